Context: an optimization exercise on an open-source flow, tuned for small area, a short achievable clock period and few clock cycles. The choices shown serve that exercise and are no tape-out recipe.
The RTL was checked by simulation tests, not by an equivalence proof against the original design.
The runs stand in the order in which they began. Some may have run side by side, so a run need not build on the results above it, and the first need not be the original design.
The series may have gaps, and a smaller design here may also do less where the tests do not look.

## flow/constraint.sdc

```tcl
create_clock -name core_clock -period 5.0 [get_ports {clk}]
set_input_delay 1.0000 -clock core_clock [delete_from_list [all_inputs] [get_ports {clk}]]
set_output_delay 1.0000 -clock core_clock [all_outputs]
set_load 0.01 [all_outputs]
```

## flow/config.mk

```make
export PLATFORM = sky130hd
export DESIGN_NAME = rs_codec
export DESIGN_NICKNAME = rs_codec
export VERILOG_FILES = /design/flow/design.v
export SDC_FILE = /design/flow/constraint.sdc
export NUM_CORES = 4
export LEC_CHECK = 0
export CAP_MARGIN = 20
export CORE_MARGIN = 2
export CORE_UTILIZATION = 40
export SLEW_MARGIN = 20
```

## flow/design.v

```verilog
module rs_codec (
    input  wire       clk,
    input  wire       rst_n,
    input  wire       cmd_valid,
    output wire       cmd_ready,
    input  wire       cmd_op,
    input  wire [3:0] cmd_lvl,
    input  wire [7:0] cmd_len,
    input  wire       in_valid,
    output wire       in_ready,
    input  wire [7:0] in_data,
    output wire       out_valid,
    input  wire       out_ready,
    output wire [7:0] out_data,
    output reg        done,
    output reg  [3:0] err,
    output reg  [7:0] out_len
);
  localparam [3:0] ERR_NONE          = 4'd0;
  localparam [3:0] ERR_INVALID_INPUT = 4'd1;
  localparam [3:0] ERR_UNCORRECTABLE = 4'd3;
  localparam [1:0] S_IDLE = 2'd0;
  localparam [1:0] S_IN   = 2'd1;
  localparam [1:0] S_OUT  = 2'd2;
  localparam [1:0] S_FIN  = 2'd3;
  function [7:0] gf_mul(input [7:0] a, input [7:0] b);
    integer i;
    reg [7:0] p;
    reg [7:0] s;
    begin
      p = 8'h00;
      s = a;
      for (i = 0; i < 8; i = i + 1) begin
        if (b[i]) p = p ^ s;
        s = {s[6:0], 1'b0} ^ (s[7] ? 8'h1D : 8'h00);
      end
      gf_mul = p;
    end
  endfunction
  function [7:0] nsym_of(input [1:0] lvl);
    begin
      case (lvl)
        2'd1:    nsym_of = 8'd16;
        2'd2:    nsym_of = 8'd32;
        default: nsym_of = 8'd64;
      endcase
    end
  endfunction
  localparam [8*65-1:0] GEN_L1 = {8'h00, 8'h00, 8'h00, 8'h00, 8'h00, 8'h00, 8'h00, 8'h00, 8'h00, 8'h00, 8'h00, 8'h00, 8'h00, 8'h00, 8'h00, 8'h00, 8'h00, 8'h00, 8'h00, 8'h00, 8'h00, 8'h00, 8'h00, 8'h00, 8'h00, 8'h00, 8'h00, 8'h00, 8'h00, 8'h00, 8'h00, 8'h00, 8'h00, 8'h00, 8'h00, 8'h00, 8'h00, 8'h00, 8'h00, 8'h00, 8'h00, 8'h00, 8'h00, 8'h00, 8'h00, 8'h00, 8'h00, 8'h00, 8'h3B, 8'h24, 8'h32, 8'h62, 8'hE5, 8'h29, 8'h41, 8'hA3, 8'h08, 8'h1E, 8'hD1, 8'h44, 8'hBD, 8'h68, 8'h0D, 8'h3B, 8'h01};
  localparam [8*65-1:0] GEN_L2 = {8'h00, 8'h00, 8'h00, 8'h00, 8'h00, 8'h00, 8'h00, 8'h00, 8'h00, 8'h00, 8'h00, 8'h00, 8'h00, 8'h00, 8'h00, 8'h00, 8'h00, 8'h00, 8'h00, 8'h00, 8'h00, 8'h00, 8'h00, 8'h00, 8'h00, 8'h00, 8'h00, 8'h00, 8'h00, 8'h00, 8'h00, 8'h00, 8'h58, 8'hAC, 8'h37, 8'h8E, 8'h14, 8'hFD, 8'h8A, 8'h18, 8'hB9, 8'hB3, 8'h2F, 8'h94, 8'hE4, 8'hFD, 8'h37, 8'h3B, 8'h0C, 8'hE1, 8'hC5, 8'hB0, 8'h9D, 8'h21, 8'h21, 8'hA2, 8'hC2, 8'h10, 8'h7E, 8'h36, 8'hAE, 8'h34, 8'h40, 8'h74, 8'h01};
  localparam [8*65-1:0] GEN_L3 = {8'hF5, 8'hF2, 8'hE4, 8'h9B, 8'h7D, 8'hAB, 8'hE8, 8'hDD, 8'hC0, 8'hB0, 8'hF4, 8'h84, 8'hD0, 8'h86, 8'hA1, 8'h0B, 8'hB0, 8'h33, 8'h64, 8'h64, 8'h84, 8'h23, 8'h9A, 8'h95, 8'h23, 8'hA3, 8'hC3, 8'h10, 8'hA2, 8'h2B, 8'h55, 8'h51, 8'hE4, 8'h4D, 8'h8F, 8'h30, 8'h79, 8'h0E, 8'hB6, 8'hE6, 8'h28, 8'hCC, 8'h06, 8'h93, 8'hA4, 8'h15, 8'h78, 8'h1C, 8'h8E, 8'hDC, 8'hDD, 8'hDB, 8'hC5, 8'h5B, 8'h93, 8'h99, 8'h8C, 8'h73, 8'hB7, 8'h80, 8'h3A, 8'hFF, 8'h0A, 8'hC1, 8'h01};
  localparam [8*64-1:0] ALPHA_POW = {8'hA1, 8'hDE, 8'h6F, 8'hB9, 8'hD2, 8'h69, 8'hBA, 8'h5D, 8'hA0, 8'h50, 8'h28, 8'h14, 8'h0A, 8'h05, 8'h8C, 8'h46, 8'h23, 8'h9F, 8'hC1, 8'hEE, 8'h77, 8'hB5, 8'hD4, 8'h6A, 8'h35, 8'h94, 8'h4A, 8'h25, 8'h9C, 8'h4E, 8'h27, 8'h9D, 8'hC0, 8'h60, 8'h30, 8'h18, 8'h0C, 8'h06, 8'h03, 8'h8F, 8'hC9, 8'hEA, 8'h75, 8'hB4, 8'h5A, 8'h2D, 8'h98, 8'h4C, 8'h26, 8'h13, 8'h87, 8'hCD, 8'hE8, 8'h74, 8'h3A, 8'h1D, 8'h80, 8'h40, 8'h20, 8'h10, 8'h08, 8'h04, 8'h02, 8'h01};
  reg  [1:0] state;
  reg        op;         
  reg  [1:0] lvl;
  reg  [7:0] len;
  reg  [7:0] cnt;        
  reg  [7:0] par [0:63];  
  reg  [7:0] syn [0:63];  
  wire [7:0] par_next [0:63];  
  wire [7:0] syn_next [0:63];  
  wire [7:0] nsym = nsym_of(lvl);
  assign cmd_ready = (state == S_IDLE);
  assign in_ready  = (state == S_IN);
  assign out_valid = (state == S_OUT);
  assign out_data  = par[0];
  wire cmd_fire = cmd_valid & cmd_ready;
  wire in_fire  = in_valid & in_ready;
  wire out_fire = out_valid & out_ready;
  wire       lvl_ok    = (cmd_lvl == 4'd1) | (cmd_lvl == 4'd2) | (cmd_lvl == 4'd3);
  wire [8:0] cmd_nsym  = {1'b0, nsym_of(cmd_lvl[1:0])};
  wire       len_ok    = cmd_op ? ({1'b0, cmd_len} >= cmd_nsym)
                                : ({1'b0, cmd_len} + cmd_nsym <= 9'd255);
  wire       cmd_ok    = lvl_ok & len_ok;
  wire [7:0] fb = in_data ^ par[0];
  genvar g;
  generate
    for (g = 0; g < 64; g = g + 1) begin : step
      wire [7:0] coef = (lvl == 2'd1) ? GEN_L1[8*(g+1) +: 8] :
                        (lvl == 2'd2) ? GEN_L2[8*(g+1) +: 8] :
                                        GEN_L3[8*(g+1) +: 8];
      wire [7:0] shift_in;
      if (g < 63) begin : inner
        assign shift_in = (g + 1 < nsym) ? par[g+1] : 8'h00;
      end else begin : last
        assign shift_in = 8'h00;
      end
      assign par_next[g] = shift_in ^ gf_mul(fb, coef);
      assign syn_next[g] = gf_mul(syn[g], ALPHA_POW[8*g +: 8]) ^ in_data;
    end
  endgenerate
  reg syn_nz;
  integer n;
  always @(*) begin
    syn_nz = 1'b0;
    for (n = 0; n < 64; n = n + 1)
      if (n < nsym && syn[n] != 8'h00) syn_nz = 1'b1;
  end
  integer j;
  always @(posedge clk) begin
    if (!rst_n) begin
      state   <= S_IDLE;
      op      <= 1'b0;
      lvl     <= 2'd1;
      len     <= 8'd0;
      cnt     <= 8'd0;
      done    <= 1'b0;
      err     <= ERR_NONE;
      out_len <= 8'd0;
      for (j = 0; j < 64; j = j + 1) begin
        par[j] <= 8'h00;
        syn[j] <= 8'h00;
      end
    end else begin
      done <= 1'b0;
      case (state)
        S_IDLE: begin
          if (cmd_fire) begin
            if (!cmd_ok) begin
              done    <= 1'b1;
              err     <= ERR_INVALID_INPUT;
              out_len <= 8'd0;
            end else begin
              op  <= cmd_op;
              lvl <= cmd_lvl[1:0];
              len <= cmd_len;
              for (j = 0; j < 64; j = j + 1) begin
                par[j] <= 8'h00;
                syn[j] <= 8'h00;
              end
              if (cmd_len == 8'd0) begin
                state <= S_OUT;
                cnt   <= cmd_nsym[7:0];
              end else begin
                state <= S_IN;
                cnt   <= cmd_len;
              end
            end
          end
        end
        S_IN: begin
          if (in_fire) begin
            if (!op) begin
              for (j = 0; j < 64; j = j + 1)
                par[j] <= par_next[j];
            end else begin
              for (j = 0; j < 64; j = j + 1)
                syn[j] <= syn_next[j];
            end
            cnt <= cnt - 8'd1;
            if (cnt == 8'd1) begin
              if (!op) begin
                state <= S_OUT;
                cnt   <= nsym;
              end else begin
                state <= S_FIN;
              end
            end
          end
        end
        S_OUT: begin
          if (out_fire) begin
            for (j = 0; j < 63; j = j + 1)
              par[j] <= par[j+1];
            par[63] <= 8'h00;
            cnt <= cnt - 8'd1;
            if (cnt == 8'd1) state <= S_FIN;
          end
        end
        S_FIN: begin
          state <= S_IDLE;
          done  <= 1'b1;
          if (!op) begin
            err     <= ERR_NONE;
            out_len <= len + nsym;
          end else if (syn_nz) begin
            err     <= ERR_UNCORRECTABLE;
            out_len <= 8'd0;
          end else begin
            err     <= ERR_NONE;
            out_len <= len - nsym;
          end
        end
      endcase
    end
  end
endmodule
```

## flow/run.sh

```bash
#!/bin/bash
# synth_recipe.tcl (not shown) runs the flow's synth.tcl, then flattens the netlist and writes it again
# the make line also repeats each setting of config.mk as NAME=value (left out here)
make -C /OpenROAD-flow-scripts/flow DESIGN_CONFIG=/design/flow/config.mk WORK_HOME=/design/flow/orfs CLKGATE_MAP_FILE= SYNTH_SCRIPT=/design/flow/synth_recipe.tcl finish
```

==> reports/qor.txt, run 1 <==
===========================================================================================
Result of the run                                          no timing/DRC/antenna violations
Clock tree from TritonCTS                                                             built
Netlist Area Pre-Place                                                           71900 um^2
Slack of the worst reg-to-reg path                                                   630 ps
Fraction of layout instances using a drive strength above 1                           8.18%
Htree depth                                                                               4
Max Slew Vio Count                                                                        0
# rows                                                                                  155
Top flip-flop cell by instance count after synthesis                                dfxtp_1
Number of warnings reported in the yosys synthesis log                                    3
Setup clock skew after layout                                                       23.3 ps
Per-cell routed wire length                                                         25.7 um
Most Frequent Cell on Critical Path                                                 xnor2_1
Via total after detailed routing                                                      68666
RSZ-0062 raised after global routing                                                     no
Path class of the lowest-slack min-delay path                                  register to register
Final net count                                                                        9293
Max Freq                                                                          0.229 GHz
Final number of hold-violating endpoints                                                  0
Highest-delay cell along the critical path                                           xor2_1
Largest driver fanout on the critical path                                               15
Number of design-rule violations left by the first detailed-router iteration           9088
Stage delay of the slowest cell on the critical path                                1000 ps
Post-synthesis cell type count                                                           82
Die height                                                                           428 um
Post-detailed-route via-to-cell ratio                                                  5.89
Clk buf depth                                                                             3
Overall die area                                                                183000 um^2
Startpoint type of the worst setup path                                            register
Number of buffers added by the clock tree synthesis step                                131
Fill count                                                                            17611
Synthesized area divided by synthesized cell count                                7.66 um^2
Count of cells along the worst hold path                                                  2
Initial antenna violation count                                                           8
Part of the Yosys area used for sequential elements                                   29.4%
Share of flip-flops with an asynchronous set or reset                                    0%
Number of cells traversed by the worst register-to-register path                          8
Number of cells produced by synthesis                                                  9386
Post-CTS setup buffers                                                                    0
Critical R2R Capture                                                             par[13][6]
Drt drc                                                                                   0
FF+latch count, synth                                                                  1056
Smallest setup slack after layout                                                    634 ps
Startpoint of the lowest-slack register-to-register path                          par[0][7]
CTS clock-pin slew for the worst setup and hold paths                                 60 ps
Width of the die                                                                     428 um
Max-slew headroom at the worst pin                                                    11.6%
Slew at the pin closest to its max-slew limit                                       1320 ps
Via count of the first global-routing pass                                            63684
Sinks on Clock Net                                                                     1056
Initial cell density of the core                                                      40.3%
Cell type group with the largest total delay on the critical path              XOR/XNOR gates
Half-perimeter wire length of the detailed placement result                       199000 um
Hold-fix buffers, CTS                                                                     0
End of the worst hold path                                                       par[39][5]
Post-synth EDFFs                                                                          0
WP data required                                                                    5680 ps
Overall Global Routing Usage                                                          31.4%
Multi-input logic area                                                           47500 um^2
Post-route insts no fill                                                              11655
Tcrit/Tclk final                                                                      87.3%
# Max-Cap Violations                                                                      0
Setup TNS                                                                              0 ps
IO Count                                                                                 50
Reg area                                                                         21100 um^2
GRT Residual Overflow                                                                     0
Final min period                                                                    4370 ps
Element type at the critical path end                                              register
Wire length after detailed routing                                                300000 um
Area Overhead vs Synth                                                                13.3%
Routability cong.                                                                      1.04
Skew-Pair Late Insertion Delay                                                       810 ps
Number of detailed-route iterations in the first pass                                     9
Bufs and invs on worst path                                                               1
First-pass GRT wire length                                                        437000 um
Ordered cell list for the critical path                                        xnor2_4 > buf_12 > xnor2_1 > xor2_1 > o21ai_0 > xnor2_1 > nor2_1 > a221o_1
Pre-CTS setup slack                                                                  340 ps
Clk Tree Root Cell                                                                clkbuf_16
Placed instance count                                                                 11413
Final count of negative-setup-slack endpoints                                             0
Floorplan Core Area                                                             178000 um^2
Startpoint of the most critical hold path                                        par[39][5]
Category of the most critical setup path                                       register to register
Largest net degree at the start of global routing                                       216
Data arrival, critical path                                                         5050 ps
Post-CTS Resized                                                                          0
Number of input and output port buffers inserted                                         47
DRT antenna net count                                                                     0
===========================================================================================
[worst max-delay path by stage]
stage | slack [ps] | startpoint | endpoint | cells after the start
after floorplan | 940 | cmd_lvl[0] | syn[61][5] | 15
after global placement | 300 | cmd_lvl[0] | par[46][4] | 15
after detailed placement | 340 | cmd_lvl[0] | par[46][4] | 15
after CTS | 920 | par[0][7] | par[13][6] | 7
after global routing | 770 | par[0][5] | par[9][6] | 10
final | 630 | par[0][7] | par[13][6] | 8
[cell type report]
cell class | count | area share [%]
clock buffers | 189 | 4.83
diodes | 8 | 0.0246
clock inverters | 45 | 0.702
flip-flops and latches | 1056 | 26.0
inverters | 134 | 0.635
well taps | 2355 | 3.62
multi-input cells | 7380 | 58.4
repair buffers | 488 | 5.84
[logic make-up (layout without fill, tap and decap cells)]
logic type / after synthesis / count (layout) / synth area share [%]
AO/OA/AOI/OAI: 1962 / 1962 / 16.2
XOR/XNOR: 2313 / 2313 / 29.3
adder cells (fa/ha/maj): 76 / 76 / 1.35
buffers and inverters: 951 / 856 / 5.03
flip-flops: 1056 / 1056 / 29.4
multiplexers: 96 / 96 / 1.34
other: 1 / 10 / 0.00522
AND/OR/NAND/NOR: 2931 / 2931 / 17.4
[worst register-to-register path, cell delays in order (launching register included)]
cell,delay (ps)
dfxtp_1,670
xnor2_4,270
buf_12,250
xnor2_1,730
xor2_1,1000
o21ai_0,690
xnor2_1,330
nor2_1,50
a221o_1,270
[state kept, by name (all words and copies together), names as in the netlist]
name / count
op: 1
lvl: 2
state: 2
cnt: 8
err: 2
done: 1
syn: 512
len: 8
par: 512
out_len: 8
[per-layer routing]
| layer | GRT usage, % | vias to the layer above | share of wire (%) |
|---|---|---|---|
| li1 | - | 31017 | - |
| met1 | 41.9 | 33188 | 41 |
| met2 | 46.4 | 3604 | 42 |
| met3 | 7.96 | 849 | 11 |
| met4 | 16.3 | 8 | 5.8 |
| met5 | 0.442 | - | 0.099 |
[metrics by stage]
step / hold WS (ps) / util (%) / area, um^2
final: 454 / 45.6 / 81400
after global routing: 470 / 45.6 / 81400
after CTS: 452 / 45.6 / 81400
after detailed placement: 446 / 43.1 / 76900
after global placement: 439 / 43.1 / 76900
after floorplan: 432 / - / 71900
[layout by cell type, fill, tap and decap left out, types with 11 or more instances in the layout]
cell type	netlist	layout
a21oi_1	800	799
o21ai_0	517	517
xor2_1	508	505
ha_1	73	68
clkdlybuf4s50_1	0	38
clkinv_2	0	20
mux2i_1	95	95
and3_1	16	16
dfxtp_1	1056	1056
nand4_1	33	33
nand2_1	1242	1239
inv_1	131	128
a22oi_1	315	315
nor2_1	819	810
o31ai_1	24	24
clkbuf_1	677	19
nor3_1	179	179
buf_4	4	367
nor2b_1	18	17
or3_1	33	32
a221oi_1	63	63
a211oi_1	24	24
nand3b_1	12	12
o22ai_1	21	21
buf_12	0	79
a22o_1	35	35
clkbuf_8	0	35
a31oi_1	16	16
o21a_1	11	11
a32oi_1	15	15
xnor3_1	35	34
xnor2_1	1740	1720
clkbuf_16	0	135
a21o_1	33	32
nand3_1	401	401
o211ai_1	15	15
nand2b_1	33	32
xnor2_2	21	36
nor4_1	108	108
a221o_1	19	19
[synthesized netlist by cell type, types with 19 or more instances]
library cell | number | area share (%)
o21ai_0 | 517 | 3.6
nand3_1 | 401 | 2.8
xnor2_1 | 1740 | 21
a22oi_1 | 315 | 3.3
buf_2 | 25 | 0.17
inv_1 | 131 | 0.68
mux2i_1 | 95 | 1.3
clkbuf_1 | 677 | 3.5
o31ai_1 | 24 | 0.25
xor2_1 | 508 | 6.2
dfxtp_1 | 1056 | 29
nand4_1 | 33 | 0.29
or3_1 | 33 | 0.29
xnor2_2 | 21 | 0.48
nand2_1 | 1242 | 6.5
a22o_1 | 35 | 0.43
xnor3_1 | 35 | 1.1
nor4_1 | 108 | 0.94
nor2_1 | 819 | 4.3
a221oi_1 | 63 | 0.77
ha_1 | 73 | 1.3
nor3_1 | 179 | 1.2
a21o_1 | 33 | 0.34
o22ai_1 | 21 | 0.18
a211oi_1 | 24 | 0.25
a21oi_1 | 800 | 5.6
a221o_1 | 19 | 0.26
nand2b_1 | 33 | 0.29
buf_1 | 110 | 0.57
Testbench counts, summed over its fixed seeds: cycles 44,468.
Power of run 1 is not shown: the default activity estimate is doubtful for this run.
==> run 2, diff against run 1 <==
==> flow/design.v (replaced) <==
module rs_codec (
    input  wire       clk,
    input  wire       rst_n,
    input  wire       cmd_valid,
    output wire       cmd_ready,
    input  wire       cmd_op,
    input  wire [3:0] cmd_lvl,
    input  wire [7:0] cmd_len,
    input  wire       in_valid,
    output wire       in_ready,
    input  wire [7:0] in_data,
    output wire       out_valid,
    input  wire       out_ready,
    output wire [7:0] out_data,
    output reg        done,
    output reg  [3:0] err,
    output reg  [7:0] out_len
);
  localparam [3:0] ERR_NONE          = 4'd0;
  localparam [3:0] ERR_INVALID_INPUT = 4'd1;
  localparam [3:0] ERR_UNCORRECTABLE = 4'd3;
  reg        a_v;        
  reg        a_op;
  reg        a_lok;      
  reg  [2:0] a_lvl;      
  reg  [7:0] a_len;
  reg        cmd_rdy;
  reg        in_rdy;
  reg        ibv, ib2v;
  reg  [7:0] ib, ib2;
  reg  [7:0] par [0:63];  
  reg        ph_out;                  
  reg  [6:0] ocnt;                    
  reg        out_v;
  reg        ph_in, ph_fin;           
  reg        bop, binv;
  reg        l1, l2, l3;              
  reg        pfx;                     
  reg  [7:0] bcnt;                    
  reg  [7:0] bolen;                   
  reg  [7:0] fb;                      
  assign cmd_ready = cmd_rdy;
  assign in_ready  = in_rdy;
  assign out_valid = out_v;
  assign out_data  = par[0];
  wire cmd_fire = cmd_valid & cmd_rdy;
  wire in_fire  = in_valid & in_rdy;
  wire out_fire = out_v & out_ready;
  wire       step    = ph_out ? out_fire : (ph_in & ibv);
  wire       cons    = ph_in & ibv & step;    
  wire       clr     = ph_fin | ~rst_n;
  wire       hold    = ~step & ~clr;
  wire [7:0] inj     = {8{cons & bop}} & ib;  
  wire [511:0] prod;
  wire [255:0] lf;
  assign lf[0] = 1'b0;
  assign lf[1] = fb[0];
  assign lf[2] = fb[1];
  assign lf[3] = lf[1] ^ lf[2];
  assign lf[4] = fb[2];
  assign lf[5] = lf[1] ^ lf[4];
  assign lf[6] = lf[2] ^ lf[4];
  assign lf[7] = lf[1] ^ lf[6];
  assign lf[8] = fb[3];
  assign lf[9] = lf[1] ^ lf[8];
  assign lf[10] = lf[2] ^ lf[8];
  assign lf[11] = lf[1] ^ lf[10];
  assign lf[12] = lf[4] ^ lf[8];
  assign lf[13] = lf[1] ^ lf[12];
  assign lf[14] = lf[2] ^ lf[12];
  assign lf[15] = lf[3] ^ lf[12];
  assign lf[16] = fb[4];
  assign lf[17] = lf[1] ^ lf[16];
  assign lf[18] = lf[2] ^ lf[16];
  assign lf[19] = lf[1] ^ lf[18];
  assign lf[20] = lf[4] ^ lf[16];
  assign lf[21] = lf[1] ^ lf[20];
  assign lf[22] = lf[2] ^ lf[20];
  assign lf[23] = lf[3] ^ lf[20];
  assign lf[24] = lf[8] ^ lf[16];
  assign lf[25] = lf[1] ^ lf[24];
  assign lf[26] = lf[2] ^ lf[24];
  assign lf[27] = lf[3] ^ lf[24];
  assign lf[28] = lf[4] ^ lf[24];
  assign lf[29] = lf[5] ^ lf[24];
  assign lf[30] = lf[6] ^ lf[24];
  assign lf[31] = lf[3] ^ lf[28];
  assign lf[32] = fb[5];
  assign lf[33] = lf[1] ^ lf[32];
  assign lf[34] = lf[2] ^ lf[32];
  assign lf[35] = lf[1] ^ lf[34];
  assign lf[36] = lf[4] ^ lf[32];
  assign lf[37] = lf[1] ^ lf[36];
  assign lf[38] = lf[2] ^ lf[36];
  assign lf[39] = lf[3] ^ lf[36];
  assign lf[40] = lf[8] ^ lf[32];
  assign lf[41] = lf[1] ^ lf[40];
  assign lf[42] = lf[2] ^ lf[40];
  assign lf[43] = lf[3] ^ lf[40];
  assign lf[44] = lf[4] ^ lf[40];
  assign lf[45] = lf[5] ^ lf[40];
  assign lf[46] = lf[6] ^ lf[40];
  assign lf[47] = lf[3] ^ lf[44];
  assign lf[48] = lf[16] ^ lf[32];
  assign lf[49] = lf[1] ^ lf[48];
  assign lf[50] = lf[2] ^ lf[48];
  assign lf[51] = lf[3] ^ lf[48];
  assign lf[52] = lf[4] ^ lf[48];
  assign lf[53] = lf[5] ^ lf[48];
  assign lf[54] = lf[6] ^ lf[48];
  assign lf[55] = lf[3] ^ lf[52];
  assign lf[56] = lf[8] ^ lf[48];
  assign lf[57] = lf[9] ^ lf[48];
  assign lf[58] = lf[10] ^ lf[48];
  assign lf[59] = lf[3] ^ lf[56];
  assign lf[60] = lf[12] ^ lf[48];
  assign lf[61] = lf[5] ^ lf[56];
  assign lf[62] = lf[6] ^ lf[56];
  assign lf[63] = lf[7] ^ lf[56];
  assign lf[64] = fb[6];
  assign lf[65] = lf[1] ^ lf[64];
  assign lf[66] = lf[2] ^ lf[64];
  assign lf[67] = lf[1] ^ lf[66];
  assign lf[68] = lf[4] ^ lf[64];
  assign lf[69] = lf[1] ^ lf[68];
  assign lf[70] = lf[2] ^ lf[68];
  assign lf[71] = lf[3] ^ lf[68];
  assign lf[72] = lf[8] ^ lf[64];
  assign lf[73] = lf[1] ^ lf[72];
  assign lf[74] = lf[2] ^ lf[72];
  assign lf[75] = lf[3] ^ lf[72];
  assign lf[76] = lf[4] ^ lf[72];
  assign lf[77] = lf[5] ^ lf[72];
  assign lf[78] = lf[6] ^ lf[72];
  assign lf[79] = lf[3] ^ lf[76];
  assign lf[80] = lf[16] ^ lf[64];
  assign lf[81] = lf[1] ^ lf[80];
  assign lf[82] = lf[2] ^ lf[80];
  assign lf[83] = lf[3] ^ lf[80];
  assign lf[84] = lf[4] ^ lf[80];
  assign lf[85] = lf[5] ^ lf[80];
  assign lf[86] = lf[6] ^ lf[80];
  assign lf[87] = lf[3] ^ lf[84];
  assign lf[88] = lf[8] ^ lf[80];
  assign lf[89] = lf[9] ^ lf[80];
  assign lf[90] = lf[10] ^ lf[80];
  assign lf[91] = lf[3] ^ lf[88];
  assign lf[92] = lf[12] ^ lf[80];
  assign lf[93] = lf[5] ^ lf[88];
  assign lf[94] = lf[6] ^ lf[88];
  assign lf[95] = lf[7] ^ lf[88];
  assign lf[96] = lf[32] ^ lf[64];
  assign lf[97] = lf[1] ^ lf[96];
  assign lf[98] = lf[2] ^ lf[96];
  assign lf[99] = lf[3] ^ lf[96];
  assign lf[100] = lf[4] ^ lf[96];
  assign lf[101] = lf[5] ^ lf[96];
  assign lf[102] = lf[6] ^ lf[96];
  assign lf[103] = lf[3] ^ lf[100];
  assign lf[104] = lf[8] ^ lf[96];
  assign lf[105] = lf[9] ^ lf[96];
  assign lf[106] = lf[10] ^ lf[96];
  assign lf[107] = lf[3] ^ lf[104];
  assign lf[108] = lf[12] ^ lf[96];
  assign lf[109] = lf[5] ^ lf[104];
  assign lf[110] = lf[6] ^ lf[104];
  assign lf[111] = lf[7] ^ lf[104];
  assign lf[112] = lf[16] ^ lf[96];
  assign lf[113] = lf[17] ^ lf[96];
  assign lf[114] = lf[18] ^ lf[96];
  assign lf[115] = lf[3] ^ lf[112];
  assign lf[116] = lf[20] ^ lf[96];
  assign lf[117] = lf[5] ^ lf[112];
  assign lf[118] = lf[6] ^ lf[112];
  assign lf[119] = lf[7] ^ lf[112];
  assign lf[120] = lf[24] ^ lf[96];
  assign lf[121] = lf[9] ^ lf[112];
  assign lf[122] = lf[10] ^ lf[112];
  assign lf[123] = lf[11] ^ lf[112];
  assign lf[124] = lf[12] ^ lf[112];
  assign lf[125] = lf[13] ^ lf[112];
  assign lf[126] = lf[14] ^ lf[112];
  assign lf[127] = lf[7] ^ lf[120];
  assign lf[128] = fb[7];
  assign lf[129] = lf[1] ^ lf[128];
  assign lf[130] = lf[2] ^ lf[128];
  assign lf[131] = lf[1] ^ lf[130];
  assign lf[132] = lf[4] ^ lf[128];
  assign lf[133] = lf[1] ^ lf[132];
  assign lf[134] = lf[2] ^ lf[132];
  assign lf[135] = lf[3] ^ lf[132];
  assign lf[136] = lf[8] ^ lf[128];
  assign lf[137] = lf[1] ^ lf[136];
  assign lf[138] = lf[2] ^ lf[136];
  assign lf[139] = lf[3] ^ lf[136];
  assign lf[140] = lf[4] ^ lf[136];
  assign lf[141] = lf[5] ^ lf[136];
  assign lf[142] = lf[6] ^ lf[136];
  assign lf[143] = lf[3] ^ lf[140];
  assign lf[144] = lf[16] ^ lf[128];
  assign lf[145] = lf[1] ^ lf[144];
  assign lf[146] = lf[2] ^ lf[144];
  assign lf[147] = lf[3] ^ lf[144];
  assign lf[148] = lf[4] ^ lf[144];
  assign lf[149] = lf[5] ^ lf[144];
  assign lf[150] = lf[6] ^ lf[144];
  assign lf[151] = lf[3] ^ lf[148];
  assign lf[152] = lf[8] ^ lf[144];
  assign lf[153] = lf[9] ^ lf[144];
  assign lf[154] = lf[10] ^ lf[144];
  assign lf[155] = lf[3] ^ lf[152];
  assign lf[156] = lf[12] ^ lf[144];
  assign lf[157] = lf[5] ^ lf[152];
  assign lf[158] = lf[6] ^ lf[152];
  assign lf[159] = lf[7] ^ lf[152];
  assign lf[160] = lf[32] ^ lf[128];
  assign lf[161] = lf[1] ^ lf[160];
  assign lf[162] = lf[2] ^ lf[160];
  assign lf[163] = lf[3] ^ lf[160];
  assign lf[164] = lf[4] ^ lf[160];
  assign lf[165] = lf[5] ^ lf[160];
  assign lf[166] = lf[6] ^ lf[160];
  assign lf[167] = lf[3] ^ lf[164];
  assign lf[168] = lf[8] ^ lf[160];
  assign lf[169] = lf[9] ^ lf[160];
  assign lf[170] = lf[10] ^ lf[160];
  assign lf[171] = lf[3] ^ lf[168];
  assign lf[172] = lf[12] ^ lf[160];
  assign lf[173] = lf[5] ^ lf[168];
  assign lf[174] = lf[6] ^ lf[168];
  assign lf[175] = lf[7] ^ lf[168];
  assign lf[176] = lf[16] ^ lf[160];
  assign lf[177] = lf[17] ^ lf[160];
  assign lf[178] = lf[18] ^ lf[160];
  assign lf[179] = lf[3] ^ lf[176];
  assign lf[180] = lf[20] ^ lf[160];
  assign lf[181] = lf[5] ^ lf[176];
  assign lf[182] = lf[6] ^ lf[176];
  assign lf[183] = lf[7] ^ lf[176];
  assign lf[184] = lf[24] ^ lf[160];
  assign lf[185] = lf[9] ^ lf[176];
  assign lf[186] = lf[10] ^ lf[176];
  assign lf[187] = lf[11] ^ lf[176];
  assign lf[188] = lf[12] ^ lf[176];
  assign lf[189] = lf[13] ^ lf[176];
  assign lf[190] = lf[14] ^ lf[176];
  assign lf[191] = lf[7] ^ lf[184];
  assign lf[192] = lf[64] ^ lf[128];
  assign lf[193] = lf[1] ^ lf[192];
  assign lf[194] = lf[2] ^ lf[192];
  assign lf[195] = lf[3] ^ lf[192];
  assign lf[196] = lf[4] ^ lf[192];
  assign lf[197] = lf[5] ^ lf[192];
  assign lf[198] = lf[6] ^ lf[192];
  assign lf[199] = lf[3] ^ lf[196];
  assign lf[200] = lf[8] ^ lf[192];
  assign lf[201] = lf[9] ^ lf[192];
  assign lf[202] = lf[10] ^ lf[192];
  assign lf[203] = lf[3] ^ lf[200];
  assign lf[204] = lf[12] ^ lf[192];
  assign lf[205] = lf[5] ^ lf[200];
  assign lf[206] = lf[6] ^ lf[200];
  assign lf[207] = lf[7] ^ lf[200];
  assign lf[208] = lf[16] ^ lf[192];
  assign lf[209] = lf[17] ^ lf[192];
  assign lf[210] = lf[18] ^ lf[192];
  assign lf[211] = lf[3] ^ lf[208];
  assign lf[212] = lf[20] ^ lf[192];
  assign lf[213] = lf[5] ^ lf[208];
  assign lf[214] = lf[6] ^ lf[208];
  assign lf[215] = lf[7] ^ lf[208];
  assign lf[216] = lf[24] ^ lf[192];
  assign lf[217] = lf[9] ^ lf[208];
  assign lf[218] = lf[10] ^ lf[208];
  assign lf[219] = lf[11] ^ lf[208];
  assign lf[220] = lf[12] ^ lf[208];
  assign lf[221] = lf[13] ^ lf[208];
  assign lf[222] = lf[14] ^ lf[208];
  assign lf[223] = lf[7] ^ lf[216];
  assign lf[224] = lf[32] ^ lf[192];
  assign lf[225] = lf[33] ^ lf[192];
  assign lf[226] = lf[34] ^ lf[192];
  assign lf[227] = lf[3] ^ lf[224];
  assign lf[228] = lf[36] ^ lf[192];
  assign lf[229] = lf[5] ^ lf[224];
  assign lf[230] = lf[6] ^ lf[224];
  assign lf[231] = lf[7] ^ lf[224];
  assign lf[232] = lf[40] ^ lf[192];
  assign lf[233] = lf[9] ^ lf[224];
  assign lf[234] = lf[10] ^ lf[224];
  assign lf[235] = lf[11] ^ lf[224];
  assign lf[236] = lf[12] ^ lf[224];
  assign lf[237] = lf[13] ^ lf[224];
  assign lf[238] = lf[14] ^ lf[224];
  assign lf[239] = lf[7] ^ lf[232];
  assign lf[240] = lf[48] ^ lf[192];
  assign lf[241] = lf[17] ^ lf[224];
  assign lf[242] = lf[18] ^ lf[224];
  assign lf[243] = lf[19] ^ lf[224];
  assign lf[244] = lf[20] ^ lf[224];
  assign lf[245] = lf[21] ^ lf[224];
  assign lf[246] = lf[22] ^ lf[224];
  assign lf[247] = lf[7] ^ lf[240];
  assign lf[248] = lf[24] ^ lf[224];
  assign lf[249] = lf[25] ^ lf[224];
  assign lf[250] = lf[26] ^ lf[224];
  assign lf[251] = lf[11] ^ lf[240];
  assign lf[252] = lf[28] ^ lf[224];
  assign lf[253] = lf[13] ^ lf[240];
  assign lf[254] = lf[14] ^ lf[240];
  assign lf[255] = lf[15] ^ lf[240];
  assign prod[0] = (l1 & lf[57]) | (l2 & lf[28]) | (l3 & lf[39]);
  assign prod[1] = (l1 & lf[115]) | (l2 & lf[56]) | (l3 & lf[78]);
  assign prod[2] = (l1 & lf[222]) | (l2 & lf[109]) | (l3 & lf[186]);
  assign prod[3] = (l1 & lf[133]) | (l2 & lf[198]) | (l3 & lf[82]);
  assign prod[4] = (l1 & lf[51]) | (l2 & lf[145]) | (l3 & lf[130]);
  assign prod[5] = (l1 & lf[103]) | (l2 & lf[35]) | (l3 & lf[4]);
  assign prod[6] = (l1 & lf[206]) | (l2 & lf[71]) | (l3 & lf[9]);
  assign prod[7] = (l1 & lf[156]) | (l2 & lf[142]) | (l3 & lf[19]);
  assign prod[8] = (l1 & lf[97]) | (l2 & lf[196]) | (l3 & lf[160]);
  assign prod[9] = (l1 & lf[194]) | (l2 & lf[136]) | (l3 & lf[65]);
  assign prod[10] = (l1 & lf[229]) | (l2 & lf[212]) | (l3 & lf[34]);
  assign prod[11] = (l1 & lf[171]) | (l2 & lf[108]) | (l3 & lf[229]);
  assign prod[12] = (l1 & lf[54]) | (l2 & lf[28]) | (l3 & lf[106]);
  assign prod[13] = (l1 & lf[108]) | (l2 & lf[56]) | (l3 & lf[212]);
  assign prod[14] = (l1 & lf[216]) | (l2 & lf[113]) | (l3 & lf[168]);
  assign prod[15] = (l1 & lf[176]) | (l2 & lf[226]) | (l3 & lf[80]);
  assign prod[16] = (l1 & lf[108]) | (l2 & lf[216]) | (l3 & lf[95]);
  assign prod[17] = (l1 & lf[216]) | (l2 & lf[176]) | (l3 & lf[191]);
  assign prod[18] = (l1 & lf[220]) | (l2 & lf[185]) | (l3 & lf[33]);
  assign prod[19] = (l1 & lf[213]) | (l2 & lf[170]) | (l3 & lf[29]);
  assign prod[20] = (l1 & lf[198]) | (l2 & lf[141]) | (l3 & lf[101]);
  assign prod[21] = (l1 & lf[141]) | (l2 & lf[27]) | (l3 & lf[203]);
  assign prod[22] = (l1 & lf[27]) | (l2 & lf[54]) | (l3 & lf[151]);
  assign prod[23] = (l1 & lf[54]) | (l2 & lf[108]) | (l3 & lf[47]);
  assign prod[24] = (l1 & lf[27]) | (l2 & lf[138]) | (l3 & lf[56]);
  assign prod[25] = (l1 & lf[54]) | (l2 & lf[21]) | (l3 & lf[113]);
  assign prod[26] = (l1 & lf[119]) | (l2 & lf[161]) | (l3 & lf[218]);
  assign prod[27] = (l1 & lf[245]) | (l2 & lf[201]) | (l3 & lf[141]);
  assign prod[28] = (l1 & lf[241]) | (l2 & lf[24]) | (l3 & lf[35]);
  assign prod[29] = (l1 & lf[227]) | (l2 & lf[49]) | (l3 & lf[71]);
  assign prod[30] = (l1 & lf[198]) | (l2 & lf[98]) | (l3 & lf[142]);
  assign prod[31] = (l1 & lf[141]) | (l2 & lf[197]) | (l3 & lf[28]);
  assign prod[32] = (l1 & lf[132]) | (l2 & lf[88]) | (l3 & lf[226]);
  assign prod[33] = (l1 & lf[8]) | (l2 & lf[177]) | (l3 & lf[196]);
  assign prod[34] = (l1 & lf[149]) | (l2 & lf[59]) | (l3 & lf[106]);
  assign prod[35] = (l1 & lf[174]) | (l2 & lf[46]) | (l3 & lf[54]);
  assign prod[36] = (l1 & lf[216]) | (l2 & lf[5]) | (l3 & lf[142]);
  assign prod[37] = (l1 & lf[176]) | (l2 & lf[11]) | (l3 & lf[28]);
  assign prod[38] = (l1 & lf[97]) | (l2 & lf[22]) | (l3 & lf[56]);
  assign prod[39] = (l1 & lf[194]) | (l2 & lf[44]) | (l3 & lf[113]);
  assign prod[40] = (l1 & lf[55]) | (l2 & lf[188]) | (l3 & lf[187]);
  assign prod[41] = (l1 & lf[110]) | (l2 & lf[121]) | (l3 & lf[119]);
  assign prod[42] = (l1 & lf[234]) | (l2 & lf[79]) | (l3 & lf[85]);
  assign prod[43] = (l1 & lf[226]) | (l2 & lf[35]) | (l3 & lf[16]);
  assign prod[44] = (l1 & lf[243]) | (l2 & lf[251]) | (l3 & lf[155]);
  assign prod[45] = (l1 & lf[230]) | (l2 & lf[247]) | (l3 & lf[55]);
  assign prod[46] = (l1 & lf[205]) | (l2 & lf[239]) | (l3 & lf[110]);
  assign prod[47] = (l1 & lf[155]) | (l2 & lf[222]) | (l3 & lf[221]);
  assign prod[48] = (l1 & lf[240]) | (l2 & lf[16]) | (l3 & lf[221]);
  assign prod[49] = (l1 & lf[225]) | (l2 & lf[32]) | (l3 & lf[187]);
  assign prod[50] = (l1 & lf[51]) | (l2 & lf[80]) | (l3 & lf[170]);
  assign prod[51] = (l1 & lf[151]) | (l2 & lf[176]) | (l3 & lf[136]);
  assign prod[52] = (l1 & lf[223]) | (l2 & lf[113]) | (l3 & lf[205]);
  assign prod[53] = (l1 & lf[190]) | (l2 & lf[226]) | (l3 & lf[155]);
  assign prod[54] = (l1 & lf[124]) | (l2 & lf[196]) | (l3 & lf[55]);
  assign prod[55] = (l1 & lf[248]) | (l2 & lf[136]) | (l3 & lf[110]);
  assign prod[56] = (l1 & lf[32]) | (l2 & lf[166]) | (l3 & lf[130]);
  assign prod[57] = (l1 & lf[64]) | (l2 & lf[77]) | (l3 & lf[4]);
  assign prod[58] = (l1 & lf[160]) | (l2 & lf[60]) | (l3 & lf[139]);
  assign prod[59] = (l1 & lf[97]) | (l2 & lf[222]) | (l3 & lf[149]);
  assign prod[60] = (l1 & lf[226]) | (l2 & lf[26]) | (l3 & lf[168]);
  assign prod[61] = (l1 & lf[196]) | (l2 & lf[52]) | (l3 & lf[80]);
  assign prod[62] = (l1 & lf[136]) | (l2 & lf[105]) | (l3 & lf[160]);
  assign prod[63] = (l1 & lf[16]) | (l2 & lf[211]) | (l3 & lf[65]);
  assign prod[64] = (l1 & lf[235]) | (l2 & lf[234]) | (l3 & lf[211]);
  assign prod[65] = (l1 & lf[215]) | (l2 & lf[213]) | (l3 & lf[166]);
  assign prod[66] = (l1 & lf[68]) | (l2 & lf[64]) | (l3 & lf[158]);
  assign prod[67] = (l1 & lf[98]) | (l2 & lf[106]) | (l3 & lf[239]);
  assign prod[68] = (l1 & lf[46]) | (l2 & lf[62]) | (l3 & lf[13]);
  assign prod[69] = (l1 & lf[93]) | (l2 & lf[125]) | (l3 & lf[26]);
  assign prod[70] = (l1 & lf[186]) | (l2 & lf[250]) | (l3 & lf[52]);
  assign prod[71] = (l1 & lf[117]) | (l2 & lf[245]) | (l3 & lf[105]);
  assign prod[72] = (l1 & lf[197]) | (l2 & lf[137]) | (l3 & lf[115]);
  assign prod[73] = (l1 & lf[138]) | (l2 & lf[18]) | (l3 & lf[231]);
  assign prod[74] = (l1 & lf[208]) | (l2 & lf[172]) | (l3 & lf[188]);
  assign prod[75] = (l1 & lf[100]) | (l2 & lf[208]) | (l3 & lf[10]);
  assign prod[76] = (l1 & lf[12]) | (l2 & lf[40]) | (l3 & lf[103]);
  assign prod[77] = (l1 & lf[24]) | (l2 & lf[81]) | (l3 & lf[206]);
  assign prod[78] = (l1 & lf[49]) | (l2 & lf[162]) | (l3 & lf[156]);
  assign prod[79] = (l1 & lf[98]) | (l2 & lf[68]) | (l3 & lf[57]);
  assign prod[80] = (l1 & lf[169]) | (l2 & lf[137]) | (l3 & lf[117]);
  assign prod[81] = (l1 & lf[82]) | (l2 & lf[18]) | (l3 & lf[235]);
  assign prod[82] = (l1 & lf[12]) | (l2 & lf[172]) | (l3 & lf[162]);
  assign prod[83] = (l1 & lf[177]) | (l2 & lf[208]) | (l3 & lf[49]);
  assign prod[84] = (l1 & lf[202]) | (l2 & lf[40]) | (l3 & lf[23]);
  assign prod[85] = (l1 & lf[149]) | (l2 & lf[81]) | (l3 & lf[46]);
  assign prod[86] = (l1 & lf[42]) | (l2 & lf[162]) | (l3 & lf[93]);
  assign prod[87] = (l1 & lf[84]) | (l2 & lf[68]) | (l3 & lf[186]);
  assign prod[88] = (l1 & lf[239]) | (l2 & lf[147]) | (l3 & lf[103]);
  assign prod[89] = (l1 & lf[222]) | (l2 & lf[38]) | (l3 & lf[206]);
  assign prod[90] = (l1 & lf[83]) | (l2 & lf[223]) | (l3 & lf[251]);
  assign prod[91] = (l1 & lf[72]) | (l2 & lf[45]) | (l3 & lf[144]);
  assign prod[92] = (l1 & lf[126]) | (l2 & lf[201]) | (l3 & lf[70]);
  assign prod[93] = (l1 & lf[253]) | (l2 & lf[146]) | (l3 & lf[140]);
  assign prod[94] = (l1 & lf[251]) | (l2 & lf[36]) | (l3 & lf[25]);
  assign prod[95] = (l1 & lf[247]) | (l2 & lf[73]) | (l3 & lf[51]);
  assign prod[96] = (l1 & lf[204]) | (l2 & lf[122]) | (l3 & lf[151]);
  assign prod[97] = (l1 & lf[153]) | (l2 & lf[244]) | (l3 & lf[47]);
  assign prod[98] = (l1 & lf[254]) | (l2 & lf[146]) | (l3 & lf[200]);
  assign prod[99] = (l1 & lf[48]) | (l2 & lf[94]) | (l3 & lf[7]);
  assign prod[100] = (l1 & lf[172]) | (l2 & lf[199]) | (l3 & lf[153]);
  assign prod[101] = (l1 & lf[89]) | (l2 & lf[143]) | (l3 & lf[50]);
  assign prod[102] = (l1 & lf[179]) | (l2 & lf[30]) | (l3 & lf[101]);
  assign prod[103] = (l1 & lf[102]) | (l2 & lf[61]) | (l3 & lf[203]);
  assign prod[104] = (l1 & lf[24]) | (l2 & lf[103]) | (l3 & lf[87]);
  assign prod[105] = (l1 & lf[49]) | (l2 & lf[206]) | (l3 & lf[174]);
  assign prod[106] = (l1 & lf[122]) | (l2 & lf[251]) | (l3 & lf[11]);
  assign prod[107] = (l1 & lf[236]) | (l2 & lf[144]) | (l3 & lf[65]);
  assign prod[108] = (l1 & lf[193]) | (l2 & lf[70]) | (l3 & lf[213]);
  assign prod[109] = (l1 & lf[131]) | (l2 & lf[140]) | (l3 & lf[170]);
  assign prod[110] = (l1 & lf[6]) | (l2 & lf[25]) | (l3 & lf[85]);
  assign prod[111] = (l1 & lf[12]) | (l2 & lf[51]) | (l3 & lf[171]);
  assign prod[112] = (l1 & lf[200]) | (l2 & lf[175]) | (l3 & lf[86]);
  assign prod[113] = (l1 & lf[144]) | (l2 & lf[94]) | (l3 & lf[172]);
  assign prod[114] = (l1 & lf[233]) | (l2 & lf[18]) | (l3 & lf[15]);
  assign prod[115] = (l1 & lf[26]) | (l2 & lf[138]) | (l3 & lf[73]);
  assign prod[116] = (l1 & lf[252]) | (l2 & lf[186]) | (l3 & lf[197]);
  assign prod[117] = (l1 & lf[249]) | (l2 & lf[117]) | (l3 & lf[138]);
  assign prod[118] = (l1 & lf[242]) | (l2 & lf[235]) | (l3 & lf[21]);
  assign prod[119] = (l1 & lf[228]) | (l2 & lf[215]) | (l3 & lf[43]);
  assign prod[120] = (l1 & lf[57]) | (l2 & lf[96]) | (l3 & lf[2]);
  assign prod[121] = (l1 & lf[115]) | (l2 & lf[192]) | (l3 & lf[5]);
  assign prod[122] = (l1 & lf[222]) | (l2 & lf[225]) | (l3 & lf[9]);
  assign prod[123] = (l1 & lf[133]) | (l2 & lf[163]) | (l3 & lf[17]);
  assign prod[124] = (l1 & lf[51]) | (l2 & lf[38]) | (l3 & lf[32]);
  assign prod[125] = (l1 & lf[103]) | (l2 & lf[76]) | (l3 & lf[64]);
  assign prod[126] = (l1 & lf[206]) | (l2 & lf[152]) | (l3 & lf[128]);
  assign prod[127] = (l1 & lf[156]) | (l2 & lf[48]) | (l3 & lf[1]);
  assign prod[128] = (l2 & lf[57]) | (l3 & lf[112]);
  assign prod[129] = (l2 & lf[115]) | (l3 & lf[224]);
  assign prod[130] = (l2 & lf[222]) | (l3 & lf[177]);
  assign prod[131] = (l2 & lf[133]) | (l3 & lf[19]);
  assign prod[132] = (l2 & lf[51]) | (l3 & lf[87]);
  assign prod[133] = (l2 & lf[103]) | (l3 & lf[174]);
  assign prod[134] = (l2 & lf[206]) | (l3 & lf[92]);
  assign prod[135] = (l2 & lf[156]) | (l3 & lf[184]);
  assign prod[136] = (l2 & lf[89]) | (l3 & lf[124]);
  assign prod[137] = (l2 & lf[179]) | (l3 & lf[248]);
  assign prod[138] = (l2 & lf[63]) | (l3 & lf[140]);
  assign prod[139] = (l2 & lf[38]) | (l3 & lf[101]);
  assign prod[140] = (l2 & lf[21]) | (l3 & lf[183]);
  assign prod[141] = (l2 & lf[43]) | (l3 & lf[111]);
  assign prod[142] = (l2 & lf[86]) | (l3 & lf[223]);
  assign prod[143] = (l2 & lf[172]) | (l3 & lf[190]);
  assign prod[144] = (l2 & lf[223]) | (l3 & lf[81]);
  assign prod[145] = (l2 & lf[190]) | (l3 & lf[162]);
  assign prod[146] = (l2 & lf[163]) | (l3 & lf[21]);
  assign prod[147] = (l2 & lf[153]) | (l3 & lf[122]);
  assign prod[148] = (l2 & lf[237]) | (l3 & lf[165]);
  assign prod[149] = (l2 & lf[219]) | (l3 & lf[74]);
  assign prod[150] = (l2 & lf[183]) | (l3 & lf[148]);
  assign prod[151] = (l2 & lf[111]) | (l3 & lf[40]);
  assign prod[152] = (l2 & lf[238]) | (l3 & lf[42]);
  assign prod[153] = (l2 & lf[220]) | (l3 & lf[84]);
  assign prod[154] = (l2 & lf[87]) | (l3 & lf[131]);
  assign prod[155] = (l2 & lf[64]) | (l3 & lf[44]);
  assign prod[156] = (l2 & lf[110]) | (l3 & lf[114]);
  assign prod[157] = (l2 & lf[221]) | (l3 & lf[229]);
  assign prod[158] = (l2 & lf[187]) | (l3 & lf[202]);
  assign prod[159] = (l2 & lf[119]) | (l3 & lf[149]);
  assign prod[160] = (l2 & lf[178]) | (l3 & lf[115]);
  assign prod[161] = (l2 & lf[100]) | (l3 & lf[231]);
  assign prod[162] = (l2 & lf[123]) | (l3 & lf[188]);
  assign prod[163] = (l2 & lf[68]) | (l3 & lf[10]);
  assign prod[164] = (l2 & lf[59]) | (l3 & lf[103]);
  assign prod[165] = (l2 & lf[118]) | (l3 & lf[206]);
  assign prod[166] = (l2 & lf[236]) | (l3 & lf[156]);
  assign prod[167] = (l2 & lf[217]) | (l3 & lf[57]);
  assign prod[168] = (l2 & lf[105]) | (l3 & lf[192]);
  assign prod[169] = (l2 & lf[211]) | (l3 & lf[129]);
  assign prod[170] = (l2 & lf[207]) | (l3 & lf[195]);
  assign prod[171] = (l2 & lf[247]) | (l3 & lf[70]);
  assign prod[172] = (l2 & lf[134]) | (l3 & lf[76]);
  assign prod[173] = (l2 & lf[13]) | (l3 & lf[152]);
  assign prod[174] = (l2 & lf[26]) | (l3 & lf[48]);
  assign prod[175] = (l2 & lf[52]) | (l3 & lf[96]);
  assign prod[176] = (l2 & lf[251]) | (l3 & lf[70]);
  assign prod[177] = (l2 & lf[247]) | (l3 & lf[140]);
  assign prod[178] = (l2 & lf[20]) | (l3 & lf[95]);
  assign prod[179] = (l2 & lf[210]) | (l3 & lf[249]);
  assign prod[180] = (l2 & lf[95]) | (l3 & lf[180]);
  assign prod[181] = (l2 & lf[191]) | (l3 & lf[104]);
  assign prod[182] = (l2 & lf[126]) | (l3 & lf[209]);
  assign prod[183] = (l2 & lf[253]) | (l3 & lf[163]);
  assign prod[184] = (l2 & lf[91]) | (l3 & lf[168]);
  assign prod[185] = (l2 & lf[182]) | (l3 & lf[80]);
  assign prod[186] = (l2 & lf[54]) | (l3 & lf[8]);
  assign prod[187] = (l2 & lf[55]) | (l3 & lf[185]);
  assign prod[188] = (l2 & lf[53]) | (l3 & lf[218]);
  assign prod[189] = (l2 & lf[107]) | (l3 & lf[181]);
  assign prod[190] = (l2 & lf[214]) | (l3 & lf[106]);
  assign prod[191] = (l2 & lf[173]) | (l3 & lf[212]);
  assign prod[192] = (l2 & lf[48]) | (l3 & lf[110]);
  assign prod[193] = (l2 & lf[96]) | (l3 & lf[221]);
  assign prod[194] = (l2 & lf[240]) | (l3 & lf[213]);
  assign prod[195] = (l2 & lf[209]) | (l3 & lf[196]);
  assign prod[196] = (l2 & lf[147]) | (l3 & lf[230]);
  assign prod[197] = (l2 & lf[38]) | (l3 & lf[205]);
  assign prod[198] = (l2 & lf[76]) | (l3 & lf[155]);
  assign prod[199] = (l2 & lf[152]) | (l3 & lf[55]);
  assign prod[200] = (l2 & lf[66]) | (l3 & lf[186]);
  assign prod[201] = (l2 & lf[133]) | (l3 & lf[117]);
  assign prod[202] = (l2 & lf[72]) | (l3 & lf[81]);
  assign prod[203] = (l2 & lf[211]) | (l3 & lf[24]);
  assign prod[204] = (l2 & lf[228]) | (l3 & lf[139]);
  assign prod[205] = (l2 & lf[200]) | (l3 & lf[23]);
  assign prod[206] = (l2 & lf[144]) | (l3 & lf[46]);
  assign prod[207] = (l2 & lf[33]) | (l3 & lf[93]);
  assign prod[208] = (l2 & lf[223]) | (l3 & lf[224]);
  assign prod[209] = (l2 & lf[190]) | (l3 & lf[193]);
  assign prod[210] = (l2 & lf[163]) | (l3 & lf[99]);
  assign prod[211] = (l2 & lf[153]) | (l3 & lf[39]);
  assign prod[212] = (l2 & lf[237]) | (l3 & lf[174]);
  assign prod[213] = (l2 & lf[219]) | (l3 & lf[92]);
  assign prod[214] = (l2 & lf[183]) | (l3 & lf[184]);
  assign prod[215] = (l2 & lf[111]) | (l3 & lf[112]);
  assign prod[216] = (l2 & lf[80]) | (l3 & lf[125]);
  assign prod[217] = (l2 & lf[160]) | (l3 & lf[250]);
  assign prod[218] = (l2 & lf[17]) | (l3 & lf[136]);
  assign prod[219] = (l2 & lf[114]) | (l3 & lf[109]);
  assign prod[220] = (l2 & lf[181]) | (l3 & lf[167]);
  assign prod[221] = (l2 & lf[106]) | (l3 & lf[79]);
  assign prod[222] = (l2 & lf[212]) | (l3 & lf[159]);
  assign prod[223] = (l2 & lf[168]) | (l3 & lf[62]);
  assign prod[224] = (l2 & lf[2]) | (l3 & lf[152]);
  assign prod[225] = (l2 & lf[5]) | (l3 & lf[48]);
  assign prod[226] = (l2 & lf[9]) | (l3 & lf[248]);
  assign prod[227] = (l2 & lf[17]) | (l3 & lf[104]);
  assign prod[228] = (l2 & lf[32]) | (l3 & lf[73]);
  assign prod[229] = (l2 & lf[64]) | (l3 & lf[147]);
  assign prod[230] = (l2 & lf[128]) | (l3 & lf[38]);
  assign prod[231] = (l2 & lf[1]) | (l3 & lf[76]);
  assign prod[232] = (l2 & lf[89]) | (l3 & lf[3]);
  assign prod[233] = (l2 & lf[179]) | (l3 & lf[7]);
  assign prod[234] = (l2 & lf[63]) | (l3 & lf[13]);
  assign prod[235] = (l2 & lf[38]) | (l3 & lf[25]);
  assign prod[236] = (l2 & lf[21]) | (l3 & lf[48]);
  assign prod[237] = (l2 & lf[43]) | (l3 & lf[96]);
  assign prod[238] = (l2 & lf[86]) | (l3 & lf[192]);
  assign prod[239] = (l2 & lf[172]) | (l3 & lf[129]);
  assign prod[240] = (l2 & lf[10]) | (l3 & lf[165]);
  assign prod[241] = (l2 & lf[20]) | (l3 & lf[74]);
  assign prod[242] = (l2 & lf[35]) | (l3 & lf[49]);
  assign prod[243] = (l2 & lf[77]) | (l3 & lf[199]);
  assign prod[244] = (l2 & lf[144]) | (l3 & lf[42]);
  assign prod[245] = (l2 & lf[33]) | (l3 & lf[84]);
  assign prod[246] = (l2 & lf[66]) | (l3 & lf[169]);
  assign prod[247] = (l2 & lf[133]) | (l3 & lf[82]);
  assign prod[248] = (l2 & lf[244]) | (l3 & lf[238]);
  assign prod[249] = (l2 & lf[232]) | (l3 & lf[220]);
  assign prod[250] = (l2 & lf[36]) | (l3 & lf[87]);
  assign prod[251] = (l2 & lf[189]) | (l3 & lf[64]);
  assign prod[252] = (l2 & lf[143]) | (l3 & lf[110]);
  assign prod[253] = (l2 & lf[30]) | (l3 & lf[221]);
  assign prod[254] = (l2 & lf[61]) | (l3 & lf[187]);
  assign prod[255] = (l2 & lf[122]) | (l3 & lf[119]);
  assign prod[256] = (l3 & lf[213]);
  assign prod[257] = (l3 & lf[170]);
  assign prod[258] = (l3 & lf[128]);
  assign prod[259] = (l3 & lf[212]);
  assign prod[260] = (l3 & lf[125]);
  assign prod[261] = (l3 & lf[250]);
  assign prod[262] = (l3 & lf[245]);
  assign prod[263] = (l3 & lf[234]);
  assign prod[264] = (l3 & lf[149]);
  assign prod[265] = (l3 & lf[42]);
  assign prod[266] = (l3 & lf[193]);
  assign prod[267] = (l3 & lf[22]);
  assign prod[268] = (l3 & lf[185]);
  assign prod[269] = (l3 & lf[114]);
  assign prod[270] = (l3 & lf[229]);
  assign prod[271] = (l3 & lf[202]);
  assign prod[272] = (l3 & lf[41]);
  assign prod[273] = (l3 & lf[83]);
  assign prod[274] = (l3 & lf[142]);
  assign prod[275] = (l3 & lf[53]);
  assign prod[276] = (l3 & lf[66]);
  assign prod[277] = (l3 & lf[133]);
  assign prod[278] = (l3 & lf[10]);
  assign prod[279] = (l3 & lf[20]);
  assign prod[280] = (l3 & lf[234]);
  assign prod[281] = (l3 & lf[213]);
  assign prod[282] = (l3 & lf[64]);
  assign prod[283] = (l3 & lf[106]);
  assign prod[284] = (l3 & lf[62]);
  assign prod[285] = (l3 & lf[125]);
  assign prod[286] = (l3 & lf[250]);
  assign prod[287] = (l3 & lf[245]);
  assign prod[288] = (l3 & lf[16]);
  assign prod[289] = (l3 & lf[32]);
  assign prod[290] = (l3 & lf[80]);
  assign prod[291] = (l3 & lf[176]);
  assign prod[292] = (l3 & lf[113]);
  assign prod[293] = (l3 & lf[226]);
  assign prod[294] = (l3 & lf[196]);
  assign prod[295] = (l3 & lf[136]);
  assign prod[296] = (l3 & lf[167]);
  assign prod[297] = (l3 & lf[79]);
  assign prod[298] = (l3 & lf[56]);
  assign prod[299] = (l3 & lf[214]);
  assign prod[300] = (l3 & lf[10]);
  assign prod[301] = (l3 & lf[20]);
  assign prod[302] = (l3 & lf[41]);
  assign prod[303] = (l3 & lf[83]);
  assign prod[304] = (l3 & lf[235]);
  assign prod[305] = (l3 & lf[215]);
  assign prod[306] = (l3 & lf[68]);
  assign prod[307] = (l3 & lf[98]);
  assign prod[308] = (l3 & lf[46]);
  assign prod[309] = (l3 & lf[93]);
  assign prod[310] = (l3 & lf[186]);
  assign prod[311] = (l3 & lf[117]);
  assign prod[312] = (l3 & lf[9]);
  assign prod[313] = (l3 & lf[19]);
  assign prod[314] = (l3 & lf[46]);
  assign prod[315] = (l3 & lf[84]);
  assign prod[316] = (l3 & lf[160]);
  assign prod[317] = (l3 & lf[65]);
  assign prod[318] = (l3 & lf[130]);
  assign prod[319] = (l3 & lf[4]);
  assign prod[320] = (l3 & lf[179]);
  assign prod[321] = (l3 & lf[102]);
  assign prod[322] = (l3 & lf[127]);
  assign prod[323] = (l3 & lf[76]);
  assign prod[324] = (l3 & lf[43]);
  assign prod[325] = (l3 & lf[86]);
  assign prod[326] = (l3 & lf[172]);
  assign prod[327] = (l3 & lf[89]);
  assign prod[328] = (l3 & lf[82]);
  assign prod[329] = (l3 & lf[165]);
  assign prod[330] = (l3 & lf[24]);
  assign prod[331] = (l3 & lf[99]);
  assign prod[332] = (l3 & lf[149]);
  assign prod[333] = (l3 & lf[42]);
  assign prod[334] = (l3 & lf[84]);
  assign prod[335] = (l3 & lf[169]);
  assign prod[336] = (l3 & lf[9]);
  assign prod[337] = (l3 & lf[19]);
  assign prod[338] = (l3 & lf[46]);
  assign prod[339] = (l3 & lf[84]);
  assign prod[340] = (l3 & lf[160]);
  assign prod[341] = (l3 & lf[65]);
  assign prod[342] = (l3 & lf[130]);
  assign prod[343] = (l3 & lf[4]);
  assign prod[344] = (l3 & lf[162]);
  assign prod[345] = (l3 & lf[68]);
  assign prod[346] = (l3 & lf[43]);
  assign prod[347] = (l3 & lf[244]);
  assign prod[348] = (l3 & lf[74]);
  assign prod[349] = (l3 & lf[148]);
  assign prod[350] = (l3 & lf[40]);
  assign prod[351] = (l3 & lf[81]);
  assign prod[352] = (l3 & lf[12]);
  assign prod[353] = (l3 & lf[24]);
  assign prod[354] = (l3 & lf[61]);
  assign prod[355] = (l3 & lf[118]);
  assign prod[356] = (l3 & lf[224]);
  assign prod[357] = (l3 & lf[193]);
  assign prod[358] = (l3 & lf[131]);
  assign prod[359] = (l3 & lf[6]);
  assign prod[360] = (l3 & lf[12]);
  assign prod[361] = (l3 & lf[24]);
  assign prod[362] = (l3 & lf[61]);
  assign prod[363] = (l3 & lf[118]);
  assign prod[364] = (l3 & lf[224]);
  assign prod[365] = (l3 & lf[193]);
  assign prod[366] = (l3 & lf[131]);
  assign prod[367] = (l3 & lf[6]);
  assign prod[368] = (l3 & lf[25]);
  assign prod[369] = (l3 & lf[51]);
  assign prod[370] = (l3 & lf[126]);
  assign prod[371] = (l3 & lf[228]);
  assign prod[372] = (l3 & lf[209]);
  assign prod[373] = (l3 & lf[163]);
  assign prod[374] = (l3 & lf[70]);
  assign prod[375] = (l3 & lf[140]);
  assign prod[376] = (l3 & lf[122]);
  assign prod[377] = (l3 & lf[244]);
  assign prod[378] = (l3 & lf[146]);
  assign prod[379] = (l3 & lf[94]);
  assign prod[380] = (l3 & lf[199]);
  assign prod[381] = (l3 & lf[143]);
  assign prod[382] = (l3 & lf[30]);
  assign prod[383] = (l3 & lf[61]);
  assign prod[384] = (l3 & lf[161]);
  assign prod[385] = (l3 & lf[67]);
  assign prod[386] = (l3 & lf[38]);
  assign prod[387] = (l3 & lf[237]);
  assign prod[388] = (l3 & lf[122]);
  assign prod[389] = (l3 & lf[244]);
  assign prod[390] = (l3 & lf[232]);
  assign prod[391] = (l3 & lf[208]);
  assign prod[392] = (l3 & lf[107]);
  assign prod[393] = (l3 & lf[214]);
  assign prod[394] = (l3 & lf[198]);
  assign prod[395] = (l3 & lf[230]);
  assign prod[396] = (l3 & lf[166]);
  assign prod[397] = (l3 & lf[77]);
  assign prod[398] = (l3 & lf[154]);
  assign prod[399] = (l3 & lf[53]);
  assign prod[400] = (l3 & lf[34]);
  assign prod[401] = (l3 & lf[69]);
  assign prod[402] = (l3 & lf[169]);
  assign prod[403] = (l3 & lf[112]);
  assign prod[404] = (l3 & lf[194]);
  assign prod[405] = (l3 & lf[132]);
  assign prod[406] = (l3 & lf[8]);
  assign prod[407] = (l3 & lf[17]);
  assign prod[408] = (l3 & lf[54]);
  assign prod[409] = (l3 & lf[108]);
  assign prod[410] = (l3 & lf[238]);
  assign prod[411] = (l3 & lf[234]);
  assign prod[412] = (l3 & lf[227]);
  assign prod[413] = (l3 & lf[198]);
  assign prod[414] = (l3 & lf[141]);
  assign prod[415] = (l3 & lf[27]);
  assign prod[416] = (l3 & lf[162]);
  assign prod[417] = (l3 & lf[68]);
  assign prod[418] = (l3 & lf[43]);
  assign prod[419] = (l3 & lf[244]);
  assign prod[420] = (l3 & lf[74]);
  assign prod[421] = (l3 & lf[148]);
  assign prod[422] = (l3 & lf[40]);
  assign prod[423] = (l3 & lf[81]);
  assign prod[424] = (l3 & lf[254]);
  assign prod[425] = (l3 & lf[252]);
  assign prod[426] = (l3 & lf[7]);
  assign prod[427] = (l3 & lf[240]);
  assign prod[428] = (l3 & lf[31]);
  assign prod[429] = (l3 & lf[63]);
  assign prod[430] = (l3 & lf[127]);
  assign prod[431] = (l3 & lf[255]);
  assign prod[432] = (l3 & lf[122]);
  assign prod[433] = (l3 & lf[244]);
  assign prod[434] = (l3 & lf[146]);
  assign prod[435] = (l3 & lf[94]);
  assign prod[436] = (l3 & lf[199]);
  assign prod[437] = (l3 & lf[143]);
  assign prod[438] = (l3 & lf[30]);
  assign prod[439] = (l3 & lf[61]);
  assign prod[440] = (l3 & lf[38]);
  assign prod[441] = (l3 & lf[76]);
  assign prod[442] = (l3 & lf[190]);
  assign prod[443] = (l3 & lf[90]);
  assign prod[444] = (l3 & lf[146]);
  assign prod[445] = (l3 & lf[36]);
  assign prod[446] = (l3 & lf[73]);
  assign prod[447] = (l3 & lf[147]);
  assign prod[448] = (l3 & lf[87]);
  assign prod[449] = (l3 & lf[174]);
  assign prod[450] = (l3 & lf[11]);
  assign prod[451] = (l3 & lf[65]);
  assign prod[452] = (l3 & lf[213]);
  assign prod[453] = (l3 & lf[170]);
  assign prod[454] = (l3 & lf[85]);
  assign prod[455] = (l3 & lf[171]);
  assign prod[456] = (l3 & lf[142]);
  assign prod[457] = (l3 & lf[28]);
  assign prod[458] = (l3 & lf[182]);
  assign prod[459] = (l3 & lf[227]);
  assign prod[460] = (l3 & lf[72]);
  assign prod[461] = (l3 & lf[145]);
  assign prod[462] = (l3 & lf[35]);
  assign prod[463] = (l3 & lf[71]);
  assign prod[464] = (l3 & lf[203]);
  assign prod[465] = (l3 & lf[151]);
  assign prod[466] = (l3 & lf[228]);
  assign prod[467] = (l3 & lf[3]);
  assign prod[468] = (l3 & lf[204]);
  assign prod[469] = (l3 & lf[153]);
  assign prod[470] = (l3 & lf[50]);
  assign prod[471] = (l3 & lf[101]);
  assign prod[472] = (l3 & lf[61]);
  assign prod[473] = (l3 & lf[122]);
  assign prod[474] = (l3 & lf[201]);
  assign prod[475] = (l3 & lf[175]);
  assign prod[476] = (l3 & lf[99]);
  assign prod[477] = (l3 & lf[199]);
  assign prod[478] = (l3 & lf[143]);
  assign prod[479] = (l3 & lf[30]);
  assign prod[480] = (l3 & lf[83]);
  assign prod[481] = (l3 & lf[167]);
  assign prod[482] = (l3 & lf[28]);
  assign prod[483] = (l3 & lf[107]);
  assign prod[484] = (l3 & lf[133]);
  assign prod[485] = (l3 & lf[10]);
  assign prod[486] = (l3 & lf[20]);
  assign prod[487] = (l3 & lf[41]);
  assign prod[488] = (l3 & lf[238]);
  assign prod[489] = (l3 & lf[220]);
  assign prod[490] = (l3 & lf[87]);
  assign prod[491] = (l3 & lf[64]);
  assign prod[492] = (l3 & lf[110]);
  assign prod[493] = (l3 & lf[221]);
  assign prod[494] = (l3 & lf[187]);
  assign prod[495] = (l3 & lf[119]);
  assign prod[496] = (l3 & lf[62]);
  assign prod[497] = (l3 & lf[125]);
  assign prod[498] = (l3 & lf[196]);
  assign prod[499] = (l3 & lf[182]);
  assign prod[500] = (l3 & lf[83]);
  assign prod[501] = (l3 & lf[167]);
  assign prod[502] = (l3 & lf[79]);
  assign prod[503] = (l3 & lf[159]);
  assign prod[504] = (l3 & lf[255]);
  assign prod[505] = (l3 & lf[254]);
  assign prod[506] = (l3 & lf[3]);
  assign prod[507] = (l3 & lf[248]);
  assign prod[508] = (l3 & lf[15]);
  assign prod[509] = (l3 & lf[31]);
  assign prod[510] = (l3 & lf[63]);
  assign prod[511] = (l3 & lf[127]);
  wire [7:0] base0;
  genvar g;
  generate
    for (g = 0; g < 64; g = g + 1) begin : slot
      wire [7:0] sin;
      if (g == 15) begin : s15
        assign sin = ({8{l2 | l3}} & par[16]) ^ ({8{l1}} & inj);
      end else if (g == 31) begin : s31
        assign sin = ({8{l3}} & par[32]) ^ ({8{l2}} & inj);
      end else if (g == 63) begin : s63
        assign sin = {8{l3}} & inj;
      end else begin : sn
        assign sin = par[g+1];
      end
      wire [7:0] nxt = sin ^ prod[8*g +: 8];
      always @(posedge clk)
        par[g] <= ({8{step}} & nxt) | ({8{hold}} & par[g]);
      if (g == 0) begin : b0
        assign base0 = ({8{step}} & sin) | ({8{hold}} & par[0]);
      end
    end
  endgenerate
  reg nz;
  integer n;
  always @(*) begin
    nz = 1'b0;
    for (n = 0; n < 64; n = n + 1)
      nz = nz | (|par[n]);
  end
  wire       bcnt1    = (bcnt == 8'd1);
  wire       last_out = out_fire & (ocnt == 7'd1);
  wire       pfx_end  = cons & pfx & bcnt1;
  wire       last_in  = cons & bcnt1 & (~pfx | (bolen == 8'd0));
  wire       enc_end  = last_in & ~bop;             
  wire [6:0] b_ns     = l1 ? 7'd16 : l2 ? 7'd32 : 7'd64;
  wire       o_act_n  = (ph_out & ~last_out) | enc_end;
  wire [6:0] ocnt_n   = enc_end ? b_ns : (out_fire ? ocnt - 7'd1 : ocnt);
  wire [7:0] a_ns   = a_lvl[0] ? 8'd16 : a_lvl[1] ? 8'd32 : 8'd64;
  wire       a_inv  = ~a_lok | (a_op ? (a_len < a_ns) : ({1'b0, a_len} + {1'b0, a_ns} > 9'd255));
  wire       a_enc0 = ~a_op & (a_len == 8'd0);
  wire       i_free = (~ph_in & ~ph_fin) | ph_fin | enc_end;
  wire       a_fits = (a_op & ~a_inv) ? ({1'b0, ocnt_n} <= a_ns) : 1'b0;
  wire       load   = a_v & i_free & (~o_act_n | a_fits)
                    & (~a_enc0 | (~ph_in & ~ph_fin & ~ph_out));
  wire       ph_in_n = load ? (~a_inv & ~a_enc0) : (ph_in & ~last_in);
  wire       pfx_n   = load ? a_op : (pfx & ~pfx_end);
  wire       bop_n   = load ? a_op : bop;
  wire       a_v_n   = (a_v & ~load) | cmd_fire;
  wire       pop     = cons;
  wire       ibv_n   = pop ? (ib2v | in_fire) : (ibv | in_fire);
  wire       ib2v_n  = pop ? (ib2v & in_fire) : (ibv & (ib2v | in_fire));
  wire [7:0] ib_n    = (pop | ~ibv) ? (ib2v ? ib2 : in_data) : ib;
  wire       stfb_n  = ph_in_n & ibv_n & ~pfx_n;
  wire [7:0] fb_e    = {8{stfb_n}} & (({8{~bop_n}} & ib_n) ^ base0);
  wire [7:0] fb_n    = fb_e ^ ({8{stfb_n}} & prod[7:0]);
  always @(posedge clk) begin
    if (!rst_n) begin
      a_v     <= 1'b0;
      cmd_rdy <= 1'b0;
      in_rdy  <= 1'b0;
      ibv     <= 1'b0;
      ib2v    <= 1'b0;
      fb      <= 8'h00;
      ph_in   <= 1'b0;
      ph_out  <= 1'b0;
      ph_fin  <= 1'b0;
      out_v   <= 1'b0;
      done    <= 1'b0;
    end else begin
      cmd_rdy <= ~a_v_n;
      a_v     <= a_v_n;
      if (cmd_fire) begin
        a_op  <= cmd_op;
        a_lok <= (cmd_lvl == 4'd1) | (cmd_lvl == 4'd2) | (cmd_lvl == 4'd3);
        a_lvl <= {cmd_lvl[1:0] == 2'd3, cmd_lvl[1:0] == 2'd2, cmd_lvl[1:0] == 2'd1};
        a_len <= cmd_len;
      end
      ibv    <= ibv_n;
      ib2v   <= ib2v_n;
      ib     <= ib_n;
      if (in_fire & ibv & ~pop) ib2 <= in_data;
      else if (in_fire & ib2v & pop) ib2 <= in_data;
      in_rdy <= ~(ibv_n & ib2v_n);
      fb     <= fb_n;
      done   <= 1'b0;
      ph_out <= o_act_n | (load & ~a_inv & a_enc0);
      ocnt   <= (load & ~a_inv & a_enc0) ? a_ns[6:0] : ocnt_n;
      out_v  <= (o_act_n & (~ph_in_n | ~bop_n | ibv_n | (out_v & ~out_fire)))
              | (load & ~a_inv & a_enc0);
      if (last_out) done <= 1'b1;
      if (enc_end) begin
        err     <= ERR_NONE;
        out_len <= bolen;
      end
      ph_in <= ph_in_n;
      pfx   <= pfx_n;
      bop   <= bop_n;
      if (load) begin
        ph_fin <= a_inv;
        binv   <= a_inv;
        {l3, l2, l1} <= a_lvl;
        bcnt   <= a_op ? a_ns : a_len;
        bolen  <= a_op ? a_len - a_ns : a_len + a_ns;
        if (~a_inv & a_enc0) begin
          err     <= ERR_NONE;
          out_len <= a_len + a_ns;
        end
      end else begin
        if (cons) bcnt <= (pfx_end) ? bolen : bcnt - 8'd1;
        if (last_in & bop) ph_fin <= 1'b1;
        if (ph_fin) ph_fin <= 1'b0;
      end
      if (ph_fin) begin
        done <= 1'b1;
        if (binv) begin
          err     <= ERR_INVALID_INPUT;
          out_len <= 8'd0;
        end else if (nz) begin
          err     <= ERR_UNCORRECTABLE;
          out_len <= 8'd0;
        end else begin
          err     <= ERR_NONE;
          out_len <= bolen;
        end
      end
    end
  end
endmodule
==> run 2 against run 1 <==
  * Non-clock buffer count down 321
  * Worst hold slack better by 2.3 ps
  * Global-route usage up 1.9 points
  * Still clean on timing, DRC and antenna
  * Count of clock-buffer cells in the layout down 95
  * Setup slack better by 130 ps
  * First-iteration DRC count down 52%
  * Die area down 55%
  * Register-to-register slack better by 140 ps
  * Area after synthesis down 55%
  * Fmax up 3.0%
  * Critical path depth up 5
  * Flip-flop and latch count down 456
==> reports/qor.txt, run 2 <==
===========================================================================================
Reg area                                                                         12700 um^2   -40%
First-pass GRT wire length                                                        197000 um   -55%
Area Overhead vs Synth                                                                12.9%
Floorplan Core Area                                                              79100 um^2   -56%
Final net count                                                                        3807   -59%
# Max-Cap Violations                                                                      0   unchanged
Number of detailed-route iterations in the first pass                                    10   +1
CTS clock-pin slew for the worst setup and hold paths                                 60 ps   about the same
Post-synthesis cell type count                                                           65   -21%
Overall Global Routing Usage                                                          33.2%   +1.9 points
Combinational family with the most area after synthesis                        XOR/XNOR gates
FF+latch count, synth                                                                   600   -43%
Category of the most critical setup path                                       input pin to register
Top flip-flop cell by instance count after synthesis                                dfxtp_1
Clock tree from TritonCTS                                                             built
Area leader, netlist                                                                dfxtp_1
Final count of negative-setup-slack endpoints                                             0   unchanged
Startpoint of the most critical hold path                                          a_lvl[2]
Clk Tree Root Cell                                                                clkbuf_16
Post-synthesis xor/xnor area fraction                                                 22.1%   -7.1 points
End of the worst hold path                                                               l3
Clk buf depth                                                                             3   unchanged
Die height                                                                           287 um   -33%
Final min period                                                                    4240 ps   -126 ps
Slew at the pin closest to its max-slew limit                                       1260 ps   -53.7 ps
Most frequent cell after synthesis                                                  o21ai_0
Initial cell density of the core                                                      40.4%   +0.15 points
Largest driver fanout on the critical path                                                6   -9
Startpoint of the lowest-slack register-to-register path                           bolen[0]
Max Slew Vio Count                                                                        0   unchanged
Max-slew headroom at the worst pin                                                    15.8%   +4.2 points
Most frequent cells after synthesis                                            555 x o21ai_0, 531 x nand3_1, 530 x dfxtp_1
Area contributors post-synth                                                   dfxtp_1 33%, xor2_1 14%, o21ai_0 8.7%
Leading cell types in the layout, fill and taps excluded                       554 x o21ai_0, 531 x nand3_1, 529 x dfxtp_1
Largest net degree at the start of global routing                                       176   -19%
Number of design-rule violations left by the first detailed-router iteration           4375   -52%
Part of the Yosys area used for sequential elements                                   39.7%   +10 points
Fraction of layout instances using a drive strength above 1                           7.02%   -1.2 points
IO Count                                                                                 50   unchanged
Initial antenna violation count                                                           1   -7
Post-synth EDFFs                                                                         70   +70
Tcrit/Tclk final                                                                      84.8%   -2.5 points
Half-perimeter wire length of the detailed placement result                       105000 um   -47%
Path class of the lowest-slack min-delay path                                  register to register
Result of the run                                          no timing/DRC/antenna violations
Via count of the first global-routing pass                                            26706   -58%
Routability cong.                                                                      1.07   +2.9%
Number of cells produced by synthesis                                                  3816   -59%
GRT Residual Overflow                                                                     0   unchanged
Data arrival, critical path                                                         4590 ps   -460 ps
DRT antenna net count                                                                     0   unchanged
Post-CTS setup buffers                                                                    0   unchanged
Slack of the worst reg-to-reg path                                                   770 ps   +140 ps
Post-detailed-route via-to-cell ratio                                                  5.96   +1.1%
Count of cells along the worst hold path                                                  0   -2
Share of flip-flops with an asynchronous set or reset                                    0%   unchanged
Mux contribution to synthesized area                                                 0.567%   -0.77 points
Number of cells traversed by the worst register-to-register path                         12   +4
Compound-cell area share of the yosys netlist                                         13.2%   -2.9 points
Element type at the critical path end                                              register
Most flop-heavy register                                                                par
Startpoint type of the worst setup path                                           input pin
Top-area cell type share of the netlist area                                          33.2%   +3.8 points
Sinks on Clock Net                                                                      600   -43%
Width of the die                                                                     287 um   -33%
Leading cell type in the layout, fill and taps excluded                             o21ai_0
Number of flip-flops in the largest register                                            512
Netlist Area Pre-Place                                                           32000 um^2   -55%
N_diodes                                                                                  0   -8
Drt drc                                                                                   0   unchanged
Setup clock skew after layout                                                       26.9 ps   +3.57 ps
Max Freq                                                                          0.236 GHz   +3.0%
Fraction of the mapped netlist area in adder cells                                   0.634%   -0.72 points
Via total after detailed routing                                                      28990   -58%
RSZ-0062 raised after global routing                                                     no
Fill count                                                                             7839   -55%
Wire length after detailed routing                                                140000 um   -53%
WP data required                                                                    5350 ps   -330 ps
Skew-Pair Late Insertion Delay                                                       640 ps   -170 ps
Htree depth                                                                               3   -1
Multi-input logic area                                                           18200 um^2   -62%
Final number of hold-violating endpoints                                                  0   unchanged
Number of warnings reported in the yosys synthesis log                                    2   -1
Post-CTS Resized                                                                          0   unchanged
Number of input and output port buffers inserted                                         49   +4.3%
Hold-fix buffers, CTS                                                                     0   unchanged
Per-cell routed wire length                                                         28.8 um   +12%
Setup TNS                                                                              0 ps   unchanged
Number of buffers added by the clock tree synthesis step                                 69   -47%
Overall die area                                                                 82200 um^2   -55%
Synthesized area divided by synthesized cell count                                8.38 um^2   +9.5%
# rows                                                                                  103   -34%
Critical R2R Capture                                                                     l1
Simple-gate portion of the synthesized area                                           19.8%   +2.4 points
===========================================================================================
-- run 2: cell types whose count changed after synthesis, sizes merged, moves of 78 or more --
cell,previous run,this run
nand3,401,531
nor2,823,55
nand2,1243,491
xnor2,1764,291
a21oi,800,71
clkbuf,678,200
nor3,179,11
mux2i,95,17
inv,132,16
dfxtp,1056,530
a22oi,315,29
-- run 2: kinds of logic (layout without fill, tap and decap cells) --
logic type	after synthesis	count (layout)
compound gates	749	749
xor+xnor	796	796
fa+ha+maj	15	15
buf+inv	305	305
flops	600	600
mux	18	18
simple gates	1333	1333
-- run 2: layer usage --
layer	vias to the layer above	GRT usage (%)	part of all wire [%]	routed length (um)
met5	-	0.349	0.058	81
met4	4	19.8	7.1	9880
met3	402	8.43	11	14900
met2	1579	47.1	40	56200
met1	13797	45.3	42	59000
li1	13208	-	-	-
-- run 2: area by class of cell --
cell class | instances | share of cell area, %
clock buffer | 94 | 5.58
inverter | 17 | 0.177
timing repair buffer | 167 | 4.42
sequential | 600 | 35.2
tap | 1050 | 3.64
multi-input combinational | 2911 | 50.3
clock inverter | 27 | 0.669
-- run 2: worst max-delay path: stages --
cell	delay [ps]
clkdlybuf4s50_1	510
nand2_1	110
a2111oi_4	400
nand3b_2	170
o31ai_1	330
ha_1	320
nor2b_1	140
a221oi_1	330
a21boi_0	170
a211oi_1	380
a21o_1	290
and2_1	240
buf_4	160
-- run 2: metrics by stage --
step,setup slack (ps),area (um^2),instances,hold WS [ps],utilization (%)
3_5_place_dp,112,33800,4745,431,42.8
4_1_cts,764,36100,4866,447,45.6
2_1_floorplan,309,32000,3816,400,-
3_3_place_gp,159,33800,4745,439,42.8
5_1_grt,377,36100,4866,478,45.6
6_report,760,36100,4866,456,45.6
-- run 2: how the worst max path moves through the flow --
| stage | slack [ps] | depth (start not counted) | to | from |
|---|---|---|---|---|
| 6_report | 760 | 13 | l1 | out_ready |
| 2_1_floorplan | 310 | 14 | bcnt[0] | out_ready |
| 5_1_grt | 380 | 13 | fb[3] | bolen[4] |
| 4_1_cts | 760 | 13 | l1 | out_ready |
| 3_5_place_dp | 110 | 13 | binv | out_ready |
| 3_3_place_gp | 160 | 13 | l3 | out_ready |
Testbench counts for the RTL of run 2, summed over its fixed seeds: cycles 42,121.
Power of run 2 is not shown: the default activity estimate is doubtful for this run.
==> run 3, diff against run 2 <==
--- a/flow/design.v
+++ b/flow/design.v
@@ -22,2 +22,3 @@
   reg        a_v;        
+  reg        a_r;        
   reg        a_op;
@@ -27,5 +28,7 @@
   reg        cmd_rdy;
+  reg        d_inv;      
+  reg        d_enc0;     
   reg        in_rdy;
-  reg        ibv, ib2v;
-  reg  [7:0] ib, ib2;
+  reg        v0, ibv, ib2v;
+  reg  [7:0] ib0, ib, ib2;
   reg  [7:0] par [0:63];  
@@ -33,2 +36,3 @@
   reg  [6:0] ocnt;                    
+  reg        o1;                      
   reg        out_v;
@@ -39,4 +43,8 @@
   reg  [7:0] bcnt;                    
+  reg        b1;                      
   reg  [7:0] bolen;                   
-  reg  [7:0] fb;                      
+  reg        bz, bo1;                 
+  reg  [15:1] flo, fhi;               
+  reg  [7:0] fbl;                     
+  reg        rclr;                    
   assign cmd_ready = cmd_rdy;
@@ -48,5 +56,5 @@
   wire out_fire = out_v & out_ready;
-  wire       step    = ph_out ? out_fire : (ph_in & ibv);
+  wire       step    = (ph_out & out_v & out_ready) | (~ph_out & ph_in & ibv);
   wire       cons    = ph_in & ibv & step;    
-  wire       clr     = ph_fin | ~rst_n;
+  wire       clr     = ph_fin | rclr;
   wire       hold    = ~step & ~clr;
@@ -54,259 +62,260 @@
   wire [511:0] prod;
+  wire [7:0]   prodl;
   wire [255:0] lf;
   assign lf[0] = 1'b0;
-  assign lf[1] = fb[0];
-  assign lf[2] = fb[1];
-  assign lf[3] = lf[1] ^ lf[2];
-  assign lf[4] = fb[2];
-  assign lf[5] = lf[1] ^ lf[4];
-  assign lf[6] = lf[2] ^ lf[4];
-  assign lf[7] = lf[1] ^ lf[6];
-  assign lf[8] = fb[3];
-  assign lf[9] = lf[1] ^ lf[8];
-  assign lf[10] = lf[2] ^ lf[8];
-  assign lf[11] = lf[1] ^ lf[10];
-  assign lf[12] = lf[4] ^ lf[8];
-  assign lf[13] = lf[1] ^ lf[12];
-  assign lf[14] = lf[2] ^ lf[12];
-  assign lf[15] = lf[3] ^ lf[12];
-  assign lf[16] = fb[4];
-  assign lf[17] = lf[1] ^ lf[16];
-  assign lf[18] = lf[2] ^ lf[16];
-  assign lf[19] = lf[1] ^ lf[18];
-  assign lf[20] = lf[4] ^ lf[16];
-  assign lf[21] = lf[1] ^ lf[20];
-  assign lf[22] = lf[2] ^ lf[20];
-  assign lf[23] = lf[3] ^ lf[20];
-  assign lf[24] = lf[8] ^ lf[16];
-  assign lf[25] = lf[1] ^ lf[24];
-  assign lf[26] = lf[2] ^ lf[24];
-  assign lf[27] = lf[3] ^ lf[24];
-  assign lf[28] = lf[4] ^ lf[24];
-  assign lf[29] = lf[5] ^ lf[24];
-  assign lf[30] = lf[6] ^ lf[24];
-  assign lf[31] = lf[3] ^ lf[28];
-  assign lf[32] = fb[5];
-  assign lf[33] = lf[1] ^ lf[32];
-  assign lf[34] = lf[2] ^ lf[32];
-  assign lf[35] = lf[1] ^ lf[34];
-  assign lf[36] = lf[4] ^ lf[32];
-  assign lf[37] = lf[1] ^ lf[36];
-  assign lf[38] = lf[2] ^ lf[36];
-  assign lf[39] = lf[3] ^ lf[36];
-  assign lf[40] = lf[8] ^ lf[32];
-  assign lf[41] = lf[1] ^ lf[40];
-  assign lf[42] = lf[2] ^ lf[40];
-  assign lf[43] = lf[3] ^ lf[40];
-  assign lf[44] = lf[4] ^ lf[40];
-  assign lf[45] = lf[5] ^ lf[40];
-  assign lf[46] = lf[6] ^ lf[40];
-  assign lf[47] = lf[3] ^ lf[44];
-  assign lf[48] = lf[16] ^ lf[32];
-  assign lf[49] = lf[1] ^ lf[48];
-  assign lf[50] = lf[2] ^ lf[48];
-  assign lf[51] = lf[3] ^ lf[48];
-  assign lf[52] = lf[4] ^ lf[48];
-  assign lf[53] = lf[5] ^ lf[48];
-  assign lf[54] = lf[6] ^ lf[48];
-  assign lf[55] = lf[3] ^ lf[52];
-  assign lf[56] = lf[8] ^ lf[48];
-  assign lf[57] = lf[9] ^ lf[48];
-  assign lf[58] = lf[10] ^ lf[48];
-  assign lf[59] = lf[3] ^ lf[56];
-  assign lf[60] = lf[12] ^ lf[48];
-  assign lf[61] = lf[5] ^ lf[56];
-  assign lf[62] = lf[6] ^ lf[56];
-  assign lf[63] = lf[7] ^ lf[56];
-  assign lf[64] = fb[6];
-  assign lf[65] = lf[1] ^ lf[64];
-  assign lf[66] = lf[2] ^ lf[64];
-  assign lf[67] = lf[1] ^ lf[66];
-  assign lf[68] = lf[4] ^ lf[64];
-  assign lf[69] = lf[1] ^ lf[68];
-  assign lf[70] = lf[2] ^ lf[68];
-  assign lf[71] = lf[3] ^ lf[68];
-  assign lf[72] = lf[8] ^ lf[64];
-  assign lf[73] = lf[1] ^ lf[72];
-  assign lf[74] = lf[2] ^ lf[72];
-  assign lf[75] = lf[3] ^ lf[72];
-  assign lf[76] = lf[4] ^ lf[72];
-  assign lf[77] = lf[5] ^ lf[72];
-  assign lf[78] = lf[6] ^ lf[72];
-  assign lf[79] = lf[3] ^ lf[76];
-  assign lf[80] = lf[16] ^ lf[64];
-  assign lf[81] = lf[1] ^ lf[80];
-  assign lf[82] = lf[2] ^ lf[80];
-  assign lf[83] = lf[3] ^ lf[80];
-  assign lf[84] = lf[4] ^ lf[80];
-  assign lf[85] = lf[5] ^ lf[80];
-  assign lf[86] = lf[6] ^ lf[80];
-  assign lf[87] = lf[3] ^ lf[84];
-  assign lf[88] = lf[8] ^ lf[80];
-  assign lf[89] = lf[9] ^ lf[80];
-  assign lf[90] = lf[10] ^ lf[80];
-  assign lf[91] = lf[3] ^ lf[88];
-  assign lf[92] = lf[12] ^ lf[80];
-  assign lf[93] = lf[5] ^ lf[88];
-  assign lf[94] = lf[6] ^ lf[88];
-  assign lf[95] = lf[7] ^ lf[88];
-  assign lf[96] = lf[32] ^ lf[64];
-  assign lf[97] = lf[1] ^ lf[96];
-  assign lf[98] = lf[2] ^ lf[96];
-  assign lf[99] = lf[3] ^ lf[96];
-  assign lf[100] = lf[4] ^ lf[96];
-  assign lf[101] = lf[5] ^ lf[96];
-  assign lf[102] = lf[6] ^ lf[96];
-  assign lf[103] = lf[3] ^ lf[100];
-  assign lf[104] = lf[8] ^ lf[96];
-  assign lf[105] = lf[9] ^ lf[96];
-  assign lf[106] = lf[10] ^ lf[96];
-  assign lf[107] = lf[3] ^ lf[104];
-  assign lf[108] = lf[12] ^ lf[96];
-  assign lf[109] = lf[5] ^ lf[104];
-  assign lf[110] = lf[6] ^ lf[104];
-  assign lf[111] = lf[7] ^ lf[104];
-  assign lf[112] = lf[16] ^ lf[96];
-  assign lf[113] = lf[17] ^ lf[96];
-  assign lf[114] = lf[18] ^ lf[96];
-  assign lf[115] = lf[3] ^ lf[112];
-  assign lf[116] = lf[20] ^ lf[96];
-  assign lf[117] = lf[5] ^ lf[112];
-  assign lf[118] = lf[6] ^ lf[112];
-  assign lf[119] = lf[7] ^ lf[112];
-  assign lf[120] = lf[24] ^ lf[96];
-  assign lf[121] = lf[9] ^ lf[112];
-  assign lf[122] = lf[10] ^ lf[112];
-  assign lf[123] = lf[11] ^ lf[112];
-  assign lf[124] = lf[12] ^ lf[112];
-  assign lf[125] = lf[13] ^ lf[112];
-  assign lf[126] = lf[14] ^ lf[112];
-  assign lf[127] = lf[7] ^ lf[120];
-  assign lf[128] = fb[7];
-  assign lf[129] = lf[1] ^ lf[128];
-  assign lf[130] = lf[2] ^ lf[128];
-  assign lf[131] = lf[1] ^ lf[130];
-  assign lf[132] = lf[4] ^ lf[128];
-  assign lf[133] = lf[1] ^ lf[132];
-  assign lf[134] = lf[2] ^ lf[132];
-  assign lf[135] = lf[3] ^ lf[132];
-  assign lf[136] = lf[8] ^ lf[128];
-  assign lf[137] = lf[1] ^ lf[136];
-  assign lf[138] = lf[2] ^ lf[136];
-  assign lf[139] = lf[3] ^ lf[136];
-  assign lf[140] = lf[4] ^ lf[136];
-  assign lf[141] = lf[5] ^ lf[136];
-  assign lf[142] = lf[6] ^ lf[136];
-  assign lf[143] = lf[3] ^ lf[140];
-  assign lf[144] = lf[16] ^ lf[128];
-  assign lf[145] = lf[1] ^ lf[144];
-  assign lf[146] = lf[2] ^ lf[144];
-  assign lf[147] = lf[3] ^ lf[144];
-  assign lf[148] = lf[4] ^ lf[144];
-  assign lf[149] = lf[5] ^ lf[144];
-  assign lf[150] = lf[6] ^ lf[144];
-  assign lf[151] = lf[3] ^ lf[148];
-  assign lf[152] = lf[8] ^ lf[144];
-  assign lf[153] = lf[9] ^ lf[144];
-  assign lf[154] = lf[10] ^ lf[144];
-  assign lf[155] = lf[3] ^ lf[152];
-  assign lf[156] = lf[12] ^ lf[144];
-  assign lf[157] = lf[5] ^ lf[152];
-  assign lf[158] = lf[6] ^ lf[152];
-  assign lf[159] = lf[7] ^ lf[152];
-  assign lf[160] = lf[32] ^ lf[128];
-  assign lf[161] = lf[1] ^ lf[160];
-  assign lf[162] = lf[2] ^ lf[160];
-  assign lf[163] = lf[3] ^ lf[160];
-  assign lf[164] = lf[4] ^ lf[160];
-  assign lf[165] = lf[5] ^ lf[160];
-  assign lf[166] = lf[6] ^ lf[160];
-  assign lf[167] = lf[3] ^ lf[164];
-  assign lf[168] = lf[8] ^ lf[160];
-  assign lf[169] = lf[9] ^ lf[160];
-  assign lf[170] = lf[10] ^ lf[160];
-  assign lf[171] = lf[3] ^ lf[168];
-  assign lf[172] = lf[12] ^ lf[160];
-  assign lf[173] = lf[5] ^ lf[168];
-  assign lf[174] = lf[6] ^ lf[168];
-  assign lf[175] = lf[7] ^ lf[168];
-  assign lf[176] = lf[16] ^ lf[160];
-  assign lf[177] = lf[17] ^ lf[160];
-  assign lf[178] = lf[18] ^ lf[160];
-  assign lf[179] = lf[3] ^ lf[176];
-  assign lf[180] = lf[20] ^ lf[160];
-  assign lf[181] = lf[5] ^ lf[176];
-  assign lf[182] = lf[6] ^ lf[176];
-  assign lf[183] = lf[7] ^ lf[176];
-  assign lf[184] = lf[24] ^ lf[160];
-  assign lf[185] = lf[9] ^ lf[176];
-  assign lf[186] = lf[10] ^ lf[176];
-  assign lf[187] = lf[11] ^ lf[176];
-  assign lf[188] = lf[12] ^ lf[176];
-  assign lf[189] = lf[13] ^ lf[176];
-  assign lf[190] = lf[14] ^ lf[176];
-  assign lf[191] = lf[7] ^ lf[184];
-  assign lf[192] = lf[64] ^ lf[128];
-  assign lf[193] = lf[1] ^ lf[192];
-  assign lf[194] = lf[2] ^ lf[192];
-  assign lf[195] = lf[3] ^ lf[192];
-  assign lf[196] = lf[4] ^ lf[192];
-  assign lf[197] = lf[5] ^ lf[192];
-  assign lf[198] = lf[6] ^ lf[192];
-  assign lf[199] = lf[3] ^ lf[196];
-  assign lf[200] = lf[8] ^ lf[192];
-  assign lf[201] = lf[9] ^ lf[192];
-  assign lf[202] = lf[10] ^ lf[192];
-  assign lf[203] = lf[3] ^ lf[200];
-  assign lf[204] = lf[12] ^ lf[192];
-  assign lf[205] = lf[5] ^ lf[200];
-  assign lf[206] = lf[6] ^ lf[200];
-  assign lf[207] = lf[7] ^ lf[200];
-  assign lf[208] = lf[16] ^ lf[192];
-  assign lf[209] = lf[17] ^ lf[192];
-  assign lf[210] = lf[18] ^ lf[192];
-  assign lf[211] = lf[3] ^ lf[208];
-  assign lf[212] = lf[20] ^ lf[192];
-  assign lf[213] = lf[5] ^ lf[208];
-  assign lf[214] = lf[6] ^ lf[208];
-  assign lf[215] = lf[7] ^ lf[208];
-  assign lf[216] = lf[24] ^ lf[192];
-  assign lf[217] = lf[9] ^ lf[208];
-  assign lf[218] = lf[10] ^ lf[208];
-  assign lf[219] = lf[11] ^ lf[208];
-  assign lf[220] = lf[12] ^ lf[208];
-  assign lf[221] = lf[13] ^ lf[208];
-  assign lf[222] = lf[14] ^ lf[208];
-  assign lf[223] = lf[7] ^ lf[216];
-  assign lf[224] = lf[32] ^ lf[192];
-  assign lf[225] = lf[33] ^ lf[192];
-  assign lf[226] = lf[34] ^ lf[192];
-  assign lf[227] = lf[3] ^ lf[224];
-  assign lf[228] = lf[36] ^ lf[192];
-  assign lf[229] = lf[5] ^ lf[224];
-  assign lf[230] = lf[6] ^ lf[224];
-  assign lf[231] = lf[7] ^ lf[224];
-  assign lf[232] = lf[40] ^ lf[192];
-  assign lf[233] = lf[9] ^ lf[224];
-  assign lf[234] = lf[10] ^ lf[224];
-  assign lf[235] = lf[11] ^ lf[224];
-  assign lf[236] = lf[12] ^ lf[224];
-  assign lf[237] = lf[13] ^ lf[224];
-  assign lf[238] = lf[14] ^ lf[224];
-  assign lf[239] = lf[7] ^ lf[232];
-  assign lf[240] = lf[48] ^ lf[192];
-  assign lf[241] = lf[17] ^ lf[224];
-  assign lf[242] = lf[18] ^ lf[224];
-  assign lf[243] = lf[19] ^ lf[224];
-  assign lf[244] = lf[20] ^ lf[224];
-  assign lf[245] = lf[21] ^ lf[224];
-  assign lf[246] = lf[22] ^ lf[224];
-  assign lf[247] = lf[7] ^ lf[240];
-  assign lf[248] = lf[24] ^ lf[224];
-  assign lf[249] = lf[25] ^ lf[224];
-  assign lf[250] = lf[26] ^ lf[224];
-  assign lf[251] = lf[11] ^ lf[240];
-  assign lf[252] = lf[28] ^ lf[224];
-  assign lf[253] = lf[13] ^ lf[240];
-  assign lf[254] = lf[14] ^ lf[240];
-  assign lf[255] = lf[15] ^ lf[240];
+  assign lf[1] = flo[1];
+  assign lf[2] = flo[2];
+  assign lf[3] = flo[3];
+  assign lf[4] = flo[4];
+  assign lf[5] = flo[5];
+  assign lf[6] = flo[6];
+  assign lf[7] = flo[7];
+  assign lf[8] = flo[8];
+  assign lf[9] = flo[9];
+  assign lf[10] = flo[10];
+  assign lf[11] = flo[11];
+  assign lf[12] = flo[12];
+  assign lf[13] = flo[13];
+  assign lf[14] = flo[14];
+  assign lf[15] = flo[15];
+  assign lf[16] = fhi[1];
+  assign lf[17] = flo[1] ^ fhi[1];
+  assign lf[18] = flo[2] ^ fhi[1];
+  assign lf[19] = flo[3] ^ fhi[1];
+  assign lf[20] = flo[4] ^ fhi[1];
+  assign lf[21] = flo[5] ^ fhi[1];
+  assign lf[22] = flo[6] ^ fhi[1];
+  assign lf[23] = flo[7] ^ fhi[1];
+  assign lf[24] = flo[8] ^ fhi[1];
+  assign lf[25] = flo[9] ^ fhi[1];
+  assign lf[26] = flo[10] ^ fhi[1];
+  assign lf[27] = flo[11] ^ fhi[1];
+  assign lf[28] = flo[12] ^ fhi[1];
+  assign lf[29] = flo[13] ^ fhi[1];
+  assign lf[30] = flo[14] ^ fhi[1];
+  assign lf[31] = flo[15] ^ fhi[1];
+  assign lf[32] = fhi[2];
+  assign lf[33] = flo[1] ^ fhi[2];
+  assign lf[34] = flo[2] ^ fhi[2];
+  assign lf[35] = flo[3] ^ fhi[2];
+  assign lf[36] = flo[4] ^ fhi[2];
+  assign lf[37] = flo[5] ^ fhi[2];
+  assign lf[38] = flo[6] ^ fhi[2];
+  assign lf[39] = flo[7] ^ fhi[2];
+  assign lf[40] = flo[8] ^ fhi[2];
+  assign lf[41] = flo[9] ^ fhi[2];
+  assign lf[42] = flo[10] ^ fhi[2];
+  assign lf[43] = flo[11] ^ fhi[2];
+  assign lf[44] = flo[12] ^ fhi[2];
+  assign lf[45] = flo[13] ^ fhi[2];
+  assign lf[46] = flo[14] ^ fhi[2];
+  assign lf[47] = flo[15] ^ fhi[2];
+  assign lf[48] = fhi[3];
+  assign lf[49] = flo[1] ^ fhi[3];
+  assign lf[50] = flo[2] ^ fhi[3];
+  assign lf[51] = flo[3] ^ fhi[3];
+  assign lf[52] = flo[4] ^ fhi[3];
+  assign lf[53] = flo[5] ^ fhi[3];
+  assign lf[54] = flo[6] ^ fhi[3];
+  assign lf[55] = flo[7] ^ fhi[3];
+  assign lf[56] = flo[8] ^ fhi[3];
+  assign lf[57] = flo[9] ^ fhi[3];
+  assign lf[58] = flo[10] ^ fhi[3];
+  assign lf[59] = flo[11] ^ fhi[3];
+  assign lf[60] = flo[12] ^ fhi[3];
+  assign lf[61] = flo[13] ^ fhi[3];
+  assign lf[62] = flo[14] ^ fhi[3];
+  assign lf[63] = flo[15] ^ fhi[3];
+  assign lf[64] = fhi[4];
+  assign lf[65] = flo[1] ^ fhi[4];
+  assign lf[66] = flo[2] ^ fhi[4];
+  assign lf[67] = flo[3] ^ fhi[4];
+  assign lf[68] = flo[4] ^ fhi[4];
+  assign lf[69] = flo[5] ^ fhi[4];
+  assign lf[70] = flo[6] ^ fhi[4];
+  assign lf[71] = flo[7] ^ fhi[4];
+  assign lf[72] = flo[8] ^ fhi[4];
+  assign lf[73] = flo[9] ^ fhi[4];
+  assign lf[74] = flo[10] ^ fhi[4];
+  assign lf[75] = flo[11] ^ fhi[4];
+  assign lf[76] = flo[12] ^ fhi[4];
+  assign lf[77] = flo[13] ^ fhi[4];
+  assign lf[78] = flo[14] ^ fhi[4];
+  assign lf[79] = flo[15] ^ fhi[4];
+  assign lf[80] = fhi[5];
+  assign lf[81] = flo[1] ^ fhi[5];
+  assign lf[82] = flo[2] ^ fhi[5];
+  assign lf[83] = flo[3] ^ fhi[5];
+  assign lf[84] = flo[4] ^ fhi[5];
+  assign lf[85] = flo[5] ^ fhi[5];
+  assign lf[86] = flo[6] ^ fhi[5];
+  assign lf[87] = flo[7] ^ fhi[5];
+  assign lf[88] = flo[8] ^ fhi[5];
+  assign lf[89] = flo[9] ^ fhi[5];
+  assign lf[90] = flo[10] ^ fhi[5];
+  assign lf[91] = flo[11] ^ fhi[5];
+  assign lf[92] = flo[12] ^ fhi[5];
+  assign lf[93] = flo[13] ^ fhi[5];
+  assign lf[94] = flo[14] ^ fhi[5];
+  assign lf[95] = flo[15] ^ fhi[5];
+  assign lf[96] = fhi[6];
+  assign lf[97] = flo[1] ^ fhi[6];
+  assign lf[98] = flo[2] ^ fhi[6];
+  assign lf[99] = flo[3] ^ fhi[6];
+  assign lf[100] = flo[4] ^ fhi[6];
+  assign lf[101] = flo[5] ^ fhi[6];
+  assign lf[102] = flo[6] ^ fhi[6];
+  assign lf[103] = flo[7] ^ fhi[6];
+  assign lf[104] = flo[8] ^ fhi[6];
+  assign lf[105] = flo[9] ^ fhi[6];
+  assign lf[106] = flo[10] ^ fhi[6];
+  assign lf[107] = flo[11] ^ fhi[6];
+  assign lf[108] = flo[12] ^ fhi[6];
+  assign lf[109] = flo[13] ^ fhi[6];
+  assign lf[110] = flo[14] ^ fhi[6];
+  assign lf[111] = flo[15] ^ fhi[6];
+  assign lf[112] = fhi[7];
+  assign lf[113] = flo[1] ^ fhi[7];
+  assign lf[114] = flo[2] ^ fhi[7];
+  assign lf[115] = flo[3] ^ fhi[7];
+  assign lf[116] = flo[4] ^ fhi[7];
+  assign lf[117] = flo[5] ^ fhi[7];
+  assign lf[118] = flo[6] ^ fhi[7];
+  assign lf[119] = flo[7] ^ fhi[7];
+  assign lf[120] = flo[8] ^ fhi[7];
+  assign lf[121] = flo[9] ^ fhi[7];
+  assign lf[122] = flo[10] ^ fhi[7];
+  assign lf[123] = flo[11] ^ fhi[7];
+  assign lf[124] = flo[12] ^ fhi[7];
+  assign lf[125] = flo[13] ^ fhi[7];
+  assign lf[126] = flo[14] ^ fhi[7];
+  assign lf[127] = flo[15] ^ fhi[7];
+  assign lf[128] = fhi[8];
+  assign lf[129] = flo[1] ^ fhi[8];
+  assign lf[130] = flo[2] ^ fhi[8];
+  assign lf[131] = flo[3] ^ fhi[8];
+  assign lf[132] = flo[4] ^ fhi[8];
+  assign lf[133] = flo[5] ^ fhi[8];
+  assign lf[134] = flo[6] ^ fhi[8];
+  assign lf[135] = flo[7] ^ fhi[8];
+  assign lf[136] = flo[8] ^ fhi[8];
+  assign lf[137] = flo[9] ^ fhi[8];
+  assign lf[138] = flo[10] ^ fhi[8];
+  assign lf[139] = flo[11] ^ fhi[8];
+  assign lf[140] = flo[12] ^ fhi[8];
+  assign lf[141] = flo[13] ^ fhi[8];
+  assign lf[142] = flo[14] ^ fhi[8];
+  assign lf[143] = flo[15] ^ fhi[8];
+  assign lf[144] = fhi[9];
+  assign lf[145] = flo[1] ^ fhi[9];
+  assign lf[146] = flo[2] ^ fhi[9];
+  assign lf[147] = flo[3] ^ fhi[9];
+  assign lf[148] = flo[4] ^ fhi[9];
+  assign lf[149] = flo[5] ^ fhi[9];
+  assign lf[150] = flo[6] ^ fhi[9];
+  assign lf[151] = flo[7] ^ fhi[9];
+  assign lf[152] = flo[8] ^ fhi[9];
+  assign lf[153] = flo[9] ^ fhi[9];
+  assign lf[154] = flo[10] ^ fhi[9];
+  assign lf[155] = flo[11] ^ fhi[9];
+  assign lf[156] = flo[12] ^ fhi[9];
+  assign lf[157] = flo[13] ^ fhi[9];
+  assign lf[158] = flo[14] ^ fhi[9];
+  assign lf[159] = flo[15] ^ fhi[9];
+  assign lf[160] = fhi[10];
+  assign lf[161] = flo[1] ^ fhi[10];
+  assign lf[162] = flo[2] ^ fhi[10];
+  assign lf[163] = flo[3] ^ fhi[10];
+  assign lf[164] = flo[4] ^ fhi[10];
+  assign lf[165] = flo[5] ^ fhi[10];
+  assign lf[166] = flo[6] ^ fhi[10];
+  assign lf[167] = flo[7] ^ fhi[10];
+  assign lf[168] = flo[8] ^ fhi[10];
+  assign lf[169] = flo[9] ^ fhi[10];
+  assign lf[170] = flo[10] ^ fhi[10];
+  assign lf[171] = flo[11] ^ fhi[10];
+  assign lf[172] = flo[12] ^ fhi[10];
+  assign lf[173] = flo[13] ^ fhi[10];
+  assign lf[174] = flo[14] ^ fhi[10];
+  assign lf[175] = flo[15] ^ fhi[10];
+  assign lf[176] = fhi[11];
+  assign lf[177] = flo[1] ^ fhi[11];
+  assign lf[178] = flo[2] ^ fhi[11];
+  assign lf[179] = flo[3] ^ fhi[11];
+  assign lf[180] = flo[4] ^ fhi[11];
+  assign lf[181] = flo[5] ^ fhi[11];
+  assign lf[182] = flo[6] ^ fhi[11];
+  assign lf[183] = flo[7] ^ fhi[11];
+  assign lf[184] = flo[8] ^ fhi[11];
+  assign lf[185] = flo[9] ^ fhi[11];
+  assign lf[186] = flo[10] ^ fhi[11];
+  assign lf[187] = flo[11] ^ fhi[11];
+  assign lf[188] = flo[12] ^ fhi[11];
+  assign lf[189] = flo[13] ^ fhi[11];
+  assign lf[190] = flo[14] ^ fhi[11];
+  assign lf[191] = flo[15] ^ fhi[11];
+  assign lf[192] = fhi[12];
+  assign lf[193] = flo[1] ^ fhi[12];
+  assign lf[194] = flo[2] ^ fhi[12];
+  assign lf[195] = flo[3] ^ fhi[12];
+  assign lf[196] = flo[4] ^ fhi[12];
+  assign lf[197] = flo[5] ^ fhi[12];
+  assign lf[198] = flo[6] ^ fhi[12];
+  assign lf[199] = flo[7] ^ fhi[12];
+  assign lf[200] = flo[8] ^ fhi[12];
+  assign lf[201] = flo[9] ^ fhi[12];
+  assign lf[202] = flo[10] ^ fhi[12];
+  assign lf[203] = flo[11] ^ fhi[12];
+  assign lf[204] = flo[12] ^ fhi[12];
+  assign lf[205] = flo[13] ^ fhi[12];
+  assign lf[206] = flo[14] ^ fhi[12];
+  assign lf[207] = flo[15] ^ fhi[12];
+  assign lf[208] = fhi[13];
+  assign lf[209] = flo[1] ^ fhi[13];
+  assign lf[210] = flo[2] ^ fhi[13];
+  assign lf[211] = flo[3] ^ fhi[13];
+  assign lf[212] = flo[4] ^ fhi[13];
+  assign lf[213] = flo[5] ^ fhi[13];
+  assign lf[214] = flo[6] ^ fhi[13];
+  assign lf[215] = flo[7] ^ fhi[13];
+  assign lf[216] = flo[8] ^ fhi[13];
+  assign lf[217] = flo[9] ^ fhi[13];
+  assign lf[218] = flo[10] ^ fhi[13];
+  assign lf[219] = flo[11] ^ fhi[13];
+  assign lf[220] = flo[12] ^ fhi[13];
+  assign lf[221] = flo[13] ^ fhi[13];
+  assign lf[222] = flo[14] ^ fhi[13];
+  assign lf[223] = flo[15] ^ fhi[13];
+  assign lf[224] = fhi[14];
+  assign lf[225] = flo[1] ^ fhi[14];
+  assign lf[226] = flo[2] ^ fhi[14];
+  assign lf[227] = flo[3] ^ fhi[14];
+  assign lf[228] = flo[4] ^ fhi[14];
+  assign lf[229] = flo[5] ^ fhi[14];
+  assign lf[230] = flo[6] ^ fhi[14];
+  assign lf[231] = flo[7] ^ fhi[14];
+  assign lf[232] = flo[8] ^ fhi[14];
+  assign lf[233] = flo[9] ^ fhi[14];
+  assign lf[234] = flo[10] ^ fhi[14];
+  assign lf[235] = flo[11] ^ fhi[14];
+  assign lf[236] = flo[12] ^ fhi[14];
+  assign lf[237] = flo[13] ^ fhi[14];
+  assign lf[238] = flo[14] ^ fhi[14];
+  assign lf[239] = flo[15] ^ fhi[14];
+  assign lf[240] = fhi[15];
+  assign lf[241] = flo[1] ^ fhi[15];
+  assign lf[242] = flo[2] ^ fhi[15];
+  assign lf[243] = flo[3] ^ fhi[15];
+  assign lf[244] = flo[4] ^ fhi[15];
+  assign lf[245] = flo[5] ^ fhi[15];
+  assign lf[246] = flo[6] ^ fhi[15];
+  assign lf[247] = flo[7] ^ fhi[15];
+  assign lf[248] = flo[8] ^ fhi[15];
+  assign lf[249] = flo[9] ^ fhi[15];
+  assign lf[250] = flo[10] ^ fhi[15];
+  assign lf[251] = flo[11] ^ fhi[15];
+  assign lf[252] = flo[12] ^ fhi[15];
+  assign lf[253] = flo[13] ^ fhi[15];
+  assign lf[254] = flo[14] ^ fhi[15];
+  assign lf[255] = flo[15] ^ fhi[15];
   assign prod[0] = (l1 & lf[57]) | (l2 & lf[28]) | (l3 & lf[39]);
@@ -823,3 +832,10 @@
   assign prod[511] = (l3 & lf[127]);
-  wire [7:0] base0;
+  assign prodl[0] = (l1 & (^(fbl & 8'h39))) | (l2 & (^(fbl & 8'h1C))) | (l3 & (^(fbl & 8'h27)));
+  assign prodl[1] = (l1 & (^(fbl & 8'h73))) | (l2 & (^(fbl & 8'h38))) | (l3 & (^(fbl & 8'h4E)));
+  assign prodl[2] = (l1 & (^(fbl & 8'hDE))) | (l2 & (^(fbl & 8'h6D))) | (l3 & (^(fbl & 8'hBA)));
+  assign prodl[3] = (l1 & (^(fbl & 8'h85))) | (l2 & (^(fbl & 8'hC6))) | (l3 & (^(fbl & 8'h52)));
+  assign prodl[4] = (l1 & (^(fbl & 8'h33))) | (l2 & (^(fbl & 8'h91))) | (l3 & (^(fbl & 8'h82)));
+  assign prodl[5] = (l1 & (^(fbl & 8'h67))) | (l2 & (^(fbl & 8'h23))) | (l3 & (^(fbl & 8'h04)));
+  assign prodl[6] = (l1 & (^(fbl & 8'hCE))) | (l2 & (^(fbl & 8'h47))) | (l3 & (^(fbl & 8'h09)));
+  assign prodl[7] = (l1 & (^(fbl & 8'h9C))) | (l2 & (^(fbl & 8'h8E))) | (l3 & (^(fbl & 8'h13)));
   genvar g;
@@ -840,5 +856,2 @@
         par[g] <= ({8{step}} & nxt) | ({8{hold}} & par[g]);
-      if (g == 0) begin : b0
-        assign base0 = ({8{step}} & sin) | ({8{hold}} & par[0]);
-      end
     end
@@ -852,28 +865,43 @@
   end
-  wire       bcnt1    = (bcnt == 8'd1);
-  wire       last_out = out_fire & (ocnt == 7'd1);
-  wire       pfx_end  = cons & pfx & bcnt1;
-  wire       last_in  = cons & bcnt1 & (~pfx | (bolen == 8'd0));
+  wire [7:0] a_ns    = a_lvl[0] ? 8'd16 : a_lvl[1] ? 8'd32 : 8'd64;
+  wire       a_inv   = ~a_lok | (a_op ? (a_len < a_ns) : ({1'b0, a_len} + {1'b0, a_ns} > 9'd255));
+  wire [7:0] a_olen  = a_op ? a_len - a_ns : a_len + a_ns;
+  wire [7:0] a_cnt   = a_op ? a_ns : a_len;
+  wire       o_fit  = a_lvl[0] ? (ocnt <= 7'd16) : a_lvl[1] ? (ocnt <= 7'd32) : 1'b1;
+  wire       load   = a_r & ~ph_in
+                    & (~ph_out | (a_op & ~d_inv & o_fit))
+                    & (~d_enc0 | (~ph_fin & ~ph_out));
+  wire       a_v_n  = (a_v & ~load) | cmd_fire;
+  wire       last_in  = cons & b1 & (~pfx | bz);
+  wire       pfx_end  = cons & b1 & pfx;
   wire       enc_end  = last_in & ~bop;             
+  wire       last_out = out_fire & o1;
   wire [6:0] b_ns     = l1 ? 7'd16 : l2 ? 7'd32 : 7'd64;
   wire       o_act_n  = (ph_out & ~last_out) | enc_end;
-  wire [6:0] ocnt_n   = enc_end ? b_ns : (out_fire ? ocnt - 7'd1 : ocnt);
-  wire [7:0] a_ns   = a_lvl[0] ? 8'd16 : a_lvl[1] ? 8'd32 : 8'd64;
-  wire       a_inv  = ~a_lok | (a_op ? (a_len < a_ns) : ({1'b0, a_len} + {1'b0, a_ns} > 9'd255));
-  wire       a_enc0 = ~a_op & (a_len == 8'd0);
-  wire       i_free = (~ph_in & ~ph_fin) | ph_fin | enc_end;
-  wire       a_fits = (a_op & ~a_inv) ? ({1'b0, ocnt_n} <= a_ns) : 1'b0;
-  wire       load   = a_v & i_free & (~o_act_n | a_fits)
-                    & (~a_enc0 | (~ph_in & ~ph_fin & ~ph_out));
-  wire       ph_in_n = load ? (~a_inv & ~a_enc0) : (ph_in & ~last_in);
-  wire       pfx_n   = load ? a_op : (pfx & ~pfx_end);
+  wire       ld_e0    = load & ~d_inv & d_enc0;     
+  wire       ph_in_n = load ? (~d_inv & ~d_enc0) : (ph_in & ~last_in);
   wire       bop_n   = load ? a_op : bop;
-  wire       a_v_n   = (a_v & ~load) | cmd_fire;
   wire       pop     = cons;
-  wire       ibv_n   = pop ? (ib2v | in_fire) : (ibv | in_fire);
-  wire       ib2v_n  = pop ? (ib2v & in_fire) : (ibv & (ib2v | in_fire));
-  wire [7:0] ib_n    = (pop | ~ibv) ? (ib2v ? ib2 : in_data) : ib;
-  wire       stfb_n  = ph_in_n & ibv_n & ~pfx_n;
-  wire [7:0] fb_e    = {8{stfb_n}} & (({8{~bop_n}} & ib_n) ^ base0);
-  wire [7:0] fb_n    = fb_e ^ ({8{stfb_n}} & prod[7:0]);
+  wire       h_v     = pop ? ib2v : ibv;
+  wire       t_v     = ~pop & ib2v;
+  wire       mv      = v0 & ~t_v;
+  wire       ibv_n   = h_v | mv;
+  wire       ib2v_n  = t_v | (h_v & mv);
+  wire       v0_n    = in_fire | (v0 & ~mv);
+  wire       stin    = ph_in & ibv;
+  wire       fbm_n   = load ? (~d_inv & ~d_enc0 & ~a_op)
+                            : (ph_in & ~last_in & (~pfx | pfx_end));
+  wire [7:0] hd_n    = (stin ? ib2v : ibv) ? (stin ? ib2 : ib) : ib0;
+  wire [7:0] base0   = stin ? par[1] : ({8{~clr}} & par[0]);
+  wire [7:0] fbf     = ({8{~bop_n}} & hd_n) ^ base0 ^ ({8{stin}} & prodl);
+  wire [15:1] flo_n, fhi_n;
+  genvar k;
+  generate
+    for (k = 1; k < 16; k = k + 1) begin : nib
+      assign flo_n[k] = fbm_n & (^(fbf[3:0] & k));
+      assign fhi_n[k] = fbm_n & (^(fbf[7:4] & k));
+    end
+  endgenerate
+  always @(posedge clk) rclr <= ~rst_n;
+  always @(posedge clk) fbl <= {8{fbm_n}} & fbf;
   always @(posedge clk) begin
@@ -881,7 +909,10 @@
       a_v     <= 1'b0;
+      a_r     <= 1'b0;
       cmd_rdy <= 1'b0;
       in_rdy  <= 1'b0;
+      v0      <= 1'b0;
       ibv     <= 1'b0;
       ib2v    <= 1'b0;
-      fb      <= 8'h00;
+      flo     <= 15'h0;
+      fhi     <= 15'h0;
       ph_in   <= 1'b0;
@@ -894,2 +925,3 @@
       a_v     <= a_v_n;
+      a_r     <= a_v & ~load;
       if (cmd_fire) begin
@@ -900,14 +932,26 @@
       end
+      d_inv  <= a_inv;
+      d_enc0 <= ~a_op & (a_len == 8'd0);
+      v0     <= v0_n;
       ibv    <= ibv_n;
       ib2v   <= ib2v_n;
-      ib     <= ib_n;
-      if (in_fire & ibv & ~pop) ib2 <= in_data;
-      else if (in_fire & ib2v & pop) ib2 <= in_data;
-      in_rdy <= ~(ibv_n & ib2v_n);
-      fb     <= fb_n;
+      if (in_fire) ib0 <= in_data;
+      ib     <= h_v ? (pop ? ib2 : ib) : ib0;
+      if (~t_v) ib2 <= ib0;
+      in_rdy <= ~(v0_n & ibv_n & ib2v_n);
+      flo    <= flo_n;
+      fhi    <= fhi_n;
       done   <= 1'b0;
-      ph_out <= o_act_n | (load & ~a_inv & a_enc0);
-      ocnt   <= (load & ~a_inv & a_enc0) ? a_ns[6:0] : ocnt_n;
-      out_v  <= (o_act_n & (~ph_in_n | ~bop_n | ibv_n | (out_v & ~out_fire)))
-              | (load & ~a_inv & a_enc0);
+      ph_out <= o_act_n | ld_e0;
+      if (ld_e0) begin
+        ocnt <= a_ns[6:0];
+        o1   <= 1'b0;
+      end else if (enc_end) begin
+        ocnt <= b_ns;
+        o1   <= 1'b0;
+      end else if (out_fire) begin
+        ocnt <= ocnt - 7'd1;
+        o1   <= (ocnt == 7'd2);
+      end
+      out_v  <= (o_act_n & (~ph_in_n | ~bop_n | ibv_n | (out_v & ~out_fire))) | ld_e0;
       if (last_out) done <= 1'b1;
@@ -917,19 +961,30 @@
       end
+      if (ld_e0) begin
+        err     <= ERR_NONE;
+        out_len <= a_olen;
+      end
       ph_in <= ph_in_n;
-      pfx   <= pfx_n;
       bop   <= bop_n;
       if (load) begin
-        ph_fin <= a_inv;
-        binv   <= a_inv;
+        ph_fin <= d_inv;
+        binv   <= d_inv;
+        pfx    <= a_op;
         {l3, l2, l1} <= a_lvl;
-        bcnt   <= a_op ? a_ns : a_len;
-        bolen  <= a_op ? a_len - a_ns : a_len + a_ns;
-        if (~a_inv & a_enc0) begin
-          err     <= ERR_NONE;
-          out_len <= a_len + a_ns;
-        end
+        bcnt   <= a_cnt;
+        b1     <= (a_cnt == 8'd1);
+        bolen  <= a_olen;
+        bz     <= (a_olen == 8'd0);
+        bo1    <= (a_olen == 8'd1);
       end else begin
-        if (cons) bcnt <= (pfx_end) ? bolen : bcnt - 8'd1;
-        if (last_in & bop) ph_fin <= 1'b1;
-        if (ph_fin) ph_fin <= 1'b0;
+        if (cons) begin
+          if (pfx_end) begin
+            pfx  <= 1'b0;
+            bcnt <= bolen;
+            b1   <= bo1;
+          end else begin
+            bcnt <= bcnt - 8'd1;
+            b1   <= (bcnt == 8'd2);
+          end
+        end
+        ph_fin <= last_in & bop;
       end
--- a/flow/config.mk
+++ b/flow/config.mk
@@ -9,3 +9,7 @@
 export CORE_MARGIN = 2
-export CORE_UTILIZATION = 40
+export CORE_UTILIZATION = 30
+export CTS_BUF_LIST = sky130_fd_sc_hd__clkbuf_16
+export CTS_CLUSTER_DIAMETER = 60
+export CTS_CLUSTER_SIZE = 20
+export SETUP_SLACK_MARGIN = 2.0
 export SLEW_MARGIN = 20
==> run 3 against run 2 <==
  * Register-to-register slack improved by 1100 ps
  * Via count rose by 4.2%
  * Count of clock-buffer cells in the layout fell by 37
  * Non-clock buffer count fell by 40
  * Final area rose by 4.6%
  * First-iteration DRC count rose by 13%
  * Die area rose by 40%
  * Global-route usage fell by 10 points
==> reports/qor.txt, run 3 <==
===========================================================================================
Startpoint type of the worst setup path                                            register
Initial antenna violation count                                                           5   +4
# Max-Cap Violations                                                                      0   unchanged
CTS clock-pin slew for the worst setup and hold paths                                 80 ps   +20 ps
Share of flip-flops with an asynchronous set or reset                                    0%   unchanged
Number of warnings reported in the yosys synthesis log                                    2   unchanged
Slew at the pin closest to its max-slew limit                                       1220 ps   -40.3 ps
Area Overhead vs Synth                                                                11.8%
Clock tree from TritonCTS                                                             built
Number of input and output port buffers inserted                                         47   -4.1%
Per-cell routed wire length                                                         25.7 um   -11%
Area leader, netlist                                                                dfxtp_1
Most flop-heavy register                                                                par
Htree depth                                                                               2   -1
Setup clock skew after layout                                                       59.0 ps   +32.2 ps
Initial cell density of the core                                                      30.2%   -10 points
Data arrival, critical path                                                         3590 ps   -1000 ps
Element type at the critical path end                                              register
Wire length after detailed routing                                                139000 um   -0.83%
Result of the run                                          no timing/DRC/antenna violations
Top flip-flop cell by instance count after synthesis                                dfxtp_1
Fin area                                                                         37800 um^2   +4.6%
Post-synth EDFFs                                                                         82   +17%
Max-slew headroom at the worst pin                                                    18.4%   +2.6 points
First-pass GRT wire length                                                        196000 um   -0.26%
Area contributors post-synth                                                   dfxtp_1 33%, xor2_1 15%, nand3_1 9.0%
Post-DP Area                                                                     35500 um^2   +5.0%
Synthesized area divided by synthesized cell count                                8.46 um^2   +0.89%
Clk buf depth                                                                             3   unchanged
Die height                                                                           340 um   +18%
Category of the most critical setup path                                       register to register
Netlist Area Pre-Place                                                           33800 um^2   +5.6%
Skew-Pair Late Insertion Delay                                                       680 ps   +40 ps
Overall die area                                                                115000 um^2   +40%
Part of the Yosys area used for sequential elements                                   40.7%   +0.91 points
Largest driver fanout on the critical path                                               10   +4
Drt drc                                                                                   0   unchanged
Leading cell types in the layout, fill and taps excluded                       609 x nand3_1, 567 x xor2_1, 556 x dfxtp_1
Final number of hold-violating endpoints                                                  0   unchanged
Largest net degree at the start of global routing                                       294   +67%
Routability cong.                                                                      1.08   +0.84%
Max Slew Vio Count                                                                        0   unchanged
Setup TNS                                                                              0 ps   unchanged
DRT antenna net count                                                                     0   unchanged
Number of design-rule violations left by the first detailed-router iteration           4961   +13%
Number of buffers added by the clock tree synthesis step                                 56   -19%
Biggest regs                                                                   par: 512 flops, fhi: 15 flops, flo: 15 flops
Fraction of layout instances using a drive strength above 1                           6.31%   -0.72 points
FF+latch count, synth                                                                   645   +7.5%
Most frequent cell after synthesis                                                  nand3_1
Path class of the lowest-slack min-delay path                                  register to register
Final count of negative-setup-slack endpoints                                             0   unchanged
Final net count                                                                        3890   +2.2%
Leading cell type in the layout, fill and taps excluded                             nand3_1
Half-perimeter wire length of the detailed placement result                       101000 um   -4.0%
# rows                                                                                  123   +19%
RSZ-0062 raised after global routing                                                    yes
Top-area cell type share of the netlist area                                          33.4%   +0.19 points
GRT Residual Overflow                                                                     0   unchanged
Width of the die                                                                     340 um   +18%
Clk Tree Root Cell                                                                clkbuf_16
Post-synthesis cell type count                                                           66   +1.5%
Most frequent cells after synthesis                                            609 x nand3_1, 568 x xor2_1, 563 x dfxtp_1
Via count of the first global-routing pass                                            27361   +2.5%
Final min period                                                                    3100 ps   -1140 ps
Number of flip-flops in the largest register                                            512   unchanged
Post-detailed-route via-to-cell ratio                                                  5.59   -6.2%
Number of detailed-route iterations in the first pass                                    13   +3
Min Hold Slack                                                                       448 ps   -8.20 ps
Pre-CTS setup slack                                                                  976 ps   +864 ps
WP data required                                                                    5490 ps   +140 ps
Smallest setup slack after layout                                                   1900 ps   +1140 ps
Floorplan Core Area                                                             112000 um^2   +42%
Sinks on Clock Net                                                                      645   +7.5%
Max Freq                                                                          0.323 GHz   +37%
Via total after detailed routing                                                      30195   +4.2%
Tcrit/Tclk final                                                                      62.0%   -23 points
Number of cells produced by synthesis                                                  3995   +4.7%
Overall Global Routing Usage                                                          23.0%   -10 points
IO Count                                                                                 50   unchanged
===========================================================================================
==> run 3: cell count changes after synthesis, sizes merged, moves of 11 or more <==
cell | before | now
nand3 | 531 | 609
xor2 | 505 | 576
clkbuf | 200 | 255
xnor2 | 291 | 238
nand2 | 491 | 453
dfxtp | 530 | 563
nor2 | 55 | 80
o22ai | 0 | 16
buf | 88 | 74
edfxtp | 70 | 82
mux2i | 17 | 6
==> run 3: path summary, 6_finish.rpt <==
path         cells after the start  slack, ps        end      from
max                              6       1900  par[0][5]    flo[3]
min                              0        450         l3  a_lvl[2]
max reg2reg                      6       1900  par[0][5]    flo[3]
min reg2reg                      0        450         l3  a_lvl[2]
==> run 3: routing by layer <==
| metal | vias up | global-route usage, % | share of wire (%) |
|---|---|---|---|
| met5 | - | 0.694 | 0.091 |
| met4 | 6 | 14.3 | 7.6 |
| met3 | 503 | 6.49 | 11 |
| met2 | 1757 | 32.7 | 40 |
| met1 | 14285 | 30.5 | 41 |
| li1 | 13644 | - | - |
==> run 3: through the flow <==
step,std cells,util [%]
after floorplan,3996,-
after global placement,5280,31.7
after detailed placement,5280,31.7
after CTS,5390,33.5
after global routing,5402,33.7
final,5402,33.7
==> run 3: cell families after synthesis <==
group,share of synthesized area [%]
muxes,0.478
AOI/OAI and AO/OA,12.9
other,0.0111
DFF,40.7
xor gates and xnor gates,21.8
adders and majority gates,0.489
and+or+nand+nor,19.7
buffers and inverters,3.99
==> run 3: final cells by class <==
cell class / count / area [um^2]
clock buffers: 57 / 1430
inverters: 22 / 86.3
diodes: 2 / 5.00
flip-flops and latches: 645 / 13700
well taps: 1500 / 1880
fillers: 11722 / 74300
clock inverters: 49 / 477
repair buffers: 127 / 1230
multi-input cells: 3000 / 18900
==> run 3: critical path, cell delays in order (launching register included) <==
cell and delay (ps):
dfxtp_1 1090, buf_4 410, xor2_1 480, nand2_1 300
nand3_1 370, xnor2_1 160, o21ai_0 100
==> run 3: timing repair <==
action | in CTS | in global routing
gates resized for setup | 20 | 16
hold endpoints to repair | 0 | 0
gates cloned | 0 | 0
pin swaps | 3 | 7
setup buffers | 4 | 9
hold buffers | 0 | 0
endpoints found under the setup margin | 59 | 67
Testbench counts for the RTL of run 3, summed over its fixed seeds: cycles 42,257.
Power of run 3 is not shown: the default activity estimate is doubtful for this run.
==> run 4, diff against run 3 <==
--- a/flow/design.v
+++ b/flow/design.v
@@ -36,2 +36,3 @@
   reg  [6:0] ocnt;                    
+  reg        oc16, oc32;              
   reg        o1;                      
@@ -47,3 +48,3 @@
   reg  [15:1] flo, fhi;               
-  reg  [7:0] fbl;                     
+  reg  [15:1] llo, lhi;               
   reg        rclr;                    
@@ -62,3 +63,3 @@
   wire [511:0] prod;
-  wire [7:0]   prodl;
+  wire [15:1]  plo, phi;              
   wire [255:0] lf;
@@ -832,10 +833,32 @@
   assign prod[511] = (l3 & lf[127]);
-  assign prodl[0] = (l1 & (^(fbl & 8'h39))) | (l2 & (^(fbl & 8'h1C))) | (l3 & (^(fbl & 8'h27)));
-  assign prodl[1] = (l1 & (^(fbl & 8'h73))) | (l2 & (^(fbl & 8'h38))) | (l3 & (^(fbl & 8'h4E)));
-  assign prodl[2] = (l1 & (^(fbl & 8'hDE))) | (l2 & (^(fbl & 8'h6D))) | (l3 & (^(fbl & 8'hBA)));
-  assign prodl[3] = (l1 & (^(fbl & 8'h85))) | (l2 & (^(fbl & 8'hC6))) | (l3 & (^(fbl & 8'h52)));
-  assign prodl[4] = (l1 & (^(fbl & 8'h33))) | (l2 & (^(fbl & 8'h91))) | (l3 & (^(fbl & 8'h82)));
-  assign prodl[5] = (l1 & (^(fbl & 8'h67))) | (l2 & (^(fbl & 8'h23))) | (l3 & (^(fbl & 8'h04)));
-  assign prodl[6] = (l1 & (^(fbl & 8'hCE))) | (l2 & (^(fbl & 8'h47))) | (l3 & (^(fbl & 8'h09)));
-  assign prodl[7] = (l1 & (^(fbl & 8'h9C))) | (l2 & (^(fbl & 8'h8E))) | (l3 & (^(fbl & 8'h13)));
+  assign plo[1] = (l1 & (llo[9] ^ lhi[3])) | (l2 & (llo[12] ^ lhi[1])) | (l3 & (llo[7] ^ lhi[2]));
+  assign plo[2] = (l1 & (llo[3] ^ lhi[7])) | (l2 & (llo[8] ^ lhi[3])) | (l3 & (llo[14] ^ lhi[4]));
+  assign plo[3] = (l1 & (llo[10] ^ lhi[4])) | (l2 & (llo[4] ^ lhi[2])) | (l3 & (llo[9] ^ lhi[6]));
+  assign plo[4] = (l1 & (llo[14] ^ lhi[13])) | (l2 & (llo[13] ^ lhi[6])) | (l3 & (llo[10] ^ lhi[11]));
+  assign plo[5] = (l1 & (llo[7] ^ lhi[14])) | (l2 & (llo[1] ^ lhi[7])) | (l3 & (llo[13] ^ lhi[9]));
+  assign plo[6] = (l1 & (llo[13] ^ lhi[10])) | (l2 & (llo[5] ^ lhi[5])) | (l3 & (llo[4] ^ lhi[15]));
+  assign plo[7] = (l1 & (llo[4] ^ lhi[9])) | (l2 & (llo[9] ^ lhi[4])) | (l3 & (llo[3] ^ lhi[13]));
+  assign plo[8] = (l1 & (llo[5] ^ lhi[8])) | (l2 & (llo[6] ^ lhi[12])) | (l3 & (llo[2] ^ lhi[5]));
+  assign plo[9] = (l1 & (llo[12] ^ lhi[11])) | (l2 & (llo[10] ^ lhi[13])) | (l3 & (llo[5] ^ lhi[7]));
+  assign plo[10] = (l1 & (llo[6] ^ lhi[15])) | (l2 & (llo[14] ^ lhi[15])) | (l3 & (llo[12] ^ lhi[1]));
+  assign plo[11] = (l1 & (llo[15] ^ lhi[12])) | (l2 & (llo[2] ^ lhi[14])) | (l3 & (llo[11] ^ lhi[3]));
+  assign plo[12] = (l1 & (llo[11] ^ lhi[5])) | (l2 & (llo[11] ^ lhi[10])) | (l3 & (llo[8] ^ lhi[14]));
+  assign plo[13] = (l1 & (llo[2] ^ lhi[6])) | (l2 & (llo[7] ^ lhi[11])) | (l3 & (llo[15] ^ lhi[12]));
+  assign plo[14] = (l1 & (llo[8] ^ lhi[2])) | (l2 & (llo[3] ^ lhi[9])) | (l3 & (llo[6] ^ lhi[10]));
+  assign plo[15] = (l1 & (llo[1] ^ lhi[1])) | (l2 & (llo[15] ^ lhi[8])) | (l3 & (llo[1] ^ lhi[8]));
+  assign phi[1] = (l1 & (llo[3] ^ lhi[3])) | (l2 & (llo[1] ^ lhi[9])) | (l3 & (llo[2] ^ lhi[8]));
+  assign phi[2] = (l1 & (llo[7] ^ lhi[6])) | (l2 & (llo[3] ^ lhi[2])) | (l3 & (llo[4]));
+  assign phi[3] = (l1 & (llo[4] ^ lhi[5])) | (l2 & (llo[2] ^ lhi[11])) | (l3 & (llo[6] ^ lhi[8]));
+  assign phi[4] = (l1 & (llo[14] ^ lhi[12])) | (l2 & (llo[7] ^ lhi[4])) | (l3 & (llo[9]));
+  assign phi[5] = (l1 & (llo[13] ^ lhi[15])) | (l2 & (llo[6] ^ lhi[13])) | (l3 & (llo[11] ^ lhi[8]));
+  assign phi[6] = (l1 & (llo[9] ^ lhi[10])) | (l2 & (llo[4] ^ lhi[6])) | (l3 & (llo[13]));
+  assign phi[7] = (l1 & (llo[10] ^ lhi[9])) | (l2 & (llo[5] ^ lhi[15])) | (l3 & (llo[15] ^ lhi[8]));
+  assign phi[8] = (l1 & (llo[12] ^ lhi[9])) | (l2 & (llo[14] ^ lhi[8])) | (l3 & (llo[3] ^ lhi[1]));
+  assign phi[9] = (l1 & (llo[15] ^ lhi[10])) | (l2 & (llo[15] ^ lhi[1])) | (l3 & (llo[1] ^ lhi[9]));
+  assign phi[10] = (l1 & (llo[11] ^ lhi[15])) | (l2 & (llo[13] ^ lhi[10])) | (l3 & (llo[7] ^ lhi[1]));
+  assign phi[11] = (l1 & (llo[8] ^ lhi[12])) | (l2 & (llo[12] ^ lhi[3])) | (l3 & (llo[5] ^ lhi[9]));
+  assign phi[12] = (l1 & (llo[2] ^ lhi[5])) | (l2 & (llo[9] ^ lhi[12])) | (l3 & (llo[10] ^ lhi[1]));
+  assign phi[13] = (l1 & (llo[1] ^ lhi[6])) | (l2 & (llo[8] ^ lhi[5])) | (l3 & (llo[8] ^ lhi[9]));
+  assign phi[14] = (l1 & (llo[5] ^ lhi[3])) | (l2 & (llo[10] ^ lhi[14])) | (l3 & (llo[14] ^ lhi[1]));
+  assign phi[15] = (l1 & (llo[6])) | (l2 & (llo[11] ^ lhi[7])) | (l3 & (llo[12] ^ lhi[9]));
   genvar g;
@@ -869,3 +892,3 @@
   wire [7:0] a_cnt   = a_op ? a_ns : a_len;
-  wire       o_fit  = a_lvl[0] ? (ocnt <= 7'd16) : a_lvl[1] ? (ocnt <= 7'd32) : 1'b1;
+  wire       o_fit  = a_lvl[0] ? oc16 : a_lvl[1] ? oc32 : 1'b1;
   wire       load   = a_r & ~ph_in
@@ -895,3 +918,4 @@
   wire [7:0] base0   = stin ? par[1] : ({8{~clr}} & par[0]);
-  wire [7:0] fbf     = ({8{~bop_n}} & hd_n) ^ base0 ^ ({8{stin}} & prodl);
+  wire       fe_n    = load ? (~d_inv & ~d_enc0 & ~a_op)
+                            : (ph_in & ~last_in & (~pfx | pfx_end) & ~bop);
   wire [15:1] flo_n, fhi_n;
@@ -900,4 +924,6 @@
     for (k = 1; k < 16; k = k + 1) begin : nib
-      assign flo_n[k] = fbm_n & (^(fbf[3:0] & k));
-      assign fhi_n[k] = fbm_n & (^(fbf[7:4] & k));
+      assign flo_n[k] = (fbm_n & ((^(base0[3:0] & k)) ^ (stin & plo[k])))
+                      ^ (fe_n & (^(hd_n[3:0] & k)));
+      assign fhi_n[k] = (fbm_n & ((^(base0[7:4] & k)) ^ (stin & phi[k])))
+                      ^ (fe_n & (^(hd_n[7:4] & k)));
     end
@@ -905,3 +931,6 @@
   always @(posedge clk) rclr <= ~rst_n;
-  always @(posedge clk) fbl <= {8{fbm_n}} & fbf;
+  always @(posedge clk) begin
+    llo <= flo_n;
+    lhi <= fhi_n;
+  end
   always @(posedge clk) begin
@@ -948,2 +977,4 @@
         o1   <= 1'b0;
+        oc16 <= a_lvl[0];
+        oc32 <= ~a_lvl[2];
       end else if (enc_end) begin
@@ -951,2 +982,4 @@
         o1   <= 1'b0;
+        oc16 <= l1;
+        oc32 <= ~l3;
       end else if (out_fire) begin
@@ -954,2 +987,4 @@
         o1   <= (ocnt == 7'd2);
+        oc16 <= (ocnt <= 7'd17);
+        oc32 <= (ocnt <= 7'd33);
       end
--- a/flow/config.mk
+++ b/flow/config.mk
@@ -13,3 +13,4 @@
 export CTS_CLUSTER_SIZE = 20
-export SETUP_SLACK_MARGIN = 2.0
+export PLACE_DENSITY = 0.5
+export SETUP_SLACK_MARGIN = 2.6
 export SLEW_MARGIN = 20
==> run 4 against run 3 <==
  * Critical path type unchanged
  * Sequential share of layout area fell by 3.2 points
  * Global-route usage rose by 1.8 points
  * Clock skew is 23 ps lower
  * Still clean
==> reports/qor.txt, run 4 <==
===========================================================================================
Top-area cell type share of the netlist area                                          32.1%   -1.2 points
Floorplan Core Area                                                             120000 um^2   +7.2%
Part of the Yosys area used for sequential elements                                   39.1%   -1.6 points
Clk Tree Root Cell                                                                clkbuf_16
Initial antenna violation count                                                           3   -2
Htree depth                                                                               3   +1
Largest net degree at the start of global routing                                       154   -48%
Setup clock skew after layout                                                       35.7 ps   -23.3 ps
Element type at the critical path end                                              register
Final net count                                                                        4279   +10%
Netlist Area Pre-Place                                                           36400 um^2   +7.9%
# rows                                                                                  127   +3.3%
Sinks on Clock Net                                                                      669   +3.7%
Final min period                                                                    2580 ps   -524 ps
DRT antenna net count                                                                     0   unchanged
Synthesized area divided by synthesized cell count                                8.49 um^2   +0.37%
Clk buf depth                                                                             3   unchanged
Share of flip-flops with an asynchronous set or reset                                    0%   unchanged
Via total after detailed routing                                                      32881   +8.9%
Half-perimeter wire length of the detailed placement result                       116000 um   +15%
Pre-CTS setup slack                                                                  971 ps   -5.84 ps
Drt drc                                                                                   0   unchanged
Max Freq                                                                          0.388 GHz   +20%
Largest driver fanout on the critical path                                               17   +7
Final number of hold-violating endpoints                                                  0   unchanged
Setup crit start                                                                     flo[6]
# Max-Cap Violations                                                                      0   unchanged
Setup TNS                                                                              0 ps   unchanged
Startpoint type of the worst setup path                                            register
Slew at the pin closest to its max-slew limit                                       1310 ps   +91.7 ps
Data arrival, critical path                                                         3170 ps   -420 ps
Path class of the lowest-slack min-delay path                                  register to register
Post-detailed-route via-to-cell ratio                                                  5.56   -0.52%
Area Overhead vs Synth                                                                18.5%
Result of the run                                          no timing/DRC/antenna violations
Overall Global Routing Usage                                                          24.8%   +1.8 points
Final count of negative-setup-slack endpoints                                             0   unchanged
Top flip-flop cell by instance count after synthesis                                dfxtp_1
Number of cells produced by synthesis                                                  4293   +7.5%
CTS clock-pin slew for the worst setup and hold paths                                 70 ps   about the same
Post-synthesis cell type count                                                           69   +4.5%
Startpoint of the most critical hold path                                               a_v
Most frequent cell after synthesis                                                   xor2_1
Startpoint of the lowest-slack register-to-register path                             flo[6]
Clock tree from TritonCTS                                                             built
WP data required                                                                    5600 ps   +110 ps
Overall die area                                                                124000 um^2   +7.8%
Area contributors post-synth                                                   dfxtp_1 32%, xor2_1 16%, nand3_1 8.3%
Number of detailed-route iterations in the first pass                                    10   -3
Number of input and output port buffers inserted                                         47   unchanged
Leading cell types in the layout, fill and taps excluded                       642 x xor2_1, 607 x nand3_1, 547 x dfxtp_1
FF+latch count, synth                                                                   669   +3.7%
Fraction of layout instances using a drive strength above 1                           12.5%   +6.2 points
Per-cell routed wire length                                                         27.3 um   +6.1%
Hold-fix buffers, CTS                                                                     0   unchanged
Wire length after detailed routing                                                161000 um   +16%
First-pass GRT wire length                                                        225000 um   +15%
RSZ-0062 raised after global routing                                                    yes
Number of buffers added by the clock tree synthesis step                                 72   +29%
Leading cell type in the layout, fill and taps excluded                              xor2_1
Width of the die                                                                     353 um   +3.8%
Initial cell density of the core                                                      30.3%   +0.18 points
GRT Residual Overflow                                                                     0   unchanged
Max Slew Vio Count                                                                        0   unchanged
Max-slew headroom at the worst pin                                                    12.4%   -6.0 points
Tcrit/Tclk final                                                                      51.5%   -10 points
Skew-Pair Late Insertion Delay                                                       690 ps   about the same
Routability cong.                                                                      1.05   -2.9%
Category of the most critical setup path                                       register to register
Most frequent cells after synthesis                                            660 x xor2_1, 607 x nand3_1, 585 x dfxtp_1
Post-synth EDFFs                                                                         84   +2.4%
Most flop-heavy register                                                                par
Number of design-rule violations left by the first detailed-router iteration           4630   -6.7%
Die height                                                                           353 um   +3.8%
Number of warnings reported in the yosys synthesis log                                    2   unchanged
Number of flip-flops in the largest register                                            512   unchanged
Smallest setup slack after layout                                                   2420 ps   +524 ps
IO Count                                                                                 50   unchanged
Area leader, netlist                                                                dfxtp_1
Via count of the first global-routing pass                                            30307   +11%
===========================================================================================
run 4: cell types whose count changed in the layout (fill, tap and decap cells not counted), moves of 17 or more:
cell | previous run | this run
nor4_1 | 130 | 113
buf_12 | 12 | 33
nand2_2 | 1 | 18
mux2i_1 | 6 | 26
clkdlybuf4s50_1 | 47 | 24
buf_4 | 66 | 131
clkbuf_16 | 57 | 78
dfxtp_4 | 0 | 20
xor2_1 | 567 | 642
a222oi_1 | 51 | 76
run 4: kinds of logic after synthesis:
group | Yosys count | share of synthesized area, %
compound gates | 798 | 13.3
flops | 669 | 39.1
simple gates | 1466 | 19.3
fa+ha+maj | 13 | 0.488
buf+inv | 400 | 4.48
other cells | 1 | 0.0103
xor+xnor | 908 | 22.3
mux | 38 | 1.12
run 4: stage by stage:
step | util (%) | area (um^2) | cells | hold slack [ps]
6_report | 35.9 | 43200 | 5913 | 490
3_3_place_gp | 32.1 | 38500 | 5685 | 481
4_1_cts | 35.3 | 42400 | 5884 | 488
2_1_floorplan | - | 36600 | 4294 | 427
3_5_place_dp | 32.1 | 38600 | 5686 | 481
5_1_grt | 35.9 | 43200 | 5911 | 506
run 4: final timing paths:
check | to | slack [ps] | depth (start not counted)
setup reg to reg | par[14][0] | 2420 | 4
setup / recovery | par[14][0] | 2420 | 4
hold reg to reg | a_r | 490 | 2
hold / removal | a_r | 490 | 2
run 4: cell type report:
type                    count  area, um^2
repair buffers            239        2560
fillers                 12548       77000
clock buffers              75        1880
clock inverters            58         648
well taps                1612        2020
flip-flops and latches    669       14300
diodes                      2        5.00
multi-input cells        3229       21600
inverters                  29         113
run 4: metal layers:
layer  up-vias  GRT usage, %  routed length (um)
li1      14862             -                   -
met1     15864          32.6               66500
met4         6          13.8               10900
met2      1695          37.6               69000
met5         -             0                  49
met3       454          5.47               14800
run 4: worst max-delay path, stage by stage (launching register included):
cell      delay [ps]
dfxtp_2          860
xor2_1           890
a222oi_1         340
xor2_1           230
o21ai_0          160
run 4: repair_timing:
| item | in CTS | in global routing |
|---|---|---|
| pin swaps | 21 | 37 |
| resized for setup | 185 | 92 |
| cloned | 6 | 3 |
| setup endpoints to repair | 707 | 267 |
| setup buffers | 59 | 23 |
Testbench counts for the RTL of run 4, summed over its fixed seeds: cycles 42,257.
Power of run 4 is not shown: the default activity estimate is doubtful for this run.
==> run 5, diff against run 4 <==
--- a/flow/design.v
+++ b/flow/design.v
@@ -30,2 +30,3 @@
   reg        d_enc0;     
+  reg        d_e1;       
   reg        in_rdy;
@@ -50,2 +51,3 @@
   reg        rclr;                    
+  reg        f2, nzr;                 
   assign cmd_ready = cmd_rdy;
@@ -895,3 +897,4 @@
                     & (~ph_out | (a_op & ~d_inv & o_fit))
-                    & (~d_enc0 | (~ph_fin & ~ph_out));
+                    & (~d_enc0 | (~ph_fin & ~f2 & ~ph_out))
+                    & ~(ph_fin & (d_inv | d_e1));
   wire       a_v_n  = (a_v & ~load) | cmd_fire;
@@ -949,2 +952,3 @@
       ph_fin  <= 1'b0;
+      f2      <= 1'b0;
       out_v   <= 1'b0;
@@ -963,2 +967,3 @@
       d_enc0 <= ~a_op & (a_len == 8'd0);
+      d_e1   <= ~a_op & (a_len == 8'd1);
       v0     <= v0_n;
@@ -1010,4 +1015,4 @@
         bolen  <= a_olen;
-        bz     <= (a_olen == 8'd0);
-        bo1    <= (a_olen == 8'd1);
+        bz     <= a_op & (a_len == a_ns);
+        bo1    <= a_op & (a_len == a_ns + 8'd1);
       end else begin
@@ -1025,13 +1030,13 @@
       end
+      f2 <= ph_fin;
       if (ph_fin) begin
+        nzr     <= nz & ~binv;
+        err     <= binv ? ERR_INVALID_INPUT : ERR_NONE;
+        out_len <= binv ? 8'd0 : bolen;
+      end
+      if (f2) begin
         done <= 1'b1;
-        if (binv) begin
-          err     <= ERR_INVALID_INPUT;
-          out_len <= 8'd0;
-        end else if (nz) begin
+        if (nzr) begin
           err     <= ERR_UNCORRECTABLE;
           out_len <= 8'd0;
-        end else begin
-          err     <= ERR_NONE;
-          out_len <= bolen;
         end
==> run 5 against run 4 <==
  * Global-route usage is 0.45 points lower
  * Count of clock-buffer cells in the layout is 3 higher
  * Via count is 2.0% higher
  * Die area is 0.57% higher
  * Final area is 0.14% lower
  * Still clean
  * Worst hold slack worse by 11 ps
==> reports/qor.txt, run 5 <==
===========================================================================================
Width of the die                                                                     354 um   +0.29%
Largest net degree at the start of global routing                                       175   +14%
Top-area cell type share of the netlist area                                          32.0%   -0.13 points
Bufs and invs on worst path                                                               1   +1
Final net count                                                                        4283   +0.093%
Max Freq                                                                          0.397 GHz   +2.3%
Share of flip-flops with an asynchronous set or reset                                    0%   unchanged
Leading cell types in the layout, fill and taps excluded                       638 x xor2_1, 597 x nand3_1, 549 x dfxtp_1
Skew-Pair Late Insertion Delay                                                       690 ps   about the same
Ordered cell list for the critical path                                        buf_4 > xor2_1 > a222oi_1 > xor2_1 > o21ai_0
Most flop-heavy register                                                                par
Fraction of layout instances using a drive strength above 1                           11.6%   -0.85 points
Stage delay of the slowest cell on the critical path                                 730 ps   -160 ps
Netlist Area Pre-Place                                                           36600 um^2   +0.58%
Final number of hold-violating endpoints                                                  0   unchanged
Number of detailed-route iterations in the first pass                                    11   +1
Area leader, netlist                                                                dfxtp_1
First-pass GRT wire length                                                        224000 um   -0.39%
Clk Tree Root Cell                                                                clkbuf_16
Post-detailed-route via-to-cell ratio                                                  5.65   +1.7%
Half-perimeter wire length of the detailed placement result                       111000 um   -4.1%
Per-cell routed wire length                                                         27.2 um   -0.26%
Via total after detailed routing                                                      33525   +2.0%
Die height                                                                           354 um   +0.29%
Number of warnings reported in the yosys synthesis log                                    2   unchanged
Overall die area                                                                125000 um^2   +0.57%
Hold-fix buffers, CTS                                                                     0   unchanged
Final count of negative-setup-slack endpoints                                             0   unchanged
Area contributors post-synth                                                   dfxtp_1 32%, xor2_1 16%, nand3_1 8.2%
WP data required                                                                    5570 ps   -30 ps
Setup clock skew after layout                                                       49.1 ps   +13.4 ps
DRT antenna net count                                                                     0   unchanged
Element type at the critical path end                                              register
CTS clock-pin slew for the worst setup and hold paths                                 70 ps   about the same
Number of cells produced by synthesis                                                  4320   +0.63%
Number of buffers added by the clock tree synthesis step                                 74   +2.8%
Overall Global Routing Usage                                                          24.4%   -0.45 points
Floorplan Core Area                                                             122000 um^2   +1.2%
RSZ-0062 raised after global routing                                                    yes
Sinks on Clock Net                                                                      674   +0.75%
Slew at the pin closest to its max-slew limit                                       1170 ps   -142 ps
N_diodes                                                                                  0   -2
Post-synth EDFFs                                                                         88   +4.8%
Area Overhead vs Synth                                                                17.6%
Highest-delay cell along the critical path                                           xor2_1
Number of design-rule violations left by the first detailed-router iteration           5250   +13%
# rows                                                                                  128   +0.79%
Most frequent cell after synthesis                                                   xor2_1
FF+latch count, synth                                                                   674   +0.75%
Category of the most critical setup path                                       register to register
Data arrival, critical path                                                         3090 ps   -80 ps
Routability cong.                                                                      1.02   -2.7%
Final min period                                                                    2520 ps   -58.8 ps
Initial cell density of the core                                                      30.1%   -0.18 points
Synthesized area divided by synthesized cell count                                8.48 um^2   about the same
Most Frequent Cell on Critical Path                                                  xor2_1
Cell type group with the largest total delay on the critical path              XOR/XNOR gates
Max-slew headroom at the worst pin                                                    21.9%   +9.5 points
Part of the Yosys area used for sequential elements                                   39.2%   +0.16 points
Via count of the first global-routing pass                                            30463   +0.51%
Most frequent cells after synthesis                                            658 x xor2_1, 597 x nand3_1, 586 x dfxtp_1
Clock tree from TritonCTS                                                             built
# Max-Cap Violations                                                                      0   unchanged
Setup TNS                                                                              0 ps   unchanged
Result of the run                                          no timing/DRC/antenna violations
Startpoint type of the worst setup path                                            register
Path class of the lowest-slack min-delay path                                  register to register
Wire length after detailed routing                                                161000 um   about the same
Post-synthesis cell type count                                                           76   +10%
Drt drc                                                                                   0   unchanged
Tcrit/Tclk final                                                                      50.3%   -1.2 points
Number of flip-flops in the largest register                                            512   unchanged
Leading cell type in the layout, fill and taps excluded                              xor2_1
Number of input and output port buffers inserted                                         49   +4.3%
IO Count                                                                                 50   unchanged
GRT Residual Overflow                                                                     0   unchanged
Top flip-flop cell by instance count after synthesis                                dfxtp_1
Htree depth                                                                               3   unchanged
Clk buf depth                                                                             3   unchanged
Max Slew Vio Count                                                                        0   unchanged
Largest driver fanout on the critical path                                               11   -6
Initial antenna violation count                                                           4   +1
===========================================================================================
[run 5: cell types whose count changed after synthesis, moves of 8 or more]
cell / before / now
a211o_1: 2 / 15
clkbuf_1: 217 / 254
xnor2_2: 8 / 0
a21oi_1: 50 / 82
nand3_1: 607 / 597
nand3b_1: 16 / 8
o211ai_1: 11 / 22
o21ai_0: 544 / 529
xnor3_1: 8 / 0
a21o_1: 5 / 18
buf_2: 48 / 68
nor2_1: 97 / 75
buf_1: 94 / 42
[run 5: stage by stage]
step	hold slack [ps]	utilization, %	instances	area [um^2]	setup slack [ps]
after floorplan	426	-	4320	36700	2390
after global routing	511	35.5	5929	43100	2490
after CTS	478	34.5	5869	42000	2490
after detailed placement	476	31.6	5692	38400	1010
final	479	35.5	5929	43100	2480
after global placement	469	31.6	5692	38400	1040
[run 5: area by class of cell]
| cell class | instances | area [um^2] |
|---|---|---|
| Timing Repair Buffer | 220 | 2420 |
| Clock inverter | 58 | 613 |
| Multi-Input combinational cell | 3250 | 21500 |
| Sequential cell | 674 | 14500 |
| Clock buffer | 78 | 1950 |
| Tap cell | 1625 | 2030 |
| Inverter | 24 | 97.6 |
| Fill cell | 12523 | 78400 |
[run 5: what timing repair did]
item,4_1_cts,5_1_grt
endpoints found under the setup margin,592,281
gates resized for setup,161,110
setup buffers,33,48
gates cloned,8,11
pin swaps,18,35
[run 5: logic make-up (layout without fill, tap and decap cells)]
| family | after synthesis | in the layout | synth area share [%] |
|---|---|---|---|
| AO/OA/AOI/OAI | 864 | 871 | 14.2 |
| adder cells (fa/ha/maj) | 13 | 13 | 0.485 |
| AND/OR/NAND/NOR | 1428 | 1429 | 18.8 |
| buffers and inverters | 404 | 380 | 4.63 |
| flip-flops | 674 | 674 | 39.2 |
| multiplexers | 39 | 39 | 1.12 |
| XOR/XNOR | 898 | 898 | 21.6 |
[run 5: metal layers]
metal  global-route usage (%)  part of all wire, %  vias up
met5                        0                0.019        -
met4                     13.4                  6.8        4
met3                     7.40                   12      496
met2                     35.3                   41     1964
met1                     32.2                   41    16073
li1                         -                    -    14988
[run 5: path summary, 6_finish.rpt]
| check | start | to | slack, ps | depth (start not counted) |
|---|---|---|---|---|
| worst max-delay path | flo[6] | par[14][0] | 2480 | 5 |
| worst min-delay path | a_v | a_r | 480 | 2 |
| worst max register to register | flo[6] | par[14][0] | 2480 | 5 |
| worst min register to register | a_v | a_r | 480 | 2 |
[run 5: worst register-to-register path: cells and delay by family (launching register included)]
kind,cells,cell delay (ps)
AO/OA/AOI/OAI,2,480
XOR/XNOR,2,960
buffers and inverters,1,390
flip-flops,1,610
Testbench counts for the RTL of run 5, summed over its fixed seeds: cycles 42,264.
Power of run 5 is not shown: the default activity estimate is doubtful for this run.
==> run 6, diff against run 5 <==
--- a/flow/design.v
+++ b/flow/design.v
@@ -39,3 +39,5 @@
   reg        o1;                      
-  reg        out_v;
+  reg  [7:0] oq0, oq1;                
+  reg        q0v, q1v;                
+  reg        osh;                     
   reg        ph_in, ph_fin;           
@@ -54,8 +56,8 @@
   assign in_ready  = in_rdy;
-  assign out_valid = out_v;
-  assign out_data  = par[0];
+  assign out_valid = q0v;
+  assign out_data  = oq0;
   wire cmd_fire = cmd_valid & cmd_rdy;
   wire in_fire  = in_valid & in_rdy;
-  wire out_fire = out_v & out_ready;
-  wire       step    = (ph_out & out_v & out_ready) | (~ph_out & ph_in & ibv);
+  wire out_fire = q0v & out_ready;
+  wire       step    = ph_out ? (osh & (~(ph_in & bop) | ibv)) : (ph_in & ibv);
   wire       cons    = ph_in & ibv & step;    
@@ -907,2 +909,11 @@
   wire       ld_e0    = load & ~d_inv & d_enc0;     
+  wire       opop     = out_fire;
+  wire       push     = ph_out & step;
+  wire       q_n0     = opop ? q1v : q0v;           
+  wire       q_n1     = ~opop & q1v;                
+  wire [6:0] ocnt_n   = ld_e0 ? a_ns[6:0] : enc_end ? b_ns : ocnt - {6'd0, opop};
+  wire       qv0_n    = q_n0 | push;
+  wire       qv1_n    = (q_n0 & q_n1) | (q_n0 & push);
+  wire [1:0] qc_n     = {1'b0, qv0_n} + {1'b0, qv1_n};
+  wire       osh_n    = (o_act_n | ld_e0) & ~qv1_n & (ocnt_n > {5'd0, qc_n});
   wire       ph_in_n = load ? (~d_inv & ~d_enc0) : (ph_in & ~last_in);
@@ -953,3 +964,5 @@
       f2      <= 1'b0;
-      out_v   <= 1'b0;
+      q0v     <= 1'b0;
+      q1v     <= 1'b0;
+      osh     <= 1'b0;
       done    <= 1'b0;
@@ -995,3 +1008,8 @@
       end
-      out_v  <= (o_act_n & (~ph_in_n | ~bop_n | ibv_n | (out_v & ~out_fire))) | ld_e0;
+      q0v <= q_n0 | push;
+      q1v <= (q_n0 & q_n1) | (q_n0 & push);
+      if (q_n0) oq0 <= opop ? oq1 : oq0;
+      else      oq0 <= par[0];
+      if (~q_n1) oq1 <= par[0];
+      osh <= osh_n;
       if (last_out) done <= 1'b1;
==> run 6 against run 5 <==
  * Still clean
  * Sequential share of layout area is 1.2 points higher
  * Final area is essentially flat
  * Wire length is 2.3% higher
  * Setup slack gained 48 ps
  * Fmax increased by 2.0%
  * Final cell count is essentially flat
  * Area after synthesis rose by 2.2%
  * Register-to-register slack improved by 50 ps
  * Flip-flop and latch count grew 18
  * Count of clock-buffer cells in the layout shrank 3
==> reports/qor.txt, run 6 <==
===========================================================================================
Top flip-flop cell by instance count after synthesis                                dfxtp_1
Most frequent cell after synthesis                                                   xor2_1
Final min period                                                                    2470 ps   -48.4 ps
Setup clock skew after layout                                                       53.3 ps   +4.17 ps
Fraction of layout instances using a drive strength above 1                           10.6%   -1.0 points
CTS clock-pin slew for the worst setup and hold paths                                 80 ps   about the same
Synthesized area divided by synthesized cell count                                8.59 um^2   +1.3%
Number of cells traversed by the worst register-to-register path                          6   +1
Part of the Yosys area used for sequential elements                                   39.8%   +0.54 points
Width of the die                                                                     357 um   +1.1%
Per-cell routed wire length                                                         27.8 um   +2.3%
FF+latch count, synth                                                                   692   +2.7%
WP data required                                                                    5460 ps   -110 ps
Hold-fix buffers, CTS                                                                     0   unchanged
Most flop-heavy register                                                                par
Placed instance count                                                                  5730   +0.67%
IO Count                                                                                 50   unchanged
Htree depth                                                                               3   unchanged
Number of warnings reported in the yosys synthesis log                                    2   unchanged
Count of cells along the worst hold path                                                  1   -1
GRT Residual Overflow                                                                     0   unchanged
Wire length after detailed routing                                                165000 um   +2.3%
Result of the run                                          no timing/DRC/antenna violations
Startpoint type of the worst setup path                                            register
Sinks on Clock Net                                                                      692   +2.7%
Leading cell types in the layout, fill and taps excluded                       626 x xor2_1, 599 x nand3_1, 562 x dfxtp_1
Area leader, netlist                                                                dfxtp_1
Skew-Pair Late Insertion Delay                                                       730 ps   +40 ps
Die height                                                                           357 um   +1.1%
Category of the most critical setup path                                       register to register
Netlist Area Pre-Place                                                           37500 um^2   +2.2%
# rows                                                                                  129   +0.78%
DRT antenna net count                                                                     0   unchanged
Slew at the pin closest to its max-slew limit                                       1130 ps   -44.9 ps
Overall Global Routing Usage                                                          25.0%   +0.64 points
Share of flip-flops with an asynchronous set or reset                                    0%   unchanged
Drt drc                                                                                   0   unchanged
Routability cong.                                                                      1.04   +2.6%
Number of design-rule violations left by the first detailed-router iteration           5225   -0.48%
Largest net degree at the start of global routing                                       203   +16%
Leading cell type in the layout, fill and taps excluded                              xor2_1
Largest driver fanout on the critical path                                                3   -8
First-pass GRT wire length                                                        231000 um   +2.8%
Clock tree from TritonCTS                                                             built
Final count of negative-setup-slack endpoints                                             0   unchanged
N_diodes                                                                                  0   unchanged
Max-slew headroom at the worst pin                                                    24.9%   +3.0 points
Number of detailed-route iterations in the first pass                                    11   unchanged
Area Overhead vs Synth                                                                15.1%
# Max-Cap Violations                                                                      0   unchanged
Tcrit/Tclk final                                                                      49.4%   -0.97 points
Element type at the critical path end                                              register
Post-detailed-route via-to-cell ratio                                                  5.65   about the same
Half-perimeter wire length of the detailed placement result                       116000 um   +3.8%
Min Hold Slack                                                                       471 ps   -7.51 ps
Setup TNS                                                                              0 ps   unchanged
Final net count                                                                        4276   -0.16%
Number of input and output port buffers inserted                                         49   unchanged
Floorplan Core Area                                                             124000 um^2   +1.8%
Path class of the lowest-slack min-delay path                                  register to register
Initial antenna violation count                                                           6   +2
Post-synth EDFFs                                                                        104   +18%
Area contributors post-synth                                                   dfxtp_1 31%, xor2_1 15%, edfxtp_1 8.3%
Most frequent cells after synthesis                                            645 x xor2_1, 602 x nand3_1, 588 x dfxtp_1
Number of flip-flops in the largest register                                            512   unchanged
Max Freq                                                                          0.405 GHz   +2.0%
Max Slew Vio Count                                                                        0   unchanged
Initial cell density of the core                                                      30.3%   +0.11 points
Post-route insts no fill                                                               5930   +0.017%
Post-synthesis cell type count                                                           68   -11%
Final number of hold-violating endpoints                                                  0   unchanged
Clk buf depth                                                                             3   unchanged
Number of buffers added by the clock tree synthesis step                                 75   +1.4%
Overall die area                                                                128000 um^2   +2.2%
Via total after detailed routing                                                      33501   -0.072%
Number of cells produced by synthesis                                                  4358   +0.88%
Top-area cell type share of the netlist area                                          31.4%   -0.58 points
Clk Tree Root Cell                                                                clkbuf_16
RSZ-0062 raised after global routing                                                    yes
Via count of the first global-routing pass                                            30633   +0.56%
Data arrival, critical path                                                         2930 ps   -160 ps
===========================================================================================
==> run 6: stage by stage <==
stage          setup WS (ps)  util, %  cell area [um^2]
6_report                2530     34.8             43100
5_1_grt                 2450     34.8             43100
4_1_cts                 2540     34.3             42500
3_5_place_dp            1630     31.5             39000
3_3_place_gp            1500     31.5             39000
2_1_floorplan           2460        -             37500
==> run 6: path summary, 6_finish.rpt <==
kind / from / endpoint / slack [ps]
worst max-delay path: par[17][6] / nzr / 2530
worst min-delay path: a_v / cmd_rdy / 470
worst max register to register: par[17][6] / nzr / 2530
worst min register to register: a_v / cmd_rdy / 470
==> run 6: critical path: stages (launching register included) <==
cell	delay, ps
dfxtp_1	360
nor4_2	460
nand4_1	260
nor4_4	470
nand4_1	320
nor2_2	260
nor2_1	60
==> run 6: cell type report <==
cell class                      count  area, um^2
Clock buffer                       75        1880
Clock inverter                     63         781
Fill cell                       12792       80700
Inverter                           22        82.6
Multi-Input combinational cell   3262       21400
Sequential cell                   692       15000
Tap cell                         1637        2050
Timing Repair Buffer              179        1930
==> run 6: repair_timing <==
| item | CTS | global route |
|---|---|---|
| pin swaps | 16 | 13 |
| cloned | 10 | 3 |
| setup buffers | 26 | 22 |
| endpoints found under the setup margin | 617 | 396 |
| resized for setup | 194 | 86 |
==> run 6: cells by family after synthesis <==
logic type               Yosys count  share of synthesized area (%)
XOR/XNOR                         906                           21.7
AO/OA/AOI/OAI                    838                           13.3
multiplexers                      41                           1.15
buffers and inverters            406                           4.67
AND/OR/NAND/NOR                 1455                           18.7
flip-flops                       692                           39.8
adder cells (fa/ha/maj)           20                          0.695
==> run 6: metal layers <==
layer / routed length, um / part of all wire (%) / global-route usage, %
met1: 70300 / 43 / 34.2
met2: 67700 / 41 / 35.4
met4: 9550 / 5.8 / 12.5
met3: 17500 / 11 / 7.66
met5: 57 / 0.035 / 0
Testbench counts for the RTL of run 6, summed over its fixed seeds: cycles 42,422.
Power of run 6 is not shown: the default activity estimate is doubtful for this run.
==> run 7, diff against run 6 <==
--- a/flow/design.v
+++ b/flow/design.v
@@ -39,5 +39,3 @@
   reg        o1;                      
-  reg  [7:0] oq0, oq1;                
-  reg        q0v, q1v;                
-  reg        osh;                     
+  reg        out_v;
   reg        ph_in, ph_fin;           
@@ -56,8 +54,8 @@
   assign in_ready  = in_rdy;
-  assign out_valid = q0v;
-  assign out_data  = oq0;
+  assign out_valid = out_v;
+  assign out_data  = par[0];
   wire cmd_fire = cmd_valid & cmd_rdy;
   wire in_fire  = in_valid & in_rdy;
-  wire out_fire = q0v & out_ready;
-  wire       step    = ph_out ? (osh & (~(ph_in & bop) | ibv)) : (ph_in & ibv);
+  wire out_fire = out_v & out_ready;
+  wire       step    = (ph_out & out_v & out_ready) | (~ph_out & ph_in & ibv);
   wire       cons    = ph_in & ibv & step;    
@@ -909,11 +907,2 @@
   wire       ld_e0    = load & ~d_inv & d_enc0;     
-  wire       opop     = out_fire;
-  wire       push     = ph_out & step;
-  wire       q_n0     = opop ? q1v : q0v;           
-  wire       q_n1     = ~opop & q1v;                
-  wire [6:0] ocnt_n   = ld_e0 ? a_ns[6:0] : enc_end ? b_ns : ocnt - {6'd0, opop};
-  wire       qv0_n    = q_n0 | push;
-  wire       qv1_n    = (q_n0 & q_n1) | (q_n0 & push);
-  wire [1:0] qc_n     = {1'b0, qv0_n} + {1'b0, qv1_n};
-  wire       osh_n    = (o_act_n | ld_e0) & ~qv1_n & (ocnt_n > {5'd0, qc_n});
   wire       ph_in_n = load ? (~d_inv & ~d_enc0) : (ph_in & ~last_in);
@@ -964,5 +953,3 @@
       f2      <= 1'b0;
-      q0v     <= 1'b0;
-      q1v     <= 1'b0;
-      osh     <= 1'b0;
+      out_v   <= 1'b0;
       done    <= 1'b0;
@@ -1008,8 +995,3 @@
       end
-      q0v <= q_n0 | push;
-      q1v <= (q_n0 & q_n1) | (q_n0 & push);
-      if (q_n0) oq0 <= opop ? oq1 : oq0;
-      else      oq0 <= par[0];
-      if (~q_n1) oq1 <= par[0];
-      osh <= osh_n;
+      out_v  <= (o_act_n & (~ph_in_n | ~bop_n | ibv_n | (out_v & ~out_fire))) | ld_e0;
       if (last_out) done <= 1'b1;
--- a/flow/config.mk
+++ b/flow/config.mk
@@ -9,3 +9,3 @@
 export CORE_MARGIN = 2
-export CORE_UTILIZATION = 30
+export CORE_UTILIZATION = 40
 export CTS_BUF_LIST = sky130_fd_sc_hd__clkbuf_16
@@ -13,4 +13,3 @@
 export CTS_CLUSTER_SIZE = 20
-export PLACE_DENSITY = 0.5
-export SETUP_SLACK_MARGIN = 2.6
+export SETUP_SLACK_MARGIN = 2.7
 export SLEW_MARGIN = 20
==> run 7 against run 6 <==
  * Synthesized cell count fell by 0.87%
  * Final area fell by 0.52%
  * Highest routed layer unchanged
  * Critical endpoint is now par[15][4]
  * Final cell count fell by 7.0%
  * Sequential share of layout area fell by 0.96 points
  * Core utilization rose by 12 points
==> reports/qor.txt, run 7 <==
===========================================================================================
WP data required                                                                    5560 ps   +100 ps
Drt drc                                                                                   0   unchanged
Routability cong.                                                                      1.11   +5.8%
Area Overhead vs Synth                                                                17.0%
Stage delay of the slowest cell on the critical path                                 570 ps   +100 ps
Largest net degree at the start of global routing                                       198   -2.5%
Final number of hold-violating endpoints                                                  0   unchanged
Area contributors post-synth                                                   dfxtp_1 32%, xor2_1 16%, nand3_1 8.2%
# rows                                                                                  111   -14%
Most flop-heavy register                                                                par
Post-synthesis cell type count                                                           76   +12%
Reg area                                                                         14500 um^2   -3.3%
Width of the die                                                                     307 um   -14%
Slack of the worst reg-to-reg path                                                  2460 ps   -70 ps
Highest-delay cell along the critical path                                           xor2_4
Data arrival, critical path                                                         3100 ps   +170 ps
Skew-Pair Late Insertion Delay                                                       690 ps   -40 ps
Slew at the pin closest to its max-slew limit                                       1200 ps   +71.7 ps
Clk Tree Root Cell                                                                clkbuf_16
Number of input and output port buffers inserted                                         49   unchanged
Fill count                                                                             8804   -31%
Tcrit/Tclk final                                                                      50.8%   +1.4 points
Max Slew Vio Count                                                                        0   unchanged
IO Count                                                                                 50   unchanged
Final count of negative-setup-slack endpoints                                             0   unchanged
GRT Residual Overflow                                                                     0   unchanged
Fin area                                                                         42900 um^2   -0.52%
Result of the run                                          no timing/DRC/antenna violations
Initial cell density of the core                                                      40.2%   +9.9 points
Per-cell routed wire length                                                         28.1 um   +0.82%
Htree depth                                                                               3   unchanged
Element type at the critical path end                                              register
Top flip-flop cell by instance count after synthesis                                dfxtp_1
Synthesized area divided by synthesized cell count                                8.48 um^2   -1.3%
Number of buffers added by the clock tree synthesis step                                 69   -8.0%
Die height                                                                           307 um   -14%
Share of flip-flops with an asynchronous set or reset                                    0%   unchanged
Number of warnings reported in the yosys synthesis log                                    2   unchanged
Path class of the lowest-slack min-delay path                                  register to register
Clk buf depth                                                                             3   unchanged
Final net count                                                                        4308   +0.75%
Startpoint type of the worst setup path                                            register
Number of flip-flops in the largest register                                            512   unchanged
Number of cells produced by synthesis                                                  4320   -0.87%
Number of detailed-route iterations in the first pass                                    15   +4
Clock tree from TritonCTS                                                             built
CTS clock-pin slew for the worst setup and hold paths                                 70 ps   about the same
Final standard cell utilization of the core                                           47.0%   +12 points
Sinks on Clock Net                                                                      674   -2.6%
Top-area cell type share of the netlist area                                          32.0%   +0.58 points
Area leader, netlist                                                                dfxtp_1
Overall die area                                                                 94100 um^2   -26%
Overall Global Routing Usage                                                          31.6%   +6.6 points
Hold-fix buffers, CTS                                                                     0   unchanged
Fraction of layout instances using a drive strength above 1                           13.6%   +3.0 points
Min Hold Slack                                                                       485 ps   +14.0 ps
Most frequent cells after synthesis                                            658 x xor2_1, 597 x nand3_1, 586 x dfxtp_1
Post-detailed-route via-to-cell ratio                                                  6.14   +8.8%
Wire length after detailed routing                                                155000 um   -6.3%
Floorplan Core Area                                                              91200 um^2   -26%
Post-synth EDFFs                                                                         88   -15%
Half-perimeter wire length of the detailed placement result                       106000 um   -8.0%
Initial antenna violation count                                                           7   +1
Leading cell type in the layout, fill and taps excluded                              xor2_1
Max Freq                                                                          0.394 GHz   -2.7%
DRT antenna net count                                                                     0   unchanged
Category of the most critical setup path                                       register to register
RSZ-0062 raised after global routing                                                    yes
Multi-input logic area                                                           21700 um^2   +1.2%
FF+latch count, synth                                                                   674   -2.6%
First-pass GRT wire length                                                        218000 um   -5.3%
Largest driver fanout on the critical path                                                7   +4
Post-DP Area                                                                     37800 um^2   -3.2%
Setup TNS                                                                              0 ps   unchanged
Part of the Yosys area used for sequential elements                                   39.2%   -0.54 points
Setup clock skew after layout                                                       27.7 ps   -25.5 ps
Leading cell types in the layout, fill and taps excluded                       639 x xor2_1, 596 x nand3_1, 543 x dfxtp_1
Netlist Area Pre-Place                                                           36600 um^2   -2.2%
Via count of the first global-routing pass                                            30826   +0.63%
Most Frequent Cell on Critical Path                                                  a21o_1
# Max-Cap Violations                                                                      0   unchanged
Max-slew headroom at the worst pin                                                    20.1%   -4.8 points
Ordered cell list for the critical path                                        xor2_4 > nand2_2 > a21o_1 > a21o_1 > a311oi_1 > xnor2_1 > o21ai_1
Via total after detailed routing                                                      33866   +1.1%
Number of design-rule violations left by the first detailed-router iteration           5613   +7.4%
Final min period                                                                    2540 ps   +69.8 ps
Most frequent cell after synthesis                                                   xor2_1
===========================================================================================
[run 7: changes by cell type after synthesis, moves of 14 or more]
cell,previous run,this run
nor3_1,26,9
buf_2,120,68
o211ai_1,8,22
and2_1,18,33
nand2_1,454,478
clkbuf_1,166,254
a211o_1,0,15
o21ai_1,19,4
edfxtp_1,104,88
buf_1,83,42
nor2_1,95,75
[run 7: critical path: cells and delay by family (launching register included)]
| kind | cells | cell delay (ps) |
|---|---|---|
| and+or+nand+nor | 1 | 290 |
| AOI/OAI and AO/OA | 4 | 850 |
| DFF | 1 | 530 |
| xor gates and xnor gates | 2 | 740 |
[run 7: cell type report]
type	count	share of cell area (%)
multi-input cells	3249	50.6
flip-flops and latches	674	33.8
repair buffers	251	6.19
clock buffers	70	4.09
well taps	1186	3.46
clock inverters	55	1.69
inverters	24	0.219
diodes	3	0.0175
[run 7: final timing paths]
| path | end | startpoint | cells after the start |
|---|---|---|---|
| worst min register to register | a_r | a_v | 2 |
| worst min-delay path | a_r | a_v | 2 |
| worst max register to register | par[15][4] | flo[3] | 7 |
| worst max-delay path | par[15][4] | flo[3] | 7 |
[run 7: cell families after synthesis]
family	count (synthesis)	synth area share [%]
and+or+nand+nor	1428	18.8
buffers and inverters	404	4.63
muxes	39	1.12
AOI/OAI and AO/OA	864	14.2
adders and majority gates	13	0.485
DFF	674	39.2
xor gates and xnor gates	898	21.6
[run 7: per-stage QoR]
stage,setup slack [ps],cells
detailed placement,1200,5251
global placement,1260,5251
finish,2460,5512
floorplan,2390,4320
CTS,2600,5454
global route,2440,5510
[run 7: layer usage]
| metal | routed length [um] | GRT usage (%) | vias up |
|---|---|---|---|
| met1 | 60100 | 40.7 | 16132 |
| met3 | 18900 | 10.2 | 632 |
| met4 | 12700 | 20.2 | 4 |
| met2 | 62900 | 45.3 | 2064 |
| met5 | 23 | 0.465 | - |
| li1 | - | - | 15034 |
[run 7: what timing repair did]
| item | in CTS | in global routing |
|---|---|---|
| endpoints found under the setup margin | 664 | 319 |
| setup buffers | 66 | 47 |
| gates resized for setup | 264 | 128 |
| gates cloned | 12 | 8 |
| pin swaps | 35 | 69 |
Testbench counts for the RTL of run 7, summed over its fixed seeds: cycles 42,264.
Power of run 7 is not shown: the default activity estimate is doubtful for this run.
==> run 8, diff against run 7 <==
--- a/flow/design.v
+++ b/flow/design.v
@@ -39,3 +39,7 @@
   reg        o1;                      
-  reg        out_v;
+  reg  [7:0] oq0, oq1;                
+  reg        q0v, q1v;                
+  reg        osh;                     
+  reg  [6:0] brem;                    
+  reg        brnz, br1;
   reg        ph_in, ph_fin;           
@@ -54,8 +58,8 @@
   assign in_ready  = in_rdy;
-  assign out_valid = out_v;
-  assign out_data  = par[0];
+  assign out_valid = q0v;
+  assign out_data  = oq0;
   wire cmd_fire = cmd_valid & cmd_rdy;
   wire in_fire  = in_valid & in_rdy;
-  wire out_fire = out_v & out_ready;
-  wire       step    = (ph_out & out_v & out_ready) | (~ph_out & ph_in & ibv);
+  wire out_fire = q0v & out_ready;
+  wire       step    = ph_out ? (osh & (~(ph_in & bop) | ibv)) : (ph_in & ibv);
   wire       cons    = ph_in & ibv & step;    
@@ -878,5 +882,4 @@
       end
-      wire [7:0] nxt = sin ^ prod[8*g +: 8];
       always @(posedge clk)
-        par[g] <= ({8{step}} & nxt) | ({8{hold}} & par[g]);
+        par[g] <= (({8{step}} & sin) | ({8{hold}} & par[g])) ^ prod[8*g +: 8];
     end
@@ -907,2 +910,11 @@
   wire       ld_e0    = load & ~d_inv & d_enc0;     
+  wire       opop     = out_fire;
+  wire       push     = ph_out & step;
+  wire       q_n0     = opop ? q1v : q0v;           
+  wire       q_n1     = ~opop & q1v;                
+  wire       qv0_n    = q_n0 | push;
+  wire       qv1_n    = (q_n0 & q_n1) | (q_n0 & push);
+  wire       o_st     = ld_e0 | enc_end;
+  wire       brnz_n   = o_st | (brnz & ~(push & br1));
+  wire       osh_n    = brnz_n & ~qv1_n;
   wire       ph_in_n = load ? (~d_inv & ~d_enc0) : (ph_in & ~last_in);
@@ -917,8 +929,8 @@
   wire       stin    = ph_in & ibv;
-  wire       fbm_n   = load ? (~d_inv & ~d_enc0 & ~a_op)
-                            : (ph_in & ~last_in & (~pfx | pfx_end));
+  wire       fbm_n   = ibv_n & (load ? (~d_inv & ~d_enc0 & ~a_op)
+                                     : (ph_in & ~last_in & (~pfx | pfx_end)));
   wire [7:0] hd_n    = (stin ? ib2v : ibv) ? (stin ? ib2 : ib) : ib0;
   wire [7:0] base0   = stin ? par[1] : ({8{~clr}} & par[0]);
-  wire       fe_n    = load ? (~d_inv & ~d_enc0 & ~a_op)
-                            : (ph_in & ~last_in & (~pfx | pfx_end) & ~bop);
+  wire       fe_n    = ibv_n & (load ? (~d_inv & ~d_enc0 & ~a_op)
+                                     : (ph_in & ~last_in & (~pfx | pfx_end) & ~bop));
   wire [15:1] flo_n, fhi_n;
@@ -953,3 +965,6 @@
       f2      <= 1'b0;
-      out_v   <= 1'b0;
+      q0v     <= 1'b0;
+      q1v     <= 1'b0;
+      osh     <= 1'b0;
+      brnz    <= 1'b0;
       done    <= 1'b0;
@@ -995,3 +1010,16 @@
       end
-      out_v  <= (o_act_n & (~ph_in_n | ~bop_n | ibv_n | (out_v & ~out_fire))) | ld_e0;
+      q0v <= q_n0 | push;
+      q1v <= (q_n0 & q_n1) | (q_n0 & push);
+      if (q_n0) oq0 <= opop ? oq1 : oq0;
+      else      oq0 <= par[0];
+      if (~q_n1) oq1 <= par[0];
+      osh <= osh_n;
+      brnz <= brnz_n;
+      if (o_st) begin
+        brem <= ld_e0 ? a_ns[6:0] : b_ns;
+        br1  <= 1'b0;
+      end else if (push) begin
+        brem <= brem - 7'd1;
+        br1  <= (brem == 7'd2);
+      end
       if (last_out) done <= 1'b1;
--- a/flow/config.mk
+++ b/flow/config.mk
@@ -9,3 +9,3 @@
 export CORE_MARGIN = 2
-export CORE_UTILIZATION = 40
+export CORE_UTILIZATION = 30
 export CTS_BUF_LIST = sky130_fd_sc_hd__clkbuf_16
@@ -13,2 +13,3 @@
 export CTS_CLUSTER_SIZE = 20
+export PLACE_DENSITY = 0.5
 export SETUP_SLACK_MARGIN = 2.7
==> run 8 against run 7 <==
  * Count of clock-buffer cells in the layout shrank 1
  * Flip-flop and latch count grew 27
  * First-iteration DRC count shrank 2.6%
  * Final area grew 2.8%
  * Critical path depth shrank 4
  * Setup slack gained 57 ps
  * Clock skew grew 15 ps
  * Largest cell class unchanged
  * Highest routed layer unchanged
==> reports/qor.txt, run 8 <==
===========================================================================================
Via total after detailed routing                                                      34026   +0.47%
Area leader, netlist                                                                dfxtp_1
Combinational family with the most area after synthesis                        XOR/XNOR gates
Sinks on Clock Net                                                                      701   +4.0%
Path class of the lowest-slack min-delay path                                  register to register
Mux contribution to synthesized area                                                  1.02%   -0.10 points
Number of cells produced by synthesis                                                  4337   +0.39%
Clock tree from TritonCTS                                                             built
Clk buf depth                                                                             3   unchanged
Leading cell type in the layout, fill and taps excluded                              xor2_1
DRT antenna net count                                                                     0   unchanged
Post-synthesis cell type count                                                           77   +1.3%
Startpoint type of the worst setup path                                            register
Routability cong.                                                                      1.04   -6.2%
Number of flip-flops in the largest register                                            512   unchanged
Data arrival, critical path                                                         2980 ps   -120 ps
Post-synthesis xor/xnor area fraction                                                 21.9%   +0.28 points
Per-cell routed wire length                                                         28.8 um   +2.6%
Number of detailed-route iterations in the first pass                                    14   -1
RSZ-0062 raised after global routing                                                    yes
Top-area cell type share of the netlist area                                          31.1%   -0.88 points
Overall die area                                                                129000 um^2   +37%
Initial cell density of the core                                                      30.2%   -10 points
Setup TNS                                                                              0 ps   unchanged
Drt drc                                                                                   0   unchanged
Element type at the critical path end                                              register
Via count of the first global-routing pass                                            31429   +2.0%
Category of the most critical setup path                                       register to register
GRT Residual Overflow                                                                     0   unchanged
Overall Global Routing Usage                                                          24.8%   -6.8 points
WP data required                                                                    5490 ps   -70 ps
Final min period                                                                    2480 ps   -57.2 ps
Max Freq                                                                          0.403 GHz   +2.3%
Part of the Yosys area used for sequential elements                                   40.0%   +0.79 points
Largest driver fanout on the critical path                                               10   +3
Area contributors post-synth                                                   dfxtp_1 31%, xor2_1 15%, edfxtp_1 8.9%
Initial antenna violation count                                                           6   -1
Final count of negative-setup-slack endpoints                                             0   unchanged
Post-detailed-route via-to-cell ratio                                                  5.71   -7.1%
Most flop-heavy register                                                                par
Max Slew Vio Count                                                                        0   unchanged
Top flip-flop cell by instance count after synthesis                                dfxtp_1
Most frequent cell after synthesis                                                   xor2_1
Htree depth                                                                               3   unchanged
Largest net degree at the start of global routing                                       264   +33%
# Max-Cap Violations                                                                      0   unchanged
Tcrit/Tclk final                                                                      49.6%   -1.1 points
Slew at the pin closest to its max-slew limit                                       1230 ps   +34.6 ps
Setup clock skew after layout                                                       42.7 ps   +14.9 ps
Clk Tree Root Cell                                                                clkbuf_16
Area Overhead vs Synth                                                                16.4%
CTS clock-pin slew for the worst setup and hold paths                                 80 ps   about the same
First-pass GRT wire length                                                        236000 um   +7.8%
Simple-gate portion of the synthesized area                                           20.3%   +1.6 points
Max-slew headroom at the worst pin                                                    17.8%   -2.3 points
Number of buffers added by the clock tree synthesis step                                 68   -1.4%
# rows                                                                                  130   +17%
Wire length after detailed routing                                                172000 um   +11%
Netlist Area Pre-Place                                                           37900 um^2   +3.3%
Compound-cell area share of the yosys netlist                                         11.9%   -2.3 points
Synthesized area divided by synthesized cell count                                8.73 um^2   +2.9%
Floorplan Core Area                                                             125000 um^2   +37%
Width of the die                                                                     359 um   +17%
Half-perimeter wire length of the detailed placement result                       115000 um   +8.1%
Number of input and output port buffers inserted                                         49   unchanged
Most frequent cells after synthesis                                            664 x xor2_1, 589 x dfxtp_1, 543 x a21oi_1
Result of the run                                          no timing/DRC/antenna violations
Share of flip-flops with an asynchronous set or reset                                    0%   unchanged
Fraction of layout instances using a drive strength above 1                           11.8%   -1.8 points
FF+latch count, synth                                                                   701   +4.0%
Post-synth EDFFs                                                                        112   +27%
IO Count                                                                                 50   unchanged
Die height                                                                           359 um   +17%
Fraction of the mapped netlist area in adder cells                                   0.588%   +0.10 points
Final number of hold-violating endpoints                                                  0   unchanged
Skew-Pair Late Insertion Delay                                                       670 ps   -20 ps
Number of warnings reported in the yosys synthesis log                                    2   unchanged
Leading cell types in the layout, fill and taps excluded                       652 x xor2_1, 562 x dfxtp_1, 531 x a21oi_1
Final net count                                                                        4294   -0.32%
Number of design-rule violations left by the first detailed-router iteration           5467   -2.6%
===========================================================================================
==> run 8: cell types whose count changed in the layout (fill, tap and decap cells not counted), moves of 18 or more <==
cell / previous run / this run
o211ai_1: 22 / 4
dfxtp_1: 543 / 562
buf_4: 136 / 106
nand3_1: 596 / 97
nand2_1: 451 / 488
a21oi_1: 72 / 531
o21ai_0: 523 / 34
nor2_1: 64 / 106
edfxtp_1: 88 / 112
and3_1: 11 / 504
==> run 8: worst paths after layout <==
check | from | endpoint | slack [ps] | cells after the start
worst max register to register | fhi[9] | par[12][4] | 2520 | 3
worst max-delay path | fhi[9] | par[12][4] | 2520 | 3
worst min-delay path | a_v | cmd_rdy | 450 | 1
worst min register to register | a_v | cmd_rdy | 450 | 1
==> run 8: routing by layer <==
metal,GRT usage [%],part of all wire [%]
met4,13.7,6.4
met5,0.481,0.0076
met1,33.3,41
met2,35.6,41
met3,6.96,11
==> run 8: cell type report <==
class / count / area (um^2)
antenna: 3 / 7.51
clock buffer: 69 / 1730
clock inverter: 56 / 653
fill: 12797 / 81300
inverter: 22 / 82.6
multi-input combinational: 3250 / 22100
sequential: 701 / 15200
tap: 1650 / 2060
timing repair buffer: 210 / 2220
==> run 8: metrics by stage <==
step	utilization [%]	setup slack, ps	area [um^2]	cells	hold WS, ps
5_1_grt	35.2	2460	44100	5959	474
3_3_place_gp	31.5	1690	39500	5725	426
2_1_floorplan	-	2690	37900	4337	417
4_1_cts	34.3	2560	43100	5909	457
3_5_place_dp	31.5	1610	39600	5726	457
6_report	35.2	2520	44100	5961	454
==> run 8: what timing repair did <==
action	in CTS	in global routing
endpoints found under the hold margin	0	0
hold buffers	0	0
gates cloned	12	9
resized for setup	220	143
endpoints found under the setup margin	698	587
setup buffers	46	40
pin swaps	23	49
==> run 8: critical path: stages (launching register included) <==
cell,delay [ps]
dfxtp_2,700
xor2_1,420
a222oi_1,1020
xor2_1,160
==> run 8: kinds of logic after synthesis <==
family	Yosys count
simple gates	1491
fa+ha+maj	17
flops	701
compound gates	763
xor+xnor	934
mux	36
buf+inv	395
Testbench counts for the RTL of run 8, summed over its fixed seeds: cycles 42,422.
Power of run 8 is not shown: the default activity estimate is doubtful for this run.
==> run 9, diff against run 8 <==
==> flow/design.v: back to that of run 5 <==
--- a/flow/config.mk
+++ b/flow/config.mk
@@ -14,3 +14,3 @@
 export PLACE_DENSITY = 0.5
-export SETUP_SLACK_MARGIN = 2.7
+export SETUP_SLACK_MARGIN = 2.75
 export SLEW_MARGIN = 20
==> run 9 against run 8 <==
  * Non-clock buffer count is 94 higher
  * Critical endpoint is now par[2][2]
  * Largest cell class unchanged
  * Highest routed layer unchanged
  * Fmax is 0.30% higher
  * Die area is 3.2% lower
  * Area after synthesis is 3.2% lower
==> reports/qor.txt, run 9 <==
===========================================================================================
Result of the run                                          no timing/DRC/antenna violations
Final number of hold-violating endpoints                                                  0   unchanged
Max Freq                                                                          0.404 GHz   +0.30%
Post-synth EDFFs                                                                         88   -21%
Overall Global Routing Usage                                                          25.6%   +0.79 points
Slew at the pin closest to its max-slew limit                                       1200 ps   -32.8 ps
# rows                                                                                  128   -1.5%
Post-detailed-route via-to-cell ratio                                                  5.68   -0.50%
Width of the die                                                                     354 um   -1.6%
Netlist Area Pre-Place                                                           36600 um^2   -3.2%
Number of input and output port buffers inserted                                         49   unchanged
Number of flip-flops in the largest register                                            512   unchanged
Area leader, netlist                                                                dfxtp_1
Stage delay of the slowest cell on the critical path                                 960 ps   -60 ps
GRT met1 Usage                                                                        33.3%   +0.070 points
Most flop-heavy register                                                                par
Most frequent cell after synthesis                                                   xor2_1
Die height                                                                           354 um   -1.6%
Worst path depth                                                                          6   +3
Count of cells along the worst hold path                                                  2   +1
Met3 GRT Util                                                                         8.65%   +1.7 points
Clock tree from TritonCTS                                                             built
Cell type group with the largest total delay on the critical path              compound AO/OA/AOI/OAI gates
Final standard cell utilization of the core                                           36.7%   +1.6 points
IO Count                                                                                 50   unchanged
Final net count                                                                        4368   +1.7%
Startpoint type of the worst setup path                                            register
Clk buf depth                                                                             3   unchanged
Post-DP Area                                                                     38400 um^2   -3.0%
Path class of the lowest-slack min-delay path                                  register to register
Half-perimeter wire length of the detailed placement result                       112000 um   -2.4%
RSZ-0062 raised after global routing                                                    yes
Number of warnings reported in the yosys synthesis log                                    2   unchanged
Setup clock skew after layout                                                       39.9 ps   -2.80 ps
Part of the Yosys area used for sequential elements                                   39.2%   -0.79 points
Synthesized area divided by synthesized cell count                                8.48 um^2   -2.9%
Ordered cell list for the critical path                                        buf_8 > buf_4 > buf_16 > a222oi_1 > xor2_1 > o21ai_1
Number of detailed-route iterations in the first pass                                    11   -3
Area Overhead vs Synth                                                                21.9%
Share of flip-flops with an asynchronous set or reset                                    0%   unchanged
Clk Tree Root Cell                                                                clkbuf_16
WP data required                                                                    5560 ps   +70 ps
Number of design-rule violations left by the first detailed-router iteration           4977   -9.0%
Data arrival, critical path                                                         3030 ps   +50 ps
Wire length after detailed routing                                                168000 um   -2.0%
Via count of the first global-routing pass                                            31229   -0.64%
Area contributors post-synth                                                   dfxtp_1 32%, xor2_1 16%, nand3_1 8.2%
FF+latch count, synth                                                                   674   -3.9%
Leading cell types in the layout, fill and taps excluded                       632 x xor2_1, 594 x nand3_1, 539 x dfxtp_1
Floorplan Core Area                                                             122000 um^2   -3.1%
Top Usage Layer GRT                                                                    met2
GRT Residual Overflow                                                                     0   unchanged
Highest-delay cell along the critical path                                         a222oi_1
Overall die area                                                                125000 um^2   -3.2%
Drt drc                                                                                   0   unchanged
Via total after detailed routing                                                      34164   +0.41%
Bufs and invs on worst path                                                               3   +3
First-pass GRT wire length                                                        234000 um   -0.82%
Leading cell type in the layout, fill and taps excluded                              xor2_1
Initial antenna violation count                                                           2   -4
Largest net degree at the start of global routing                                       186   -30%
Largest driver fanout on the critical path                                               18   +8
Number of buffers added by the clock tree synthesis step                                 73   +7.4%
Post-synthesis cell type count                                                           76   -1.3%
Top flip-flop cell by instance count after synthesis                                dfxtp_1
Tcrit/Tclk final                                                                      49.5%   -0.15 points
# Max-Cap Violations                                                                      0   unchanged
Fin area                                                                         44700 um^2   +1.3%
Skew-Pair Late Insertion Delay                                                       690 ps   +20 ps
Most frequent cells after synthesis                                            658 x xor2_1, 597 x nand3_1, 586 x dfxtp_1
DRT antenna net count                                                                     0   unchanged
Setup TNS                                                                              0 ps   unchanged
CTS clock-pin slew for the worst setup and hold paths                                 80 ps   about the same
Max Slew Vio Count                                                                        0   unchanged
Element type at the critical path end                                              register
Max-slew headroom at the worst pin                                                    20.0%   +2.2 points
Number of cells traversed by the worst register-to-register path                          6   +3
Routing usage on met2                                                                 36.1%   +0.51 points
Hold-fix buffers, CTS                                                                     0   unchanged
Sinks on Clock Net                                                                      674   -3.9%
Routability cong.                                                                      1.02   -2.1%
Category of the most critical setup path                                       register to register
Fraction of layout instances using a drive strength above 1                           16.0%   +4.2 points
Final min period                                                                    2470 ps   -7.46 ps
Initial cell density of the core                                                      30.1%   -0.052 points
Per-cell routed wire length                                                         28.0 um   -2.8%
Number of cells produced by synthesis                                                  4320   -0.39%
Htree depth                                                                               3   unchanged
Final count of negative-setup-slack endpoints                                             0   unchanged
Top-area cell type share of the netlist area                                          32.0%   +0.88 points
===========================================================================================
run 9: layout make-up:
| class | instances | area (um^2) |
|---|---|---|
| antenna | 1 | 2.50 |
| clock buffer | 76 | 1900 |
| clock inverter | 59 | 639 |
| fill | 12380 | 76900 |
| inverter | 24 | 93.8 |
| multi-input combinational | 3252 | 22100 |
| sequential | 674 | 14500 |
| tap | 1625 | 2030 |
| timing repair buffer | 304 | 3400 |
run 9: cell families after synthesis:
| kind of cell | after synthesis | synth area share, % |
|---|---|---|
| XOR/XNOR | 898 | 21.6 |
| multiplexers | 39 | 1.12 |
| flip-flops | 674 | 39.2 |
| AO/OA/AOI/OAI | 864 | 14.2 |
| buffers and inverters | 404 | 4.63 |
| AND/OR/NAND/NOR | 1428 | 18.8 |
| adder cells (fa/ha/maj) | 13 | 0.485 |
run 9: final timing paths:
check	slack (ps)	end	start
worst max-delay path	2530	par[2][2]	l3
worst min-delay path	490	a_r	a_v
worst min register to register	490	a_r	a_v
worst max register to register	2530	par[2][2]	l3
run 9: repair_timing:
action	in CTS	in global routing
pin swaps	47	101
endpoints found under the setup margin	698	447
setup buffers	104	54
gates cloned	20	12
resized for setup	313	195
run 9: tightest hold or removal path: cells and delay by family, from the launching register on:
kind,cells,cell delay (ps)
DFF,1,300
and+or+nand+nor,2,150
run 9: per-layer routing:
layer / up-vias / part of all wire [%]
li1: 15202 / -
met1: 16319 / 40
met2: 2041 / 40
met3: 596 / 12
met4: 6 / 7.7
met5: - / 0.10
run 9: metrics by stage:
stage / setup slack [ps] / hold slack (ps) / std cells
after floorplan: 2390 / 426 / 4320
after global routing: 2550 / 513 / 6014
final: 2530 / 488 / 6015
after CTS: 2620 / 491 / 5947
after global placement: 1210 / 470 / 5688
after detailed placement: 1180 / 481 / 5688
Testbench counts for the RTL of run 9, summed over its fixed seeds: cycles 42,264.
Power of run 9 is not shown: the default activity estimate is doubtful for this run.

==> port drivers added, routing unchanged <==
How much do the figures lean on ideal ports? The routed layouts below were timed once more, with nothing changed but the port constraints.
Step 1, drivers: a clkbuf_16 drives clk and a buf_2 each remaining input, both assumed.
Step 2 also shifts input and output timing later by t, the mid clock arrival at the registers, as if the neighbouring blocks saw the same clock.
Three values: no drivers, after step 1, after step 2; two values: the first two.
| run | shift t [ns] | slack for setup (ns) | clock arrival spread, ns |
|---|---|---|---|
| run 1 | 0.889 | 0.634 / 0.634 / 0.019 | 0.033 / 0.033 |
| run 2 | 0.688 | 0.760 / 0.768 / 0.115 | 0.028 / 0.027 |
| run 3 | 0.714 | 1.900 / 1.900 / 1.481 | 0.064 / 0.064 |
| run 4 | 0.744 | 2.424 / 2.424 / 2.027 | 0.040 / 0.039 |
| run 5 | 0.738 | 2.483 / 2.483 / 1.943 | 0.054 / 0.055 |
| run 6 | 0.769 | 2.531 / 2.499 / 2.019 | 0.054 / 0.054 |
| run 7 | 0.746 | 2.461 / 2.461 / 2.022 | 0.032 / 0.032 |
| run 8 | 0.726 | 2.519 / 2.519 / 2.080 | 0.043 / 0.043 |
| run 9 | 0.740 | 2.526 / 2.526 / 1.990 | 0.044 / 0.043 |
After both steps every run listed still meets setup and hold. For run 2, which loses most, drivers alone change the setup slack by +0.008 ns; drivers and shift together by -0.645 ns.
